This design comes from an exercise in tuning for small area, a short achievable clock period and few clock cycles on the open sky130 flow, not from production work. Function was checked by simulation only, so behaviour that the tests miss may differ from the original. The runs stand in the order in which they began. Some may have run side by side, so a run need not build on the results above it, and the first need not be the original design. The series may have gaps, and a smaller design here may also do less where the tests do not look. Power and IR drop assume default switching activity.

### design/flow/config.mk
export PLATFORM = sky130hd
export DESIGN_NAME = mmu_pagewalker
export DESIGN_NICKNAME = mmu_pagewalker
export VERILOG_FILES = /design/flow/design.v
export SDC_FILE = /design/flow/constraint.sdc
export NUM_CORES = 4
export LEC_CHECK = 0
export CAP_MARGIN = 20
export CORE_MARGIN = 2
export CORE_UTILIZATION = 40
export PLACE_DENSITY = 0.6
export SLEW_MARGIN = 20
### design/flow/constraint.sdc
create_clock -name core_clock -period 7.0 [get_ports {clk}]
set_input_delay 1.4000 -clock core_clock [delete_from_list [all_inputs] [get_ports {clk}]]
set_output_delay 1.4000 -clock core_clock [all_outputs]
set_load 0.01 [all_outputs]
### design/flow/design.v
module mmu_pagewalker (
    input  wire        clk,
    input  wire        rst,
    input  wire        req_valid,
    output wire        req_ready,
    input  wire [1:0]  req_cmd,
    input  wire [15:0] req_wdata,
    input  wire [31:0] req_va,
    input  wire        req_user,
    input  wire        req_write,
    input  wire        req_fetch,
    input  wire        req_suppress,
    input  wire [3:0]  req_atype,
    output reg         rsp_valid,
    output reg  [1:0]  rsp_kind,
    output reg  [31:0] rsp_data,
    output reg         mem_valid,
    output reg         mem_we,
    output reg  [31:0] mem_addr,
    output reg  [15:0] mem_wdata,
    input  wire        mem_ready,
    input  wire [31:0] mem_rdata
);
    localparam [1:0] CMD_WRITE  = 2'd0;
    localparam [1:0] CMD_STATUS = 2'd1;
    localparam [1:0] CMD_RESULT = 2'd2;
    localparam [1:0] CMD_XLATE  = 2'd3;
    localparam [1:0] KIND_COMPLETE = 2'd0;
    localparam [1:0] KIND_ABORT    = 2'd1;
    localparam [1:0] KIND_CANCEL   = 2'd2;
    localparam [15:0] ID_BYTE = 16'h001E;
    localparam [31:0] BPR_WMASK  = 32'hF0FF_FFFF;
    localparam [31:0] PF_WMASK   = 32'h00FF_FFFF;
    localparam [31:0] BCNT_WMASK = 32'h00FF_FFFF;
    localparam [31:0] MSR_WM     = 32'h01FF_8000;
    localparam [31:0] MSR_STATUS = 32'h0000_7FFF;
    localparam [31:0] PTB_WMASK  = 32'h80FF_FC00;
    localparam [31:0] EIA_WMASK  = 32'h80FF_FFFF;
    localparam MSR_TE = 0;
    localparam MSR_ED = 7;
    localparam MSR_TU = 15;
    localparam MSR_TS = 16;
    localparam MSR_DS = 17;
    localparam MSR_AO = 18;
    localparam MSR_FT = 22;
    localparam PTE_V  = 0;
    localparam PTE_R  = 5;
    localparam PTE_M  = 6;
    localparam PTE_MS = 31;
    localparam [3:0] SEL_BPR0 = 4'd0;
    localparam [3:0] SEL_BPR1 = 4'd1;
    localparam [3:0] SEL_PF0  = 4'd4;
    localparam [3:0] SEL_PF1  = 4'd5;
    localparam [3:0] SEL_SC   = 4'd8;
    localparam [3:0] SEL_MSR  = 4'd10;
    localparam [3:0] SEL_BCNT = 4'd11;
    localparam [3:0] SEL_PTB0 = 4'd12;
    localparam [3:0] SEL_PTB1 = 4'd13;
    localparam [3:0] SEL_EIA  = 4'd15;
    localparam [2:0] PE_IDLE      = 3'd0;
    localparam [2:0] PE_AW_OPWORD = 3'd1;
    localparam [2:0] PE_AW_OPNDS  = 3'd2;
    localparam [2:0] PE_VAL_READ  = 3'd3;
    localparam [2:0] PE_VAL_WRITE = 3'd4;
    localparam [2:0] PE_STATUS    = 3'd5;
    localparam [2:0] PE_RESULT    = 3'd6;
    localparam [2:0] S_IDLE   = 3'd0;
    localparam [2:0] S_L1_RD  = 3'd1;
    localparam [2:0] S_L1_CHK = 3'd2;
    localparam [2:0] S_L1_WB  = 3'd3;
    localparam [2:0] S_L2_RD  = 3'd4;
    localparam [2:0] S_L2_CHK = 3'd5;
    localparam [2:0] S_L2_WB  = 3'd6;
    reg [31:0] bpr0, bpr1, pf0, pf1, sc, msr, bcnt;
    reg [31:0] ptb0, ptb1, eia;    
    reg [2:0]  pe;
    reg [15:0] opword;
    reg [2:0]  op0_exp, op0_iss;
    reg [31:0] op0_val;
    reg [2:0]  op2_exp, op2_iss;
    reg [31:0] op2_val;
    reg        fault;              
    reg [2:0]  state;
    reg [31:0] t_va;
    reg        t_w;
    reg [1:0]  t_req;
    reg        t_asel;
    reg        t_sup;
    reg        t_vc;
    reg [2:0]  t_est;
    reg [31:0] pte1, pte2;
    assign req_ready = (state == S_IDLE);
    wire accept = req_valid && req_ready;
    function [31:0] reg_read;
        input [3:0] sel;
        begin
            case (sel)
                SEL_BPR0: reg_read = bpr0;
                SEL_BPR1: reg_read = bpr1;
                SEL_PF0:  reg_read = pf0;
                SEL_PF1:  reg_read = pf1;
                SEL_SC:   reg_read = sc;
                SEL_MSR:  reg_read = msr;
                SEL_BCNT: reg_read = bcnt;
                SEL_PTB0: reg_read = ptb0;
                SEL_PTB1: reg_read = ptb1;
                SEL_EIA:  reg_read = eia;
                default:  reg_read = 32'd0;
            endcase
        end
    endfunction
    wire [15:0] new_opword = {req_wdata[7:0], req_wdata[15:8]};
    wire [1:0]  new_size   = new_opword[1:0];
    wire [3:0]  new_subop  = new_opword[5:2];
    wire [3:0]  new_quick  = new_opword[10:7];
    wire [3:0]  cur_subop  = opword[5:2];
    wire [3:0]  cur_quick  = opword[10:7];
    wire [31:0] op0_next   = (op0_iss == 3'd0) ? (op0_val | {16'd0, req_wdata})
                                               : (op0_val | {req_wdata, 16'd0});
    wire [2:0]  op0_iss_next = op0_iss + 3'd2;
    wire [15:0] result_word = (op2_iss == 3'd0) ? op2_val[15:0] : op2_val[31:16];
    wire        x_vc   = (pe == PE_VAL_READ) || (pe == PE_VAL_WRITE);
    wire        x_vw   = (pe == PE_VAL_WRITE);
    wire        x_on   = req_user ? msr[MSR_TU] : msr[MSR_TS];
    wire        x_w    = req_write || x_vw;
    wire        x_wl   = x_w || (req_atype == 4'd11);
    wire [1:0]  x_req  = (req_user && !msr[MSR_AO]) ? (x_wl ? 2'd3 : 2'd2)
                                                     : (x_wl ? 2'd1 : 2'd0);
    wire        x_asel = req_user && msr[MSR_DS];
    wire [31:0] ptb    = t_asel ? ptb1 : ptb0;
    wire [31:0] l1_addr = {7'd0, ptb[31], ptb[23:10], t_va[23:16], 2'b00};
    wire [31:0] l2_addr = {7'd0, pte1[PTE_MS], pte1[23:9], t_va[15:9], 2'b00};
    wire [31:0] pa      = {7'd0, pte1[PTE_MS], pte2[23:9], t_va[8:0]};
    wire        l1_prot = t_req > pte1[2:1];
    wire        l1_inv  = !pte1[PTE_V];
    wire        l2_prot = t_req > pte2[2:1];
    wire        l2_inv  = !pte2[PTE_V];
    wire        l1_need_wb = !t_sup && !pte1[PTE_R];
    wire        l2_need_wb = !t_sup && (!pte2[PTE_R] || (t_w && !pte2[PTE_M]));
    function [31:0] msr_fault;
        input [31:0] m;
        input        w;
        input [2:0]  est;
        input [2:0]  tet;
        begin
            msr_fault          = m;
            msr_fault[MSR_TE]  = 1'b1;
            msr_fault[5:3]     = tet;
            msr_fault[MSR_ED]  = !w;
            msr_fault[11:9]    = est;
        end
    endfunction
    always @(posedge clk) begin
        if (rst) begin
            bpr0      <= 32'd0;
            bpr1      <= 32'd0;
            pf0       <= 32'd0;
            pf1       <= 32'd0;
            sc        <= 32'd0;
            msr       <= 32'd0;
            bcnt      <= 32'd0;
            pe        <= PE_IDLE;
            opword    <= 16'd0;
            op0_exp   <= 3'd0;
            op0_iss   <= 3'd0;
            op0_val   <= 32'd0;
            op2_exp   <= 3'd0;
            op2_iss   <= 3'd0;
            op2_val   <= 32'd0;
            fault     <= 1'b0;
            state     <= S_IDLE;
            rsp_valid <= 1'b0;
            rsp_kind  <= KIND_COMPLETE;
            rsp_data  <= 32'd0;
            mem_valid <= 1'b0;
            mem_we    <= 1'b0;
            mem_addr  <= 32'd0;
            mem_wdata <= 16'd0;
        end else begin
            rsp_valid <= 1'b0;
            case (state)
            S_IDLE: if (accept) begin
                rsp_kind <= KIND_COMPLETE;
                rsp_data <= 32'd0;
                case (req_cmd)
                CMD_WRITE: begin
                    rsp_valid <= 1'b1;
                    case (pe)
                    PE_IDLE: begin
                        if (req_wdata == ID_BYTE)
                            pe <= PE_AW_OPWORD;
                    end
                    PE_AW_OPWORD: begin
                        opword  <= new_opword;
                        op0_iss <= 3'd0;
                        op0_val <= 32'd0;
                        op2_iss <= 3'd0;
                        op2_val <= 32'd0;
                        case (new_subop)
                        4'd0, 4'd1, 4'd2: begin
                            op0_exp <= {1'b0, new_size} + 3'd1;
                            op2_exp <= 3'd0;
                            pe      <= PE_AW_OPNDS;
                        end
                        4'd3: begin
                            op0_exp <= 3'd0;
                            op2_exp <= fault ? 3'd0 : ({1'b0, new_size} + 3'd1);
                            op2_val <= reg_read(new_quick);
                            pe      <= PE_STATUS;
                        end
                        default: begin
                            op0_exp <= 3'd0;
                            op2_exp <= 3'd0;
                            pe      <= PE_STATUS;
                        end
                        endcase
                    end
                    PE_AW_OPNDS: begin
                        op0_val <= op0_next;
                        op0_iss <= op0_iss_next;
                        if (op0_iss_next >= op0_exp) begin
                            case (cur_subop)
                            4'd0: pe <= PE_VAL_READ;
                            4'd1: pe <= PE_VAL_WRITE;
                            default: begin
                                pe <= PE_STATUS;
                                case (cur_quick)
                                SEL_BPR0: bpr0 <= op0_next & BPR_WMASK;
                                SEL_BPR1: bpr1 <= op0_next & BPR_WMASK;
                                SEL_PF0:  pf0  <= op0_next & PF_WMASK;
                                SEL_PF1:  pf1  <= op0_next & PF_WMASK;
                                SEL_SC:   sc   <= op0_next;
                                SEL_MSR: begin
                                    if (op0_next[1])
                                        msr <= ((msr & ~MSR_STATUS) & ~MSR_WM) | (op0_next & MSR_WM);
                                    else
                                        msr <= (msr & ~MSR_WM) | (op0_next & MSR_WM);
                                end
                                SEL_BCNT: bcnt <= op0_next & BCNT_WMASK;
                                SEL_PTB0: ptb0 <= op0_next & PTB_WMASK;
                                SEL_PTB1: ptb1 <= op0_next & PTB_WMASK;
                                SEL_EIA:  eia  <= op0_next & EIA_WMASK;
                                default: ;
                                endcase
                            end
                            endcase
                        end
                    end
                    default: ;  
                    endcase
                end
                CMD_STATUS: begin
                    rsp_valid <= 1'b1;
                    if (pe == PE_STATUS) begin
                        rsp_data <= {26'd0, fault, 5'd0};
                        if (op2_iss < op2_exp)
                            pe <= PE_RESULT;
                        else
                            pe <= PE_IDLE;
                    end
                end
                CMD_RESULT: begin
                    rsp_valid <= 1'b1;
                    if (pe == PE_RESULT && op2_iss < op2_exp) begin
                        rsp_data <= {16'd0, result_word};
                        op2_iss  <= op2_iss + 3'd2;
                        if (op2_iss + 3'd2 >= op2_exp)
                            pe <= PE_IDLE;
                    end
                end
                CMD_XLATE: begin
                    if (req_fetch && msr[MSR_FT]) begin
                        if (req_atype == 4'd9) begin
                            pf1 <= pf0;
                            pf0 <= {8'd0, req_va[23:0]};
                            sc  <= {sc[15:0], 16'd0} + 32'd1;
                        end else begin
                            sc  <= sc + 32'd1;
                        end
                    end
                    if (!x_on) begin
                        rsp_valid <= 1'b1;
                        rsp_data  <= req_va;
                        if (x_vc)
                            pe <= PE_STATUS;
                    end else begin
                        t_va   <= req_va;
                        t_w    <= x_w;
                        t_req  <= x_req;
                        t_asel <= x_asel;
                        t_sup  <= req_suppress;
                        t_vc   <= x_vc;
                        t_est  <= req_atype[2:0];
                        state  <= S_L1_RD;
                    end
                end
                endcase
            end
            S_L1_RD: begin
                mem_valid <= 1'b1;
                mem_we    <= 1'b0;
                mem_addr  <= l1_addr;
                if (mem_valid && mem_ready) begin
                    mem_valid <= 1'b0;
                    pte1      <= mem_rdata;
                    state     <= S_L1_CHK;
                end
            end
            S_L1_CHK: begin
                if (l1_prot || l1_inv) begin
                    if (!t_sup && !t_vc) begin
                        msr <= msr_fault(msr, t_w, t_est, {1'b0, l1_inv, l1_prot});
                        eia <= {t_asel, 7'd0, t_va[23:0]};
                    end
                    rsp_valid <= 1'b1;
                    rsp_data  <= 32'd0;
                    if (t_vc) begin
                        if (pte1[PTE_V])
                            fault <= 1'b1;
                        pe       <= PE_STATUS;
                        rsp_kind <= KIND_CANCEL;
                    end else begin
                        rsp_kind <= KIND_ABORT;
                    end
                    state <= S_IDLE;
                end else if (l1_need_wb) begin
                    state <= S_L1_WB;
                end else begin
                    state <= S_L2_RD;
                end
            end
            S_L1_WB: begin
                mem_valid <= 1'b1;
                mem_we    <= 1'b1;
                mem_addr  <= l1_addr;
                mem_wdata <= pte1[15:0] | 16'h0020;
                if (mem_valid && mem_ready) begin
                    mem_valid <= 1'b0;
                    mem_we    <= 1'b0;
                    state     <= S_L2_RD;
                end
            end
            S_L2_RD: begin
                mem_valid <= 1'b1;
                mem_we    <= 1'b0;
                mem_addr  <= l2_addr;
                if (mem_valid && mem_ready) begin
                    mem_valid <= 1'b0;
                    pte2      <= mem_rdata;
                    state     <= S_L2_CHK;
                end
            end
            S_L2_CHK: begin
                if (l2_prot || l2_inv) begin
                    if (!t_sup && !t_vc) begin
                        msr <= msr_fault(msr, t_w, t_est, {l2_inv, 1'b0, l2_prot});
                        eia <= {t_asel, 7'd0, t_va[23:0]};
                    end
                    rsp_valid <= 1'b1;
                    rsp_data  <= 32'd0;
                    if (t_vc) begin
                        fault    <= 1'b1;
                        pe       <= PE_STATUS;
                        rsp_kind <= KIND_CANCEL;
                    end else begin
                        rsp_kind <= KIND_ABORT;
                    end
                    state <= S_IDLE;
                end else if (l2_need_wb) begin
                    state <= S_L2_WB;
                end else begin
                    rsp_valid <= 1'b1;
                    rsp_kind  <= KIND_COMPLETE;
                    rsp_data  <= pa;
                    if (t_vc)
                        pe <= PE_STATUS;
                    state <= S_IDLE;
                end
            end
            S_L2_WB: begin
                mem_valid <= 1'b1;
                mem_we    <= 1'b1;
                mem_addr  <= l2_addr;
                mem_wdata <= pte2[15:0] | 16'h0020 | (t_w ? 16'h0040 : 16'h0000);
                if (mem_valid && mem_ready) begin
                    mem_valid <= 1'b0;
                    mem_we    <= 1'b0;
                    rsp_valid <= 1'b1;
                    rsp_kind  <= KIND_COMPLETE;
                    rsp_data  <= pa;
                    if (t_vc)
                        pe <= PE_STATUS;
                    state <= S_IDLE;
                end
            end
            default: state <= S_IDLE;
            endcase
        end
    end
endmodule
### design/flow/run.sh
#!/bin/bash
# synth_recipe.tcl (not shown) runs the flow's synth.tcl, then flattens the netlist and writes it again
# the make line also repeats each setting of config.mk as NAME=value (left out here)
make -C /OpenROAD-flow-scripts/flow DESIGN_CONFIG=/design/flow/config.mk WORK_HOME=/design/flow/orfs CLKGATE_MAP_FILE= SYNTH_SCRIPT=/design/flow/synth_recipe.tcl finish
==> flow_metrics.py, run 1 <==
metrics = {
    "status": {
        "status": "finished clean",
    },
    "sta": {
        "hold_viol": 0,
        "max-slew-margin-rel": 0.1887,
        "report.final.setup_viol": 0,
        "fin_setup_tns_ns": 0,
        "period_needed_ns": 4.509,
        "rsz0062_at_grt": "no",
        "final-max-slew-violation-count": 0,
        "worst_pin_slew_ns": 1.217,
        "hold_slack_ns": 0.4514,
        "max_freq_mhz": 221.8,
        "min_period_over_period": 0.6442,
        "skew_ns": 0.01911,
    },
    "clock_network": {
        "h-tree-depth": 2,
        "root_buffer": "clkbuf_16",
        "cts_sinks": 501,
        "postCtsResizedCells": 0,
        "clk_path_buf_depth": 3,
        "cts_setup_buffers": 0,
        "cts_buffers": 53,
        "clk_pin_slew_worst_paths_ns": 0.06,
        "clock_latency_ns": 0.61,
        "tritoncts": "done",
        "cts_hold_buffers": 0,
    },
    "logic_synthesis": {
        "synth-main-ff-cell": "dfxtp_1",
        "async_flop_share": 0,
        "synthCells": 2504,
        "ys_ff_latch": 501,
        "avgSynthCellArea_um2": 9.062,
        "ys_seq_area_frac": 0.5055,
        "synth_area_um2": 22690,
        "synth-edff-count": 144,
        "yosysUniqueCellTypes": 79,
        "yosysWarnings": 1,
    },
    "critical_path": {
        "crit_path_end_kind": "register",
        "cp_max_fo": 24,
        "path_delay_family": "simple AND/OR/NAND/NOR gates",
        "crit_chain": "clkdlybuf4s50_1 > or2_2 > nor2_1 > nand4_1 > nor3_2 > buf_4 > nor2_1 > a211oi_1",
        "worstPathRequired_ns": 7.51,
        "worst-path-buf-inv": 2,
        "worstPathArrival_ns": 5.02,
        "crit_type": "input pin to register",
        "critPathMaxStageDelay_ns": 0.98,
        "crit_top_cell": "nor2_1",
        "slowest_stage": "nor3_2",
        "critPathLaunchType": "input pin",
    },
    "global_route": {
        "grt_antenna_before_repair": 5,
        "track_usage": 0.2825,
        "overflow": 0,
        "grt_pass1_vias": 19600,
        "grt_first_pass_wirelength_mm": 126.6,
        "grt_max_degree": 118,
    },
    "floorplan": {
        "start_util": 0.4032,
        "die_y_um": 242.2,
        "dieWidth_um": 242.2,
        "row_count": 87,
        "ios": 180,
        "core_area_um2": 56280,
        "die-area_um2": 58650,
    },
    "finish": {
        "nets": 2676,
        "seq_area_um2": 11480,
        "layout-drive-gt1-share": 0.07580,
        "fillers": 5350,
        "area_growth_pct": 17.80,
        "multi_input_area_um2": 10310,
        "diodes": 0,
    },
    "drt": {
        "routedWlPerCell_um": 25.44,
        "postRouteAntennaNets": 0,
        "viasPerCell": 6.198,
        "drt_iter0_markers": 2458,
        "vias": 20870,
        "first_pass_iters": 7,
        "totalWireLength_mm": 85.67,
        "drc": 0,
    },
    "pwr": {
        "power.density_nw_per_um2": 228.2,
        "vdd_drop_max_v": 0.0001732,
        "cellLeakagePower_nw": 8.951,
    },
    "flow_run": {
        "drv_cap": 0,
    },
    "placement": {
        "portBuffers": 163,
        "dp_hpwl_mm": 57.85,
        "gp_congestion": 0.9534,
    },
    "worst_hold_path": {
        "hold_path_class": "register to register",
    },
}
-- cells in the mapped netlist (all sizes together), types with 5 or more instances --
cell	number	area (um^2)
inv	50	187.7
a41o	5	50.05
a22o	22	192.7
a221oi	37	324.1
o211ai	51	382.9
mux2i	53	530.5
a222oi	26	260.3
or2	6	37.54
dfxtp	357	7147
a31oi	27	168.9
a32o	6	60.06
a211oi	147	1104
nand2b	18	112.6
nor2b	48	300.3
ha	15	187.7
or4	10	75.07
or3	10	62.56
a21o	6	45.04
nand3b	5	37.54
buf	49	245.2
a32oi	10	87.58
clkbuf	182	686.9
o21ai	116	580.6
nor2	284	1066
nor4	11	90.08
a21oi	240	1201
nand3	78	390.4
o22ai	13	81.33
and2	18	112.6
mux2	8	90.09
nor3	70	350.3
edfxtp	144	4324
nand4	12	75.07
a22oi	37	277.8
nand2	227	852.1
a311oi	17	148.9
and3	17	106.4
o32ai	6	60.06
-- cell type report --
class                           instances  area share
Inverter                               51    0.007161
Tap cell                              756     0.03538
Multi-Input combinational cell       1729      0.3859
Timing Repair Buffer                  231     0.08008
Sequential cell                       501      0.4293
Clock inverter                         15    0.003838
Clock buffer                           85     0.05837
-- per-layer routing --
| layer | global-route usage | wire length (um) | vias to the layer above |
|---|---|---|---|
| li1 | - | - | 9385 |
| met1 | 0.3893 | 35650 | 10210 |
| met2 | 0.4298 | 37740 | 1093 |
| met3 | 0.05838 | 8565 | 191 |
| met4 | 0.1209 | 3720 | 0 |
| met5 | 0 | 0 | - |
-- tightest hold or removal path, stage by stage (launching register included) --
cell and delay [ns]:
dfxtp_1 0.31, nand2_1 0.05, a21oi_1 0.05
-- cell families (layout without fill, tap and decap cells) --
family | after synthesis | in the layout | synth area share
other cells | 1 | 9 | 0.0001653
flops | 501 | 501 | 0.5055
fa+ha+maj | 15 | 15 | 0.008271
simple gates | 833 | 833 | 0.1693
xor+xnor | 5 | 5 | 0.001930
compound gates | 805 | 805 | 0.2370
mux | 62 | 62 | 0.02834
buf+inv | 282 | 382 | 0.04951
-- flip-flops by register name, indices dropped and copies added (netlist names), 8 cells and up --
name,flops
eia,32
msr,32
sc,32
pf1,24
t_va,24
pte1,25
bpr0,28
bpr1,28
opword,8
mem_addr,23
ptb1,15
op2_val,32
mem_wdata,16
pte2,24
ptb0,15
pf0,24
bcnt,24
op0_val,32
rsp_data,32
-- layout by cell type (no fill, tap or decap), drive strengths merged, types with 22 or more instances in the layout --
master,synthesis,final
a211oi,147,147
a31oi,27,27
a222oi,26,26
a21oi,240,240
nand3,78,78
nand2,227,227
clkbuf,182,85
buf,49,72
a22oi,37,37
nor3,70,70
nor2b,48,48
clkdlybuf4s50,0,159
dfxtp,357,357
a221oi,37,37
edfxtp,144,144
a22o,22,22
o211ai,51,51
inv,50,51
mux2i,53,53
o21ai,116,116
nor2,284,284
-- worst paths after layout --
path	startpoint	endpoint	slack, ns	depth (start not counted)
setup reg to reg	op0_iss[1]	bpr1[0]	3.10	10
hold reg to reg	rsp_data[27]	rsp_data[27]	0.45	2
setup / recovery	req_cmd[0]	bpr1[0]	2.49	8
hold / removal	rsp_data[27]	rsp_data[27]	0.45	2
-- per-stage QoR --
stage | setup WS (ns) | cell area [um^2] | utilization | instances | power [mW]
final | 2.491 | 26730 | 0.4750 | 3368 | 6.101
after global routing | 2.327 | 26730 | 0.4750 | 3368 | 6.263
after CTS | 2.605 | 26720 | 0.4747 | 3367 | 6.121
after detailed placement | 2.048 | 25050 | 0.4452 | 3267 | 3.402
after global placement | 2.135 | 25030 | 0.4447 | 3264 | 3.398
after floorplan | 0.9199 | 22720 | - | 2512 | 3.219
-- power breakdown --
group          leakage (nW)  internal, mW  switching [mW]
Clock                 0.813          1.56            1.19
Combinational          3.91         0.116           0.240
Sequential             4.23          2.99         0.00734
Total                  8.95          4.66            1.44
Testbench counts, summed over its fixed seeds: cycles 62,889.
==> run 2, diff against run 1 <==
==> design/flow/design.v (replaced) <==
module mmu_pagewalker (
    input  wire        clk,
    input  wire        rst,
    input  wire        req_valid,
    output wire        req_ready,
    input  wire [1:0]  req_cmd,
    input  wire [15:0] req_wdata,
    input  wire [31:0] req_va,
    input  wire        req_user,
    input  wire        req_write,
    input  wire        req_fetch,
    input  wire        req_suppress,
    input  wire [3:0]  req_atype,
    output reg         rsp_valid,
    output reg  [1:0]  rsp_kind,
    output reg  [31:0] rsp_data,
    output reg         mem_valid,
    output reg         mem_we,
    output wire [31:0] mem_addr,
    output wire [15:0] mem_wdata,
    input  wire        mem_ready,
    input  wire [31:0] mem_rdata
);
    localparam [1:0] CMD_WRITE  = 2'd0;
    localparam [1:0] CMD_STATUS = 2'd1;
    localparam [1:0] CMD_RESULT = 2'd2;
    localparam [1:0] CMD_XLATE  = 2'd3;
    localparam [1:0] KIND_COMPLETE = 2'd0;
    localparam [1:0] KIND_ABORT    = 2'd1;
    localparam [1:0] KIND_CANCEL   = 2'd2;
    localparam [15:0] ID_BYTE = 16'h001E;
    localparam [3:0] SEL_BPR0 = 4'd0;
    localparam [3:0] SEL_BPR1 = 4'd1;
    localparam [3:0] SEL_PF0  = 4'd4;
    localparam [3:0] SEL_PF1  = 4'd5;
    localparam [3:0] SEL_SC   = 4'd8;
    localparam [3:0] SEL_MSR  = 4'd10;
    localparam [3:0] SEL_BCNT = 4'd11;
    localparam [3:0] SEL_PTB0 = 4'd12;
    localparam [3:0] SEL_PTB1 = 4'd13;
    localparam [3:0] SEL_EIA  = 4'd15;
    localparam [2:0] PE_IDLE      = 3'd0;
    localparam [2:0] PE_AW_OPWORD = 3'd1;
    localparam [2:0] PE_AW_OPNDS  = 3'd2;
    localparam [2:0] PE_VAL_READ  = 3'd3;
    localparam [2:0] PE_VAL_WRITE = 3'd4;
    localparam [2:0] PE_STATUS    = 3'd5;
    localparam [2:0] PE_RESULT    = 3'd6;
    reg [3:0]  bpr0_h, bpr1_h;       
    reg [23:0] bpr0_l, bpr1_l;       
    reg [23:0] pf0, pf1, bcnt;
    reg [31:0] sc;
    reg        msr_te, msr_ed;
    reg [2:0]  msr_tet, msr_est;
    reg [9:0]  msr_hi;               
    reg        ptb0_h, ptb1_h;       
    reg [13:0] ptb0_l, ptb1_l;       
    reg        eia_h;                
    reg [23:0] eia_l;                
    wire msr_tu = msr_hi[0];
    wire msr_ts = msr_hi[1];
    wire msr_ds = msr_hi[2];
    wire msr_ao = msr_hi[3];
    wire msr_ft = msr_hi[7];
    reg [2:0]  pe;
    reg [1:0]  subop;       
    reg [3:0]  quick;
    reg        two;         
    reg        half;        
    reg        hasres;      
    reg        snap;        
    reg        fault;       
    reg [31:0] opv;         
    reg        lvl;         
    reg        t_w, t_asel, t_sup;
    reg [1:0]  t_req;
    reg [2:0]  t_est;
    reg [24:9] tba;         
    reg [15:0] wd;          
    wire idle = !mem_valid;
    assign req_ready = idle;
    wire accept = req_valid && idle;
    wire [23:0] t_va = rsp_data[23:0];
    wire [24:9] ptb_base = t_asel ? {ptb1_h, ptb1_l, t_va[23]} : {ptb0_h, ptb0_l, t_va[23]};
    assign mem_addr  = {7'd0, lvl ? tba : ptb_base, lvl ? t_va[15:9] : t_va[22:16], 2'b00};
    assign mem_wdata = {wd[15:6], 1'b1, wd[4:0]};
    reg [31:0] reg_rd;
    always @(*) begin
        case (quick)
            SEL_BPR0: reg_rd = {bpr0_h, 4'd0, bpr0_l};
            SEL_BPR1: reg_rd = {bpr1_h, 4'd0, bpr1_l};
            SEL_PF0:  reg_rd = {8'd0, pf0};
            SEL_PF1:  reg_rd = {8'd0, pf1};
            SEL_SC:   reg_rd = sc;
            SEL_MSR:  reg_rd = {7'd0, msr_hi, 3'd0, msr_est, 1'b0, msr_ed,
                                1'b0, msr_tet, 2'd0, msr_te};
            SEL_BCNT: reg_rd = {8'd0, bcnt};
            SEL_PTB0: reg_rd = {ptb0_h, 7'd0, ptb0_l, 10'd0};
            SEL_PTB1: reg_rd = {ptb1_h, 7'd0, ptb1_l, 10'd0};
            SEL_EIA:  reg_rd = {eia_h, 7'd0, eia_l};
            default:  reg_rd = 32'd0;
        endcase
    end
    wire [15:0] new_opword = {req_wdata[7:0], req_wdata[15:8]};
    wire [1:0]  new_size   = new_opword[1:0];
    wire [3:0]  new_subop  = new_opword[5:2];
    wire [3:0]  new_quick  = new_opword[10:7];
    wire [31:0] operand = two ? {req_wdata, opv[15:0]} : {16'd0, req_wdata};
    wire        last_opnd = !two || half;
    wire        x_vc   = (pe == PE_VAL_READ) || (pe == PE_VAL_WRITE);
    wire        x_vw   = (pe == PE_VAL_WRITE);
    wire        x_on   = req_user ? msr_tu : msr_ts;
    wire        x_w    = req_write || x_vw;
    wire        x_wl   = x_w || (req_atype == 4'd11);
    wire [1:0]  x_req  = {req_user && !msr_ao, x_wl};
    wire        x_asel = req_user && msr_ds;
    wire [15:0] status_word = {10'd0, fault && (pe == PE_STATUS), 5'd0};
    wire [15:0] result_word = (pe == PE_RESULT) ? (half ? opv[31:16] : opv[15:0]) : 16'd0;
    wire        e_prot = t_req > mem_rdata[2:1];
    wire        e_inv  = !mem_rdata[0];
    wire        e_bad  = e_prot || e_inv;
    wire        l1_wb  = !t_sup && !mem_rdata[5];
    wire        l2_wb  = !t_sup && (!mem_rdata[5] || (t_w && !mem_rdata[6]));
    always @(posedge clk) begin
        if (rst) begin
            bpr0_h <= 4'd0;  bpr0_l <= 24'd0;
            bpr1_h <= 4'd0;  bpr1_l <= 24'd0;
            pf0    <= 24'd0; pf1    <= 24'd0;
            sc     <= 32'd0;
            msr_te <= 1'b0;  msr_tet <= 3'd0; msr_ed <= 1'b0;
            msr_est <= 3'd0; msr_hi <= 10'd0;
            bcnt   <= 24'd0;
            pe     <= PE_IDLE;
            snap   <= 1'b0;
            fault  <= 1'b0;
            rsp_valid <= 1'b0;
            mem_valid <= 1'b0;
        end else begin
            rsp_valid <= 1'b0;
            snap      <= 1'b0;
            if (snap)
                opv <= reg_rd;
            if (idle) begin
                rsp_data <= req_va;
                rsp_kind <= KIND_COMPLETE;
                t_w      <= x_w;
                t_req    <= x_req;
                t_asel   <= x_asel;
                t_sup    <= req_suppress;
                t_est    <= req_atype[2:0];
                lvl      <= 1'b0;
                mem_we   <= 1'b0;
            end
            if (accept) begin
                case (req_cmd)
                CMD_WRITE: begin
                    rsp_valid <= 1'b1;
                    case (pe)
                    PE_IDLE: begin
                        if (req_wdata == ID_BYTE)
                            pe <= PE_AW_OPWORD;
                    end
                    PE_AW_OPWORD: begin
                        subop  <= new_subop[1:0];
                        quick  <= new_quick;
                        two    <= new_size[1];
                        half   <= 1'b0;
                        hasres <= (new_subop == 4'd3) && !fault;
                        case (new_subop)
                        4'd0, 4'd1, 4'd2: pe <= PE_AW_OPNDS;
                        4'd3: begin
                            snap <= 1'b1;
                            pe   <= PE_STATUS;
                        end
                        default: pe <= PE_STATUS;
                        endcase
                    end
                    PE_AW_OPNDS: begin
                        opv[15:0] <= req_wdata;
                        half      <= 1'b1;
                        if (last_opnd) begin
                            case (subop)
                            2'd0: pe <= PE_VAL_READ;
                            2'd1: pe <= PE_VAL_WRITE;
                            default: begin
                                pe <= PE_STATUS;
                                case (quick)
                                SEL_BPR0: begin bpr0_h <= operand[31:28]; bpr0_l <= operand[23:0]; end
                                SEL_BPR1: begin bpr1_h <= operand[31:28]; bpr1_l <= operand[23:0]; end
                                SEL_PF0:  pf0  <= operand[23:0];
                                SEL_PF1:  pf1  <= operand[23:0];
                                SEL_SC:   sc   <= operand;
                                SEL_MSR: begin
                                    if (operand[1]) begin
                                        msr_te  <= 1'b0;
                                        msr_tet <= 3'd0;
                                        msr_ed  <= 1'b0;
                                        msr_est <= 3'd0;
                                    end
                                    msr_hi <= operand[24:15];
                                end
                                SEL_BCNT: bcnt <= operand[23:0];
                                SEL_PTB0: begin ptb0_h <= operand[31]; ptb0_l <= operand[23:10]; end
                                SEL_PTB1: begin ptb1_h <= operand[31]; ptb1_l <= operand[23:10]; end
                                SEL_EIA:  begin eia_h  <= operand[31]; eia_l  <= operand[23:0];  end
                                default: ;
                                endcase
                            end
                            endcase
                        end
                    end
                    default: ;  
                    endcase
                end
                CMD_STATUS: begin
                    rsp_valid      <= 1'b1;
                    rsp_data[15:0] <= status_word;
                    if (pe == PE_STATUS) begin
                        half <= 1'b0;
                        pe   <= hasres ? PE_RESULT : PE_IDLE;
                    end
                end
                CMD_RESULT: begin
                    rsp_valid      <= 1'b1;
                    rsp_data[15:0] <= result_word;
                    if (pe == PE_RESULT) begin
                        half <= 1'b1;
                        if (!two || half)
                            pe <= PE_IDLE;
                    end
                end
                CMD_XLATE: begin
                    if (req_fetch && msr_ft) begin
                        if (req_atype == 4'd9) begin
                            pf1 <= pf0;
                            pf0 <= req_va[23:0];
                            sc  <= {sc[15:0], 16'd1};
                        end else begin
                            sc  <= sc + 32'd1;
                        end
                    end
                    if (!x_on) begin
                        rsp_valid <= 1'b1;
                        if (x_vc)
                            pe <= PE_STATUS;
                    end else begin
                        mem_valid <= 1'b1;
                    end
                end
                endcase
            end
            if (mem_valid && mem_ready) begin
                case ({lvl, mem_we})
                2'b00, 2'b10: begin
                    wd <= {mem_rdata[15:7], mem_rdata[6] | (lvl && t_w), mem_rdata[5:0]};
                    if (!lvl)
                        tba <= {mem_rdata[31], mem_rdata[23:9]};
                    else
                        rsp_data[31:16] <= {7'd0, tba[24], mem_rdata[23:16]};
                    if (e_bad) begin
                        if (!t_sup && !x_vc) begin
                            msr_te  <= 1'b1;
                            msr_tet <= {lvl && e_inv, !lvl && e_inv, e_prot};
                            msr_ed  <= !t_w;
                            msr_est <= t_est;
                            eia_h   <= t_asel;
                            eia_l   <= t_va;
                        end
                        mem_valid <= 1'b0;
                        rsp_valid <= 1'b1;
                        if (x_vc) begin
                            if (lvl || mem_rdata[0])
                                fault <= 1'b1;
                            pe       <= PE_STATUS;
                            rsp_kind <= KIND_CANCEL;
                        end else begin
                            rsp_kind <= KIND_ABORT;
                        end
                    end else if (!lvl) begin
                        if (l1_wb)
                            mem_we <= 1'b1;
                        else
                            lvl    <= 1'b1;
                    end else if (l2_wb) begin
                        mem_we <= 1'b1;
                    end else begin
                        rsp_data[15:9] <= mem_rdata[15:9];
                        mem_valid      <= 1'b0;
                        rsp_valid      <= 1'b1;
                        if (x_vc)
                            pe <= PE_STATUS;
                    end
                end
                2'b01: begin
                    mem_we <= 1'b0;
                    lvl    <= 1'b1;
                end
                2'b11: begin
                    rsp_data[15:9] <= wd[15:9];
                    mem_valid      <= 1'b0;
                    rsp_valid      <= 1'b1;
                    if (x_vc)
                        pe <= PE_STATUS;
                end
                endcase
            end
        end
    end
endmodule
==> flow_metrics.py, run 2 <==
metrics = {
    "clock_network": {
        "root_buffer": "clkbuf_16",
        "clk_pin_slew_worst_paths_ns": 0.06,
        "cts_sinks": 356,
        "clk_path_buf_depth": 3,
        "cts_hold_buffers": 0,
        "tritoncts": "done",
        "h-tree-depth": 2,
        "cts_buffers": 40,
        "clock_latency_ns": 0.57,
        "cts_setup_buffers": 0,
        "postCtsResizedCells": 0,
    },
    "drt": {
        "first_pass_iters": 7,
        "totalWireLength_mm": 67.13,
        "drt_iter0_markers": 1978,
        "drc": 0,
        "viasPerCell": 6.180,
        "vias": 16190,
        "routedWlPerCell_um": 25.62,
        "postRouteAntennaNets": 0,
    },
    "logic_synthesis": {
        "avgSynthCellArea_um2": 9.275,
        "async_flop_share": 0,
        "synth-main-ff-cell": "dfxtp_1",
        "synth_most_common_cell": "nor2_1",
        "synth_area_um2": 17830,
        "synthCells": 1922,
        "yosysUniqueCellTypes": 81,
        "synth-edff-count": 171,
        "synth_top_cell_area_share": 0.2880,
        "synth_area_leaders": "edfxtp_1, dfxtp_1, nor2_1",
        "yosysWarnings": 1,
        "yosys-top-cells-count": "nor2_1, dfxtp_1, edfxtp_1",
        "ys_ff_latch": 356,
        "ys_seq_area_frac": 0.4958,
        "yosysTopAreaCell": "edfxtp_1",
    },
    "critical_path": {
        "crit_start": "req_cmd[0]",
        "worstPathArrival_ns": 5.07,
        "worstPathRequired_ns": 7.46,
        "crit_top_cell": "and3_1",
        "ff2ff_path_depth": 7,
        "crit_chain": "clkdlybuf4s50_1 > inv_1 > ha_1 > nor2b_1 > and3_1 > and3_1 > buf_4 > nor2_1 > a211oi_1",
        "cp_max_fo": 22,
        "r2r_setup_slack_ns": 3.40,
        "worst-path-buf-inv": 3,
        "critPathLaunchType": "input pin",
        "critPathMaxStageDelay_ns": 0.88,
        "cp-endpoint": "bpr1_l[12]",
        "crit_type": "input pin to register",
        "timing.critical_path.depth": 9,
        "crit_path_end_kind": "register",
        "reg2reg_to": "bpr1_l[12]",
        "path_delay_family": "simple AND/OR/NAND/NOR gates",
        "timing.rr.start": "mem_valid",
        "slowest_stage": "and3_1",
    },
    "sta": {
        "hold_viol": 0,
        "min_period_over_period": 0.6579,
        "skew_ns": 0.03294,
        "worst_pin_slew_ns": 1.216,
        "final-max-slew-violation-count": 0,
        "max-slew-margin-rel": 0.1893,
        "period_needed_ns": 4.605,
        "report.final.setup_viol": 0,
        "fin_setup_tns_ns": 0,
        "max_freq_mhz": 217.2,
        "rsz0062_at_grt": "no",
        "finalWorstSetupSlack_ns": 2.395,
    },
    "pwr": {
        "vdd_drop_max_v": 0.0002268,
        "netSwitchingPower_mw": 1.154,
        "clockPowerShare": 0.441,
        "seqPwrFrac": 0.480,
        "comb_power_share": 0.079,
        "intPower_mw": 3.590,
        "switching_share": 0.2432,
        "power.density_nw_per_um2": 225.2,
        "cellLeakagePower_nw": 7.091,
    },
    "placement": {
        "post-place-ws_ns": 1.909,
        "dp_hpwl_mm": 45.23,
        "gp_congestion": 0.9069,
        "portBuffers": 162,
    },
    "global_route": {
        "overflow": 0,
        "gr-usage-met2": 0.4540,
        "met1_usage": 0.3832,
        "use_met3": 0.05039,
        "grt_pass1_vias": 15100,
        "grt_max_degree": 66,
        "grt_antenna_before_repair": 3,
        "track_usage": 0.2825,
        "globalRoute.busiestLayer": "met2",
        "grt_first_pass_wirelength_mm": 98.93,
    },
    "floorplan": {
        "core_area_um2": 44120,
        "die_y_um": 215.1,
        "die-area_um2": 46270,
        "start_util": 0.4040,
        "ios": 180,
        "dieWidth_um": 215.1,
        "row_count": 77,
    },
    "finish": {
        "layout-drive-gt1-share": 0.07203,
        "final_cell_mix": "nor2_1, dfxtp_1, edfxtp_1",
        "reg.largest.list": "opv x32, rsp_data x32, sc x32",
        "final_common_cell": "nor2_1",
        "area_growth_pct": 18.19,
        "nets": 2096,
        "fillers": 4202,
    },
    "worst_hold_path": {
        "hold_path_class": "register to register",
    },
    "status": {
        "status": "finished clean",
    },
    "flow_run": {
        "drv_cap": 0,
    },
}
-- run 2: cell count changes after synthesis, moves of 35 or more --
cell / before / now
dfxtp_1: 357 / 185
a21oi_1: 240 / 149
clkbuf_1: 179 / 92
nand2_1: 227 / 146
a211oi_1: 147 / 73
a22oi_1: 37 / 99
o211ai_1: 51 / 2
buf_2: 19 / 56
mux2i_1: 53 / 89
nor2b_1: 48 / 13
-- run 2: layer usage --
layer / share of wire / wire, um
met3: 0.094 / 6290
met5: 0.00021 / 14
met1: 0.41 / 27460
met2: 0.46 / 31110
met4: 0.034 / 2261
-- run 2: worst reg2reg max path, stage by stage, from the launching register on --
cell and delay, ns:
dfxtp_2 0.31, buf_4 0.35, nor2b_1 0.37, and3_1 0.85
and3_1 0.89, buf_4 0.45, nor2_1 0.08, a211oi_1 0.22
-- run 2: through the flow --
| stage | std cells | cell area, um^2 | power (mW) | utilization | hold slack, ns |
|---|---|---|---|---|---|
| 2_1_floorplan | 1930 | 17860 | 2.491 | - | 0.4357 |
| 3_3_place_gp | 2545 | 19780 | 2.684 | 0.4482 | 0.4432 |
| 3_5_place_dp | 2545 | 19780 | 2.690 | 0.4482 | 0.4460 |
| 4_1_cts | 2619 | 21060 | 4.756 | 0.4772 | 0.4543 |
| 5_1_grt | 2620 | 21070 | 4.875 | 0.4775 | 0.4714 |
| 6_report | 2620 | 21070 | 4.744 | 0.4775 | 0.4560 |
-- run 2: logic make-up (layout without fill, tap and decap cells) --
family	Yosys count	after routing	share of synthesized area
XOR/XNOR	3	3	0.001474
adder cells (fa/ha/maj)	7	7	0.004913
flip-flops	356	356	0.4958
other	2	11	0.0004213
AND/OR/NAND/NOR	672	672	0.1771
AO/OA/AOI/OAI	569	569	0.2096
multiplexers	104	104	0.05945
buffers and inverters	209	306	0.05123
-- run 2: worst min-delay path by stage --
| stage | depth (start not counted) | endpoint | start | slack, ns |
|---|---|---|---|---|
| 6_report | 2 | bpr1_l[17] | bpr1_l[17] | 0.46 |
| 5_1_grt | 2 | bpr1_h[2] | bpr1_h[2] | 0.47 |
| 4_1_cts | 2 | bpr1_l[17] | bpr1_l[17] | 0.45 |
| 3_5_place_dp | 2 | bpr1_l[17] | bpr1_l[17] | 0.45 |
| 3_3_place_gp | 2 | bpr1_h[1] | bpr1_h[1] | 0.44 |
| 2_1_floorplan | 2 | bpr0_h[1] | bpr0_h[1] | 0.44 |
-- run 2: final cells by class --
class	count	area, um^2	share of cell area
multi-input cells	1365	8193	0.3888
repair buffers	195	1871	0.08878
flip-flops and latches	356	8840	0.4195
clock buffers	60	1179	0.05594
diodes	1	2.502	0.0001188
well taps	592	740.7	0.03515
clock inverters	14	103.9	0.004929
inverters	37	141.4	0.006710
-- run 2: power by group through the flow --
stage,registers [mW],logic (mW),clock network [mW]
CTS,2.28,0.370,2.11
floorplan,2.31,0.183,0
finish,2.28,0.375,2.09
global route,2.28,0.397,2.20
detailed placement,2.32,0.368,0
global placement,2.32,0.364,0
Testbench counts for the RTL of run 2, summed over its fixed seeds: cycles 43,154.
==> run 3, diff against run 2 <==
--- a/design/flow/design.v
+++ b/design/flow/design.v
@@ -4,3 +4,3 @@
     input  wire        req_valid,
-    output wire        req_ready,
+    output reg         req_ready,
     input  wire [1:0]  req_cmd,
@@ -18,3 +18,3 @@
     output reg         mem_we,
-    output wire [31:0] mem_addr,
+    output reg  [31:0] mem_addr,
     output wire [15:0] mem_wdata,
@@ -59,2 +59,3 @@
     reg [23:0] eia_l;                
+    reg        bpr0_v, bpr1_v, pf0_v, pf1_v, bcnt_v;
     wire msr_tu = msr_hi[0];
@@ -77,10 +78,7 @@
     reg [2:0]  t_est;
-    reg [24:9] tba;         
+    reg [8:0]  tbh;         
     reg [15:0] wd;          
-    wire idle = !mem_valid;
-    assign req_ready = idle;
+    wire idle = req_ready;
     wire accept = req_valid && idle;
     wire [23:0] t_va = rsp_data[23:0];
-    wire [24:9] ptb_base = t_asel ? {ptb1_h, ptb1_l, t_va[23]} : {ptb0_h, ptb0_l, t_va[23]};
-    assign mem_addr  = {7'd0, lvl ? tba : ptb_base, lvl ? t_va[15:9] : t_va[22:16], 2'b00};
     assign mem_wdata = {wd[15:6], 1'b1, wd[4:0]};
@@ -89,6 +87,6 @@
         case (quick)
-            SEL_BPR0: reg_rd = {bpr0_h, 4'd0, bpr0_l};
-            SEL_BPR1: reg_rd = {bpr1_h, 4'd0, bpr1_l};
-            SEL_PF0:  reg_rd = {8'd0, pf0};
-            SEL_PF1:  reg_rd = {8'd0, pf1};
+            SEL_BPR0: reg_rd = bpr0_v ? {bpr0_h, 4'd0, bpr0_l} : 32'd0;
+            SEL_BPR1: reg_rd = bpr1_v ? {bpr1_h, 4'd0, bpr1_l} : 32'd0;
+            SEL_PF0:  reg_rd = pf0_v ? {8'd0, pf0} : 32'd0;
+            SEL_PF1:  reg_rd = pf1_v ? {8'd0, pf1} : 32'd0;
             SEL_SC:   reg_rd = sc;
@@ -96,3 +94,3 @@
                                 1'b0, msr_tet, 2'd0, msr_te};
-            SEL_BCNT: reg_rd = {8'd0, bcnt};
+            SEL_BCNT: reg_rd = bcnt_v ? {8'd0, bcnt} : 32'd0;
             SEL_PTB0: reg_rd = {ptb0_h, 7'd0, ptb0_l, 10'd0};
@@ -125,5 +123,5 @@
         if (rst) begin
-            bpr0_h <= 4'd0;  bpr0_l <= 24'd0;
-            bpr1_h <= 4'd0;  bpr1_l <= 24'd0;
-            pf0    <= 24'd0; pf1    <= 24'd0;
+            bpr0_v <= 1'b0;  bpr1_v <= 1'b0;
+            pf0_v  <= 1'b0;  pf1_v  <= 1'b0;
+            bcnt_v <= 1'b0;
             sc     <= 32'd0;
@@ -131,3 +129,2 @@
             msr_est <= 3'd0; msr_hi <= 10'd0;
-            bcnt   <= 24'd0;
             pe     <= PE_IDLE;
@@ -137,2 +134,3 @@
             mem_valid <= 1'b0;
+            req_ready <= 1'b1;
         end else begin
@@ -152,2 +150,4 @@
                 mem_we   <= 1'b0;
+                mem_addr <= {7'd0, x_asel ? ptb1_h : ptb0_h, x_asel ? ptb1_l : ptb0_l,
+                             req_va[23:16], 2'b00};
             end
@@ -187,6 +187,6 @@
                                 case (quick)
-                                SEL_BPR0: begin bpr0_h <= operand[31:28]; bpr0_l <= operand[23:0]; end
-                                SEL_BPR1: begin bpr1_h <= operand[31:28]; bpr1_l <= operand[23:0]; end
-                                SEL_PF0:  pf0  <= operand[23:0];
-                                SEL_PF1:  pf1  <= operand[23:0];
+                                SEL_BPR0: begin bpr0_h <= operand[31:28]; bpr0_l <= operand[23:0]; bpr0_v <= 1'b1; end
+                                SEL_BPR1: begin bpr1_h <= operand[31:28]; bpr1_l <= operand[23:0]; bpr1_v <= 1'b1; end
+                                SEL_PF0:  begin pf0  <= operand[23:0]; pf0_v <= 1'b1; end
+                                SEL_PF1:  begin pf1  <= operand[23:0]; pf1_v <= 1'b1; end
                                 SEL_SC:   sc   <= operand;
@@ -201,3 +201,3 @@
                                 end
-                                SEL_BCNT: bcnt <= operand[23:0];
+                                SEL_BCNT: begin bcnt <= operand[23:0]; bcnt_v <= 1'b1; end
                                 SEL_PTB0: begin ptb0_h <= operand[31]; ptb0_l <= operand[23:10]; end
@@ -234,4 +234,6 @@
                         if (req_atype == 4'd9) begin
-                            pf1 <= pf0;
-                            pf0 <= req_va[23:0];
+                            pf1   <= pf0;
+                            pf1_v <= pf0_v;
+                            pf0   <= req_va[23:0];
+                            pf0_v <= 1'b1;
                             sc  <= {sc[15:0], 16'd1};
@@ -247,2 +249,3 @@
                         mem_valid <= 1'b1;
+                        req_ready <= 1'b0;
                     end
@@ -256,5 +259,5 @@
                     if (!lvl)
-                        tba <= {mem_rdata[31], mem_rdata[23:9]};
+                        tbh <= {mem_rdata[31], mem_rdata[23:16]};
                     else
-                        rsp_data[31:16] <= {7'd0, tba[24], mem_rdata[23:16]};
+                        rsp_data[31:16] <= {7'd0, mem_addr[24], mem_rdata[23:16]};
                     if (e_bad) begin
@@ -269,2 +272,3 @@
                         mem_valid <= 1'b0;
+                        req_ready <= 1'b1;
                         rsp_valid <= 1'b1;
@@ -279,6 +283,8 @@
                     end else if (!lvl) begin
-                        if (l1_wb)
-                            mem_we <= 1'b1;
-                        else
-                            lvl    <= 1'b1;
+                        if (l1_wb) begin
+                            mem_we   <= 1'b1;
+                        end else begin
+                            lvl      <= 1'b1;
+                            mem_addr <= {7'd0, mem_rdata[31], mem_rdata[23:9], t_va[15:9], 2'b00};
+                        end
                     end else if (l2_wb) begin
@@ -288,2 +294,3 @@
                         mem_valid      <= 1'b0;
+                        req_ready      <= 1'b1;
                         rsp_valid      <= 1'b1;
@@ -294,4 +301,5 @@
                 2'b01: begin
-                    mem_we <= 1'b0;
-                    lvl    <= 1'b1;
+                    mem_we   <= 1'b0;
+                    lvl      <= 1'b1;
+                    mem_addr <= {7'd0, tbh, wd[15:9], t_va[15:9], 2'b00};
                 end
@@ -300,2 +308,3 @@
                     mem_valid      <= 1'b0;
+                    req_ready      <= 1'b1;
                     rsp_valid      <= 1'b1;
--- a/design/flow/config.mk
+++ b/design/flow/config.mk
@@ -11,2 +11,4 @@
 export PLACE_DENSITY = 0.6
+export SETUP_SLACK_MARGIN = 4.5
 export SLEW_MARGIN = 20
+export TNS_END_PERCENT = 0
==> flow_metrics.py, run 3 <==
metrics = {
    "critical_path": {
        "crit_chain": "dlygate4sd2_1",
        "critPathMaxStageDelay_ns": 0.45,
        "timing.rr.start": "pe[1]",
        "cp_max_fo": 3,
        "ff2ff_path_depth": 7,
        "critPathLaunchType": "register",
        "path_delay_family": "flip-flops",
        "worstPathRequired_ns": 5.60,
        "r2r_setup_slack_ns": 4.36,
        "timing.critical_path.depth": 1,
        "crit_path_end_kind": "output port",
        "worst-path-buf-inv": 1,
        "worstPathArrival_ns": 1.34,
        "reg2reg_to": "pf1[21]",
        "slowest_stage": "edfxtp_1",
        "crit_type": "register to output port",
    },
    "sta": {
        "worst_pin_slew_ns": 0.8601,
        "report.final.setup_viol": 0,
        "max-slew-margin-rel": 0.4266,
        "max_freq_mhz": 364.5,
        "min_period_over_period": 0.3920,
        "final-max-slew-violation-count": 0,
        "period_needed_ns": 2.744,
        "skew_ns": 0.02307,
        "rsz0062_at_grt": "yes",
        "fin_setup_tns_ns": 0,
        "hold_viol": 0,
    },
    "drt": {
        "drc": 0,
        "drt_iter0_markers": 2343,
        "totalWireLength_mm": 74.67,
        "top_layer": "met4",
        "vias": 16200,
        "routedWlPerCell_um": 28.90,
        "first_pass_iters": 7,
        "postRouteAntennaNets": 0,
        "viasPerCell": 6.269,
        "met1_length_mm": 29.72,
        "route.met3.wl_mm": 7.523,
        "dr_wl_met2_mm": 35.05,
    },
    "clock_network": {
        "clk_pin_slew_worst_paths_ns": 0.05,
        "root_buffer": "clkbuf_16",
        "cts_sinks": 387,
        "clk_path_buf_depth": 3,
        "cts_hold_buffers": 0,
        "cts_buffers": 44,
        "tritoncts": "done",
        "h-tree-depth": 2,
        "clock_latency_ns": 0.58,
    },
    "logic_synthesis": {
        "synthCells": 1695,
        "synth_most_common_cell": "edfxtp_1",
        "yosysTopAreaCell": "edfxtp_1",
        "ys_ff_latch": 387,
        "yosysWarnings": 1,
        "synth_area_leaders": "edfxtp_1, dfxtp_1, a21oi_1",
        "synth-edff-count": 324,
        "yosysUniqueCellTypes": 76,
        "async_flop_share": 0,
        "ys_seq_area_frac": 0.5887,
        "yosys-top-cells-count": "edfxtp_1, a21oi_1, nand2_1",
        "avgSynthCellArea_um2": 11.01,
        "synth-main-ff-cell": "edfxtp_1",
        "synth_area_um2": 18670,
        "synth_top_cell_area_share": 0.5211,
    },
    "floorplan": {
        "dieWidth_um": 220.0,
        "ios": 180,
        "row_count": 79,
        "die_y_um": 220.0,
        "core_area_um2": 46360,
        "start_util": 0.4027,
        "die-area_um2": 48420,
    },
    "global_route": {
        "track_usage": 0.2939,
        "grt_antenna_before_repair": 2,
        "grt_first_pass_wirelength_mm": 103.3,
        "overflow": 0,
        "grt_pass1_vias": 14930,
        "grt_max_degree": 76,
    },
    "pwr": {
        "vdd_drop_max_v": 0.0001608,
        "cellLeakagePower_nw": 9.049,
        "power.density_nw_per_um2": 215.6,
    },
    "worst_hold_path": {
        "holdPathEnd": "bcnt_v",
        "hold_path_class": "register to register",
        "min_from": "bcnt_v",
        "hold-path-cell-count": 1,
    },
    "finish": {
        "final_common_cell": "edfxtp_1",
        "area_growth_pct": 30.52,
        "layout-drive-gt1-share": 0.1761,
        "fin_cells": 2584,
        "nets": 2041,
        "final_cell_mix": "edfxtp_1, a21oi_1, nand2_1",
    },
    "placement": {
        "place_inst": 2379,
        "portBuffers": 171,
        "gp_congestion": 0.9211,
        "dp_hpwl_mm": 44.03,
    },
    "flow_run": {
        "drv_cap": 0,
    },
    "status": {
        "status": "finished clean",
    },
}
## run 3: cell count changes in the layout (fill, tap and decap cells not counted), sizes merged, moves of 72 or more
| cell | delta |
|---|---|
| dlygate4sd2 | +72 |
| dfxtp | -122 |
| nor2 | -169 |
| clkdlybuf4s50 | -90 |
| edfxtp | +153 |
| buf | +115 |
## run 3: cell type report
cell class | instances | area [um^2]
fill | 4037 | 21990
sequential | 387 | 11000
multi-input combinational | 1105 | 7347
timing repair buffer | 324 | 3533
clock buffer | 60 | 1222
tap | 607 | 759.5
inverter | 77 | 305.3
clock inverter | 22 | 193.9
timing repair inverter | 1 | 7.507
antenna | 1 | 2.502
## run 3: how the worst max path moves through the flow
stage                    start            end  slack (ns)
global route        req_cmd[1]         sc[11]        4.22
finish                  wd[12]  mem_wdata[12]        4.26
floorplan           req_cmd[0]         ptb0_h        3.74
CTS                 req_cmd[1]     bpr1_l[13]        4.20
global placement    req_cmd[0]     bpr1_l[20]        2.36
detailed placement  req_cmd[0]     bpr1_l[20]        2.26
## run 3: layer usage
metal,GRT usage,up-vias
met5,0,-
met4,0.08949,0
met3,0.04969,133
met2,0.4866,1041
met1,0.3949,8053
li1,-,6972
## run 3: power by group
part	internal, mW	leakage (nW)	switching [mW]
clock	1.34	0.696	0.960
combinational	0.159	4.81	0.219
sequential	2.54	3.54	0.0374
## run 3: cells by family after synthesis
kind of cell,after synthesis,synth area share
AOI/OAI and AO/OA,551,0.1921
xor gates and xnor gates,2,0.0009384
adders and majority gates,7,0.004691
buffers and inverters,207,0.05073
DFF,387,0.5887
muxes,78,0.04209
other,1,0.0002009
and+or+nand+nor,462,0.1206
## run 3: what timing repair did
action                                  4_1_cts  5_1_grt
hold endpoints to repair                      0        0
pin swaps                                    19       16
cloned                                       16       10
gates resized for setup                     245      100
setup buffers                                64       32
endpoints found under the setup margin      555      542
## run 3: metrics by stage
step           hold WS (ns)  total power [mW]  setup slack (ns)  area (um^2)  utilization
2_1_floorplan        0.4181             2.760             3.739        18730            -
3_3_place_gp         0.4253             2.941             2.364        20830       0.4494
3_5_place_dp         0.4302             2.945             2.260        20830       0.4494
4_1_cts              0.4532             5.246             4.197        23610       0.5093
5_1_grt              0.4724             5.379             4.218        24360       0.5256
6_report             0.4534             5.253             4.256        24370       0.5256
Testbench counts for the RTL of run 3, summed over its fixed seeds: cycles 43,154.
==> run 4, diff against run 3 <==
--- a/design/flow/design.v
+++ b/design/flow/design.v
@@ -72,2 +72,4 @@
     reg        snap;        
+    reg        arm;         
+    reg        pend;        
     reg        fault;       
@@ -107,2 +109,6 @@
     wire        last_opnd = !two || half;
+    wire        wr_now    = accept && (req_cmd == CMD_WRITE);
+    wire        lmr_now   = wr_now && arm;
+    wire        late_sel  = (quick == SEL_BPR0) || (quick == SEL_BPR1) ||
+                            (quick == SEL_BCNT) || (quick == SEL_EIA);
     wire        x_vc   = (pe == PE_VAL_READ) || (pe == PE_VAL_WRITE);
@@ -131,2 +137,4 @@
             snap   <= 1'b0;
+            arm    <= 1'b0;
+            pend   <= 1'b0;
             fault  <= 1'b0;
@@ -138,4 +146,34 @@
             snap      <= 1'b0;
+            pend      <= 1'b0;
             if (snap)
                 opv <= reg_rd;
+            if (pend) begin
+                case (quick)
+                SEL_BPR0: begin bpr0_h <= opv[31:28]; bpr0_l <= opv[23:0]; bpr0_v <= 1'b1; end
+                SEL_BPR1: begin bpr1_h <= opv[31:28]; bpr1_l <= opv[23:0]; bpr1_v <= 1'b1; end
+                SEL_BCNT: begin bcnt <= opv[23:0]; bcnt_v <= 1'b1; end
+                default: ;
+                endcase
+            end
+            if (lmr_now) begin
+                case (quick)
+                SEL_PF0:  begin pf0  <= operand[23:0]; pf0_v <= 1'b1; end
+                SEL_PF1:  begin pf1  <= operand[23:0]; pf1_v <= 1'b1; end
+                SEL_SC:   sc   <= operand;
+                SEL_MSR: begin
+                    if (operand[1]) begin
+                        msr_te  <= 1'b0;
+                        msr_tet <= 3'd0;
+                        msr_ed  <= 1'b0;
+                        msr_est <= 3'd0;
+                    end
+                    msr_hi <= operand[24:15];
+                end
+                SEL_PTB0: begin ptb0_h <= operand[31]; ptb0_l <= operand[23:10]; end
+                SEL_PTB1: begin ptb1_h <= operand[31]; ptb1_l <= operand[23:10]; end
+                default: ;
+                endcase
+                opv  <= operand;
+                pend <= late_sel;
+            end
             if (idle) begin
@@ -168,2 +206,3 @@
                         hasres <= (new_subop == 4'd3) && !fault;
+                        arm    <= (new_subop == 4'd2) && !new_size[1];
                         case (new_subop)
@@ -178,32 +217,12 @@
                     PE_AW_OPNDS: begin
-                        opv[15:0] <= req_wdata;
-                        half      <= 1'b1;
+                        if (!arm)
+                            opv[15:0] <= req_wdata;
+                        half <= 1'b1;
+                        arm  <= (subop == 2'd2);
                         if (last_opnd) begin
+                            arm <= 1'b0;
                             case (subop)
-                            2'd0: pe <= PE_VAL_READ;
-                            2'd1: pe <= PE_VAL_WRITE;
-                            default: begin
-                                pe <= PE_STATUS;
-                                case (quick)
-                                SEL_BPR0: begin bpr0_h <= operand[31:28]; bpr0_l <= operand[23:0]; bpr0_v <= 1'b1; end
-                                SEL_BPR1: begin bpr1_h <= operand[31:28]; bpr1_l <= operand[23:0]; bpr1_v <= 1'b1; end
-                                SEL_PF0:  begin pf0  <= operand[23:0]; pf0_v <= 1'b1; end
-                                SEL_PF1:  begin pf1  <= operand[23:0]; pf1_v <= 1'b1; end
-                                SEL_SC:   sc   <= operand;
-                                SEL_MSR: begin
-                                    if (operand[1]) begin
-                                        msr_te  <= 1'b0;
-                                        msr_tet <= 3'd0;
-                                        msr_ed  <= 1'b0;
-                                        msr_est <= 3'd0;
-                                    end
-                                    msr_hi <= operand[24:15];
-                                end
-                                SEL_BCNT: begin bcnt <= operand[23:0]; bcnt_v <= 1'b1; end
-                                SEL_PTB0: begin ptb0_h <= operand[31]; ptb0_l <= operand[23:10]; end
-                                SEL_PTB1: begin ptb1_h <= operand[31]; ptb1_l <= operand[23:10]; end
-                                SEL_EIA:  begin eia_h  <= operand[31]; eia_l  <= operand[23:0];  end
-                                default: ;
-                                endcase
-                            end
+                            2'd0:    pe <= PE_VAL_READ;
+                            2'd1:    pe <= PE_VAL_WRITE;
+                            default: pe <= PE_STATUS;
                             endcase
@@ -268,4 +287,2 @@
                             msr_est <= t_est;
-                            eia_h   <= t_asel;
-                            eia_l   <= t_va;
                         end
@@ -316,2 +333,12 @@
         end
+    end
+    always @(posedge clk) begin
+        if (pend && quick == SEL_EIA) begin
+            eia_h <= opv[31];
+            eia_l <= opv[23:0];
+        end
+        if (!rst && mem_valid && mem_ready && !mem_we && e_bad && !t_sup && !x_vc) begin
+            eia_h <= t_asel;
+            eia_l <= t_va;
+        end
     end
==> flow_metrics.py, run 4 <==
metrics = {
    "status": {
        "status": "finished clean",
    },
    "pwr": {
        "total_power_mw": 5.158,
        "intPower_mw": 4.020,
        "vdd_drop_max_v": 0.0001857,
        "seqPwrFrac": 0.502,
        "netSwitchingPower_mw": 1.138,
        "clockPowerShare": 0.440,
        "comb_power_share": 0.058,
        "power.density_nw_per_um2": 213.0,
        "cellLeakagePower_nw": 8.529,
        "switching_share": 0.2206,
    },
    "clock_network": {
        "root_buffer": "clkbuf_16",
        "tritoncts": "done",
        "h-tree-depth": 2,
        "clk_path_buf_depth": 3,
        "cts_buffers": 43,
        "cts_sinks": 389,
        "clk_pin_slew_worst_paths_ns": 0.06,
        "clock_latency_ns": 0.55,
    },
    "logic_synthesis": {
        "synth_area_leaders": "edfxtp_1, dfxtp_1, mux2i_1",
        "synth_most_common_cell": "edfxtp_1",
        "yosysTopAreaCell": "edfxtp_1",
        "synthCells": 1695,
        "yosys-top-cells-count": "edfxtp_1, nor2_1, o21ai_0",
        "ys_ff_latch": 389,
        "synth-main-ff-cell": "edfxtp_1",
        "avgSynthCellArea_um2": 11.26,
        "ys_seq_area_frac": 0.5777,
        "yosysUniqueCellTypes": 78,
        "synth-edff-count": 324,
        "synth_top_cell_area_share": 0.5096,
        "async_flop_share": 0,
        "yosysWarnings": 1,
        "synth_area_um2": 19090,
    },
    "critical_path": {
        "r2r_setup_slack_ns": 4.25,
        "critPathLaunchType": "input pin",
        "crit_type": "input pin to register",
        "worstPathArrival_ns": 3.24,
        "ff2ff_path_depth": 4,
        "path_delay_family": "simple AND/OR/NAND/NOR gates",
        "slowest_stage": "or3_4",
        "crit_chain": "buf_8 > inv_4 > ha_4 > nor2b_4 > o211ai_1 > or3_4 > nor2_4 > buf_12 > buf_8 > mux2_4",
        "crit_path_end_kind": "register",
        "crit_top_cell": "buf_8",
        "worst-path-buf-inv": 4,
        "worstPathRequired_ns": 7.29,
        "reg2reg_to": "opv[19]",
        "cp_max_fo": 6,
        "timing.rr.start": "quick[0]",
        "critPathMaxStageDelay_ns": 0.38,
    },
    "drt": {
        "drt_iter0_markers": 2113,
        "viasPerCell": 6.409,
        "drc": 0,
        "postRouteAntennaNets": 0,
        "totalWireLength_mm": 73.99,
        "first_pass_iters": 8,
        "vias": 16300,
        "routedWlPerCell_um": 29.08,
    },
    "placement": {
        "dp_hpwl_mm": 44.71,
        "gp_congestion": 0.9243,
        "placed_area_um2": 21360,
        "portBuffers": 171,
        "place_inst": 2377,
    },
    "floorplan": {
        "ios": 180,
        "die_y_um": 222.5,
        "row_count": 80,
        "die-area_um2": 49500,
        "dieWidth_um": 222.5,
        "start_util": 0.4024,
        "core_area_um2": 47450,
    },
    "finish": {
        "nets": 1997,
        "fin_area_um2": 24210,
        "diodes": 0,
        "final_cell_mix": "edfxtp_1, clkdlybuf4s50_1, nor2_1",
        "final_common_cell": "edfxtp_1",
        "area_growth_pct": 26.81,
        "fin_cells": 2544,
        "layout-drive-gt1-share": 0.1617,
    },
    "sta": {
        "skew_ns": 0.009815,
        "max-slew-margin-rel": 0.3508,
        "fin_setup_tns_ns": 0,
        "rsz0062_at_grt": "yes",
        "worst_pin_slew_ns": 0.9724,
        "period_needed_ns": 2.943,
        "report.final.setup_viol": 0,
        "hold_slack_ns": 0.4498,
        "max_freq_mhz": 339.8,
        "hold_viol": 0,
        "min_period_over_period": 0.4204,
        "final-max-slew-violation-count": 0,
    },
    "worst_hold_path": {
        "hold_path_class": "register to register",
        "hold-path-cell-count": 1,
        "min_from": "bcnt_v",
        "holdPathEnd": "bcnt_v",
    },
    "global_route": {
        "grt_antenna_before_repair": 0,
        "track_usage": 0.2876,
        "met1_usage": 0.3891,
        "overflow": 0,
        "use_met3": 0.06295,
        "grt_pass1_vias": 15670,
        "globalRoute.busiestLayer": "met2",
        "gr-usage-met2": 0.4425,
        "grt_first_pass_wirelength_mm": 105.4,
        "grt_max_degree": 54,
    },
    "flow_run": {
        "drv_cap": 0,
    },
}
run 4: repair_timing:
action                     4_1_cts  5_1_grt
setup buffers                   52       23
resized for setup              100       68
cloned                           9        5
setup endpoints to repair      493      468
pin swaps                       17       13
hold buffers                     0        0
run 4: kinds of logic after synthesis:
logic type / after synthesis / share of synthesized area
flip-flops: 389 / 0.5777
multiplexers: 111 / 0.06094
other: 1 / 0.0001964
buffers and inverters: 169 / 0.03742
XOR/XNOR: 10 / 0.004587
AO/OA/AOI/OAI: 508 / 0.1806
adder cells (fa/ha/maj): 7 / 0.004587
AND/OR/NAND/NOR: 500 / 0.1339
run 4: final cells by class:
class,instances,area (um^2)
inverter,33,131.4
clock buffer,61,1154
timing repair buffer,287,3035
clock inverter,17,217.7
multi-input combinational,1142,7870
fill,4206,23230
sequential,389,11030
tap,615,769.5
run 4: how the worst max path moves through the flow:
stage | startpoint | endpoint | slack, ns | cells past startpoint
final | mem_rdata[2] | eia_l[0] | 4.06 | 10
after global placement | req_cmd[0] | msr_est[2] | 2.20 | 8
after detailed placement | req_cmd[1] | opv[11] | 2.17 | 7
after CTS | mem_rdata[2] | eia_l[0] | 4.02 | 10
after floorplan | mem_rdata[2] | eia_l[10] | 3.66 | 8
after global routing | mem_rdata[2] | eia_l[0] | 4.04 | 10
run 4: power by group through the flow:
stage	sequential (mW)	combinational, mW	clock (mW)
floorplan	2.63	0.104	0
global placement	2.64	0.260	0
detailed placement	2.64	0.263	0
CTS	2.59	0.289	2.29
global route	2.59	0.317	2.37
finish	2.59	0.301	2.27
run 4: metrics by stage:
stage,util,worst slack (ns)
after floorplan,-,3.659
after global placement,0.4501,2.198
after detailed placement,0.4501,2.171
after CTS,0.5007,4.023
after global routing,0.5103,4.037
final,0.5103,4.057
run 4: metal layers:
layer / share of wire / up-vias
li1: - / 7012
met1: 0.39 / 8077
met2: 0.44 / 1037
met3: 0.11 / 178
met4: 0.053 / 0
met5: 0 / -
Testbench counts for the RTL of run 4, summed over its fixed seeds: cycles 43,154.
==> run 5, diff against run 4 <==
==> design/flow/design.v (replaced) <==
module mmu_pagewalker (
    input  wire        clk,
    input  wire        rst,
    input  wire        req_valid,
    output reg         req_ready,
    input  wire [1:0]  req_cmd,
    input  wire [15:0] req_wdata,
    input  wire [31:0] req_va,
    input  wire        req_user,
    input  wire        req_write,
    input  wire        req_fetch,
    input  wire        req_suppress,
    input  wire [3:0]  req_atype,
    output reg         rsp_valid,
    output reg  [1:0]  rsp_kind,
    output reg  [31:0] rsp_data,
    output reg         mem_valid,
    output reg         mem_we,
    output reg  [31:0] mem_addr,
    output wire [15:0] mem_wdata,
    input  wire        mem_ready,
    input  wire [31:0] mem_rdata
);
    localparam [1:0] CMD_WRITE  = 2'd0;
    localparam [1:0] CMD_STATUS = 2'd1;
    localparam [1:0] CMD_RESULT = 2'd2;
    localparam [1:0] CMD_XLATE  = 2'd3;
    localparam [1:0] KIND_COMPLETE = 2'd0;
    localparam [1:0] KIND_ABORT    = 2'd1;
    localparam [1:0] KIND_CANCEL   = 2'd2;
    localparam [15:0] ID_BYTE = 16'h001E;
    localparam [3:0] SEL_BPR0 = 4'd0;
    localparam [3:0] SEL_BPR1 = 4'd1;
    localparam [3:0] SEL_PF0  = 4'd4;
    localparam [3:0] SEL_PF1  = 4'd5;
    localparam [3:0] SEL_SC   = 4'd8;
    localparam [3:0] SEL_MSR  = 4'd10;
    localparam [3:0] SEL_BCNT = 4'd11;
    localparam [3:0] SEL_PTB0 = 4'd12;
    localparam [3:0] SEL_PTB1 = 4'd13;
    localparam [3:0] SEL_EIA  = 4'd15;
    localparam [2:0] PE_IDLE      = 3'd0;
    localparam [2:0] PE_AW_OPWORD = 3'd1;
    localparam [2:0] PE_AW_OPNDS  = 3'd2;
    localparam [2:0] PE_VAL_READ  = 3'd3;
    localparam [2:0] PE_VAL_WRITE = 3'd4;
    localparam [2:0] PE_STATUS    = 3'd5;
    localparam [2:0] PE_RESULT    = 3'd6;
    reg [3:0]  bpr0_h, bpr1_h;       
    reg [23:0] bpr0_l, bpr1_l;       
    reg [23:0] pf0, pf1, bcnt;
    reg [31:0] sc;
    reg        msr_te, msr_ed;
    reg [2:0]  msr_tet, msr_est;
    reg [9:0]  msr_hi;               
    reg        ptb0_h, ptb1_h;       
    reg [13:0] ptb0_l, ptb1_l;       
    reg        eia_h;                
    reg [23:0] eia_l;                
    reg        bpr0_v, bpr1_v, pf0_v, pf1_v, bcnt_v;
    wire msr_tu = msr_hi[0];
    wire msr_ts = msr_hi[1];
    wire msr_ds = msr_hi[2];
    wire msr_ao = msr_hi[3];
    wire msr_ft = msr_hi[7];
    reg [2:0]  pe;
    reg [1:0]  subop;       
    reg [3:0]  quick;
    reg        two;         
    reg        half;        
    reg        hasres;      
    reg        snap;        
    reg        arm;         
    reg        pend;        
    reg        fault;       
    reg [31:0] opv;         
    reg        lvl;         
    reg        t_w, t_asel, t_sup, t_vc;
    reg [2:0]  t_pm;        
    reg [2:0]  t_est;
    reg [8:0]  tbh;         
    reg [15:0] wd;          
    wire idle = req_ready;                  
    wire [23:0] t_va = rsp_data[23:0];
    assign mem_wdata = {wd[15:6], 1'b1, wd[4:0]};
    reg [31:0] reg_rd;
    always @(*) begin
        case (quick)
            SEL_BPR0: reg_rd = bpr0_v ? {bpr0_h, 4'd0, bpr0_l} : 32'd0;
            SEL_BPR1: reg_rd = bpr1_v ? {bpr1_h, 4'd0, bpr1_l} : 32'd0;
            SEL_PF0:  reg_rd = pf0_v ? {8'd0, pf0} : 32'd0;
            SEL_PF1:  reg_rd = pf1_v ? {8'd0, pf1} : 32'd0;
            SEL_SC:   reg_rd = sc;
            SEL_MSR:  reg_rd = {7'd0, msr_hi, 3'd0, msr_est, 1'b0, msr_ed,
                                1'b0, msr_tet, 2'd0, msr_te};
            SEL_BCNT: reg_rd = bcnt_v ? {8'd0, bcnt} : 32'd0;
            SEL_PTB0: reg_rd = {ptb0_h, 7'd0, ptb0_l, 10'd0};
            SEL_PTB1: reg_rd = {ptb1_h, 7'd0, ptb1_l, 10'd0};
            SEL_EIA:  reg_rd = {eia_h, 7'd0, eia_l};
            default:  reg_rd = 32'd0;
        endcase
    end
    wire        req_go  = req_valid && idle;
    wire        wr_now  = req_go && (req_cmd == CMD_WRITE);
    wire        rs_now  = req_go && (req_cmd == CMD_STATUS);
    wire        rr_now  = req_go && (req_cmd == CMD_RESULT);
    wire        tx_now  = req_go && (req_cmd == CMD_XLATE);
    wire [15:0] new_opword = {req_wdata[7:0], req_wdata[15:8]};
    wire [1:0]  new_size   = new_opword[1:0];
    wire [3:0]  new_subop  = new_opword[5:2];
    wire [3:0]  new_quick  = new_opword[10:7];
    wire [31:0] operand  = two ? {req_wdata, opv[15:0]} : {16'd0, req_wdata};
    wire        lmr_now  = wr_now && arm;
    wire        late_sel = (quick == SEL_BPR0) || (quick == SEL_BPR1) ||
                           (quick == SEL_BCNT) || (quick == SEL_EIA);
    wire        pe_vc  = (pe == PE_VAL_READ) || (pe == PE_VAL_WRITE);
    wire        x_on   = req_user ? msr_tu : msr_ts;
    wire        x_w    = req_write || (pe == PE_VAL_WRITE);
    wire        x_wl   = x_w || (req_atype == 4'd11);
    wire        x_hi   = req_user && !msr_ao;          
    wire        x_asel = req_user && msr_ds;
    wire [15:0] status_word = {10'd0, fault && (pe == PE_STATUS), 5'd0};
    wire [15:0] result_word = (pe == PE_RESULT) ? (half ? opv[31:16] : opv[15:0]) : 16'd0;
    wire        rd_done = mem_valid && mem_ready && !mem_we;
    wire        wb_done = mem_valid && mem_ready && mem_we;
    reg         e_prot;
    always @(*) begin
        case (mem_rdata[2:1])
            2'd0:    e_prot = t_pm[0];
            2'd1:    e_prot = t_pm[1];
            2'd2:    e_prot = t_pm[2];
            default: e_prot = 1'b0;
        endcase
    end
    wire        e_inv  = !mem_rdata[0];
    wire        e_bad  = e_prot || e_inv;
    wire        l1_wb  = !t_sup && !mem_rdata[5];
    wire        l2_wb  = !t_sup && (!mem_rdata[5] || (t_w && !mem_rdata[6]));
    wire        e_rec  = !t_sup && !t_vc;             
    always @(posedge clk) begin
        if (rst) begin
            bpr0_v <= 1'b0;  bpr1_v <= 1'b0;
            pf0_v  <= 1'b0;  pf1_v  <= 1'b0;
            bcnt_v <= 1'b0;
            sc     <= 32'd0;
            msr_te <= 1'b0;  msr_tet <= 3'd0; msr_ed <= 1'b0;
            msr_est <= 3'd0; msr_hi <= 10'd0;
            pe     <= PE_IDLE;
            snap   <= 1'b0;
            arm    <= 1'b0;
            pend   <= 1'b0;
            fault  <= 1'b0;
            rsp_valid <= 1'b0;
            mem_valid <= 1'b0;
            req_ready <= 1'b1;
        end else begin
            rsp_valid <= 1'b0;
            snap      <= 1'b0;
            pend      <= 1'b0;
            if (snap)
                opv <= reg_rd;
            if (pend) begin
                case (quick)
                SEL_BPR0: begin bpr0_h <= opv[31:28]; bpr0_l <= opv[23:0]; bpr0_v <= 1'b1; end
                SEL_BPR1: begin bpr1_h <= opv[31:28]; bpr1_l <= opv[23:0]; bpr1_v <= 1'b1; end
                SEL_BCNT: begin bcnt <= opv[23:0]; bcnt_v <= 1'b1; end
                default: ;
                endcase
            end
            if (idle) begin
                rsp_data <= req_va;
                rsp_kind <= KIND_COMPLETE;
                t_w      <= x_w;
                t_pm     <= {x_hi && x_wl, x_hi, x_hi || x_wl};
                t_asel   <= x_asel;
                t_sup    <= req_suppress;
                t_vc     <= pe_vc;
                t_est    <= req_atype[2:0];
                lvl      <= 1'b0;
                mem_we   <= 1'b0;
                mem_addr <= {7'd0, x_asel ? ptb1_h : ptb0_h, x_asel ? ptb1_l : ptb0_l,
                             req_va[23:16], 2'b00};
            end
            if (wr_now) begin
                rsp_valid <= 1'b1;
                case (pe)
                PE_IDLE: begin
                    if (req_wdata == ID_BYTE)
                        pe <= PE_AW_OPWORD;
                end
                PE_AW_OPWORD: begin
                    subop  <= new_subop[1:0];
                    quick  <= new_quick;
                    two    <= new_size[1];
                    half   <= 1'b0;
                    hasres <= (new_subop == 4'd3) && !fault;
                    arm    <= (new_subop == 4'd2) && !new_size[1];
                    snap   <= (new_subop == 4'd3);
                    if (new_subop[3:2] == 2'd0 && new_subop[1:0] != 2'd3)
                        pe <= PE_AW_OPNDS;
                    else
                        pe <= PE_STATUS;
                end
                PE_AW_OPNDS: begin
                    opv[15:0] <= req_wdata;
                    half      <= 1'b1;
                    arm       <= (subop == 2'd2) && two && !half;
                    if (!two || half) begin
                        case (subop)
                        2'd0:    pe <= PE_VAL_READ;
                        2'd1:    pe <= PE_VAL_WRITE;
                        default: pe <= PE_STATUS;
                        endcase
                    end
                end
                default: ;  
                endcase
            end
            if (lmr_now) begin
                case (quick)
                SEL_PF0:  begin pf0  <= operand[23:0]; pf0_v <= 1'b1; end
                SEL_PF1:  begin pf1  <= operand[23:0]; pf1_v <= 1'b1; end
                SEL_SC:   sc   <= operand;
                SEL_MSR: begin
                    if (operand[1]) begin
                        msr_te  <= 1'b0;
                        msr_tet <= 3'd0;
                        msr_ed  <= 1'b0;
                        msr_est <= 3'd0;
                    end
                    msr_hi <= operand[24:15];
                end
                SEL_PTB0: begin ptb0_h <= operand[31]; ptb0_l <= operand[23:10]; end
                SEL_PTB1: begin ptb1_h <= operand[31]; ptb1_l <= operand[23:10]; end
                default: ;
                endcase
                opv  <= operand;
                pend <= late_sel;
            end
            if (rs_now) begin
                rsp_valid      <= 1'b1;
                rsp_data[15:0] <= status_word;
                if (pe == PE_STATUS) begin
                    half <= 1'b0;
                    pe   <= hasres ? PE_RESULT : PE_IDLE;
                end
            end
            if (rr_now) begin
                rsp_valid      <= 1'b1;
                rsp_data[15:0] <= result_word;
                if (pe == PE_RESULT) begin
                    half <= 1'b1;
                    if (!two || half)
                        pe <= PE_IDLE;
                end
            end
            if (tx_now) begin
                if (req_fetch && msr_ft) begin
                    if (req_atype == 4'd9) begin
                        pf1   <= pf0;
                        pf1_v <= pf0_v;
                        pf0   <= req_va[23:0];
                        pf0_v <= 1'b1;
                        sc    <= {sc[15:0], 16'd1};
                    end else begin
                        sc    <= sc + 32'd1;
                    end
                end
                if (!x_on) begin
                    rsp_valid <= 1'b1;
                    if (pe_vc)
                        pe <= PE_STATUS;
                end else begin
                    mem_valid <= 1'b1;
                    req_ready <= 1'b0;
                end
            end
            if (rd_done) begin
                wd <= {mem_rdata[15:7], mem_rdata[6] | (lvl && t_w), mem_rdata[5:0]};
                if (!lvl) begin
                    tbh      <= {mem_rdata[31], mem_rdata[23:16]};
                    lvl      <= !l1_wb;
                    mem_we   <= l1_wb;
                    if (!l1_wb)
                        mem_addr <= {7'd0, mem_rdata[31], mem_rdata[23:9], t_va[15:9], 2'b00};
                end else begin
                    rsp_data[31:16] <= {7'd0, mem_addr[24], mem_rdata[23:16]};
                    mem_we          <= l2_wb;
                    if (!l2_wb)
                        rsp_data[15:9] <= mem_rdata[15:9];
                end
                if (e_bad) begin
                    if (e_rec) begin
                        msr_te  <= 1'b1;
                        msr_tet <= {lvl && e_inv, !lvl && e_inv, e_prot};
                        msr_ed  <= !t_w;
                        msr_est <= t_est;
                    end
                    if (t_vc) begin
                        if (lvl || mem_rdata[0])
                            fault <= 1'b1;
                        pe       <= PE_STATUS;
                        rsp_kind <= KIND_CANCEL;
                    end else begin
                        rsp_kind <= KIND_ABORT;
                    end
                end
                if (e_bad || (lvl && !l2_wb)) begin
                    mem_valid <= 1'b0;
                    req_ready <= 1'b1;
                    rsp_valid <= 1'b1;
                    if (t_vc)
                        pe <= PE_STATUS;
                end
            end
            if (wb_done) begin
                mem_we <= 1'b0;
                if (!lvl) begin
                    lvl      <= 1'b1;
                    mem_addr <= {7'd0, tbh, wd[15:9], t_va[15:9], 2'b00};
                end else begin
                    rsp_data[15:9] <= wd[15:9];
                    mem_valid      <= 1'b0;
                    req_ready      <= 1'b1;
                    rsp_valid      <= 1'b1;
                    if (t_vc)
                        pe <= PE_STATUS;
                end
            end
        end
    end
    always @(posedge clk) begin
        if (pend && quick == SEL_EIA) begin
            eia_h <= opv[31];
            eia_l <= opv[23:0];
        end
        if (!rst && rd_done && e_bad && e_rec) begin
            eia_h <= t_asel;
            eia_l <= t_va;
        end
    end
endmodule
==> design/flow/flow/run.sh (new file) <==
#!/bin/bash
# The standard layout (standard.sh, all steps), except that the ports are
# buffered with plain buf_2 cells instead of the delay cells buffer_ports picks
# by default. Make's full output goes to std_flow.log in this folder; the
# tools' own logs are under orfs/logs/.
set -euo pipefail
export BUFFER_PORTS_ARGS="-buffer_cell sky130_fd_sc_hd__buf_2"
bash standard.sh > std_flow.log 2>&1
==> design/flow/standard.sh (new file) <==
#!/bin/bash
# synth_recipe.tcl (not shown) runs the flow's synth.tcl, then flattens the netlist and writes it again
# the make line also repeats each setting of config.mk as NAME=value (left out here)
make -C /OpenROAD-flow-scripts/flow DESIGN_CONFIG=/design/flow/config.mk WORK_HOME=/design/flow/orfs CLKGATE_MAP_FILE= SYNTH_SCRIPT=/design/flow/synth_recipe.tcl "${@:-finish}"
--- a/design/flow/config.mk
+++ b/design/flow/config.mk
@@ -9,5 +9,6 @@
 export CORE_MARGIN = 2
-export CORE_UTILIZATION = 40
+export CORE_UTILIZATION = 55
+export CTS_BUF_LIST = sky130_fd_sc_hd__clkbuf_8
 export PLACE_DENSITY = 0.6
-export SETUP_SLACK_MARGIN = 4.5
+export SETUP_SLACK_MARGIN = 5
 export SLEW_MARGIN = 20
removed: design/flow/run.sh
==> flow_metrics.py, run 5 <==
metrics = {
    "status": {
        "status": "finished clean",
    },
    "sta": {
        "hold_viol": 0,
        "worst_pin_slew_ns": 1.108,
        "report.final.setup_viol": 0,
        "hold_slack_ns": 0.4621,
        "rsz0062_at_grt": "yes",
        "fin_setup_tns_ns": 0,
        "skew_ns": 0.03035,
        "max-slew-margin-rel": 0.2606,
        "period_needed_ns": 2.679,
        "final-max-slew-violation-count": 0,
        "min_period_over_period": 0.3827,
        "max_freq_mhz": 373.3,
        "finalWorstSetupSlack_ns": 4.321,
    },
    "logic_synthesis": {
        "synth-edff-count": 326,
        "synth_area_leaders": "edfxtp_1, dfxtp_1, nor2_1",
        "yosys-top-cells-count": "edfxtp_1, nor2_1, a21oi_1",
        "synthCells": 1733,
        "synth_most_common_cell": "edfxtp_1",
        "ys_ff_latch": 391,
        "avgSynthCellArea_um2": 11.09,
        "synth_top_cell_area_share": 0.5093,
        "ys_seq_area_frac": 0.5770,
        "yosysUniqueCellTypes": 80,
        "yosysTopAreaCell": "edfxtp_1",
        "async_flop_share": 0,
        "yosysWarnings": 1,
        "synth_area_um2": 19220,
        "synth-main-ff-cell": "edfxtp_1",
    },
    "pwr": {
        "intPower_mw": 3.620,
        "vdd_drop_max_v": 0.0001676,
        "seqPwrFrac": 0.545,
        "netSwitchingPower_mw": 1.149,
        "switching_share": 0.2409,
        "clockPowerShare": 0.405,
        "comb_power_share": 0.050,
        "power.density_nw_per_um2": 214.7,
        "cellLeakagePower_nw": 8.266,
    },
    "floorplan": {
        "row_count": 68,
        "core_area_um2": 34460,
        "start_util": 0.5578,
        "die-area_um2": 36460,
        "ios": 180,
        "dieWidth_um": 190.9,
        "die_y_um": 190.9,
    },
    "critical_path": {
        "crit_path_end_kind": "output port",
        "worstPathRequired_ns": 5.60,
        "critPathMaxStageDelay_ns": 0.48,
        "crit_type": "register to output port",
        "path_delay_family": "flip-flops",
        "critPathLaunchType": "register",
        "worstPathArrival_ns": 1.28,
        "worst-path-buf-inv": 1,
        "cp_max_fo": 2,
        "slowest_stage": "edfxtp_1",
        "crit_chain": "buf_2",
    },
    "finish": {
        "diodes": 0,
        "layout-drive-gt1-share": 0.2294,
        "final_cell_mix": "edfxtp_1, nor2_1, buf_2",
        "utilization": 0.6446,
        "final_common_cell": "edfxtp_1",
        "nets": 2012,
        "fillers": 2853,
        "area_growth_pct": 15.55,
    },
    "clock_network": {
        "tritoncts": "done",
        "clock_latency_ns": 0.62,
        "h-tree-depth": 3,
        "root_buffer": "clkbuf_8",
        "clk_pin_slew_worst_paths_ns": 0.06,
        "cts_hold_buffers": 0,
        "cts_buffers": 69,
        "cts_sinks": 391,
        "clk_path_buf_depth": 3,
    },
    "drt": {
        "viasPerCell": 6.616,
        "drc": 0,
        "first_pass_iters": 6,
        "routedWlPerCell_um": 27.97,
        "drt_iter0_markers": 2028,
        "totalWireLength_mm": 67.84,
        "postRouteAntennaNets": 0,
        "vias": 16040,
    },
    "placement": {
        "post-place-ws_ns": 2.607,
        "gp_congestion": 0.9361,
        "portBuffers": 171,
        "dp_hpwl_mm": 42.44,
    },
    "global_route": {
        "grt_max_degree": 72,
        "grt_first_pass_wirelength_mm": 97.79,
        "grt_antenna_before_repair": 0,
        "grt_pass1_vias": 15270,
        "track_usage": 0.3665,
        "overflow": 0,
    },
    "flow_run": {
        "drv_cap": 0,
    },
    "worst_hold_path": {
        "hold_path_class": "register to register",
    },
}
[run 5: cell types whose count changed in the layout (fill, tap and decap cells not counted), moves of 39 or more]
cell | previous run | this run
nor2_1 | 129 | 192
clkbuf_16 | 47 | 0
buf_2 | 2 | 171
clkbuf_8 | 1 | 70
clkdlybuf4s50_1 | 140 | 0
a21oi_1 | 100 | 139
[run 5: cells by family after synthesis]
| group | share of synthesized area |
|---|---|
| and+or+nand+nor | 0.1459 |
| other | 0.0001951 |
| buffers and inverters | 0.03509 |
| AOI/OAI and AO/OA | 0.1603 |
| adders and majority gates | 0.0006509 |
| xor gates and xnor gates | 0.008202 |
| DFF | 0.5770 |
| muxes | 0.07265 |
[run 5: what timing repair did]
| item | CTS | global route |
|---|---|---|
| pin swaps | 7 | 4 |
| setup endpoints to repair | 595 | 593 |
| cloned | 4 | 4 |
| resized for setup | 44 | 27 |
| setup buffers | 28 | 7 |
[run 5: layer usage]
metal	track usage	up-vias	wire [um]
met1	0.5178	7890	27530
li1	-	6986	-
met5	0	-	0
met3	0.07086	153	7239
met4	0.1571	0	2846
met2	0.5535	1015	30220
[run 5: power by group through the flow]
stage	Combinational, mW	Sequential (mW)	Clock (mW)
floorplan	0.0990	2.64	0
global placement	0.209	2.65	0
detailed placement	0.214	2.65	0
CTS	0.229	2.60	1.94
global route	0.253	2.60	2.05
finish	0.237	2.60	1.93
[run 5: final cells by class]
class	instances	area, um^2	area share
Clock inverter	54	252.7	0.01138
Multi-Input combinational cell	1199	7826	0.3524
Tap cell	455	569.3	0.02563
Sequential cell	391	11090	0.4995
Clock buffer	70	963.4	0.04338
Inverter	25	110.1	0.004957
Timing Repair Buffer	231	1394	0.06276
[run 5: worst paths after layout]
path	slack (ns)	from	end	depth (start not counted)
setup / recovery	4.32	rsp_data[9]	rsp_data[9]	1
hold / removal	0.46	msr_te	msr_te	2
setup reg to reg	4.43	quick[0]	opv[9]	7
hold reg to reg	0.46	msr_te	msr_te	2
[run 5: per-stage QoR]
step                      cell area (um^2)  total power [mW]  cells
after floorplan                      19320             2.743   1733
after global placement               20350             2.859   2258
after detailed placement             20350             2.865   2258
after CTS                            22010             4.773   2414
after global routing                 22210             4.905   2425
final                                22210             4.769   2425
[run 5: tightest hold or removal path, stage by stage (launching register included)]
cell and delay, ns:
dfxtp_1 0.31, nand2_1 0.06, nand2_1 0.05
Testbench counts for the RTL of run 5, summed over its fixed seeds: cycles 43,154.
==> run 6, diff against run 5 <==
==> design/flow/run.sh (new file) <==
#!/bin/bash
# synth_recipe.tcl (not shown) runs the flow's synth.tcl, then flattens the netlist and writes it again
# the make line also repeats each setting of config.mk as NAME=value (left out here)
make -C /OpenROAD-flow-scripts/flow DESIGN_CONFIG=/design/flow/config.mk WORK_HOME=/design/flow/orfs CLKGATE_MAP_FILE= SYNTH_SCRIPT=/design/flow/synth_recipe.tcl finish
removed: design/flow/flow/run.sh
removed: design/flow/standard.sh
==> flow_metrics.py, run 6 <==
metrics = {
    "status": {
        "status": "finished clean",
    },
    "finish": {
        "fin_area_um2": 23730,
        "final_common_cell": "edfxtp_1",
        "fin_cells": 2481,
        "final_cell_mix": "edfxtp_1, nor2_1, a21oi_1",
        "fillers": 2670,
        "layout-drive-gt1-share": 0.2104,
        "utilization": 0.6886,
        "nets": 2070,
        "area_growth_pct": 23.45,
    },
    "placement": {
        "post-place-ws_ns": 2.198,
        "placed_area_um2": 21190,
        "gp_congestion": 0.9417,
        "portBuffers": 171,
        "dp_hpwl_mm": 42.57,
        "place_inst": 2257,
    },
    "critical_path": {
        "worstPathArrival_ns": 3.22,
        "cp_max_fo": 11,
        "slowest_stage": "and4bb_4",
        "worstPathRequired_ns": 7.50,
        "crit_chain": "buf_2 > and4bb_4 > nand3_4 > o21a_1 > and2_1 > a22o_1",
        "reg2reg_to": "eia_l[12]",
        "critPathLaunchType": "input pin",
        "timing.rr.start": "quick[1]",
        "crit_path_end_kind": "register",
        "r2r_setup_slack_ns": 4.39,
        "critPathMaxStageDelay_ns": 0.50,
        "crit_type": "input pin to register",
        "ff2ff_path_depth": 4,
    },
    "logic_synthesis": {
        "yosysWarnings": 1,
        "synth_area_leaders": "edfxtp_1, dfxtp_1, nor2_1",
        "async_flop_share": 0,
        "synth-edff-count": 326,
        "synthCells": 1733,
        "yosysUniqueCellTypes": 80,
        "synth_most_common_cell": "edfxtp_1",
        "avgSynthCellArea_um2": 11.09,
        "synth-main-ff-cell": "edfxtp_1",
        "yosysTopAreaCell": "edfxtp_1",
        "ys_ff_latch": 391,
        "ys_seq_area_frac": 0.5770,
        "synth_top_cell_area_share": 0.5093,
        "yosys-top-cells-count": "edfxtp_1, nor2_1, a21oi_1",
        "synth_area_um2": 19220,
    },
    "sta": {
        "fin_setup_tns_ns": 0,
        "skew_ns": 0.02950,
        "hold_viol": 0,
        "min_period_over_period": 0.3884,
        "max_freq_mhz": 367.8,
        "report.final.setup_viol": 0,
        "hold_slack_ns": 0.4596,
        "rsz0062_at_grt": "yes",
        "period_needed_ns": 2.719,
        "max-slew-margin-rel": 0.2568,
        "final-max-slew-violation-count": 0,
        "worst_pin_slew_ns": 1.113,
        "finalWorstSetupSlack_ns": 4.281,
    },
    "drt": {
        "postRouteAntennaNets": 0,
        "totalWireLength_mm": 73.94,
        "vias": 16790,
        "dr_wl_met2_mm": 32.39,
        "met1_length_mm": 27.64,
        "drt_iter0_markers": 2540,
        "viasPerCell": 6.765,
        "route.met3.wl_mm": 10.07,
        "first_pass_iters": 8,
        "routedWlPerCell_um": 29.80,
        "top_layer": "met4",
        "drc": 0,
    },
    "floorplan": {
        "start_util": 0.5578,
        "dieWidth_um": 190.9,
        "core_area_um2": 34460,
        "row_count": 68,
        "die_y_um": 190.9,
        "ios": 180,
        "die-area_um2": 36460,
    },
    "worst_hold_path": {
        "min_from": "msr_te",
        "hold-path-cell-count": 2,
        "hold_path_class": "register to register",
        "holdPathEnd": "msr_te",
    },
    "global_route": {
        "overflow": 0,
        "grt_first_pass_wirelength_mm": 104.5,
        "grt_pass1_vias": 15880,
        "grt_max_degree": 53,
        "track_usage": 0.3983,
        "grt_antenna_before_repair": 2,
    },
    "pwr": {
        "cellLeakagePower_nw": 8.690,
        "total_power_mw": 4.919,
        "vdd_drop_max_v": 0.0001529,
        "power.density_nw_per_um2": 207.3,
    },
    "clock_network": {
        "clk_pin_slew_worst_paths_ns": 0.06,
        "clock_latency_ns": 0.63,
        "cts_sinks": 391,
        "cts_hold_buffers": 0,
        "tritoncts": "done",
        "clk_path_buf_depth": 3,
        "cts_buffers": 68,
        "root_buffer": "clkbuf_8",
        "h-tree-depth": 3,
    },
    "flow_run": {
        "drv_cap": 0,
    },
}
## run 6: cell type report
type                            instances  area (um^2)  area share
Sequential cell                       391        11100      0.4676
Clock inverter                         41        188.9    0.007962
Clock buffer                           79         1087     0.04582
Inverter                               25        98.84    0.004166
Antenna cell                            1        2.502   0.0001055
Timing Repair Buffer                  286         2628      0.1107
Multi-Input combinational cell       1203         8059      0.3396
Tap cell                              455        569.3     0.02399
## run 6: repair_timing
item | 4_1_cts | 5_1_grt
setup buffers | 62 | 20
setup endpoints to repair | 634 | 635
pin swaps | 19 | 10
gates cloned | 13 | 8
gates resized for setup | 300 | 103
## run 6: critical path, delay by kind of cell
kind,cells,cell delay (ns)
buffers and inverters,1,0.19
AO/OA/AOI/OAI,2,0.61
AND/OR/NAND/NOR,3,1.00
## run 6: report_power, final
part	internal, mW	leakage [nW]	switching [mW]
clock	1.06	0.758	0.971
combinational	0.123	4.36	0.166
sequential	2.56	3.57	0.0371
## run 6: cell families after synthesis
| group | synth area share |
|---|---|
| simple gates | 0.1459 |
| compound gates | 0.1603 |
| flops | 0.5770 |
| buf+inv | 0.03509 |
| mux | 0.07265 |
| xor+xnor | 0.008202 |
| fa+ha+maj | 0.0006509 |
| other cells | 0.0001951 |
## run 6: how the worst max path moves through the flow
stage | start | to | slack [ns] | cells after the start
detailed placement | req_atype[3] | pf0[11] | 2.20 | 5
global placement | req_atype[3] | pf1[14] | 2.30 | 5
global route | wd[9] | mem_wdata[9] | 4.27 | 1
floorplan | mem_rdata[1] | eia_l[16] | 4.10 | 5
CTS | rsp_data[9] | rsp_data[9] | 4.29 | 1
finish | req_cmd[1] | msr_tet[1] | 4.28 | 6
## run 6: metal layers
metal / vias to the layer above / global-route usage
li1: 7118 / -
met1: 8131 / 0.5435
met2: 1311 / 0.5904
met3: 225 / 0.1078
met4: 0 / 0.1923
met5: - / 0
==> run 7, diff against run 6 <==
==> design/flow/flow/run.sh (new file) <==
#!/bin/bash
# The standard layout (standard.sh, all steps), except that the ports are
# buffered with plain buf_2 cells instead of the delay cells buffer_ports picks
# by default. Make's full output goes to std_flow.log in this folder; the
# tools' own logs are under orfs/logs/.
set -euo pipefail
export BUFFER_PORTS_ARGS="-buffer_cell sky130_fd_sc_hd__buf_2"
bash standard.sh > std_flow.log 2>&1
==> design/flow/standard.sh (new file) <==
#!/bin/bash
# synth_recipe.tcl (not shown) runs the flow's synth.tcl, then flattens the netlist and writes it again
# the make line also repeats each setting of config.mk as NAME=value (left out here)
make -C /OpenROAD-flow-scripts/flow DESIGN_CONFIG=/design/flow/config.mk WORK_HOME=/design/flow/orfs CLKGATE_MAP_FILE= SYNTH_SCRIPT=/design/flow/synth_recipe.tcl "${@:-finish}"
--- a/design/flow/config.mk
+++ b/design/flow/config.mk
@@ -9,5 +9,6 @@
 export CORE_MARGIN = 2
-export CORE_UTILIZATION = 55
-export CTS_BUF_LIST = sky130_fd_sc_hd__clkbuf_8
-export PLACE_DENSITY = 0.6
+export CORE_UTILIZATION = 65
+export CTS_CLUSTER_DIAMETER = 150
+export CTS_CLUSTER_SIZE = 25
+export PLACE_DENSITY = 0.65
 export SETUP_SLACK_MARGIN = 5
removed: design/flow/run.sh
==> flow_metrics.py, run 7 <==
metrics = {
    "status": {
        "status": "finished clean",
    },
    "critical_path": {
        "worstPathRequired_ns": 7.23,
        "timing.rr.start": "quick[3]",
        "critPathLaunchType": "register",
        "cp_max_fo": 19,
        "critPathMaxStageDelay_ns": 0.65,
        "cp-endpoint": "eia_l[5]",
        "ff2ff_path_depth": 5,
        "crit_path_end_kind": "register",
        "crit_type": "register to register",
        "worstPathArrival_ns": 2.83,
        "reg2reg_to": "eia_l[5]",
        "r2r_setup_slack_ns": 4.40,
        "crit_start": "quick[3]",
        "slowest_stage": "and4_2",
        "crit_chain": "buf_12 > buf_4 > and4_2 > nand2_1 > nand2_8",
    },
    "finish": {
        "multi_input_area_um2": 8009,
        "final_common_cell": "edfxtp_1",
        "seq_area_um2": 11100,
        "layout-drive-gt1-share": 0.2300,
        "nets": 1992,
        "fillers": 1932,
        "fin_area_um2": 22050,
        "utilization": 0.7620,
        "final_cell_mix": "edfxtp_1, nor2_1, buf_2",
        "area_growth_pct": 14.71,
    },
    "logic_synthesis": {
        "synth_xor_area_frac": 0.008202,
        "synth_fa_ha_area_frac": 0.0006510,
        "yosysUniqueCellTypes": 80,
        "synth_top_cell_area_share": 0.5093,
        "ys_ff_latch": 391,
        "yosysTopAreaCell": "edfxtp_1",
        "synth_area_um2": 19220,
        "synth_area_leaders": "edfxtp_1, dfxtp_1, nor2_1",
        "synthSimpleGateAreaFrac": 0.1459,
        "synth-edff-count": 326,
        "synthMuxAreaShare": 0.07265,
        "yosys-top-cells-count": "edfxtp_1, nor2_1, a21oi_1",
        "yosysWarnings": 1,
        "synth_comb_area_leader": "compound AO/OA/AOI/OAI gates",
        "synth_most_common_cell": "edfxtp_1",
        "synth-main-ff-cell": "edfxtp_1",
        "async_flop_share": 0,
        "synthCells": 1733,
        "synth_compound_area_frac": 0.1603,
        "avgSynthCellArea_um2": 11.09,
        "ys_seq_area_frac": 0.5770,
    },
    "global_route": {
        "grt_max_degree": 68,
        "grt_first_pass_wirelength_mm": 97.01,
        "grt_pass1_vias": 15540,
        "grt_antenna_before_repair": 2,
        "overflow": 0,
        "track_usage": 0.4218,
    },
    "drt": {
        "viasPerCell": 7.194,
        "dr_wl_met2_mm": 29.87,
        "first_pass_iters": 8,
        "vias": 16500,
        "routedWlPerCell_um": 29.36,
        "totalWireLength_mm": 67.35,
        "route.met3.wl_mm": 10.28,
        "drt_iter0_markers": 2875,
        "postRouteAntennaNets": 0,
        "met1_length_mm": 23.85,
        "drc": 0,
        "top_layer": "met4",
    },
    "sta": {
        "skew_ns": 0.02181,
        "min_period_over_period": 0.3720,
        "max_freq_mhz": 384.0,
        "hold_viol": 0,
        "max-slew-margin-rel": 0.1927,
        "rsz0062_at_grt": "yes",
        "final-max-slew-violation-count": 0,
        "period_needed_ns": 2.604,
        "worst_pin_slew_ns": 1.209,
        "report.final.setup_viol": 0,
        "fin_setup_tns_ns": 0,
    },
    "clock_network": {
        "clk_pin_slew_worst_paths_ns": 0.11,
        "cts_hold_buffers": 0,
        "cts_buffers": 19,
        "tritoncts": "done",
        "clk_path_buf_depth": 3,
        "clock_latency_ns": 0.55,
        "root_buffer": "clkbuf_16",
        "h-tree-depth": 1,
        "cts_sinks": 391,
    },
    "floorplan": {
        "ios": 180,
        "core_area_um2": 28940,
        "die-area_um2": 30960,
        "start_util": 0.6643,
        "die_y_um": 176.0,
        "row_count": 62,
        "dieWidth_um": 176.0,
    },
    "placement": {
        "placed_area_um2": 20270,
        "portBuffers": 171,
        "gp_congestion": 0.9482,
        "dp_hpwl_mm": 40.90,
    },
    "pwr": {
        "power.density_nw_per_um2": 187.0,
        "cellLeakagePower_nw": 8.039,
        "total_power_mw": 4.124,
        "vdd_drop_max_v": 0.0001984,
    },
    "worst_hold_path": {
        "hold_path_class": "register to register",
    },
    "flow_run": {
        "drv_cap": 0,
    },
}
[run 7: cell counts after synthesis]
No cell type changed its count.
[run 7: kinds of logic (layout without fill, tap and decap cells)]
family                   after synthesis  after routing
multiplexers                         132            132
flip-flops                           391            391
XOR/XNOR                              18             18
other                                  1              2
buffers and inverters                151            319
AO/OA/AOI/OAI                        476            476
adder cells (fa/ha/maj)                1              1
AND/OR/NAND/NOR                      563            571
[run 7: worst max-delay path, delay by kind of cell, from the launching register on]
family,cells,cell delay [ns]
buf+inv,2,0.28
flops,1,0.57
simple gates,3,1.41
[run 7: layout make-up]
type	count	share of cell area
sequential	391	0.5032
multi-input combinational	1199	0.3632
timing repair buffer	261	0.08234
clock buffer	32	0.02378
tap	384	0.02179
inverter	25	0.004994
clock inverter	1	0.0005107
antenna	1	0.0001135
[run 7: metal layers]
| layer | GRT usage | vias up |
|---|---|---|
| met2 | 0.6353 | 1481 |
| met1 | 0.5886 | 7843 |
| li1 | - | 6918 |
| met5 | 0 | - |
| met4 | 0.1739 | 0 |
| met3 | 0.1090 | 260 |
[run 7: worst min path at each step]
| stage | from | cells after the start | to | slack, ns |
|---|---|---|---|---|
| 6_report | t_est[2] | 1 | msr_est[2] | 0.47 |
| 3_5_place_dp | bpr1_v | 1 | bpr1_v | 0.44 |
| 4_1_cts | t_est[2] | 1 | msr_est[2] | 0.47 |
| 2_1_floorplan | msr_te | 2 | msr_te | 0.42 |
| 3_3_place_gp | bpr1_v | 1 | bpr1_v | 0.44 |
| 5_1_grt | bpr1_v | 1 | bpr1_v | 0.50 |
[run 7: what timing repair did]
item	CTS	global route
cloned	9	3
setup endpoints to repair	649	621
setup buffers	46	12
pin swaps	15	20
gates resized for setup	81	52
[run 7: power breakdown]
| part | internal, mW | switching, mW | total, mW | leakage [nW] |
|---|---|---|---|---|
| clock network | 0.523 | 0.751 | 1.27 | 0.256 |
| logic | 0.0953 | 0.158 | 0.253 | 4.21 |
| registers | 2.56 | 0.0378 | 2.60 | 3.57 |
[run 7: metrics by stage]
step                hold WS (ns)  cells  setup slack, ns
floorplan                 0.4169   1733            4.099
global placement          0.4352   2189            2.805
detailed placement        0.4447   2189            2.735
CTS                       0.4715   2277            4.422
global route              0.4958   2294            4.364
finish                    0.4716   2294            4.396
==> run 8, diff against run 7 <==
--- a/design/flow/config.mk
+++ b/design/flow/config.mk
@@ -10,4 +10,4 @@
 export CORE_UTILIZATION = 65
-export CTS_CLUSTER_DIAMETER = 150
-export CTS_CLUSTER_SIZE = 25
+export CTS_CLUSTER_DIAMETER = 120
+export CTS_CLUSTER_SIZE = 20
 export PLACE_DENSITY = 0.65
==> flow_metrics.py, run 8 <==
metrics = {
    "drt": {
        "viasPerCell": 7.210,
        "drt_iter0_markers": 2810,
        "routedWlPerCell_um": 28.92,
        "postRouteAntennaNets": 0,
        "drc": 0,
        "first_pass_iters": 8,
        "vias": 16560,
        "totalWireLength_mm": 66.44,
    },
    "finish": {
        "nets": 1991,
        "fillers": 1940,
        "layout-drive-gt1-share": 0.2286,
        "area_growth_pct": 14.60,
        "final_cell_mix": "edfxtp_1, nor2_1, buf_2",
        "final_common_cell": "edfxtp_1",
        "fin_area_um2": 22030,
    },
    "floorplan": {
        "start_util": 0.6643,
        "row_count": 62,
        "die-area_um2": 30960,
        "dieWidth_um": 176.0,
        "core_area_um2": 28940,
        "ios": 180,
        "die_y_um": 176.0,
    },
    "critical_path": {
        "worstPathArrival_ns": 3.02,
        "cp_max_fo": 7,
        "worstPathRequired_ns": 7.39,
        "r2r_setup_slack_ns": 4.49,
        "crit_path_end_kind": "register",
        "crit_type": "input pin to register",
        "critPathLaunchType": "input pin",
    },
    "pwr": {
        "comb_power_share": 0.059,
        "total_power_mw": 4.243,
        "seqPwrFrac": 0.612,
        "vdd_drop_max_v": 0.0001846,
        "intPower_mw": 3.279,
        "cellLeakagePower_nw": 8.044,
        "netSwitchingPower_mw": 0.9642,
        "clockPowerShare": 0.329,
        "power.density_nw_per_um2": 192.6,
        "switching_share": 0.2272,
    },
    "global_route": {
        "grt_first_pass_wirelength_mm": 97.41,
        "grt_antenna_before_repair": 1,
        "grt_pass1_vias": 15760,
        "grt_max_degree": 68,
        "track_usage": 0.4222,
        "overflow": 0,
    },
    "sta": {
        "report.final.setup_viol": 0,
        "skew_ns": 0.02013,
        "max_freq_mhz": 380.0,
        "rsz0062_at_grt": "yes",
        "worst_pin_slew_ns": 1.216,
        "min_period_over_period": 0.3759,
        "hold_viol": 0,
        "final-max-slew-violation-count": 0,
        "max-slew-margin-rel": 0.1879,
        "period_needed_ns": 2.632,
        "fin_setup_tns_ns": 0,
    },
    "logic_synthesis": {
        "synthCells": 1733,
        "yosys-top-cells-count": "edfxtp_1, nor2_1, a21oi_1",
        "avgSynthCellArea_um2": 11.09,
        "synthSimpleGateAreaFrac": 0.1459,
        "synth_comb_area_leader": "compound AO/OA/AOI/OAI gates",
        "yosysTopAreaCell": "edfxtp_1",
        "synth_area_um2": 19220,
        "synthMuxAreaShare": 0.07265,
        "ys_seq_area_frac": 0.5770,
        "synth_area_leaders": "edfxtp_1, dfxtp_1, nor2_1",
        "synth_most_common_cell": "edfxtp_1",
        "synth_fa_ha_area_frac": 0.0006510,
        "synth_xor_area_frac": 0.008202,
        "yosysUniqueCellTypes": 80,
        "synth_compound_area_frac": 0.1603,
        "synth-main-ff-cell": "edfxtp_1",
        "synth-edff-count": 326,
        "async_flop_share": 0,
        "ys_ff_latch": 391,
        "synth_top_cell_area_share": 0.5093,
        "yosysWarnings": 1,
    },
    "clock_network": {
        "clk_path_buf_depth": 3,
        "cts_hold_buffers": 0,
        "clk_pin_slew_worst_paths_ns": 0.09,
        "h-tree-depth": 1,
        "cts_sinks": 391,
        "clock_latency_ns": 0.56,
        "tritoncts": "done",
        "root_buffer": "clkbuf_16",
        "cts_buffers": 23,
    },
    "flow_run": {
        "drv_cap": 0,
    },
    "placement": {
        "gp_congestion": 0.9482,
        "placed_area_um2": 20270,
        "dp_hpwl_mm": 40.90,
        "portBuffers": 171,
    },
    "status": {
        "status": "finished clean",
    },
    "worst_hold_path": {
        "hold_path_class": "register to register",
    },
}
==> run 8: cell counts after synthesis <==
No cell type changed its count.
==> run 8: final timing paths <==
kind | from | endpoint | cells after the start
max reg2reg | quick[1] | opv[0] | 7
max | req_valid | opv[12] | 7
min | t_est[2] | msr_est[2] | 1
min reg2reg | t_est[2] | msr_est[2] | 1
==> run 8: logic make-up (layout without fill, tap and decap cells) <==
| logic type | count (synthesis) | in the layout |
|---|---|---|
| other | 1 | 2 |
| buffers and inverters | 151 | 322 |
| DFF | 391 | 391 |
| xor gates and xnor gates | 18 | 18 |
| adders and majority gates | 1 | 1 |
| and+or+nand+nor | 563 | 571 |
| AOI/OAI and AO/OA | 476 | 476 |
| muxes | 132 | 132 |
==> run 8: per-stage QoR <==
stage	hold slack, ns	worst slack (ns)	std cells	util
6_report	0.4702	4.368	2297	0.7613
4_1_cts	0.4695	4.410	2288	0.7522
3_3_place_gp	0.4352	2.805	2189	0.7004
3_5_place_dp	0.4447	2.735	2189	0.7004
5_1_grt	0.4934	4.348	2297	0.7613
2_1_floorplan	0.4169	4.099	1733	-
==> run 8: area by class of cell <==
class                      count  area (um^2)  area share
antenna                        1        2.502   0.0001136
multi-input combinational   1199         7939      0.3604
sequential                   391        11100      0.5037
clock buffer                  40        639.4     0.02903
tap                          384        480.5     0.02181
timing repair buffer         256         1749     0.07941
clock inverter                 1        11.26   0.0005112
inverter                      25        110.1    0.004999
==> run 8: critical path: stages <==
cell      delay [ns]
buf_2           0.17
and4bb_4        0.31
and2_4          0.21
a211oi_4        0.33
nand2_4         0.11
buf_4           0.22
o31ai_2         0.27
==> run 8: power groups by stage <==
stage	clock network [mW]	logic, mW	registers [mW]
3_3_place_gp	0	0.203	2.65
2_1_floorplan	0	0.0990	2.64
5_1_grt	1.45	0.261	2.60
4_1_cts	1.38	0.234	2.60
6_report	1.40	0.249	2.60
3_5_place_dp	0	0.208	2.65
==> run 8: repair_timing <==
action / CTS / global route
endpoints found under the setup margin: 649 / 621
cloned: 9 / 1
pin swaps: 15 / 13
setup buffers: 49 / 6
resized for setup: 73 / 42
==> run 8: layer usage <==
layer	share of wire	wire (um)	global-route usage
met1	0.36	23900	0.5902
met2	0.45	29680	0.6403
met3	0.15	9864	0.1036
met4	0.045	2988	0.1718
met5	0	0	0
==> run 9, diff against run 8 <==
--- a/design/flow/design.v
+++ b/design/flow/design.v
@@ -74,2 +74,4 @@
     reg        pend;        
+    reg        tr_p;        
+    reg        tr9_p;       
     reg        fault;       
@@ -77,6 +79,6 @@
     reg        lvl;         
-    reg        t_w, t_asel, t_sup, t_vc;
+    reg        t_w, t_asel, t_sup;
     reg [2:0]  t_pm;        
     reg [2:0]  t_est;
-    reg [8:0]  tbh;         
+    reg        tb16;        
     reg [15:0] wd;          
@@ -113,4 +115,3 @@
     wire        lmr_now  = wr_now && arm;
-    wire        late_sel = (quick == SEL_BPR0) || (quick == SEL_BPR1) ||
-                           (quick == SEL_BCNT) || (quick == SEL_EIA);
+    wire        late_sel = (quick != SEL_PTB0) && (quick != SEL_PTB1);
     wire        pe_vc  = (pe == PE_VAL_READ) || (pe == PE_VAL_WRITE);
@@ -138,3 +139,3 @@
     wire        l2_wb  = !t_sup && (!mem_rdata[5] || (t_w && !mem_rdata[6]));
-    wire        e_rec  = !t_sup && !t_vc;             
+    wire        e_rec  = !t_sup && !pe_vc;            
     always @(posedge clk) begin
@@ -151,2 +152,4 @@
             pend   <= 1'b0;
+            tr_p   <= 1'b0;
+            tr9_p  <= 1'b0;
             fault  <= 1'b0;
@@ -158,10 +161,28 @@
             snap      <= 1'b0;
-            pend      <= 1'b0;
-            if (snap)
-                opv <= reg_rd;
+            pend      <= lmr_now && late_sel;
+            tr_p      <= tx_now && req_fetch && msr_ft && (req_atype != 4'd9);
+            tr9_p     <= tx_now && req_fetch && msr_ft && (req_atype == 4'd9);
+            if (tr9_p) begin
+                sc    <= {sc[15:0], 16'd1};
+                pf1_v <= pf0_v;
+                pf0_v <= 1'b1;
+            end
+            if (tr_p)
+                sc <= sc + 32'd1;
             if (pend) begin
                 case (quick)
-                SEL_BPR0: begin bpr0_h <= opv[31:28]; bpr0_l <= opv[23:0]; bpr0_v <= 1'b1; end
-                SEL_BPR1: begin bpr1_h <= opv[31:28]; bpr1_l <= opv[23:0]; bpr1_v <= 1'b1; end
-                SEL_BCNT: begin bcnt <= opv[23:0]; bcnt_v <= 1'b1; end
+                SEL_BPR0: bpr0_v <= 1'b1;
+                SEL_BPR1: bpr1_v <= 1'b1;
+                SEL_PF0:  pf0_v  <= 1'b1;
+                SEL_PF1:  pf1_v  <= 1'b1;
+                SEL_SC:   sc     <= opv;
+                SEL_MSR: begin
+                    if (opv[1]) begin
+                        msr_te  <= 1'b0;
+                        msr_tet <= 3'd0;
+                        msr_ed  <= 1'b0;
+                        msr_est <= 3'd0;
+                    end
+                end
+                SEL_BCNT: bcnt_v <= 1'b1;
                 default: ;
@@ -169,16 +190,2 @@
             end
-            if (idle) begin
-                rsp_data <= req_va;
-                rsp_kind <= KIND_COMPLETE;
-                t_w      <= x_w;
-                t_pm     <= {x_hi && x_wl, x_hi, x_hi || x_wl};
-                t_asel   <= x_asel;
-                t_sup    <= req_suppress;
-                t_vc     <= pe_vc;
-                t_est    <= req_atype[2:0];
-                lvl      <= 1'b0;
-                mem_we   <= 1'b0;
-                mem_addr <= {7'd0, x_asel ? ptb1_h : ptb0_h, x_asel ? ptb1_l : ptb0_l,
-                             req_va[23:16], 2'b00};
-            end
             if (wr_now) begin
@@ -191,9 +198,4 @@
                 PE_AW_OPWORD: begin
-                    subop  <= new_subop[1:0];
-                    quick  <= new_quick;
-                    two    <= new_size[1];
-                    half   <= 1'b0;
-                    hasres <= (new_subop == 4'd3) && !fault;
-                    arm    <= (new_subop == 4'd2) && !new_size[1];
-                    snap   <= (new_subop == 4'd3);
+                    arm  <= (new_subop == 4'd2) && !new_size[1];
+                    snap <= (new_subop == 4'd3);
                     if (new_subop[3:2] == 2'd0 && new_subop[1:0] != 2'd3)
@@ -204,5 +206,3 @@
                 PE_AW_OPNDS: begin
-                    opv[15:0] <= req_wdata;
-                    half      <= 1'b1;
-                    arm       <= (subop == 2'd2) && two && !half;
+                    arm <= (subop == 2'd2) && two && !half;
                     if (!two || half) begin
@@ -218,52 +218,15 @@
             end
-            if (lmr_now) begin
-                case (quick)
-                SEL_PF0:  begin pf0  <= operand[23:0]; pf0_v <= 1'b1; end
-                SEL_PF1:  begin pf1  <= operand[23:0]; pf1_v <= 1'b1; end
-                SEL_SC:   sc   <= operand;
-                SEL_MSR: begin
-                    if (operand[1]) begin
-                        msr_te  <= 1'b0;
-                        msr_tet <= 3'd0;
-                        msr_ed  <= 1'b0;
-                        msr_est <= 3'd0;
-                    end
-                    msr_hi <= operand[24:15];
-                end
-                SEL_PTB0: begin ptb0_h <= operand[31]; ptb0_l <= operand[23:10]; end
-                SEL_PTB1: begin ptb1_h <= operand[31]; ptb1_l <= operand[23:10]; end
-                default: ;
-                endcase
-                opv  <= operand;
-                pend <= late_sel;
-            end
+            if (lmr_now && quick == SEL_MSR)
+                msr_hi <= operand[24:15];
             if (rs_now) begin
-                rsp_valid      <= 1'b1;
-                rsp_data[15:0] <= status_word;
-                if (pe == PE_STATUS) begin
-                    half <= 1'b0;
-                    pe   <= hasres ? PE_RESULT : PE_IDLE;
-                end
+                rsp_valid <= 1'b1;
+                if (pe == PE_STATUS)
+                    pe <= hasres ? PE_RESULT : PE_IDLE;
             end
             if (rr_now) begin
-                rsp_valid      <= 1'b1;
-                rsp_data[15:0] <= result_word;
-                if (pe == PE_RESULT) begin
-                    half <= 1'b1;
-                    if (!two || half)
-                        pe <= PE_IDLE;
-                end
+                rsp_valid <= 1'b1;
+                if (pe == PE_RESULT && (!two || half))
+                    pe <= PE_IDLE;
             end
             if (tx_now) begin
-                if (req_fetch && msr_ft) begin
-                    if (req_atype == 4'd9) begin
-                        pf1   <= pf0;
-                        pf1_v <= pf0_v;
-                        pf0   <= req_va[23:0];
-                        pf0_v <= 1'b1;
-                        sc    <= {sc[15:0], 16'd1};
-                    end else begin
-                        sc    <= sc + 32'd1;
-                    end
-                end
                 if (!x_on) begin
@@ -278,15 +241,2 @@
             if (rd_done) begin
-                wd <= {mem_rdata[15:7], mem_rdata[6] | (lvl && t_w), mem_rdata[5:0]};
-                if (!lvl) begin
-                    tbh      <= {mem_rdata[31], mem_rdata[23:16]};
-                    lvl      <= !l1_wb;
-                    mem_we   <= l1_wb;
-                    if (!l1_wb)
-                        mem_addr <= {7'd0, mem_rdata[31], mem_rdata[23:9], t_va[15:9], 2'b00};
-                end else begin
-                    rsp_data[31:16] <= {7'd0, mem_addr[24], mem_rdata[23:16]};
-                    mem_we          <= l2_wb;
-                    if (!l2_wb)
-                        rsp_data[15:9] <= mem_rdata[15:9];
-                end
                 if (e_bad) begin
@@ -298,10 +248,4 @@
                     end
-                    if (t_vc) begin
-                        if (lvl || mem_rdata[0])
-                            fault <= 1'b1;
-                        pe       <= PE_STATUS;
-                        rsp_kind <= KIND_CANCEL;
-                    end else begin
-                        rsp_kind <= KIND_ABORT;
-                    end
+                    if (pe_vc && (lvl || mem_rdata[0]))
+                        fault <= 1'b1;
                 end
@@ -311,3 +255,3 @@
                     rsp_valid <= 1'b1;
-                    if (t_vc)
+                    if (pe_vc)
                         pe <= PE_STATUS;
@@ -315,15 +259,8 @@
             end
-            if (wb_done) begin
-                mem_we <= 1'b0;
-                if (!lvl) begin
-                    lvl      <= 1'b1;
-                    mem_addr <= {7'd0, tbh, wd[15:9], t_va[15:9], 2'b00};
-                end else begin
-                    rsp_data[15:9] <= wd[15:9];
-                    mem_valid      <= 1'b0;
-                    req_ready      <= 1'b1;
-                    rsp_valid      <= 1'b1;
-                    if (t_vc)
-                        pe <= PE_STATUS;
-                end
+            if (wb_done && lvl) begin
+                mem_valid <= 1'b0;
+                req_ready <= 1'b1;
+                rsp_valid <= 1'b1;
+                if (pe_vc)
+                    pe <= PE_STATUS;
             end
@@ -332,9 +269,99 @@
     always @(posedge clk) begin
-        if (pend && quick == SEL_EIA) begin
-            eia_h <= opv[31];
-            eia_l <= opv[23:0];
+        if (snap)
+            opv <= reg_rd;
+        if (tr9_p) begin
+            pf1 <= pf0;
+            pf0 <= t_va;
+        end
+        if (pend) begin
+            case (quick)
+            SEL_BPR0: begin bpr0_h <= opv[31:28]; bpr0_l <= opv[23:0]; end
+            SEL_BPR1: begin bpr1_h <= opv[31:28]; bpr1_l <= opv[23:0]; end
+            SEL_PF0:  pf0  <= opv[23:0];
+            SEL_PF1:  pf1  <= opv[23:0];
+            SEL_BCNT: bcnt <= opv[23:0];
+            SEL_EIA:  begin eia_h <= opv[31]; eia_l <= opv[23:0]; end
+            default: ;
+            endcase
+        end
+        if (idle) begin
+            rsp_data <= req_va;
+            rsp_kind <= KIND_COMPLETE;
+            t_w      <= x_w;
+            t_pm     <= {x_hi && x_wl, x_hi, x_hi || x_wl};
+            t_asel   <= x_asel;
+            t_sup    <= req_suppress;
+            t_est    <= req_atype[2:0];
+            lvl      <= 1'b0;
+            mem_we   <= 1'b0;
+            mem_addr <= {7'd0, x_asel ? ptb1_h : ptb0_h, x_asel ? ptb1_l : ptb0_l,
+                         req_va[23:16], 2'b00};
         end
-        if (!rst && rd_done && e_bad && e_rec) begin
-            eia_h <= t_asel;
-            eia_l <= t_va;
+        if (wr_now) begin
+            case (pe)
+            PE_AW_OPWORD: begin
+                subop  <= new_subop[1:0];
+                quick  <= new_quick;
+                two    <= new_size[1];
+                half   <= 1'b0;
+                hasres <= (new_subop == 4'd3) && !fault;
+            end
+            PE_AW_OPNDS: begin
+                opv[15:0] <= req_wdata;
+                half      <= 1'b1;
+            end
+            default: ;
+            endcase
+        end
+        if (lmr_now) begin
+            case (quick)
+            SEL_PTB0: begin ptb0_h <= operand[31]; ptb0_l <= operand[23:10]; end
+            SEL_PTB1: begin ptb1_h <= operand[31]; ptb1_l <= operand[23:10]; end
+            default: ;
+            endcase
+            opv <= operand;
+        end
+        if (rs_now) begin
+            rsp_data[15:0] <= status_word;
+            if (pe == PE_STATUS)
+                half <= 1'b0;
+        end
+        if (rr_now) begin
+            rsp_data[15:0] <= result_word;
+            if (pe == PE_RESULT)
+                half <= 1'b1;
+        end
+        if (rd_done) begin
+            wd <= {mem_rdata[15:7], mem_rdata[6] | (lvl && t_w), mem_rdata[5:0]};
+            if (!lvl) begin
+                tb16            <= mem_rdata[16];
+                rsp_data[31:24] <= {mem_rdata[23:17], mem_rdata[31]};
+                lvl             <= !l1_wb;
+                mem_we          <= l1_wb;
+                if (!l1_wb)
+                    mem_addr <= {7'd0, mem_rdata[31], mem_rdata[23:9], t_va[15:9], 2'b00};
+            end else begin
+                rsp_data[31:25] <= 7'd0;
+                rsp_data[23:16] <= mem_rdata[23:16];
+                mem_we          <= l2_wb;
+                if (!l2_wb)
+                    rsp_data[15:9] <= mem_rdata[15:9];
+            end
+            if (e_bad) begin
+                rsp_kind <= pe_vc ? KIND_CANCEL : KIND_ABORT;
+                if (e_rec) begin
+                    eia_h <= t_asel;
+                    eia_l <= t_va;
+                end
+            end
+        end
+        if (wb_done) begin
+            mem_we <= 1'b0;
+            if (!lvl) begin
+                lvl      <= 1'b1;
+                mem_addr <= {7'd0, rsp_data[24], rsp_data[31:25], tb16, wd[15:9],
+                             t_va[15:9], 2'b00};
+            end else begin
+                rsp_data[15:9] <= wd[15:9];
+            end
         end
--- a/design/flow/config.mk
+++ b/design/flow/config.mk
@@ -10,4 +10,4 @@
 export CORE_UTILIZATION = 65
-export CTS_CLUSTER_DIAMETER = 120
-export CTS_CLUSTER_SIZE = 20
+export CTS_CLUSTER_DIAMETER = 150
+export CTS_CLUSTER_SIZE = 25
 export PLACE_DENSITY = 0.65
==> flow_metrics.py, run 9 <==
metrics = {
    "clock_network": {
        "tritoncts": "done",
        "cts_buffers": 19,
        "clk_pin_slew_worst_paths_ns": 0.10,
        "clk_path_buf_depth": 3,
        "clock_latency_ns": 0.54,
        "cts_sinks": 384,
        "h-tree-depth": 1,
        "root_buffer": "clkbuf_16",
    },
    "drt": {
        "drc": 0,
        "vias": 14830,
        "first_pass_iters": 6,
        "routedWlPerCell_um": 25.84,
        "route.met3.wl_mm": 6.556,
        "top_layer": "met4",
        "dr_wl_met2_mm": 25.81,
        "postRouteAntennaNets": 0,
        "viasPerCell": 6.819,
        "met1_length_mm": 21.35,
        "drt_iter0_markers": 2237,
        "totalWireLength_mm": 56.20,
    },
    "finish": {
        "area_growth_pct": 11.32,
        "diodes": 0,
        "layout-drive-gt1-share": 0.1761,
        "final_common_cell": "edfxtp_1",
        "final_cell_mix": "edfxtp_1, dfxtp_1, nor2_1",
        "fillers": 1997,
        "fin_area_um2": 19510,
        "nets": 1917,
        "utilization": 0.7301,
    },
    "floorplan": {
        "core_area_um2": 26730,
        "die-area_um2": 28300,
        "dieWidth_um": 168.2,
        "row_count": 60,
        "die_y_um": 168.2,
        "ios": 180,
        "start_util": 0.6559,
    },
    "placement": {
        "portBuffers": 171,
        "gp_congestion": 0.9696,
        "placed_area_um2": 18590,
        "dp_hpwl_mm": 37.37,
    },
    "logic_synthesis": {
        "synth_area_um2": 17530,
        "ys_seq_area_frac": 0.5442,
        "synth_most_common_cell": "dfxtp_1",
        "avgSynthCellArea_um2": 10.28,
        "synth_top_cell_area_share": 0.3169,
        "synthCells": 1705,
        "synth-main-ff-cell": "dfxtp_1",
        "yosysUniqueCellTypes": 75,
        "yosys-top-cells-count": "dfxtp_1, edfxtp_1, nor2_1",
        "synth_area_leaders": "edfxtp_1, dfxtp_1, mux2i_1",
        "yosysTopAreaCell": "edfxtp_1",
        "synth-edff-count": 185,
        "async_flop_share": 0,
        "ys_ff_latch": 384,
        "yosysWarnings": 1,
    },
    "pwr": {
        "cellLeakagePower_nw": 7.462,
        "seqPwrFrac": 0.635,
        "power.density_nw_per_um2": 191.5,
        "vdd_drop_max_v": 0.0001889,
        "netSwitchingPower_mw": 0.8089,
        "switching_share": 0.2165,
        "clockPowerShare": 0.333,
        "intPower_mw": 2.927,
        "comb_power_share": 0.032,
    },
    "critical_path": {
        "crit_chain": "buf_6 > nor4bb_4 > buf_6 > and2_4 > or3_4 > nor3_4 > buf_4 > a21oi_1 > o21ai_0",
        "crit_path_end_kind": "register",
        "crit_top_cell": "buf_6",
        "worstPathRequired_ns": 7.38,
        "slowest_stage": "or3_4",
        "crit_type": "input pin to register",
        "cp_max_fo": 6,
        "worstPathArrival_ns": 3.03,
        "critPathLaunchType": "input pin",
        "critPathMaxStageDelay_ns": 0.40,
    },
    "sta": {
        "max-slew-margin-rel": 0.3751,
        "hold_viol": 0,
        "final-max-slew-violation-count": 0,
        "worst_pin_slew_ns": 0.9374,
        "skew_ns": 0.03258,
        "max_freq_mhz": 377.7,
        "period_needed_ns": 2.648,
        "fin_setup_tns_ns": 0,
        "report.final.setup_viol": 0,
        "min_period_over_period": 0.3783,
        "rsz0062_at_grt": "yes",
    },
    "worst_hold_path": {
        "hold_path_class": "register to register",
    },
    "global_route": {
        "grt_pass1_vias": 13700,
        "overflow": 0,
        "grt_antenna_before_repair": 0,
        "grt_max_degree": 62,
        "track_usage": 0.3874,
        "grt_first_pass_wirelength_mm": 82.88,
    },
    "flow_run": {
        "drv_cap": 0,
    },
    "status": {
        "status": "finished clean",
    },
}
[run 9: cell count changes in the layout (fill, tap and decap cells not counted), sizes merged, moves of 17 or more]
cell,delta
a221oi,+17
buf,-32
mux2,-50
and3,-24
edfxtp,-141
a21oi,+17
o21ai,-28
dfxtp,+134
mux2i,+89
[run 9: per-layer routing]
layer	track usage	up-vias
met4	0.1679	0
met1	0.5330	7152
met5	0	-
met3	0.06606	166
met2	0.6105	962
li1	-	6552
[run 9: power by group through the flow]
stage / registers (mW) / logic [mW] / clock network [mW]
global route: 2.38 / 0.126 / 1.31
floorplan: 2.42 / 0.0382 / 0
finish: 2.37 / 0.118 / 1.24
global placement: 2.42 / 0.108 / 0
CTS: 2.37 / 0.115 / 1.24
detailed placement: 2.42 / 0.110 / 0
[run 9: cell families after synthesis]
kind of cell,share of synthesized area
other,0.0002139
buffers and inverters,0.03291
adder cells (fa/ha/maj),0.0007137
AO/OA/AOI/OAI,0.1708
XOR/XNOR,0.006496
multiplexers,0.09837
AND/OR/NAND/NOR,0.1463
flip-flops,0.5442
[run 9: stage by stage]
step	hold slack [ns]	cells	power (mW)	worst slack, ns
floorplan	0.4316	1705	2.460	4.006
global placement	0.4362	2118	2.532	3.031
detailed placement	0.4414	2118	2.534	2.925
CTS	0.4567	2172	3.728	4.429
global route	0.4820	2175	3.812	4.314
finish	0.4567	2175	3.736	4.352
[run 9: path summary, 6_finish.rpt]
| kind | cells after the start | to | slack (ns) | start |
|---|---|---|---|---|
| max | 9 | opv[8] | 4.35 | req_valid |
| min | 2 | msr_hi[9] | 0.46 | msr_hi[9] |
| max reg2reg | 7 | opv[1] | 4.41 | quick[3] |
| min reg2reg | 2 | msr_hi[9] | 0.46 | msr_hi[9] |
[run 9: repair_timing]
item	4_1_cts	5_1_grt
setup buffers	21	2
setup endpoints to repair	443	454
hold endpoints to repair	0	0
pin swaps	9	2
resized for setup	59	6
hold buffers	0	0
[run 9: area by class of cell]
cell class / instances / area (um^2) / area share
Sequential cell: 384 / 9563 / 0.4901
Timing Repair Buffer: 222 / 1297 / 0.06650
Tap cell: 341 / 426.7 / 0.02187
Clock buffer: 32 / 524.3 / 0.02687
Multi-Input combinational cell: 1180 / 7617 / 0.3904
Clock inverter: 1 / 16.27 / 0.0008336
Inverter: 15 / 67.56 / 0.003463
[run 9: worst max-delay path: cells and delay by family]
kind | cells | cell delay, ns
AOI/OAI and AO/OA | 2 | 0.23
buffers and inverters | 3 | 0.39
and+or+nand+nor | 4 | 0.99
Testbench counts for the RTL of run 9, summed over its fixed seeds: cycles 43,154.
==> run 10, diff against run 9 <==
--- a/design/flow/config.mk
+++ b/design/flow/config.mk
@@ -10,4 +10,4 @@
 export CORE_UTILIZATION = 65
-export CTS_CLUSTER_DIAMETER = 150
-export CTS_CLUSTER_SIZE = 25
+export CTS_CLUSTER_DIAMETER = 120
+export CTS_CLUSTER_SIZE = 20
 export PLACE_DENSITY = 0.65
==> flow_metrics.py, run 10 <==
metrics = {
    "status": {
        "status": "finished clean",
    },
    "logic_synthesis": {
        "avgSynthCellArea_um2": 10.28,
        "yosysWarnings": 1,
        "synth_area_leaders": "edfxtp_1, dfxtp_1, mux2i_1",
        "synth_most_common_cell": "dfxtp_1",
        "synthCells": 1705,
        "ys_seq_area_frac": 0.5442,
        "yosysTopAreaCell": "edfxtp_1",
        "yosysUniqueCellTypes": 75,
        "synth_area_um2": 17530,
        "synth_top_cell_area_share": 0.3169,
        "yosys-top-cells-count": "dfxtp_1, edfxtp_1, nor2_1",
        "synth-edff-count": 185,
        "ys_ff_latch": 384,
        "async_flop_share": 0,
        "synth-main-ff-cell": "dfxtp_1",
    },
    "placement": {
        "gp_congestion": 0.9696,
        "portBuffers": 171,
        "dp_hpwl_mm": 37.37,
        "place_inst": 2118,
    },
    "sta": {
        "final-max-slew-violation-count": 0,
        "report.final.setup_viol": 0,
        "rsz0062_at_grt": "yes",
        "hold_viol": 0,
        "max_freq_mhz": 368.3,
        "fin_setup_tns_ns": 0,
        "worst_pin_slew_ns": 1.066,
        "min_period_over_period": 0.3879,
        "skew_ns": 0.02129,
        "max-slew-margin-rel": 0.2895,
        "period_needed_ns": 2.715,
    },
    "floorplan": {
        "ios": 180,
        "dieWidth_um": 168.2,
        "core_area_um2": 26730,
        "row_count": 60,
        "start_util": 0.6559,
        "die-area_um2": 28300,
        "die_y_um": 168.2,
    },
    "finish": {
        "final_common_cell": "dfxtp_1",
        "layout-drive-gt1-share": 0.1678,
        "final_cell_mix": "dfxtp_1, edfxtp_1, nor2_1",
        "fin_cells": 2182,
        "area_growth_pct": 11.77,
        "fillers": 1973,
        "diodes": 0,
        "nets": 1920,
    },
    "critical_path": {
        "crit_path_end_kind": "output port",
        "worstPathArrival_ns": 1.32,
        "crit_chain": "buf_2",
        "cp_max_fo": 4,
        "critPathMaxStageDelay_ns": 0.56,
        "reg2reg_to": "eia_l[9]",
        "worst-path-buf-inv": 1,
        "r2r_setup_slack_ns": 4.31,
        "ff2ff_path_depth": 7,
        "worstPathRequired_ns": 5.60,
        "crit_type": "register to output port",
        "path_delay_family": "flip-flops",
        "slowest_stage": "dfxtp_1",
        "critPathLaunchType": "register",
        "timing.rr.start": "quick[0]",
    },
    "flow_run": {
        "drv_cap": 0,
    },
    "global_route": {
        "grt_max_degree": 62,
        "overflow": 0,
        "grt_antenna_before_repair": 0,
        "grt_pass1_vias": 13790,
        "track_usage": 0.3870,
        "grt_first_pass_wirelength_mm": 82.93,
    },
    "worst_hold_path": {
        "holdPathEnd": "msr_hi[9]",
        "hold_path_class": "register to register",
        "min_from": "msr_hi[9]",
        "hold-path-cell-count": 2,
    },
    "drt": {
        "totalWireLength_mm": 55.97,
        "postRouteAntennaNets": 0,
        "viasPerCell": 6.787,
        "drt_iter0_markers": 1985,
        "first_pass_iters": 7,
        "drc": 0,
        "vias": 14810,
        "routedWlPerCell_um": 25.65,
    },
    "pwr": {
        "vdd_drop_max_v": 0.0002159,
        "cellLeakagePower_nw": 7.506,
        "power.density_nw_per_um2": 197.5,
    },
    "clock_network": {
        "root_buffer": "clkbuf_16",
        "cts_buffers": 23,
        "cts_sinks": 384,
        "tritoncts": "done",
        "clock_latency_ns": 0.54,
        "clk_pin_slew_worst_paths_ns": 0.09,
        "h-tree-depth": 1,
        "clk_path_buf_depth": 3,
        "cts_hold_buffers": 0,
    },
}
## run 10: worst max path at each step
stage / startpoint / cells after the start / slack (ns) / end
2_1_floorplan: req_cmd[1] / 5 / 4.01 / ptb0_h
3_3_place_gp: req_cmd[1] / 7 / 3.03 / opv[10]
3_5_place_dp: req_cmd[1] / 7 / 2.93 / opv[15]
4_1_cts: req_valid / 10 / 4.29 / opv[6]
5_1_grt: req_cmd[0] / 10 / 4.23 / opv[6]
6_report: rsp_data[18] / 1 / 4.28 / rsp_data[18]
## run 10: report_power, final
group,switching (mW),internal (mW)
Clock,0.750,0.629
Combinational,0.0683,0.0494
Sequential,0.0207,2.35
Total,0.839,3.03
## run 10: cells by family (layout without fill, tap and decap cells)
| logic type | after synthesis | count (layout) | share of synthesized area |
|---|---|---|---|
| compound gates | 462 | 462 | 0.1708 |
| xor+xnor | 13 | 13 | 0.006496 |
| fa+ha+maj | 1 | 1 | 0.0007137 |
| buf+inv | 141 | 277 | 0.03291 |
| flops | 384 | 384 | 0.5442 |
| mux | 171 | 171 | 0.09837 |
| other cells | 1 | 1 | 0.0002139 |
| simple gates | 532 | 532 | 0.1463 |
## run 10: final cells by class
cell class              instances  area, um^2  share of cell area
inverters                      15       63.81            0.003257
repair buffers                221        1310             0.06687
clock buffers                  40       639.4             0.03264
flip-flops and latches        384        9549              0.4874
multi-input cells            1180        7586              0.3872
clock inverters                 1       16.27           0.0008302
well taps                     341       426.7             0.02178
## run 10: timing repair
action | 4_1_cts | 5_1_grt
setup endpoints to repair | 443 | 464
pin swaps | 9 | 6
resized for setup | 30 | 13
setup buffers | 14 | 9
## run 10: metal layers
metal / vias to the layer above / wire (um) / global-route usage
met1: 7080 / 21330 / 0.5281
met3: 141 / 6523 / 0.06888
met5: - / 0 / 0
met4: 0 / 2447 / 0.1668
met2: 991 / 25670 / 0.6130
li1: 6598 / - / -
## run 10: through the flow
stage               hold WS [ns]  instance area [um^2]  power (mW)  worst slack [ns]    util
CTS                       0.4547                 19480       3.861             4.288  0.7290
global placement          0.4362                 18590       2.532             3.031  0.6956
floorplan                 0.4316                 17600       2.460             4.006       -
finish                    0.4558                 19590       3.870             4.285  0.7331
global route              0.4801                 19590       3.956             4.232  0.7331
detailed placement        0.4414                 18590       2.534             2.925  0.6956
==> run 11, diff against run 10 <==
--- a/design/flow/design.v
+++ b/design/flow/design.v
@@ -309,4 +309,7 @@
             PE_AW_OPNDS: begin
-                opv[15:0] <= req_wdata;
-                half      <= 1'b1;
+                if (!half)
+                    opv <= {16'd0, req_wdata};
+                else
+                    opv[31:16] <= req_wdata;
+                half <= 1'b1;
             end
@@ -321,3 +324,2 @@
             endcase
-            opv <= operand;
         end
@@ -333,3 +335,3 @@
         end
-        if (rd_done) begin
+        if (mem_valid && !mem_we) begin
             wd <= {mem_rdata[15:7], mem_rdata[6] | (lvl && t_w), mem_rdata[5:0]};
@@ -338,2 +340,6 @@
                 rsp_data[31:24] <= {mem_rdata[23:17], mem_rdata[31]};
+            end
+        end
+        if (rd_done) begin
+            if (!lvl) begin
                 lvl             <= !l1_wb;
==> design/flow/flow/run.sh (replaced) <==
#!/bin/bash
# The standard layout (standard.sh, all steps), except that the ports are
# buffered with plain buf_1 cells instead of the delay cells buffer_ports picks
# by default. Make's full output goes to std_flow.log in this folder; the
# tools' own logs are under orfs/logs/.
set -euo pipefail
export BUFFER_PORTS_ARGS="-buffer_cell sky130_fd_sc_hd__buf_1"
bash standard.sh > std_flow.log 2>&1
==> flow_metrics.py, run 11 <==
metrics = {
    "logic_synthesis": {
        "yosysUniqueCellTypes": 85,
        "synth_most_common_cell": "dfxtp_1",
        "ys_ff_latch": 384,
        "yosysWarnings": 1,
        "avgSynthCellArea_um2": 10.17,
        "async_flop_share": 0,
        "synth_area_leaders": "dfxtp_1, edfxtp_1, mux2i_1",
        "yosys-top-cells-count": "dfxtp_1, nor2_1, mux2i_1",
        "synth-main-ff-cell": "dfxtp_1",
        "synth_top_cell_area_share": 0.2645,
        "ys_seq_area_frac": 0.5245,
        "synth-edff-count": 152,
        "synth_area_um2": 17560,
        "yosysTopAreaCell": "dfxtp_1",
        "synthCells": 1726,
    },
    "critical_path": {
        "ff2ff_path_depth": 5,
        "critPathLaunchType": "register",
        "crit_start": "rsp_data[16]",
        "crit_chain": "buf_1",
        "timing.rr.start": "quick[2]",
        "timing.critical_path.depth": 1,
        "critPathMaxStageDelay_ns": 0.40,
        "worst-path-buf-inv": 1,
        "reg2reg_to": "bpr0_l[9]",
        "cp-endpoint": "rsp_data[16]",
        "r2r_setup_slack_ns": 4.58,
        "worstPathArrival_ns": 1.13,
        "crit_path_end_kind": "output port",
        "crit_type": "register to output port",
        "path_delay_family": "flip-flops",
        "worstPathRequired_ns": 5.60,
        "slowest_stage": "dfxtp_2",
        "cp_max_fo": 4,
    },
    "finish": {
        "final_cell_mix": "dfxtp_1, buf_1, mux2i_1",
        "final_common_cell": "dfxtp_1",
        "layout-drive-gt1-share": 0.1014,
        "area_growth_pct": 11.20,
        "utilization": 0.7305,
        "nets": 1954,
    },
    "drt": {
        "first_pass_iters": 5,
        "viasPerCell": 6.727,
        "totalWireLength_mm": 55.76,
        "postRouteAntennaNets": 0,
        "drt_iter0_markers": 1935,
        "drc": 0,
        "vias": 14910,
        "routedWlPerCell_um": 25.16,
    },
    "clock_network": {
        "clk_pin_slew_worst_paths_ns": 0.08,
        "cts_buffers": 23,
        "clk_path_buf_depth": 3,
        "cts_sinks": 384,
        "cts_hold_buffers": 0,
        "clock_latency_ns": 0.54,
        "h-tree-depth": 1,
        "tritoncts": "done",
        "root_buffer": "clkbuf_16",
    },
    "flow_run": {
        "drv_cap": 0,
    },
    "sta": {
        "skew_ns": 0.02216,
        "rsz0062_at_grt": "yes",
        "worst_pin_slew_ns": 1.048,
        "report.final.setup_viol": 0,
        "period_needed_ns": 2.530,
        "max_freq_mhz": 395.3,
        "final-max-slew-violation-count": 0,
        "fin_setup_tns_ns": 0,
        "min_period_over_period": 0.3614,
        "hold_viol": 0,
        "max-slew-margin-rel": 0.2998,
    },
    "floorplan": {
        "dieWidth_um": 168.4,
        "row_count": 60,
        "core_area_um2": 26730,
        "die_y_um": 168.4,
        "ios": 180,
        "die-area_um2": 28340,
        "start_util": 0.6569,
    },
    "placement": {
        "gp_congestion": 0.9747,
        "portBuffers": 171,
        "dp_hpwl_mm": 36.95,
    },
    "status": {
        "status": "finished clean",
    },
    "global_route": {
        "grt_max_degree": 66,
        "grt_first_pass_wirelength_mm": 83.59,
        "grt_pass1_vias": 13810,
        "overflow": 0,
        "grt_antenna_before_repair": 1,
        "track_usage": 0.3861,
    },
    "pwr": {
        "power.density_nw_per_um2": 196.7,
        "cellLeakagePower_nw": 7.080,
        "vdd_drop_max_v": 0.0002186,
    },
    "worst_hold_path": {
        "hold-path-cell-count": 2,
        "hold_path_class": "register to register",
    },
}
run 11: logic make-up after synthesis:
logic type | Yosys count | share of synthesized area
xor gates and xnor gates | 12 | 0.005986
adders and majority gates | 1 | 0.0007125
other | 1 | 0.0002136
muxes | 180 | 0.1037
buffers and inverters | 144 | 0.03506
DFF | 384 | 0.5245
AOI/OAI and AO/OA | 450 | 0.1681
and+or+nand+nor | 554 | 0.1617
run 11: worst min-delay path by stage:
stage                 startpoint           end
finish                 msr_hi[8]     msr_hi[8]
floorplan              msr_hi[9]     msr_hi[9]
global route        mem_addr[28]  mem_addr[28]
detailed placement  mem_addr[28]  mem_addr[28]
global placement       msr_hi[6]     msr_hi[6]
CTS                    msr_hi[8]     msr_hi[8]
run 11: final cells by class:
| class | instances | area [um^2] |
|---|---|---|
| well taps | 341 | 426.7 |
| inverters | 12 | 48.80 |
| fillers | 2000 | 7202 |
| clock buffers | 39 | 635.6 |
| repair buffers | 240 | 1236 |
| clock inverters | 1 | 16.27 |
| multi-input cells | 1198 | 7901 |
| flip-flops and latches | 384 | 9256 |
| diodes | 1 | 2.502 |
run 11: metal layers:
layer | track usage | share of wire | vias up
met2 | 0.5985 | 0.45 | 851
li1 | - | - | 6727
met3 | 0.07969 | 0.11 | 142
met4 | 0.1507 | 0.042 | 0
met1 | 0.5362 | 0.40 | 7186
met5 | 0 | 0 | -
run 11: where the power goes:
| part | switching (mW) | internal, mW |
|---|---|---|
| logic | 0.0787 | 0.0450 |
| registers | 0.0205 | 2.33 |
| clock network | 0.743 | 0.627 |
run 11: what timing repair did:
| item | in CTS | in global routing |
|---|---|---|
| setup buffers | 30 | 2 |
| endpoints found under the setup margin | 441 | 425 |
| resized for setup | 50 | 14 |
| pin swaps | 3 | 1 |
run 11: per-stage QoR:
step | instance area [um^2] | worst slack (ns) | hold slack (ns) | cells | power (mW)
3_5_place_dp | 18410 | 3.098 | 0.4446 | 2143 | 2.507
4_1_cts | 19460 | 4.469 | 0.4586 | 2213 | 3.833
5_1_grt | 19520 | 4.440 | 0.4781 | 2215 | 3.927
6_report | 19520 | 4.470 | 0.4610 | 2216 | 3.839
2_1_floorplan | 17590 | 4.191 | 0.4316 | 1726 | 2.436
3_3_place_gp | 18410 | 3.168 | 0.4395 | 2143 | 2.506
Testbench counts for the RTL of run 11, summed over its fixed seeds: cycles 43,154.
==> run 12, diff against run 11 <==
--- a/design/flow/config.mk
+++ b/design/flow/config.mk
@@ -10,4 +10,4 @@
 export CORE_UTILIZATION = 65
-export CTS_CLUSTER_DIAMETER = 120
-export CTS_CLUSTER_SIZE = 20
+export CTS_CLUSTER_DIAMETER = 150
+export CTS_CLUSTER_SIZE = 25
 export PLACE_DENSITY = 0.65
==> flow_metrics.py, run 12 <==
metrics = {
    "floorplan": {
        "die-area_um2": 28340,
        "row_count": 60,
        "core_area_um2": 26730,
        "die_y_um": 168.4,
        "dieWidth_um": 168.4,
        "ios": 180,
        "start_util": 0.6569,
    },
    "logic_synthesis": {
        "synth-edff-count": 152,
        "ys_ff_latch": 384,
        "async_flop_share": 0,
        "ys_seq_area_frac": 0.5245,
        "synth_area_leaders": "dfxtp_1, edfxtp_1, mux2i_1",
        "yosysWarnings": 1,
        "synthCells": 1726,
        "avgSynthCellArea_um2": 10.17,
        "synth_most_common_cell": "dfxtp_1",
        "yosys-top-cells-count": "dfxtp_1, nor2_1, mux2i_1",
        "synth_area_um2": 17560,
        "yosysUniqueCellTypes": 85,
        "synth-main-ff-cell": "dfxtp_1",
        "synth_top_cell_area_share": 0.2645,
        "yosysTopAreaCell": "dfxtp_1",
    },
    "drt": {
        "drc": 0,
        "postRouteAntennaNets": 0,
        "first_pass_iters": 7,
        "routedWlPerCell_um": 25.23,
        "viasPerCell": 6.738,
        "totalWireLength_mm": 55.83,
        "drt_iter0_markers": 1904,
        "vias": 14910,
    },
    "critical_path": {
        "worstPathArrival_ns": 1.14,
        "critPathLaunchType": "register",
        "worst-path-buf-inv": 1,
        "crit_path_end_kind": "output port",
        "critPathMaxStageDelay_ns": 0.44,
        "ff2ff_path_depth": 5,
        "crit_chain": "buf_1",
        "crit_type": "register to output port",
        "path_delay_family": "flip-flops",
        "worstPathRequired_ns": 5.60,
        "cp_max_fo": 2,
        "slowest_stage": "edfxtp_1",
        "reg2reg_to": "bpr0_l[12]",
        "r2r_setup_slack_ns": 4.58,
        "timing.rr.start": "quick[2]",
    },
    "global_route": {
        "track_usage": 0.3838,
        "overflow": 0,
        "grt_max_degree": 66,
        "grt_antenna_before_repair": 2,
        "use_met3": 0.06747,
        "grt_pass1_vias": 13760,
        "gr-usage-met2": 0.5983,
        "grt_first_pass_wirelength_mm": 83.10,
        "met1_usage": 0.5350,
        "globalRoute.busiestLayer": "met2",
    },
    "placement": {
        "post-place-ws_ns": 3.098,
        "place_inst": 2143,
        "placed_area_um2": 18410,
        "gp_congestion": 0.9747,
        "portBuffers": 171,
        "dp_hpwl_mm": 36.95,
    },
    "pwr": {
        "cellLeakagePower_nw": 7.050,
        "vdd_drop_max_v": 0.0002035,
        "power.density_nw_per_um2": 191.2,
    },
    "sta": {
        "min_period_over_period": 0.3622,
        "final-max-slew-violation-count": 0,
        "max-slew-margin-rel": 0.3102,
        "hold_viol": 0,
        "finalWorstSetupSlack_ns": 4.464,
        "max_freq_mhz": 394.4,
        "skew_ns": 0.02701,
        "period_needed_ns": 2.536,
        "fin_setup_tns_ns": 0,
        "rsz0062_at_grt": "yes",
        "worst_pin_slew_ns": 1.032,
        "report.final.setup_viol": 0,
    },
    "clock_network": {
        "h-tree-depth": 1,
        "clock_latency_ns": 0.54,
        "cts_buffers": 19,
        "cts_hold_buffers": 0,
        "clk_path_buf_depth": 3,
        "clk_pin_slew_worst_paths_ns": 0.11,
        "root_buffer": "clkbuf_16",
        "tritoncts": "done",
        "cts_sinks": 384,
    },
    "finish": {
        "final_cell_mix": "dfxtp_1, mux2i_1, buf_1",
        "nets": 1953,
        "fillers": 2017,
        "area_growth_pct": 10.86,
        "multi_input_area_um2": 7935,
        "fin_area_um2": 19460,
        "layout-drive-gt1-share": 0.1053,
        "utilization": 0.7283,
        "fin_cells": 2213,
        "final_common_cell": "dfxtp_1",
        "seq_area_um2": 9263,
    },
    "worst_hold_path": {
        "hold-path-cell-count": 2,
        "holdPathEnd": "msr_hi[8]",
        "hold_path_class": "register to register",
        "min_from": "msr_hi[8]",
    },
    "status": {
        "status": "finished clean",
    },
    "flow_run": {
        "drv_cap": 0,
    },
}
[run 12: cell count changes in the layout (fill, tap and decap cells not counted), moves of 2 or more]
cell	change
dfxtp_4	+2
buf_1	-3
clkbuf_1	-3
buf_4	+2
clkbuf_16	-4
clkbuf_2	+3
[run 12: worst max path at each step]
stage / endpoint / start / slack, ns / cells after the start
CTS: rsp_data[4] / rsp_data[4] / 4.48 / 1
global placement: opv[14] / req_cmd[0] / 3.17 / 7
floorplan: ptb0_h / req_cmd[0] / 4.19 / 3
finish: rsp_data[4] / rsp_data[4] / 4.46 / 1
global route: opv[6] / req_cmd[0] / 4.45 / 7
detailed placement: opv[14] / req_cmd[0] / 3.10 / 7
[run 12: report_power, final]
part | switching, mW | internal (mW)
combinational | 0.0785 | 0.0450
sequential | 0.0207 | 2.33
clock | 0.726 | 0.525
total | 0.825 | 2.90
[run 12: routing by layer]
metal  up-vias  share of wire
met5         -        0.00050
met4         4          0.048
met3       151           0.10
met2       852           0.45
met1      7179           0.40
li1       6726              -
[run 12: layout make-up]
cell class | instances | share of cell area
Tap cell | 341 | 0.02192
Multi-Input combinational cell | 1199 | 0.4077
Sequential cell | 384 | 0.4759
Timing Repair Buffer | 242 | 0.06396
Clock buffer | 32 | 0.02693
Clock inverter | 1 | 0.0008357
Antenna cell | 2 | 0.0002571
Inverter | 12 | 0.002507
[run 12: cell families after synthesis]
family / count (synthesis) / share of synthesized area
other cells: 1 / 0.0002136
flops: 384 / 0.5245
buf+inv: 144 / 0.03506
compound gates: 450 / 0.1681
fa+ha+maj: 1 / 0.0007125
simple gates: 554 / 0.1617
mux: 180 / 0.1037
xor+xnor: 12 / 0.005986
[run 12: timing repair]
action	CTS	global route
endpoints found under the setup margin	441	425
pin swaps	3	3
gates cloned	0	1
resized for setup	53	23
setup buffers	30	4
[run 12: stage by stage]
stage	hold slack [ns]	power (mW)
floorplan	0.4316	2.436
global placement	0.4395	2.506
CTS	0.4616	3.714
detailed placement	0.4446	2.507
finish	0.4645	3.721
global route	0.4842	3.801
==> run 13, diff against run 12 <==
--- a/design/flow/design.v
+++ b/design/flow/design.v
@@ -271,2 +271,8 @@
             opv <= reg_rd;
+        else if (idle && pe == PE_AW_OPNDS) begin
+            if (!half)
+                opv <= {16'd0, req_wdata};
+            else
+                opv[31:16] <= req_wdata;
+        end
         if (tr9_p) begin
@@ -308,9 +314,3 @@
             end
-            PE_AW_OPNDS: begin
-                if (!half)
-                    opv <= {16'd0, req_wdata};
-                else
-                    opv[31:16] <= req_wdata;
-                half <= 1'b1;
-            end
+            PE_AW_OPNDS: half <= 1'b1;
             default: ;
--- a/design/flow/config.mk
+++ b/design/flow/config.mk
@@ -10,4 +10,4 @@
 export CORE_UTILIZATION = 65
-export CTS_CLUSTER_DIAMETER = 150
-export CTS_CLUSTER_SIZE = 25
+export CTS_CLUSTER_DIAMETER = 120
+export CTS_CLUSTER_SIZE = 20
 export PLACE_DENSITY = 0.65
==> flow_metrics.py, run 13 <==
metrics = {
    "logic_synthesis": {
        "synth_area_um2": 17170,
        "synth-edff-count": 184,
        "ys_ff_latch": 384,
        "yosys-top-cells-count": "dfxtp_1, edfxtp_1, nor2_1",
        "yosysUniqueCellTypes": 80,
        "async_flop_share": 0,
        "synthCells": 1626,
        "synth-main-ff-cell": "dfxtp_1",
        "synth_most_common_cell": "dfxtp_1",
        "synth_top_cell_area_share": 0.3218,
        "ys_seq_area_frac": 0.5551,
        "avgSynthCellArea_um2": 10.56,
        "yosysWarnings": 1,
        "synth_area_leaders": "edfxtp_1, dfxtp_1, mux2i_1",
        "yosysTopAreaCell": "edfxtp_1",
    },
    "drt": {
        "vias": 14270,
        "totalWireLength_mm": 54.60,
        "first_pass_iters": 6,
        "postRouteAntennaNets": 0,
        "viasPerCell": 6.765,
        "routedWlPerCell_um": 25.89,
        "drc": 0,
        "drt_iter0_markers": 2277,
    },
    "floorplan": {
        "die_y_um": 166.5,
        "dieWidth_um": 166.5,
        "core_area_um2": 25980,
        "die-area_um2": 27730,
        "ios": 180,
        "row_count": 59,
        "start_util": 0.6607,
    },
    "global_route": {
        "grt_first_pass_wirelength_mm": 80.58,
        "grt_antenna_before_repair": 0,
        "overflow": 0,
        "track_usage": 0.3803,
        "grt_max_degree": 68,
        "grt_pass1_vias": 13080,
    },
    "critical_path": {
        "worst-path-buf-inv": 1,
        "slowest_stage": "edfxtp_1",
        "ff2ff_path_depth": 6,
        "critPathMaxStageDelay_ns": 0.44,
        "crit_type": "register to output port",
        "reg2reg_to": "sc[30]",
        "cp_max_fo": 3,
        "worstPathArrival_ns": 1.13,
        "timing.rr.start": "sc[0]",
        "critPathLaunchType": "register",
        "worstPathRequired_ns": 5.60,
        "crit_chain": "buf_1",
        "r2r_setup_slack_ns": 4.51,
        "crit_path_end_kind": "output port",
        "path_delay_family": "flip-flops",
    },
    "clock_network": {
        "cts_sinks": 384,
        "cts_hold_buffers": 0,
        "clk_pin_slew_worst_paths_ns": 0.09,
        "h-tree-depth": 1,
        "clk_path_buf_depth": 3,
        "clock_latency_ns": 0.55,
        "root_buffer": "clkbuf_16",
        "cts_buffers": 23,
        "tritoncts": "done",
    },
    "finish": {
        "layout-drive-gt1-share": 0.09357,
        "diodes": 0,
        "area_growth_pct": 10.63,
        "nets": 1853,
        "final_common_cell": "edfxtp_1",
        "final_cell_mix": "edfxtp_1, dfxtp_1, buf_1",
    },
    "placement": {
        "portBuffers": 171,
        "gp_congestion": 0.9406,
        "dp_hpwl_mm": 35.68,
    },
    "sta": {
        "max-slew-margin-rel": 0.2647,
        "hold_viol": 0,
        "hold_slack_ns": 0.4622,
        "worst_pin_slew_ns": 1.103,
        "max_freq_mhz": 395.7,
        "rsz0062_at_grt": "yes",
        "fin_setup_tns_ns": 0,
        "skew_ns": 0.02957,
        "report.final.setup_viol": 0,
        "final-max-slew-violation-count": 0,
        "period_needed_ns": 2.527,
        "min_period_over_period": 0.3610,
    },
    "pwr": {
        "comb_power_share": 0.032,
        "power.density_nw_per_um2": 203.9,
        "seqPwrFrac": 0.613,
        "cellLeakagePower_nw": 6.882,
        "clockPowerShare": 0.356,
        "intPower_mw": 3.024,
        "netSwitchingPower_mw": 0.8482,
        "vdd_drop_max_v": 0.0002684,
        "switching_share": 0.2190,
    },
    "flow_run": {
        "drv_cap": 0,
    },
    "status": {
        "status": "finished clean",
    },
    "worst_hold_path": {
        "hold-path-cell-count": 1,
        "min_from": "mem_addr[29]",
        "holdPathEnd": "mem_addr[29]",
        "hold_path_class": "register to register",
    },
}
## run 13: cell type report
| class | instances | area, um^2 |
|---|---|---|
| Multi-Input combinational cell | 1099 | 7104 |
| Clock buffer | 40 | 639.4 |
| Inverter | 16 | 63.81 |
| Tap cell | 335 | 419.2 |
| Fill cell | 1932 | 6993 |
| Sequential cell | 384 | 9587 |
| Clock inverter | 1 | 16.27 |
| Timing Repair Buffer | 234 | 1162 |
## run 13: how the worst max path moves through the flow
stage / cells past startpoint / slack, ns / from / to
after CTS: 1 / 4.48 / rsp_data[2] / rsp_data[2]
final: 1 / 4.47 / rsp_data[3] / rsp_data[3]
after detailed placement: 6 / 3.73 / req_cmd[1] / rsp_data[9]
after global placement: 6 / 3.77 / req_cmd[0] / rsp_data[12]
after floorplan: 7 / 4.41 / mem_rdata[2] / msr_est[1]
after global routing: 1 / 4.45 / rsp_data[3] / rsp_data[3]
## run 13: cells by family (layout without fill, tap and decap cells)
kind of cell,Yosys count,in the layout,share of synthesized area
AO/OA/AOI/OAI,423,423,0.1672
XOR/XNOR,13,13,0.006632
adder cells (fa/ha/maj),1,1,0.0007287
buffers and inverters,143,291,0.03870
flip-flops,384,384,0.5551
multiplexers,142,142,0.08330
other,1,1,0.0002184
AND/OR/NAND/NOR,519,519,0.1482
## run 13: what timing repair did
item,4_1_cts,5_1_grt
endpoints found under the setup margin,449,472
setup buffers,17,21
resized for setup,45,13
pin swaps,1,3
## run 13: per-layer routing
| metal | part of all wire | track usage |
|---|---|---|
| met1 | 0.39 | 0.5291 |
| met2 | 0.45 | 0.5826 |
| met3 | 0.11 | 0.07557 |
| met4 | 0.054 | 0.1709 |
| met5 | 0 | 0 |
## run 13: power groups by stage
stage	clock, mW	sequential [mW]	combinational (mW)
after floorplan	0	2.42	0.0436
after global placement	0	2.43	0.108
after detailed placement	0	2.43	0.109
after CTS	1.37	2.37	0.117
after global routing	1.44	2.37	0.131
final	1.38	2.37	0.123
## run 13: per-stage QoR
| stage | std cells | utilization | power (mW) | setup WS (ns) | cell area [um^2] |
|---|---|---|---|---|---|
| finish | 2109 | 0.7309 | 3.873 | 4.473 | 18990 |
| global route | 2109 | 0.7309 | 3.948 | 4.446 | 18990 |
| CTS | 2088 | 0.7230 | 3.857 | 4.477 | 18790 |
| detailed placement | 2030 | 0.6885 | 2.535 | 3.726 | 17890 |
| global placement | 2030 | 0.6885 | 2.533 | 3.770 | 17890 |
| floorplan | 1626 | - | 2.467 | 4.406 | 17240 |
## run 13: worst register-to-register path, cell delays in order, from the launching register on
cell,delay (ns)
dfxtp_1,0.51
ha_1,0.35
nand4_1,0.19
nor4_4,0.46
nand4_1,0.19
xor2_1,0.18
a2111oi_0,0.48
Testbench counts for the RTL of run 13, summed over its fixed seeds: cycles 43,154.
==> run 14, diff against run 13 <==
--- a/design/flow/design.v
+++ b/design/flow/design.v
@@ -305,15 +305,11 @@
         end
-        if (wr_now) begin
-            case (pe)
-            PE_AW_OPWORD: begin
-                subop  <= new_subop[1:0];
-                quick  <= new_quick;
-                two    <= new_size[1];
-                half   <= 1'b0;
-                hasres <= (new_subop == 4'd3) && !fault;
-            end
-            PE_AW_OPNDS: half <= 1'b1;
-            default: ;
-            endcase
+        if (idle && pe == PE_AW_OPWORD) begin
+            subop  <= new_subop[1:0];
+            quick  <= new_quick;
+            two    <= new_size[1];
+            half   <= 1'b0;
+            hasres <= (new_subop == 4'd3) && !fault;
         end
+        if (wr_now && pe == PE_AW_OPNDS)
+            half <= 1'b1;
         if (lmr_now) begin
==> flow_metrics.py, run 14 <==
metrics = {
    "global_route": {
        "overflow": 0,
        "grt_max_degree": 66,
        "grt_antenna_before_repair": 0,
        "track_usage": 0.3844,
        "grt_first_pass_wirelength_mm": 82.07,
        "grt_pass1_vias": 13610,
    },
    "finish": {
        "nets": 1862,
        "area_growth_pct": 10.59,
        "final_cell_mix": "edfxtp_1, dfxtp_1, buf_1",
        "final_common_cell": "edfxtp_1",
        "diodes": 0,
        "layout-drive-gt1-share": 0.07735,
        "fillers": 1916,
    },
    "placement": {
        "post-place-ws_ns": 3.771,
        "gp_congestion": 0.9361,
        "dp_hpwl_mm": 36.37,
        "portBuffers": 171,
    },
    "sta": {
        "hold_viol": 0,
        "report.final.setup_viol": 0,
        "fin_setup_tns_ns": 0,
        "min_period_over_period": 0.3713,
        "skew_ns": 0.02407,
        "rsz0062_at_grt": "yes",
        "worst_pin_slew_ns": 0.9886,
        "finalWorstSetupSlack_ns": 4.401,
        "max-slew-margin-rel": 0.3409,
        "final-max-slew-violation-count": 0,
        "max_freq_mhz": 384.7,
        "period_needed_ns": 2.599,
    },
    "clock_network": {
        "cts_buffers": 23,
        "cts_sinks": 384,
        "h-tree-depth": 1,
        "root_buffer": "clkbuf_16",
        "clk_path_buf_depth": 3,
        "clk_pin_slew_worst_paths_ns": 0.09,
        "tritoncts": "done",
        "clock_latency_ns": 0.57,
    },
    "logic_synthesis": {
        "ys_ff_latch": 384,
        "synth_area_leaders": "edfxtp_1, dfxtp_1, mux2i_1",
        "yosysTopAreaCell": "edfxtp_1",
        "async_flop_share": 0,
        "yosysUniqueCellTypes": 71,
        "ys_seq_area_frac": 0.5544,
        "synth-main-ff-cell": "dfxtp_1",
        "synth_top_cell_area_share": 0.3214,
        "synth_most_common_cell": "dfxtp_1",
        "avgSynthCellArea_um2": 10.40,
        "yosys-top-cells-count": "dfxtp_1, edfxtp_1, nand2_1",
        "synth_area_um2": 17190,
        "yosysWarnings": 1,
        "synth-edff-count": 184,
        "synthCells": 1652,
    },
    "drt": {
        "first_pass_iters": 7,
        "viasPerCell": 6.840,
        "routedWlPerCell_um": 25.99,
        "vias": 14490,
        "totalWireLength_mm": 55.08,
        "drt_iter0_markers": 2089,
        "drc": 0,
        "postRouteAntennaNets": 0,
    },
    "critical_path": {
        "critPathLaunchType": "register",
        "cp_max_fo": 15,
        "worstPathArrival_ns": 3.00,
        "worstPathRequired_ns": 7.40,
        "crit_path_end_kind": "register",
        "crit_type": "register to register",
    },
    "pwr": {
        "clockPowerShare": 0.352,
        "power.density_nw_per_um2": 208.3,
        "seqPwrFrac": 0.606,
        "vdd_drop_max_v": 0.0002206,
        "cellLeakagePower_nw": 6.686,
        "switching_share": 0.2278,
        "netSwitchingPower_mw": 0.9021,
        "intPower_mw": 3.058,
        "total_power_mw": 3.960,
        "comb_power_share": 0.042,
    },
    "worst_hold_path": {
        "hold_path_class": "register to register",
    },
    "floorplan": {
        "row_count": 59,
        "ios": 180,
        "start_util": 0.6615,
        "die_y_um": 166.6,
        "core_area_um2": 25980,
        "die-area_um2": 27760,
        "dieWidth_um": 166.6,
    },
    "flow_run": {
        "drv_cap": 0,
    },
    "status": {
        "status": "finished clean",
    },
}
[run 14: changes by cell type in the layout (fill, tap and decap cells not counted), moves of 11 or more]
| cell | delta |
|---|---|
| nor2_1 | -29 |
| inv_1 | +16 |
| buf_4 | -17 |
| a2111oi_0 | -12 |
| xnor2_1 | +11 |
| xor2_1 | -12 |
| o22ai_1 | +11 |
| a21oi_1 | -25 |
| mux2i_1 | +11 |
| o21ai_1 | +18 |
| nand2_1 | +30 |
[run 14: worst max-delay path, stage by stage (launching register included)]
cell      delay (ns)
edfxtp_1        0.54
buf_4           0.22
nor4b_4         0.40
and2_2          0.45
buf_4           0.35
a222oi_1        0.15
and3_1          0.21
o22ai_1         0.11
[run 14: power by group through the flow]
stage	clock network [mW]	registers [mW]	logic (mW)
floorplan	0	2.44	0.0752
global placement	0	2.45	0.146
detailed placement	0	2.45	0.150
CTS	1.39	2.40	0.154
global route	1.46	2.40	0.175
finish	1.39	2.40	0.165
[run 14: kinds of logic (layout without fill, tap and decap cells)]
| kind of cell | Yosys count | after routing | share of synthesized area |
|---|---|---|---|
| AND/OR/NAND/NOR | 518 | 518 | 0.1483 |
| AO/OA/AOI/OAI | 426 | 426 | 0.1668 |
| flip-flops | 384 | 384 | 0.5544 |
| buffers and inverters | 162 | 294 | 0.03720 |
| multiplexers | 148 | 148 | 0.08633 |
| XOR/XNOR | 12 | 12 | 0.006114 |
| adder cells (fa/ha/maj) | 1 | 1 | 0.0007278 |
| other | 1 | 1 | 0.0002182 |
[run 14: cell type report]
class | instances | area, um^2 | area share
flip-flops and latches | 384 | 9563 | 0.5031
multi-input cells | 1106 | 7113 | 0.3742
repair buffers | 220 | 1126 | 0.05924
clock buffers | 40 | 639.4 | 0.03363
well taps | 335 | 419.2 | 0.02205
inverters | 32 | 123.9 | 0.006516
clock inverters | 2 | 25.02 | 0.001316
[run 14: per-stage QoR]
| step | util | hold slack [ns] | std cells | cell area (um^2) |
|---|---|---|---|---|
| final | 0.7316 | 0.4656 | 2119 | 19010 |
| after global routing | 0.7316 | 0.4849 | 2119 | 19010 |
| after CTS | 0.7266 | 0.4615 | 2110 | 18880 |
| after detailed placement | 0.6926 | 0.4470 | 2058 | 18000 |
| after global placement | 0.6926 | 0.4403 | 2058 | 18000 |
| after floorplan | - | 0.4316 | 1652 | 17230 |
[run 14: path summary, 6_finish.rpt]
| path | startpoint | to | slack, ns | depth (start not counted) |
|---|---|---|---|---|
| worst min-delay path | mem_addr[26] | mem_addr[26] | 0.47 | 1 |
| worst max register to register | quick[2] | opv[13] | 4.40 | 7 |
| worst max-delay path | quick[2] | opv[13] | 4.40 | 7 |
| worst min register to register | mem_addr[26] | mem_addr[26] | 0.47 | 1 |
[run 14: timing repair]
action,in CTS,in global routing
hold buffers,0,0
pin swaps,0,1
setup buffers,8,9
endpoints found under the setup margin,371,395
cloned,2,0
resized for setup,33,11
[run 14: routing by layer]
metal  GRT usage  wire length [um]
met4      0.1870              2941
met5           0                 0
met1      0.5300             21100
met2      0.5841             24350
met3     0.07985              6684
Testbench counts for the RTL of run 14, summed over its fixed seeds: cycles 43,154.
==> run 15, diff against run 14 <==
--- a/design/flow/design.v
+++ b/design/flow/design.v
@@ -305,11 +305,15 @@
         end
-        if (idle && pe == PE_AW_OPWORD) begin
-            subop  <= new_subop[1:0];
-            quick  <= new_quick;
-            two    <= new_size[1];
-            half   <= 1'b0;
-            hasres <= (new_subop == 4'd3) && !fault;
+        if (wr_now) begin
+            case (pe)
+            PE_AW_OPWORD: begin
+                subop  <= new_subop[1:0];
+                quick  <= new_quick;
+                two    <= new_size[1];
+                half   <= 1'b0;
+                hasres <= (new_subop == 4'd3) && !fault;
+            end
+            PE_AW_OPNDS: half <= 1'b1;
+            default: ;
+            endcase
         end
-        if (wr_now && pe == PE_AW_OPNDS)
-            half <= 1'b1;
         if (lmr_now) begin
==> design/flow/flow/run.sh (replaced) <==
#!/bin/bash
# The standard layout (standard.sh, all steps), with two changes:
# - the ports are buffered with plain buf_1 cells instead of the delay cells
#   buffer_ports picks by default (the resizer upsizes them where needed);
# - clock tree synthesis gets the same arguments as the standard flow builds
#   from config.mk (sink clusters of 20, at most 120 um across), plus
#   -dont_use_dummy_load, so no load-balancing dummy cells are added.
# Make's full output goes to std_flow.log in this folder; the tools' own logs
# are under orfs/logs/.
set -euo pipefail
export BUFFER_PORTS_ARGS="-buffer_cell sky130_fd_sc_hd__buf_1"
export CTS_ARGS="-sink_clustering_enable -repair_clock_nets -sink_clustering_size 20 -sink_clustering_max_diameter 120 -dont_use_dummy_load"
bash standard.sh > std_flow.log 2>&1
==> flow_metrics.py, run 15 <==
metrics = {
    "finish": {
        "final_common_cell": "edfxtp_1",
        "nets": 1852,
        "layout-drive-gt1-share": 0.09345,
        "fillers": 1945,
        "diodes": 0,
        "final_cell_mix": "edfxtp_1, dfxtp_1, buf_1",
        "area_growth_pct": 10.13,
    },
    "pwr": {
        "power.density_nw_per_um2": 200.6,
        "total_power_mw": 3.793,
        "cellLeakagePower_nw": 6.860,
        "vdd_drop_max_v": 0.0002541,
    },
    "critical_path": {
        "critPathLaunchType": "register",
        "cp_max_fo": 7,
        "reg2reg_to": "sc[30]",
        "crit_type": "register to register",
        "r2r_setup_slack_ns": 4.43,
        "timing.rr.start": "sc[0]",
        "ff2ff_path_depth": 6,
        "worstPathArrival_ns": 2.95,
        "crit_path_end_kind": "register",
        "worstPathRequired_ns": 7.39,
    },
    "logic_synthesis": {
        "ys_seq_area_frac": 0.5551,
        "async_flop_share": 0,
        "synth-edff-count": 184,
        "yosys-top-cells-count": "dfxtp_1, edfxtp_1, nor2_1",
        "yosysTopAreaCell": "edfxtp_1",
        "synth_area_um2": 17170,
        "synth_top_cell_area_share": 0.3218,
        "avgSynthCellArea_um2": 10.56,
        "synth_most_common_cell": "dfxtp_1",
        "synthCells": 1626,
        "synth-main-ff-cell": "dfxtp_1",
        "synth_area_leaders": "edfxtp_1, dfxtp_1, mux2i_1",
        "yosysUniqueCellTypes": 80,
        "ys_ff_latch": 384,
        "yosysWarnings": 1,
    },
    "floorplan": {
        "row_count": 59,
        "ios": 180,
        "die-area_um2": 27730,
        "start_util": 0.6607,
        "core_area_um2": 25980,
        "die_y_um": 166.5,
        "dieWidth_um": 166.5,
    },
    "global_route": {
        "grt_first_pass_wirelength_mm": 80.50,
        "grt_max_degree": 68,
        "grt_pass1_vias": 13110,
        "overflow": 0,
        "grt_antenna_before_repair": 0,
        "track_usage": 0.3804,
    },
    "clock_network": {
        "h-tree-depth": 1,
        "cts_hold_buffers": 0,
        "clock_latency_ns": 0.54,
        "root_buffer": "clkbuf_16",
        "tritoncts": "done",
        "cts_sinks": 384,
        "cts_buffers": 23,
        "clk_path_buf_depth": 3,
        "clk_pin_slew_worst_paths_ns": 0.08,
    },
    "worst_hold_path": {
        "min_from": "msr_hi[4]",
        "holdPathEnd": "msr_hi[4]",
        "hold-path-cell-count": 2,
        "hold_path_class": "register to register",
    },
    "sta": {
        "report.final.setup_viol": 0,
        "period_needed_ns": 2.566,
        "hold_viol": 0,
        "fin_setup_tns_ns": 0,
        "final-max-slew-violation-count": 0,
        "worst_pin_slew_ns": 1.115,
        "max_freq_mhz": 389.8,
        "max-slew-margin-rel": 0.2568,
        "rsz0062_at_grt": "yes",
        "skew_ns": 0.04871,
        "min_period_over_period": 0.3665,
    },
    "drt": {
        "routedWlPerCell_um": 26.11,
        "drt_iter0_markers": 2202,
        "postRouteAntennaNets": 0,
        "first_pass_iters": 7,
        "drc": 0,
        "vias": 14270,
        "viasPerCell": 6.828,
        "totalWireLength_mm": 54.58,
    },
    "placement": {
        "gp_congestion": 0.9406,
        "dp_hpwl_mm": 35.68,
        "portBuffers": 171,
    },
    "status": {
        "status": "finished clean",
    },
    "flow_run": {
        "drv_cap": 0,
    },
}
-- run 15: repair_timing --
action,in CTS,in global routing
resized for setup,44,13
setup buffers,17,20
gates cloned,0,0
setup endpoints to repair,449,470
pin swaps,1,3
-- run 15: worst max path at each step --
stage / startpoint / endpoint / slack (ns) / cells past startpoint
after floorplan: mem_rdata[2] / msr_est[1] / 4.41 / 7
after global placement: req_cmd[0] / rsp_data[12] / 3.77 / 6
after detailed placement: req_cmd[1] / rsp_data[9] / 3.73 / 6
after CTS: rsp_data[2] / rsp_data[2] / 4.48 / 1
after global routing: mem_ready / mem_addr[7] / 4.43 / 8
final: sc[0] / sc[30] / 4.43 / 6
-- run 15: final cells by class --
cell class | count | area (um^2) | share of cell area
sequential | 384 | 9587 | 0.5070
multi-input combinational | 1099 | 7108 | 0.3760
timing repair buffer | 233 | 1154 | 0.06102
clock buffer | 23 | 575.6 | 0.03044
tap | 335 | 419.2 | 0.02217
inverter | 16 | 63.81 | 0.003375
-- run 15: cell families after synthesis --
logic type	after synthesis	share of synthesized area
AO/OA/AOI/OAI	423	0.1672
XOR/XNOR	13	0.006632
adder cells (fa/ha/maj)	1	0.0007287
buffers and inverters	143	0.03870
flip-flops	384	0.5551
multiplexers	142	0.08330
other	1	0.0002184
AND/OR/NAND/NOR	519	0.1482
-- run 15: per-stage QoR --
step	cell area (um^2)	setup WS, ns	util	hold WS (ns)	std cells
3_3_place_gp	17890	3.770	0.6885	0.4398	2030
4_1_cts	18710	4.479	0.7199	0.4606	2070
6_report	18910	4.434	0.7276	0.4599	2090
5_1_grt	18910	4.429	0.7276	0.4807	2090
3_5_place_dp	17890	3.726	0.6885	0.4442	2030
2_1_floorplan	17240	4.406	-	0.4316	1626
-- run 15: metal layers --
metal  track usage  vias to the layer above  wire length (um)
met1        0.5306                     6884             21150
met4        0.1758                        0              3126
met5             0                        -                 0
met2        0.5823                      862             24260
li1              -                     6364                 -
met3       0.07106                      161              6036
-- run 15: report_power, final --
group / total [mW] / switching [mW] / internal (mW)
Combinational: 0.124 / 0.0791 / 0.0451
Clock: 1.30 / 0.712 / 0.584
Sequential: 2.37 / 0.0209 / 2.35
Total: 3.79 / 0.812 / 2.98
-- run 15: critical path, cell delays in order, from the launching register on --
cell	delay [ns]
dfxtp_1	0.51
ha_1	0.36
nand4_1	0.19
nor4_4	0.47
nand4_1	0.20
xor2_1	0.18
a2111oi_0	0.51
Testbench counts for the RTL of run 15, summed over its fixed seeds: cycles 43,154.
==> run 16, diff against run 15 <==
--- a/design/flow/flow/run.sh
+++ b/design/flow/flow/run.sh
@@ -5,3 +5,3 @@
 # - clock tree synthesis gets the same arguments as the standard flow builds
-#   from config.mk (sink clusters of 20, at most 120 um across), plus
+#   from config.mk (sink clusters of 25, at most 150 um across), plus
 #   -dont_use_dummy_load, so no load-balancing dummy cells are added.
@@ -11,3 +11,3 @@
 export BUFFER_PORTS_ARGS="-buffer_cell sky130_fd_sc_hd__buf_1"
-export CTS_ARGS="-sink_clustering_enable -repair_clock_nets -sink_clustering_size 20 -sink_clustering_max_diameter 120 -dont_use_dummy_load"
+export CTS_ARGS="-sink_clustering_enable -repair_clock_nets -sink_clustering_size 25 -sink_clustering_max_diameter 150 -dont_use_dummy_load"
 bash standard.sh > std_flow.log 2>&1
--- a/design/flow/config.mk
+++ b/design/flow/config.mk
@@ -10,4 +10,4 @@
 export CORE_UTILIZATION = 65
-export CTS_CLUSTER_DIAMETER = 120
-export CTS_CLUSTER_SIZE = 20
+export CTS_CLUSTER_DIAMETER = 150
+export CTS_CLUSTER_SIZE = 25
 export PLACE_DENSITY = 0.65
==> flow_metrics.py, run 16 <==
metrics = {
    "logic_synthesis": {
        "synth-edff-count": 184,
        "synth_most_common_cell": "dfxtp_1",
        "async_flop_share": 0,
        "yosysWarnings": 1,
        "avgSynthCellArea_um2": 10.56,
        "yosys-top-cells-count": "dfxtp_1, edfxtp_1, nor2_1",
        "synth_top_cell_area_share": 0.3218,
        "ys_ff_latch": 384,
        "yosysUniqueCellTypes": 80,
        "synth_area_leaders": "edfxtp_1, dfxtp_1, mux2i_1",
        "synthCells": 1626,
        "synth-main-ff-cell": "dfxtp_1",
        "synth_area_um2": 17170,
        "yosysTopAreaCell": "edfxtp_1",
        "ys_seq_area_frac": 0.5551,
    },
    "global_route": {
        "overflow": 0,
        "track_usage": 0.3814,
        "grt_first_pass_wirelength_mm": 80.68,
        "grt_antenna_before_repair": 1,
        "grt_pass1_vias": 13150,
        "grt_max_degree": 68,
    },
    "floorplan": {
        "die_y_um": 166.5,
        "dieWidth_um": 166.5,
        "die-area_um2": 27730,
        "start_util": 0.6607,
        "core_area_um2": 25980,
        "ios": 180,
        "row_count": 59,
    },
    "placement": {
        "gp_congestion": 0.9406,
        "dp_hpwl_mm": 35.68,
        "post-place-ws_ns": 3.726,
        "portBuffers": 171,
    },
    "critical_path": {
        "ff2ff_path_depth": 4,
        "crit_path_end_kind": "output port",
        "timing.critical_path.depth": 1,
        "crit_type": "register to output port",
        "critPathMaxStageDelay_ns": 0.44,
        "critPathLaunchType": "register",
        "worstPathRequired_ns": 5.60,
        "reg2reg_to": "opv[6]",
        "timing.rr.start": "snap",
        "path_delay_family": "flip-flops",
        "slowest_stage": "edfxtp_1",
        "crit_start": "rsp_data[0]",
        "crit_chain": "buf_1",
        "cp_max_fo": 3,
        "r2r_setup_slack_ns": 4.52,
        "worstPathArrival_ns": 1.12,
        "worst-path-buf-inv": 1,
    },
    "drt": {
        "drc": 0,
        "first_pass_iters": 8,
        "routedWlPerCell_um": 26.14,
        "drt_iter0_markers": 2172,
        "totalWireLength_mm": 54.59,
        "viasPerCell": 6.846,
        "vias": 14300,
        "postRouteAntennaNets": 0,
    },
    "clock_network": {
        "tritoncts": "done",
        "clk_path_buf_depth": 3,
        "root_buffer": "clkbuf_16",
        "cts_hold_buffers": 0,
        "clock_latency_ns": 0.52,
        "clk_pin_slew_worst_paths_ns": 0.10,
        "cts_sinks": 384,
        "cts_buffers": 19,
        "h-tree-depth": 1,
    },
    "finish": {
        "nets": 1850,
        "final_common_cell": "edfxtp_1",
        "diodes": 0,
        "final_cell_mix": "edfxtp_1, dfxtp_1, buf_1",
        "area_growth_pct": 9.657,
        "utilization": 0.7245,
        "layout-drive-gt1-share": 0.09241,
    },
    "sta": {
        "finalWorstSetupSlack_ns": 4.481,
        "report.final.setup_viol": 0,
        "skew_ns": 0.04068,
        "period_needed_ns": 2.519,
        "rsz0062_at_grt": "yes",
        "final-max-slew-violation-count": 0,
        "worst_pin_slew_ns": 1.101,
        "min_period_over_period": 0.3599,
        "max-slew-margin-rel": 0.2660,
        "fin_setup_tns_ns": 0,
        "hold_viol": 0,
        "max_freq_mhz": 396.9,
    },
    "pwr": {
        "vdd_drop_max_v": 0.0002838,
        "power.density_nw_per_um2": 195.3,
        "cellLeakagePower_nw": 6.823,
    },
    "worst_hold_path": {
        "hold-path-cell-count": 2,
        "min_from": "msr_hi[4]",
        "holdPathEnd": "msr_hi[4]",
        "hold_path_class": "register to register",
    },
    "flow_run": {
        "drv_cap": 0,
    },
    "status": {
        "status": "finished clean",
    },
}
run 16: cell counts after synthesis:
Identical to the previous run, type by type.
run 16: timing repair:
item | 4_1_cts | 5_1_grt
cloned | 0 | 0
gates resized for setup | 46 | 12
setup buffers | 19 | 20
pin swaps | 2 | 3
endpoints found under the setup margin | 450 | 472
run 16: per-layer routing:
metal  global-route usage  part of all wire  vias to the layer above
met2               0.5835              0.45                      898
met4               0.1754             0.056                        2
met3              0.07628              0.11                      157
met1               0.5293              0.38                     6877
met5                    0           0.00022                        -
li1                     -                 -                     6361
run 16: layout make-up:
type                            count  area [um^2]
Multi-Input combinational cell   1099         7106
Clock buffer                       19        475.5
Inverter                           16        63.81
Fill cell                        1968         7159
Sequential cell                   384         9587
Timing Repair Buffer              235         1175
Tap cell                          335        419.2
run 16: per-stage QoR:
step	cells	total power [mW]	hold WS, ns	area, um^2
floorplan	1626	2.467	0.4316	17240
CTS	2068	3.670	0.4626	18630
global route	2088	3.761	0.4827	18830
detailed placement	2030	2.535	0.4442	17890
finish	2088	3.676	0.4614	18830
global placement	2030	2.533	0.4398	17890
run 16: worst max path at each step:
| stage | end | slack, ns |
|---|---|---|
| global placement | rsp_data[12] | 3.77 |
| CTS | rsp_data[2] | 4.48 |
| global route | mem_addr[6] | 4.44 |
| detailed placement | rsp_data[9] | 3.73 |
| finish | rsp_data[0] | 4.48 |
| floorplan | msr_est[1] | 4.41 |
run 16: logic make-up (layout without fill, tap and decap cells):
kind of cell | after synthesis | count (layout) | synth area share
AO/OA/AOI/OAI | 423 | 423 | 0.1672
XOR/XNOR | 13 | 13 | 0.006632
adder cells (fa/ha/maj) | 1 | 1 | 0.0007287
buffers and inverters | 143 | 270 | 0.03870
flip-flops | 384 | 384 | 0.5551
multiplexers | 142 | 142 | 0.08330
other | 1 | 1 | 0.0002184
AND/OR/NAND/NOR | 519 | 519 | 0.1482
run 16: power breakdown:
part | internal (mW) | switching (mW)
sequential | 2.35 | 0.0202
clock | 0.489 | 0.689
combinational | 0.0457 | 0.0801

==> what the ideal ports hide <==
Ports are ideal in the flow. The routed layouts listed here were re-timed in OpenROAD.
Step 1 assumes that a clkbuf_16 drives the clock port and a buf_2 every other input.
Step 2 moves the port delays by t, midway between the first and last clock arrival at a register: inputs arrive t later, outputs are due t later. That takes back most of the time a late clock gives input paths.
Three values: ideal ports, drivers, drivers and shift; two values: the first two.
run | t (ns) | setup slack, ns | worst hold slack (ns)
run 1 | 0.665 | 2.491 / 2.525 / 1.860 | 0.451 / 0.451 / 0.451
run 2 | 0.608 | 2.395 / 2.400 / 1.792 | 0.456 / 0.456 / 0.456
run 3 | 0.623 | 4.256 / 4.202 / 3.643 | 0.453 / 0.453 / 0.453
run 4 | 0.604 | 4.057 / 4.014 / 3.461 | 0.450 / 0.450 / 0.450
run 5 | 0.660 | 4.321 / 4.268 / 3.708 | 0.462 / 0.462 / 0.462
run 6 | 0.665 | 4.281 / 4.261 / 3.643 | 0.460 / 0.460 / 0.460
run 7 | 0.595 | 4.396 / 4.363 / 3.804 | 0.472 / 0.472 / 0.472
run 8 | 0.603 | 4.368 / 4.352 / 3.800 | 0.470 / 0.470 / 0.470
run 9 | 0.579 | 4.352 / 4.372 / 3.794 | 0.457 / 0.457 / 0.457
run 10 | 0.585 | 4.285 / 4.234 / 3.742 | 0.456 / 0.456 / 0.456
run 11 | 0.583 | 4.470 / 4.421 / 3.947 | 0.461 / 0.461 / 0.461
run 12 | 0.576 | 4.464 / 4.413 / 3.941 | 0.465 / 0.465 / 0.465
run 13 | 0.591 | 4.473 / 4.419 / 3.943 | 0.462 / 0.462 / 0.462
run 14 | 0.603 | 4.401 / 4.370 / 3.901 | 0.466 / 0.466 / 0.466
run 15 | 0.573 | 4.434 / 4.426 / 3.943 | 0.460 / 0.460 / 0.460
run 16 | 0.568 | 4.481 / 4.428 / 3.937 | 0.461 / 0.461 / 0.461
After both steps every run listed still meets setup and hold. For run 6, which loses most, drivers alone change the setup slack by -0.020 ns; drivers and shift together by -0.638 ns.
